What follows belongs to an exercise in optimizing a design on an open flow for small area, a short achievable clock period and few clock cycles; a production flow would make more cautious choices.
RTL that was checked went through simulation tests only; none was proved equivalent to the original.
The runs stand in the order in which they began. Some may have run side by side, so a run need not build on the results above it, and the first need not be the original design.
Not every run is shown, and edits may drop behaviour that the tests do not exercise.
The RTL of run 3 was laid out without a check of its function.

===== design/flow/design.v =====
module sigtrans_rx #(
    parameter [15:0] SYNC = 16'hAAAA,    
    parameter [31:0] MBE  = 32'd1,       
    parameter integer RX_CAP = 64,
    parameter integer AW = 6             
) (
    input  wire        clk,
    input  wire        rst,
    input  wire        cmd_valid,
    input  wire [31:0] cmd,
    output wire        cmd_ready,
    input  wire [AW-1:0] buf_addr,
    output wire [7:0]  buf_rdata,
    output reg  [3:0]  err,
    output reg  [2:0]  outcome,
    output reg         found,
    output reg         frm_valid,
    output reg  [3:0]  cnt,
    output reg  [AW-1:0] idx,
    output reg  [15:0] length,
    output reg  [7:0]  csum_rx,
    output reg  [7:0]  csum_calc,
    output reg  [3:0]  csum_dist,
    output reg  [AW-1:0] frm_off,
    output reg  [AW:0] frm_len,
    output reg  [AW:0] rem_off,
    output reg  [AW:0] pay_off,
    output reg  [AW:0] pay_len,
    output reg  [AW:0] rx_len
);
    localparam integer HDR = 4;          
    localparam [7:0] OP_NOP = 8'h00, OP_CNT = 8'h01, OP_FIND = 8'h02,
                     OP_PARSE = 8'h03, OP_EXTRACT = 8'h04, OP_RECOVER = 8'h06,
                     OP_RXPUSH = 8'h08, OP_RXACCEPT = 8'h09, OP_RXDROP = 8'h0A,
                     OP_RXCLR = 8'h0B;
    localparam [3:0] E_NONE = 4'd0, E_INSUFF = 4'd2, E_NULLFRAME = 4'd3,
                     E_ILLEGAL = 4'd4, E_RXOVF = 4'd5;
    localparam [2:0] O_TOOSHORT = 3'd1, O_NOSYNC = 3'd2, O_INCOMPLETE = 3'd3,
                     O_INVALID = 3'd4, O_RECOVERED = 3'd5;
    localparam [2:0] S_IDLE = 3'd0, S_SCAN = 3'd1, S_HDR_HI = 3'd2,
                     S_HDR_LO = 3'd3, S_SUM = 3'd4, S_SHIFT = 3'd5;
    function [3:0] popcount8;
        input [7:0] v;
        integer b;
        begin
            popcount8 = 4'd0;
            for (b = 0; b < 8; b = b + 1)
                popcount8 = popcount8 + {3'd0, v[b]};
        end
    endfunction
    reg [2:0]    state;
    reg          mode_recover;     
    reg          mode_parse;       
    reg [23:0]   min_size;         
    reg [AW:0]   rd_ptr;           
    reg [AW:0]   base;             
    reg [7:0]    prev;             
    reg [7:0]    hdr_hi;           
    reg [15:0]   hdr_len;          
    reg [15:0]   sum_left;         
    reg [7:0]    sum_acc;          
    reg [AW:0]   shift_left;       
    assign cmd_ready = (state == S_IDLE);
    reg  [7:0] rxbuf [0:RX_CAP-1];
    wire       push_we;
    wire       shift_en  = (state == S_SHIFT);
    wire [7:0] push_data = cmd[15:8];
    genvar e;
    generate
        for (e = 0; e < RX_CAP; e = e + 1) begin : g_buf
            always @(posedge clk) begin
                if (push_we && rx_len == e)
                    rxbuf[e] <= push_data;
                else if (shift_en && e < RX_CAP - 1)
                    rxbuf[e] <= rxbuf[(e < RX_CAP - 1) ? e + 1 : e];
            end
        end
    endgenerate
    assign buf_rdata = rxbuf[buf_addr];
    wire [7:0] rd = rxbuf[rd_ptr[AW-1:0]];
    wire [4:0]  win_err   = popcount8(prev ^ SYNC[7:0]) + popcount8(rd ^ SYNC[15:8]);
    wire        win_match = ({27'd0, win_err} <= MBE);
    wire [AW:0] view_len  = rx_len - base;                  
    wire [15:0] hdr_l     = {hdr_hi, rd};
    wire [16:0] hdr_total = {1'b0, hdr_l} + HDR + 1;
    wire [3:0]  sum_dist  = popcount8(sum_acc ^ rd);
    wire [7:0]  op    = cmd[7:0];
    wire [23:0] imm24 = cmd[31:8];
    wire z_ok  = (cmd[31:8] == 24'd0);
    wire b_ok  = (cmd[31:16] == 16'd0);
    wire bb_ok = (cmd[31:24] == 8'd0);
    wire is_nop      = (op == OP_NOP)      && z_ok;
    wire is_cnt      = (op == OP_CNT)      && bb_ok;
    wire is_find     = (op == OP_FIND)     && z_ok;
    wire is_parse    = (op == OP_PARSE);
    wire is_extract  = (op == OP_EXTRACT)  && z_ok;
    wire is_recover  = (op == OP_RECOVER);
    wire is_rxpush   = (op == OP_RXPUSH)   && b_ok;
    wire is_rxaccept = (op == OP_RXACCEPT) && z_ok;
    wire is_rxdrop   = (op == OP_RXDROP);
    wire is_rxclr    = (op == OP_RXCLR)    && z_ok;
    wire accept = cmd_valid && cmd_ready;
    assign push_we = accept && is_rxpush && (rx_len != RX_CAP);
    wire [23:0] rx_len24 = {{(23-AW){1'b0}}, rx_len};
    wire        parse_fits = (imm24 <= rx_len24) && (rx_len24 - imm24 >= HDR);
    wire [AW:0] drop_k = (imm24 < rx_len24) ? imm24[AW:0] : rx_len;
    task invalidate;
        begin
            found     <= 1'b0;
            idx       <= {AW{1'b0}};
            frm_valid <= 1'b0;
            frm_off   <= {AW{1'b0}};
            frm_len   <= {(AW+1){1'b0}};
            rem_off   <= {(AW+1){1'b0}};
            pay_off   <= {(AW+1){1'b0}};
            pay_len   <= {(AW+1){1'b0}};
        end
    endtask
    task rec_exit;
        input [2:0]  oc;
        input        fnd;
        input [15:0] len;
        input [7:0]  crx;
        input [7:0]  ccalc;
        input [3:0]  cdist;
        input        fv;
        input [AW:0] flen;
        input [AW:0] roff;
        begin
            outcome   <= oc;
            found     <= fnd;
            idx       <= fnd ? base[AW-1:0] : {AW{1'b0}};
            length    <= len;
            csum_rx   <= crx;
            csum_calc <= ccalc;
            csum_dist <= cdist;
            frm_valid <= fv;
            frm_off   <= fv ? base[AW-1:0] : {AW{1'b0}};
            frm_len   <= flen;
            rem_off   <= roff;
            state     <= S_IDLE;
        end
    endtask
    localparam [AW:0] Z = {(AW+1){1'b0}};
    always @(posedge clk) begin
        if (rst) begin
            state        <= S_IDLE;
            err          <= E_NONE;
            outcome      <= 3'd0;
            cnt          <= 4'd0;
            length       <= 16'd0;
            csum_rx      <= 8'd0;
            csum_calc    <= 8'd0;
            csum_dist    <= 4'd0;
            rx_len       <= Z;
            invalidate;
            mode_recover <= 1'b0;
            mode_parse   <= 1'b0;
            min_size     <= 24'd0;
            rd_ptr       <= Z;
            base         <= Z;
            prev         <= 8'd0;
            hdr_hi       <= 8'd0;
            hdr_len      <= 16'd0;
            sum_left     <= 16'd0;
            sum_acc      <= 8'd0;
            shift_left   <= Z;
        end else begin
            case (state)
            S_IDLE: if (accept) begin
                err <= E_NONE;
                if (is_nop) begin
                end else if (is_cnt) begin
                    cnt <= popcount8(cmd[15:8] ^ cmd[23:16]);
                end else if (is_find || is_recover) begin
                    mode_recover <= is_recover;
                    min_size     <= imm24;
                    rd_ptr       <= Z;
                    base         <= Z;
                    if (is_recover && rx_len24 < imm24)
                        rec_exit(O_TOOSHORT, 1'b0, 16'd0, 8'd0, 8'd0, 4'd0, 1'b0, Z, Z);
                    else
                        state <= S_SCAN;
                end else if (is_parse) begin
                    if (parse_fits) begin
                        mode_parse <= 1'b1;
                        base       <= imm24[AW:0];
                        rd_ptr     <= imm24[AW:0] + 2;
                        state      <= S_HDR_HI;
                    end else begin
                        err <= E_INSUFF;
                    end
                end else if (is_extract) begin
                    if (frm_valid) begin
                        pay_off <= frm_off + HDR;
                        pay_len <= frm_len - (HDR + 1);
                    end else begin
                        err <= E_NULLFRAME;
                    end
                end else if (is_rxpush) begin
                    if (rx_len == RX_CAP)
                        err <= E_RXOVF;
                    else
                        rx_len <= rx_len + 1'b1;
                end else if (is_rxaccept || is_rxdrop) begin
                    invalidate;
                    shift_left <= is_rxaccept ? rem_off : drop_k;
                    if ((is_rxaccept ? rem_off : drop_k) != Z)
                        state <= S_SHIFT;
                end else if (is_rxclr) begin
                    invalidate;
                    rx_len <= Z;
                end else begin
                    err <= E_ILLEGAL;
                end
            end
            S_SCAN: begin
                if (rd_ptr >= rx_len) begin
                    if (mode_recover)
                        rec_exit(O_NOSYNC, 1'b0, 16'd0, 8'd0, 8'd0, 4'd0, 1'b0, Z, Z);
                    else begin
                        found <= 1'b0;
                        idx   <= {AW{1'b0}};
                        state <= S_IDLE;
                    end
                end else if (rd_ptr != Z && win_match) begin
                    if (mode_recover) begin
                        mode_parse <= 1'b0;
                        base       <= rd_ptr - 1'b1;
                        rd_ptr     <= rd_ptr + 1'b1;
                        state      <= S_HDR_HI;
                    end else begin
                        found <= 1'b1;
                        idx   <= rd_ptr[AW-1:0] - 1'b1;
                        state <= S_IDLE;
                    end
                end else begin
                    prev   <= rd;
                    rd_ptr <= rd_ptr + 1'b1;
                end
            end
            S_HDR_HI: begin
                if (!mode_parse && {{(23-AW){1'b0}}, view_len} < min_size)
                    rec_exit(O_TOOSHORT, 1'b1, 16'd0, 8'd0, 8'd0, 4'd0, 1'b0, Z, Z);
                else if (!mode_parse && view_len < HDR)
                    rec_exit(O_INCOMPLETE, 1'b1, 16'd0, 8'd0, 8'd0, 4'd0, 1'b0, Z, Z);
                else begin
                    hdr_hi <= rd;
                    rd_ptr <= rd_ptr + 1'b1;
                    state  <= S_HDR_LO;
                end
            end
            S_HDR_LO: begin
                if ({{(16-AW){1'b0}}, view_len} < hdr_total) begin
                    if (mode_parse) begin
                        err   <= E_INSUFF;
                        state <= S_IDLE;
                    end else
                        rec_exit(O_INCOMPLETE, 1'b1, hdr_l, 8'd0, 8'd0, 4'd0, 1'b0, Z, Z);
                end else begin
                    hdr_len  <= hdr_l;
                    sum_acc  <= 8'd0;
                    if (mode_parse) begin
                        sum_left <= 16'd0;
                        rd_ptr   <= base + HDR + hdr_l[AW:0];
                    end else begin
                        sum_left <= hdr_l;
                        rd_ptr   <= rd_ptr + 1'b1;
                    end
                    state <= S_SUM;
                end
            end
            S_SUM: begin
                if (sum_left == 16'd0) begin
                    if (mode_parse) begin
                        length  <= hdr_len;
                        pay_off <= base + HDR;
                        pay_len <= hdr_len[AW:0];
                        csum_rx <= rd;
                        state   <= S_IDLE;
                    end else if ({28'd0, sum_dist} <= MBE)
                        rec_exit(O_RECOVERED, 1'b1, hdr_len, rd, sum_acc, sum_dist,
                                 1'b1, HDR + 1 + hdr_len[AW:0],
                                 base + HDR + 1 + hdr_len[AW:0]);
                    else
                        rec_exit(O_INVALID, 1'b1, hdr_len, rd, sum_acc, sum_dist,
                                 1'b0, Z, base + 1'b1);
                end else begin
                    sum_acc  <= sum_acc + rd;
                    rd_ptr   <= rd_ptr + 1'b1;
                    sum_left <= sum_left - 1'b1;
                end
            end
            S_SHIFT: begin
                rx_len     <= rx_len - 1'b1;
                shift_left <= shift_left - 1'b1;
                if (shift_left == 1)
                    state <= S_IDLE;
            end
            default: state <= S_IDLE;
            endcase
        end
    end
endmodule

===== design/flow/run.sh =====
#!/bin/bash
# synth_recipe.tcl (not shown) runs the flow's synth.tcl, then flattens the netlist and writes it again
# the make line also repeats each setting of config.mk as NAME=value (left out here)
make -C /OpenROAD-flow-scripts/flow DESIGN_CONFIG=/design/flow/config.mk WORK_HOME=/design/flow/orfs CLKGATE_MAP_FILE= SYNTH_SCRIPT=/design/flow/synth_recipe.tcl finish

===== design/flow/constraint.sdc =====
create_clock -name core_clock -period 10.0 [get_ports {clk}]
set_input_delay 2.0000 -clock core_clock [delete_from_list [all_inputs] [get_ports {clk}]]
set_output_delay 2.0000 -clock core_clock [all_outputs]
set_load 0.01 [all_outputs]

===== design/flow/config.mk =====
export PLATFORM = sky130hd
export DESIGN_NAME = sigtrans_rx
export DESIGN_NICKNAME = sigtrans_rx
export VERILOG_FILES = /design/flow/design.v
export SDC_FILE = /design/flow/constraint.sdc
export NUM_CORES = 4
export LEC_CHECK = 0
export CAP_MARGIN = 20
export CORE_MARGIN = 2
export CORE_UTILIZATION = 35
export PLACE_DENSITY = 0.55
export SLEW_MARGIN = 20

==> summary.txt, run 1 <==
Clocking
  – Clk buf depth: 3
  – Total CTS buffers: 80
  – Root Driver: clkbuf_16
  – CTS tree: built
  – Setup Fix Bufs, Post-CTS: 0
  – # H-tree levels: 3
  – CTS sink cnt: just over 700
  – Clock-pin slew on the worst setup and hold paths: around 0.06 ns
  – Post-CTS Hold Fix Bufs: 0
  – Clk Latency, worst-skew pair: ~0.74 ns
  – Post-CTS sizing: 0

Floorplan
  – Die ar.: around 120000 sq um
  – Core Area: approximately 120000 sq um
  – Num rows: about 130
  – Die X-Extent: ~350 microns
  – Die H: 351 microns
  – # IOs: 146
  – Initial Util: a little over a third

Place
  – Port bufs: 144
  – GP Congestion: around 1.2
  – Dpl hpwl: 261 mm

Yosys
  – Sequential element share of the synthesized area: between 40% and 50%
  – EDFF count, synth: between 500 and 600
  – XOR/XNOR Fraction of Synth Area: 1.73%
  – Simple-gate share of the synthesized area: between 10 and 15%
  – Main synth FF type: edfxtp_1
  – Synth cell types: 89
  – Syn Nets: approximately 4300
  – Syn Inst Count: 4131
  – Largest family of logic cells by synthesized area: compound AO/OA/AOI/OAI gates
  – Post-Syn Area per Cell: approximately 10 sq um
  – Post-synthesis adder-cell area fraction: under 10%
  – Async S/R FF share, synth: 0%
  – Multiplexer share of the synthesized area: roughly an eighth
  – Post-synthesis register bit count: 713
  – Ys Warns: 2
  – Post-synthesis compound-gate area fraction: roughly 18%
  – Mapped cell area: between 40000 and 50000 sq um

STA
  – Max Slew Vio Count: 0
  – Setup violations, final: 0
  – Hold Vio Cnt, Final: 0
  – Post-Route Skew: 0.0525 ns
  – Tmin final: 8.85 ns
  – Tcrit/Tclk final: between 80% and 90%
  – RSZ-0062 raised after global routing: false
  – Max_slew headroom: about 7%
  – Final TNS setup: 0 ns
  – Worst-margin pin slew: between 1 and 1.5 ns
  – Achievable Freq: ~110 MHz

GRT
  – Initial antenna violation count: 99
  – First-pass GRT wire length: 411 mm
  – Grt total ovfl: 0
  – Largest net degree at the start of global routing: 122
  – Vias in the first global route: 38200
  – GRT Resource Usage Total: between 50% and 60%

Flow run
  – Max Cap Viol: 0

Route
  – Final wirelength: roughly 330 mm
  – Wire length per cell: 54.4 microns
  – Drt initial violations: 7800
  – First-pass iteration count of the detailed router: 7
  – Post-DRT Antenna Nets: 0
  – Routed vias/inst: around 7.3
  – DR vias: around 44000
  – # DRC: 0

Setup path
  – Critical Path Max Stage Delay: approximately 0.85 ns
  – Crit end category: register
  – Crit path launch type: register
  – Slowest-stage cell, CP: a222oi_1
  – CP Max Fanout: 23
  – Worst Setup Path Type: register to register
  – CP top delay family: adder cells
  – Crit-path most repeated cell: inv_1
  – Worst path buffer plus inverter count: 7
  – Critical Path RT: ~11 ns
  – Critical path arrival: 9.47 ns

Final layout
  – Final nets: approximately 4400
  – Fill cells: between 10000 and 15000
  – Share of layout cells above drive strength 1: 19.0%
  – Area grow syn2layout: 16.3%

Status
  – Status: finished clean

Hold path
  – HP Class: register to register
state kept, by name (all words and copies together) (netlist names), 6 cells and up:
signal,count
base,7
csum_calc,8
csum_rx,8
frm_len,7
frm_off,6
hdr_hi,8
hdr_len,16
idx,6
length,16
min_size,24
pay_len,7
pay_off,7
prev,8
rd_ptr,7
rem_off,7
rx_len,7
rxbuf,512
shift_left,7
sum_acc,8
sum_left,16
worst register-to-register path, delay by kind of cell, from the launching register on:
family | cells | cell delay (ns)
adder cells (fa/ha/maj) | 6 | 2.56
buffers and inverters | 7 | 1.15
flip-flops | 1 | 0.48
AND/OR/NAND/NOR | 8 | 2.25
AO/OA/AOI/OAI | 7 | 2.34
cell usage in the layout, fill, tap and decap left out, drive strengths merged, types with 11 or more instances in the layout:
master         synthesis  final
nor2b                 24     24
ha                    82     82
clkinv                 0     21
nand4                106    106
o22ai                 15     15
mux2                 405    405
and3                  52     52
nor2                 334    334
a22oi                260    260
fa                    23     23
a221oi                51     51
o21ai                245    245
or4                   15     15
dfxtp                201    201
nor4                  35     35
nor3b                 16     16
a21oi                164    164
mux2i                 67     67
xor2                  30     30
a31oi                 44     44
clkbuf               213    104
and2                  32     32
buf                   81    224
o2111ai               11     11
a21o                  20     20
nand2                350    350
a211oi                51     51
a32oi                 68     68
nand3                176    176
xnor2                 53     53
a311oi                12     12
nand2b                41     41
edfxtp               512    512
a22o                  55     55
nor3                  53     53
diode                  0     83
clkdlybuf4s50          0    135
or3                   14     14
inv                   91     97
Yosys cell counts (55+ instances only):
cell type	n	area, sq um
a21oi_1	164	821
a22o_1	55	482
a22oi_1	260	1950
a32oi_1	68	596
clkbuf_1	213	800
dfxtp_1	201	4020
edfxtp_1	512	15400
ha_1	82	1030
inv_1	89	334
mux2_2	403	4540
mux2i_1	67	671
nand2_1	350	1310
nand3_1	176	881
nand4_1	106	663
nor2_1	334	1250
o21ai_0	239	1200
kinds of logic (layout without fill, tap and decap cells):
| group | Yosys count | in the layout |
|---|---|---|
| buffers and inverters | 385 | 591 |
| XOR/XNOR | 83 | 83 |
| multiplexers | 472 | 472 |
| AND/OR/NAND/NOR | 1285 | 1285 |
| adder cells (fa/ha/maj) | 105 | 105 |
| AO/OA/AOI/OAI | 1087 | 1087 |
| flip-flops | 713 | 713 |
| other | 1 | 84 |
final cells by class:
| type | instances | area [sq um] | area share (%) |
|---|---|---|---|
| Multi-Input combinational cell | 3033 | 21300 | 43.5 |
| Sequential cell | 713 | 19400 | 39.6 |
| Timing Repair Buffer | 359 | 3070 | 6.26 |
| Clock buffer | 104 | 2130 | 4.36 |
| Tap cell | 1612 | 2020 | 4.12 |
| Clock inverter | 37 | 484 | 0.989 |
| Inverter | 91 | 342 | 0.697 |
| Antenna cell | 83 | 208 | 0.424 |
layer usage:
layer  global-route usage (%)  wire [microns]
met1                     62.1          122000
met2                     67.2          124000
met4                     41.3           31200
met3                     29.8           50300
met5                   0.0785             286
stage by stage:
stage	setup slack, ns	std cells	instance area [sq um]	utilization (%)	hold WS (ns)
global route	0.870	5953	48800	40.8	0.472
global placement	1.57	5807	46100	38.5	0.442
finish	1.15	6032	49000	40.9	0.451
CTS	1.46	5948	48700	40.7	0.455
floorplan	2.77	4131	42100	-	0.431
detailed placement	1.50	5807	46100	38.5	0.447
final timing paths:
kind | startpoint | to | slack, ns | cells after the start
max reg2reg | rd_ptr[0] | rd_ptr[0] | 1.15 | 28
min | csum_calc[3] | csum_calc[3] | 0.45 | 2
min reg2reg | csum_calc[3] | csum_calc[3] | 0.45 | 2
max | rd_ptr[0] | rd_ptr[0] | 1.15 | 28
Testbench counts, summed over its fixed seeds: cycles 161,535.
Power of run 1 is not shown: the default activity estimate is doubtful for this run.
==> run 2, diff against run 1 <==
==> design/flow/design.v (replaced) <==
module sigtrans_rx #(
    parameter [15:0] SYNC = 16'hAAAA,    
    parameter integer RX_CAP = 64,
    parameter integer AW = 6             
) (
    input  wire        clk,
    input  wire        rst,
    input  wire        cmd_valid,
    input  wire [31:0] cmd,
    output wire        cmd_ready,
    input  wire [AW-1:0] buf_addr,
    output wire [7:0]  buf_rdata,
    output reg  [3:0]  err,
    output reg  [2:0]  outcome,
    output reg         found,
    output reg         frm_valid,
    output reg  [3:0]  cnt,
    output reg  [AW-1:0] idx,
    output reg  [15:0] length,
    output reg  [7:0]  csum_rx,
    output reg  [7:0]  csum_calc,
    output reg  [3:0]  csum_dist,
    output reg  [AW-1:0] frm_off,
    output reg  [AW:0] frm_len,
    output reg  [AW:0] rem_off,
    output reg  [AW:0] pay_off,
    output reg  [AW:0] pay_len,
    output reg  [AW:0] rx_len
);
    localparam integer HDR = 4;          
    localparam [7:0] OP_NOP = 8'h00, OP_CNT = 8'h01, OP_FIND = 8'h02,
                     OP_PARSE = 8'h03, OP_EXTRACT = 8'h04, OP_RECOVER = 8'h06,
                     OP_RXPUSH = 8'h08, OP_RXACCEPT = 8'h09, OP_RXDROP = 8'h0A,
                     OP_RXCLR = 8'h0B;
    localparam [3:0] E_NONE = 4'd0, E_INSUFF = 4'd2, E_NULLFRAME = 4'd3,
                     E_ILLEGAL = 4'd4, E_RXOVF = 4'd5;
    localparam [2:0] O_TOOSHORT = 3'd1, O_NOSYNC = 3'd2, O_INCOMPLETE = 3'd3,
                     O_INVALID = 3'd4, O_RECOVERED = 3'd5;
    localparam [2:0] C_IDLE = 3'd0, C_RECOVER = 3'd1, C_FIND = 3'd2,
                     C_PHI = 3'd3, C_PLO = 3'd4, C_PCK = 3'd5;
    localparam [2:0] G_SCAN = 3'd0, G_HHI = 3'd1, G_HLO = 3'd2, G_SUM = 3'd3,
                     G_CK = 3'd4, G_DONE = 3'd5, G_LONG = 3'd6;
    function [3:0] popcount8;
        input [7:0] v;
        integer b;
        begin
            popcount8 = 4'd0;
            for (b = 0; b < 8; b = b + 1)
                popcount8 = popcount8 + {3'd0, v[b]};
        end
    endfunction
    function le1;
        input [7:0] v;
        begin
            le1 = ((v & (v - 8'd1)) == 8'd0);
        end
    endfunction
    reg [2:0]    cstate;
    reg [AW:0]   min_size;         
    reg [AW:0]   p_off;            
    reg [AW-1:0] p_addr;           
    reg [7:0]    p_hi;             
    reg [AW-1:0] head;             
    reg [AW-1:0] tail;             
    reg [2:0]    gstate;
    reg          la;
    reg [AW-1:0] ep;               
    reg [AW:0]   es;               
    reg [AW:0]   eavail;           
    reg          p_ex, p_le1;      
    reg [AW-1:0] ei;               
    reg [15:0]   eL;               
    reg [AW-1:0] eleft;            
    reg [7:0]    esum;
    reg [7:0]    ecrx;
    assign cmd_ready = (cstate == C_IDLE);
    reg  [7:0] rxbuf [0:RX_CAP-1];
    wire       push_we;
    wire [7:0] push_data = cmd[15:8];
    genvar e;
    generate
        for (e = 0; e < RX_CAP; e = e + 1) begin : g_buf
            always @(posedge clk) begin
                if (push_we && tail == e)
                    rxbuf[e] <= push_data;
            end
        end
    endgenerate
    wire [AW-1:0] buf_phys = head + buf_addr;
    assign buf_rdata = rxbuf[buf_phys];
    wire          p_rd   = (cstate == C_PHI) || (cstate == C_PLO) || (cstate == C_PCK);
    wire [AW-1:0] rd_adr = p_rd ? p_addr : ep;
    wire [7:0]    rd     = rxbuf[rd_adr];
    wire [7:0]  op    = cmd[7:0];
    wire [23:0] imm24 = cmd[31:8];
    wire z_ok  = (cmd[31:8] == 24'd0);
    wire b_ok  = (cmd[31:16] == 16'd0);
    wire bb_ok = (cmd[31:24] == 8'd0);
    wire is_nop      = (op == OP_NOP)      && z_ok;
    wire is_cnt      = (op == OP_CNT)      && bb_ok;
    wire is_find     = (op == OP_FIND)     && z_ok;
    wire is_parse    = (op == OP_PARSE);
    wire is_extract  = (op == OP_EXTRACT)  && z_ok;
    wire is_recover  = (op == OP_RECOVER);
    wire is_rxpush   = (op == OP_RXPUSH)   && b_ok;
    wire is_rxaccept = (op == OP_RXACCEPT) && z_ok;
    wire is_rxdrop   = (op == OP_RXDROP);
    wire is_rxclr    = (op == OP_RXCLR)    && z_ok;
    wire accept = cmd_valid && cmd_ready;
    wire full   = rx_len[AW];
    assign push_we = accept && is_rxpush && !full;
    wire        big24    = (imm24[23:AW+1] != 0);      
    wire [AW+1:0] p_lv   = {1'b0, rx_len} - {1'b0, imm24[AW:0]};
    wire        parse_fits = !big24 && !p_lv[AW+1] && (p_lv[AW:0] >= HDR);
    wire [AW:0] drop_k = (!big24 && imm24[AW:0] < rx_len) ? imm24[AW:0] : rx_len;
    wire        e_has  = (es != eavail);
    wire        r_ex   = (rd == SYNC[15:8]);
    wire        r_le1  = le1(rd ^ SYNC[15:8]);
    wire        win    = (p_ex && r_le1) || (p_le1 && r_ex);
    wire [15:0] hdr_l  = {eL[15:8], rd};
    wire        m_big  = (cstate == C_IDLE) ? big24 : 1'b0;
    wire [AW:0] m7     = (cstate == C_IDLE) ? imm24[AW:0] : min_size;
    wire        r_short = m_big || (rx_len < m7);
    wire [AW:0] ls      = rx_len - {1'b0, ei};
    wire        i_known = (gstate != G_SCAN);
    wire        nosync  = (gstate == G_SCAN) && !e_has;
    wire        l_known = (gstate == G_SUM) || (gstate == G_CK) ||
                          (gstate == G_DONE) || (gstate == G_LONG);
    wire [AW+1:0] tot   = {2'b00, eL[AW-1:0]} + (HDR + 1);    
    wire        ls_lt_t = (eL[15:AW] != 0) || ({1'b0, ls} < tot);
    wire [3:0]  cdist    = popcount8(esum ^ ecrx);
    wire        d_ok    = (cdist <= 4'd1);
    wire        r_ready = r_short || nosync ||
                          (i_known && (ls < m7 || ls < HDR)) ||
                          (l_known && ls_lt_t) || (gstate == G_DONE);
    wire [AW:0] r_roff  = d_ok ? (ei + tot[AW:0]) : ({1'b0, ei} + 1'b1);
    wire        f_ready = !(gstate == G_SCAN && e_has);
    localparam [AW:0] Z = {(AW+1){1'b0}};
    reg          g_restart;        
    reg [AW-1:0] g_ep;
    reg [AW:0]   g_avail;
    reg          g_la;
    reg          g_clr_la;         
    task invalidate;
        begin
            found     <= 1'b0;
            idx       <= {AW{1'b0}};
            frm_valid <= 1'b0;
            frm_off   <= {AW{1'b0}};
            frm_len   <= Z;
            rem_off   <= Z;
            pay_off   <= Z;
            pay_len   <= Z;
        end
    endtask
    task rec_commit;
        begin
            cstate <= C_IDLE;
            if (r_short) begin
                outcome <= O_TOOSHORT; found <= 1'b0; idx <= 0;
                length <= 0; csum_rx <= 0; csum_calc <= 0; csum_dist <= 0;
                frm_valid <= 0; frm_off <= 0; frm_len <= 0; rem_off <= 0;
            end else if (nosync) begin
                outcome <= O_NOSYNC; found <= 1'b0; idx <= 0;
                length <= 0; csum_rx <= 0; csum_calc <= 0; csum_dist <= 0;
                frm_valid <= 0; frm_off <= 0; frm_len <= 0; rem_off <= 0;
            end else if (ls < m7 || ls < HDR) begin
                outcome <= (ls < m7) ? O_TOOSHORT : O_INCOMPLETE;
                found <= 1'b1; idx <= ei;
                length <= 0; csum_rx <= 0; csum_calc <= 0; csum_dist <= 0;
                frm_valid <= 0; frm_off <= 0; frm_len <= 0; rem_off <= 0;
            end else if (ls_lt_t) begin
                outcome <= O_INCOMPLETE; found <= 1'b1; idx <= ei;
                length <= eL; csum_rx <= 0; csum_calc <= 0; csum_dist <= 0;
                frm_valid <= 0; frm_off <= 0; frm_len <= 0; rem_off <= 0;
            end else begin
                outcome <= d_ok ? O_RECOVERED : O_INVALID;
                found <= 1'b1; idx <= ei;
                length <= eL; csum_rx <= ecrx; csum_calc <= esum; csum_dist <= cdist;
                frm_valid <= d_ok;
                frm_off <= d_ok ? ei : {AW{1'b0}};
                frm_len <= d_ok ? tot[AW:0] : Z;
                rem_off <= r_roff;
            end
        end
    endtask
    wire         r_sets_roff = !r_short && !nosync && !(ls < m7 || ls < HDR) &&
                               !ls_lt_t;
    wire [AW-1:0] la_ep      = head + r_roff[AW-1:0];
    wire [AW:0]   la_avail   = rx_len - r_roff;
    always @(*) begin
        g_restart = 1'b0;
        g_ep      = head;
        g_avail   = rx_len;
        g_la      = 1'b0;
        g_clr_la  = 1'b0;
        if (cstate == C_IDLE && accept) begin
            if (is_recover) begin
                if (la)
                    g_restart = 1'b1;
                else if (r_ready && r_sets_roff) begin
                    g_restart = 1'b1; g_ep = la_ep; g_avail = la_avail; g_la = 1'b1;
                end
            end else if (is_find) begin
                if (la) g_restart = 1'b1;
            end else if (is_rxaccept) begin
                if (la) g_clr_la = 1'b1;
                else if (rem_off != Z) begin
                    g_restart = 1'b1; g_ep = head + rem_off[AW-1:0];
                    g_avail = rx_len - rem_off;
                end
            end else if (is_rxdrop) begin
                if (drop_k != Z) begin
                    g_restart = 1'b1; g_ep = head + drop_k[AW-1:0];
                    g_avail = rx_len - drop_k;
                end
            end else if (is_rxclr) begin
                g_restart = 1'b1; g_ep = tail; g_avail = Z;
            end
        end else if (cstate == C_RECOVER && r_ready && r_sets_roff) begin
            g_restart = 1'b1; g_ep = la_ep; g_avail = la_avail; g_la = 1'b1;
        end
    end
    always @(posedge clk) begin
        if (rst) begin
            gstate <= G_SCAN;
            la     <= 1'b0;
            ep     <= {AW{1'b0}};
            es     <= Z;
            eavail <= Z;
            p_ex   <= 1'b0;
            p_le1  <= 1'b0;
            ei     <= {AW{1'b0}};
            eL     <= 16'd0;
            eleft  <= {AW{1'b0}};
            esum   <= 8'd0;
            ecrx   <= 8'd0;
        end else if (g_restart) begin
            gstate <= G_SCAN;
            la     <= g_la;
            ep     <= g_ep;
            es     <= Z;
            eavail <= g_avail;
        end else begin
            if (g_clr_la)
                la <= 1'b0;
            if (push_we)
                eavail <= eavail + 1'b1;
            if (e_has && !p_rd && gstate != G_DONE && gstate != G_LONG) begin
                ep <= ep + 1'b1;
                es <= es + 1'b1;
                case (gstate)
                G_SCAN: begin
                    p_ex  <= r_ex;
                    p_le1 <= r_le1;
                    if (es != Z && win) begin
                        ei     <= es[AW-1:0] - 1'b1;
                        gstate <= G_HHI;
                    end
                end
                G_HHI: begin
                    eL[15:8] <= rd;
                    gstate   <= G_HLO;
                end
                G_HLO: begin
                    eL[7:0] <= rd;
                    esum    <= 8'd0;
                    eleft   <= rd[AW-1:0];
                    if (hdr_l > RX_CAP - HDR - 1)
                        gstate <= G_LONG;
                    else if (hdr_l == 16'd0)
                        gstate <= G_CK;
                    else
                        gstate <= G_SUM;
                end
                G_SUM: begin
                    esum  <= esum + rd;
                    eleft <= eleft - 1'b1;
                    if (eleft == 1)
                        gstate <= G_CK;
                end
                G_CK: begin
                    ecrx   <= rd;
                    gstate <= G_DONE;
                end
                default: ;
                endcase
            end
        end
    end
    always @(posedge clk) begin
        if (rst) begin
            cstate    <= C_IDLE;
            err       <= E_NONE;
            outcome   <= 3'd0;
            cnt       <= 4'd0;
            length    <= 16'd0;
            csum_rx   <= 8'd0;
            csum_calc <= 8'd0;
            csum_dist <= 4'd0;
            rx_len    <= Z;
            head      <= {AW{1'b0}};
            tail      <= {AW{1'b0}};
            invalidate;
            min_size  <= Z;
            p_off     <= Z;
            p_addr    <= {AW{1'b0}};
            p_hi      <= 8'd0;
        end else begin
            case (cstate)
            C_IDLE: if (accept) begin
                err <= E_NONE;
                if (is_nop) begin
                end else if (is_cnt) begin
                    cnt <= popcount8(cmd[15:8] ^ cmd[23:16]);
                end else if (is_find) begin
                    if (la || !f_ready)
                        cstate <= C_FIND;
                    else begin
                        found <= i_known;
                        idx   <= i_known ? ei : {AW{1'b0}};
                    end
                end else if (is_recover) begin
                    min_size <= imm24[AW:0];
                    if (r_short || (!la && r_ready))
                        rec_commit;
                    else
                        cstate <= C_RECOVER;
                end else if (is_parse) begin
                    if (parse_fits) begin
                        p_off  <= imm24[AW:0];
                        p_addr <= head + imm24[AW-1:0] + 2'd2;
                        cstate <= C_PHI;
                    end else begin
                        err <= E_INSUFF;
                    end
                end else if (is_extract) begin
                    if (frm_valid) begin
                        pay_off <= {1'b0, frm_off} + HDR;
                        pay_len <= frm_len - (HDR + 1);
                    end else begin
                        err <= E_NULLFRAME;
                    end
                end else if (is_rxpush) begin
                    if (full)
                        err <= E_RXOVF;
                    else begin
                        rx_len <= rx_len + 1'b1;
                        tail   <= tail + 1'b1;
                    end
                end else if (is_rxaccept) begin
                    invalidate;
                    head   <= head + rem_off[AW-1:0];
                    rx_len <= rx_len - rem_off;
                end else if (is_rxdrop) begin
                    invalidate;
                    head   <= head + drop_k[AW-1:0];
                    rx_len <= rx_len - drop_k;
                end else if (is_rxclr) begin
                    invalidate;
                    rx_len <= Z;
                    head   <= tail;
                end else begin
                    err <= E_ILLEGAL;
                end
            end
            C_RECOVER: if (r_ready) rec_commit;
            C_FIND: if (f_ready) begin
                found  <= i_known;
                idx    <= i_known ? ei : {AW{1'b0}};
                cstate <= C_IDLE;
            end
            C_PHI: begin
                p_hi   <= rd;
                p_addr <= p_addr + 1'b1;
                cstate <= C_PLO;
            end
            C_PLO: begin
                if (p_hi != 8'd0 || {1'b0, rx_len} - {1'b0, p_off} < {1'b0, rd} + 9'd5) begin
                    err    <= E_INSUFF;
                    cstate <= C_IDLE;
                end else begin
                    length  <= {p_hi, rd};
                    pay_off <= p_off + HDR;
                    pay_len <= rd[AW:0];
                    p_addr  <= p_addr + 1'b1 + rd[AW-1:0];
                    cstate  <= C_PCK;
                end
            end
            C_PCK: begin
                csum_rx <= rd;
                cstate  <= C_IDLE;
            end
            default: cstate <= C_IDLE;
            endcase
        end
    end
endmodule
==> run 2 against run 1 <==
  * Maximum frequency fell by 6.6%
  * Synthesized cell count down 11%
  * Clock-buffer cell count up 2
  * Sequential cell count is 7 higher
  * Hold slack worse by 0.0011 ns
  * Global-route usage shrank 4.6 points
  * Register-to-register slack got worse by 0.36 ns
  * Critical path type is now input port to output port
  * Critical endpoint is now buf_rdata[1]
  * Largest cell class is now registers
==> summary.txt, run 2 <==
Yosys
  – Top-count cell post-synth: edfxtp_1 (unchanged)
  – EDFF count, synth: 512 (unchanged)
  – Area contributors post-synth: edfxtp_1, dfxtp_1, a22oi_1, ha_1, nor2_1 (was edfxtp_1, mux2_2, dfxtp_1, a22oi_1, nand2_1)
  – Ys Warns: 2 (unchanged)
  – Mapped cell area: 38900 sq um (was 42100 sq um)
  – Post-Syn Area per Cell: 10.5 sq um (was 10.2 sq um)
  – Post-synthesis register bit count: 720 (was 713)
  – Main synth FF type: edfxtp_1 (unchanged)
  – Yosys top cell area share: 39.6% (was 36.5%)
  – Sequential element share of the synthesized area: 50.3% (was 46.1%)
  – Synth cell types: 106 (was 89)
  – Async S/R FF share, synth: 0% (unchanged)
  – Syn Nets: 3899 (was 4277)
  – Top cells by count, synth: edfxtp_1, nor2_1, nand2_1 (was edfxtp_1, mux2_2, nand2_1)
  – Largest area contributor in the netlist: edfxtp_1 (unchanged)
  – Syn Inst Count: 3697 (was 4131)

STA
  – Max Slew Vio Count: 0 (unchanged)
  – WHS: 0.450 ns (was 0.451 ns)
  – Post-Route Skew: 0.0378 ns (was 0.0525 ns)
  – Final TNS setup: 0 ns (unchanged)
  – RSZ-0062 raised after global routing: false (unchanged)
  – Hold Vio Cnt, Final: 0 (unchanged)
  – Achievable Freq: 105 MHz (was 113 MHz)
  – Tmin final: 9.48 ns (was 8.85 ns)
  – Max_slew headroom: 8.53% (was 7.03%)
  – Setup violations, final: 0 (unchanged)
  – Tcrit/Tclk final: 94.8% (was 88.5%)
  – Worst-margin pin slew: 1.37 ns (was 1.39 ns)

Setup path
  – Critical Path RT: 8.00 ns (was 10.62 ns)
  – R2R Path Start: cstate[1] (was rd_ptr[0])
  – R2R setup slack: 0.79 ns (was 1.15 ns)
  – Crit end category: output port (was register)
  – Slowest-stage cell, CP: or4_1 (was a222oi_1)
  – CP Max Fanout: 13 (was 23)
  – Critical path arrival: 7.48 ns (was 9.47 ns)
  – Reg2Reg Depth: 21 (was 28)
  – Worst-path cell chain: clkdlybuf4s50_1, ha_1, a21o_1, a21oi_1, o21bai_1, a21oi_1, xor2_1, nand2_1, nor2_1, a22o_1, a221oi_1, nand3_1, or4_1, nor4_1, a41oi_1, clkdlybuf4s50_1
  – Worst Setup Path Type: input port to output port (was register to register)
  – Reg2Reg Capture Point: length[15] (was rd_ptr[0])
  – Crit path launch type: input port (was register)
  – Critical Path Max Stage Delay: 0.61 ns (was 0.85 ns)

Final layout
  – Most common cell after layout, fill and taps aside: edfxtp_1 (unchanged)
  – Area grow syn2layout: 19.9% (was 16.3%)
  – Share of layout cells above drive strength 1: 13.2% (was 19.0%)
  – Reg area: 19500 sq um (was 19400 sq um)
  – Most flop-heavy register: rxbuf (unchanged)
  – Max reg flops: 512 (unchanged)
  – Biggest regs: rxbuf: 512 flops, eL: 16 flops, length: 16 flops (was rxbuf: 512 flops, min_size: 24 flops)
  – Most frequent cells in the layout: edfxtp_1, nor2_1, buf_4, nand2_1, a22oi_1 (was edfxtp_1, mux2_2, nand2_1, nor2_1, a22oi_1)
  – Final core occ: 42.2% (was 40.9%)
  – Multi-input logic area: 18500 sq um (was 21300 sq um)
  – Final nets: 4214 (was 4424)
  – Fill cells: 10700 (was 11500)

Clocking
  – Clock-pin slew on the worst setup and hold paths: 0.06 ns (about the same)
  – # H-tree levels: 3 (unchanged)
  – Root Driver: clkbuf_16 (unchanged)
  – CTS sink cnt: 720 (was 713)
  – Total CTS buffers: 82 (was 80)
  – Clk Latency, worst-skew pair: 0.72 ns (was 0.74 ns)
  – CTS tree: built (unchanged)
  – Post-CTS sizing: 0 (unchanged)
  – Setup Fix Bufs, Post-CTS: 0 (unchanged)
  – Post-CTS Hold Fix Bufs: 0 (unchanged)
  – Clk buf depth: 3 (unchanged)

Floorplan
  – Die ar.: 114000 sq um (was 123000 sq um)
  – Initial Util: 35.2% (about the same)
  – # IOs: 146 (unchanged)
  – Core Area: 110000 sq um (was 120000 sq um)
  – Die X-Extent: 337 microns (was 351 microns)
  – Die H: 337 microns (was 351 microns)
  – Num rows: 122 (was 127)

Hold path
  – Worst hold path stage count: 2 (unchanged)
  – Min-delay src: csum_calc[5] (was csum_calc[3])
  – Hold endpoint: csum_calc[5] (was csum_calc[3])
  – HP Class: register to register (unchanged)

Route
  – Routed vias/inst: 6.90 (was 7.28)
  – DR vias: 38600 (was 43900)
  – Post-DRT Antenna Nets: 0 (unchanged)
  – Drt initial violations: 5806 (was 7800)
  – First-pass iteration count of the detailed router: 8 (was 7)
  – Wire length per cell: 48.6 microns (was 54.4 microns)
  – # DRC: 0 (unchanged)
  – Final wirelength: 272 mm (was 328 mm)

GRT
  – First-pass GRT wire length: 352 mm (was 411 mm)
  – GRT Resource Usage Total: 47.5% (was 52.1%)
  – Initial antenna violation count: 50 (was 99)
  – Largest net degree at the start of global routing: 77 (was 122)
  – Vias in the first global route: 35300 (was 38200)
  – Grt total ovfl: 0 (unchanged)

Flow run
  – Max Cap Viol: 0 (unchanged)

Place
  – GP Congestion: 1.17 (was 1.21)
  – Port bufs: 144 (unchanged)
  – Dpl hpwl: 211 mm (was 261 mm)

Status
  – Status: finished clean (unchanged)
## run 2: cell count changes in the layout (fill, tap and decap cells not counted), moves of 46 or more
| cell | delta |
|---|---|
| nand2_1 | -105 |
| ha_1 | +59 |
| mux2_2 | -393 |
| buf_4 | +46 |
| o21ai_0 | -115 |
| diode_2 | -49 |
| nor2_1 | +80 |
## run 2: per-stage QoR
| stage | instances | cell area, sq um | setup WS [ns] |
|---|---|---|---|
| after floorplan | 3697 | 38900 | 2.90 |
| after global placement | 5403 | 43700 | 0.720 |
| after detailed placement | 5404 | 43700 | 0.754 |
| after CTS | 5553 | 46300 | 0.736 |
| after global routing | 5568 | 46500 | 0.0945 |
| final | 5599 | 46600 | 0.515 |
## run 2: worst max-delay path, delay by kind of cell
family	cells	cell delay, ns
buffers and inverters	2	1.03
and+or+nand+nor	5	2.32
AOI/OAI and AO/OA	7	1.62
adders and majority gates	1	0.31
xor gates and xnor gates	1	0.19
## run 2: cells by family after synthesis
logic type	share of synthesized area (%)
AND/OR/NAND/NOR	15.9
XOR/XNOR	3.07
flip-flops	50.3
buffers and inverters	3.31
other	0.00965
multiplexers	1.67
adder cells (fa/ha/maj)	5.61
AO/OA/AOI/OAI	20.1
## run 2: how the worst max path moves through the flow
stage / from / endpoint / depth (start not counted)
final: buf_addr[1] / buf_rdata[1] / 16
after CTS: buf_addr[1] / buf_rdata[1] / 16
after global placement: buf_addr[1] / buf_rdata[5] / 17
after global routing: buf_addr[0] / buf_rdata[5] / 17
after detailed placement: buf_addr[1] / buf_rdata[1] / 16
after floorplan: buf_addr[1] / buf_rdata[6] / 16
## run 2: final cells by class
class / count / share of cell area, %
clock inverter: 43 / 1.02
tap: 1488 / 4.00
clock buffer: 106 / 4.71
timing repair buffer: 411 / 7.52
inverter: 106 / 0.854
multi-input combinational: 2691 / 39.8
sequential: 720 / 41.9
antenna: 34 / 0.183
## run 2: routing by layer
| layer | part of all wire, % | wire length (microns) | track usage, % |
|---|---|---|---|
| met1 | 37 | 99600 | 54.6 |
| met2 | 42 | 115000 | 69.2 |
| met3 | 11 | 28900 | 18.1 |
| met4 | 11 | 28900 | 41.0 |
| met5 | 0.055 | 151 | 1.06 |
Testbench counts for the RTL of run 2, summed over its fixed seeds: cycles 75,423.
Power of run 2 is not shown: the default activity estimate is doubtful for this run.
==> run 3, diff against run 2 <==
==> design/flow/design.v (replaced) <==
module sigtrans_rx #(
    parameter [7:0]  SYNC0 = 8'hAA,      
    parameter [7:0]  SYNC1 = 8'hAA,      
    parameter integer RX_CAP = 64,
    parameter integer AW = 6             
) (
    input  wire        clk,
    input  wire        rst,
    input  wire        cmd_valid,
    input  wire [31:0] cmd,
    output wire        cmd_ready,
    input  wire [AW-1:0] buf_addr,
    output wire [7:0]  buf_rdata,
    output reg  [3:0]  err,
    output reg  [2:0]  outcome,
    output reg         found,
    output reg         frm_valid,
    output reg  [3:0]  cnt,
    output reg  [AW-1:0] idx,
    output reg  [15:0] length,
    output reg  [7:0]  csum_rx,
    output reg  [7:0]  csum_calc,
    output reg  [3:0]  csum_dist,
    output reg  [AW-1:0] frm_off,
    output reg  [AW:0] frm_len,
    output reg  [AW:0] rem_off,
    output reg  [AW:0] pay_off,
    output reg  [AW:0] pay_len,
    output reg  [AW:0] rx_len
);
    localparam integer HDR = 4;          
    localparam integer MAXL = RX_CAP - HDR - 1;    
    localparam [7:0] OP_NOP = 8'h00, OP_CNT = 8'h01, OP_FIND = 8'h02,
                     OP_PARSE = 8'h03, OP_EXTRACT = 8'h04, OP_RECOVER = 8'h06,
                     OP_RXPUSH = 8'h08, OP_RXACCEPT = 8'h09, OP_RXDROP = 8'h0A,
                     OP_RXCLR = 8'h0B;
    localparam [3:0] E_NONE = 4'd0, E_INSUFF = 4'd2, E_NULLFRAME = 4'd3,
                     E_ILLEGAL = 4'd4, E_RXOVF = 4'd5;
    localparam [2:0] O_TOOSHORT = 3'd1, O_NOSYNC = 3'd2, O_INCOMPLETE = 3'd3,
                     O_INVALID = 3'd4, O_RECOVERED = 3'd5;
    localparam [2:0] C_IDLE = 3'd0, C_RECOVER = 3'd1, C_FIND = 3'd2,
                     C_PHI = 3'd3, C_PLO = 3'd4, C_PCK = 3'd5;
    localparam [2:0] G_SCAN = 3'd0, G_HHI = 3'd1, G_HLO = 3'd2, G_SUM = 3'd3,
                     G_LONG = 3'd4;
    function [3:0] popcount8;
        input [7:0] v;
        integer b;
        begin
            popcount8 = 4'd0;
            for (b = 0; b < 8; b = b + 1)
                popcount8 = popcount8 + {3'd0, v[b]};
        end
    endfunction
    function le1;
        input [7:0] v;
        reg [3:0] z2, o2;          
        reg       z4a, z4b, o4a, o4b;
        integer   k;
        begin
            for (k = 0; k < 4; k = k + 1) begin
                z2[k] = !(v[2*k] | v[2*k+1]);
                o2[k] = !(v[2*k] & v[2*k+1]);
            end
            z4a = z2[0] & z2[1];
            z4b = z2[2] & z2[3];
            o4a = (z2[0] & o2[1]) | (o2[0] & z2[1]);
            o4b = (z2[2] & o2[3]) | (o2[2] & z2[3]);
            le1 = (z4a & o4b) | (o4a & z4b);
        end
    endfunction
    localparam [AW:0] Z = {(AW+1){1'b0}};
    reg [2:0]    cstate;
    reg [AW:0]   min_size;         
    reg [AW:0]   p_off;            
    reg [AW-1:0] p_addr;           
    reg [7:0]    p_hi;             
    reg [AW:0]   head;             
    reg [AW:0]   tail;             
    reg [2:0]    gstate;
    reg          hv;               
    reg [AW:0]   ep;               
    reg          first;            
    reg          p_ex, p_le1;      
    reg [AW:0]   ei;               
    reg [15:0]   eL;               
    reg [AW-1:0] eleft;            
    reg [7:0]    esum;
    reg [AW:0]   hi;
    reg [AW-1:0] hL;
    reg [7:0]    hsum;
    reg [7:0]    hcrx;
    assign cmd_ready = (cstate == C_IDLE);
    reg  [7:0] rxbuf [0:RX_CAP-1];
    wire       push_we;
    wire [7:0] push_data = cmd[15:8];
    genvar e;
    generate
        for (e = 0; e < RX_CAP; e = e + 1) begin : g_buf
            always @(posedge clk) begin
                if (push_we && tail[AW-1:0] == e)
                    rxbuf[e] <= push_data;
            end
        end
    endgenerate
    wire [7:0] da_lo = 8'd1 << buf_addr[2:0];
    wire [7:0] da_hi = 8'd1 << buf_addr[5:3];
    wire [7:0] dh_lo = 8'd1 << head[2:0];
    wire [7:0] dh_hi = 8'd1 << head[5:3];
    wire [7:0] lo_sel, hi_eq, hi_sel;
    wire [7:0] grp [0:7];
    genvar g, k;
    generate
        for (k = 0; k < 8; k = k + 1) begin : g_sel
            reg ls, hs;
            integer j;
            always @(*) begin
                ls = 1'b0;
                hs = 1'b0;
                for (j = 0; j < 8; j = j + 1) begin
                    ls = ls | (da_lo[j] & dh_lo[(k - j) & 7]);
                    hs = hs | (da_hi[j] & dh_hi[(k - j) & 7]);
                end
            end
            assign lo_sel[k] = ls;
            assign hi_eq[k]  = hs;
        end
    endgenerate
    integer jc;
    reg     lo_carry;
    always @(*) begin
        lo_carry = 1'b0;
        for (jc = 1; jc < 8; jc = jc + 1)
            lo_carry = lo_carry | (da_lo[jc] & (head[2:0] >= 8 - jc));
    end
    assign hi_sel = lo_carry ? {hi_eq[6:0], hi_eq[7]} : hi_eq;
    generate
        for (g = 0; g < 8; g = g + 1) begin : g_grp
            reg [7:0] v;
            integer j;
            always @(*) begin
                v = 8'd0;
                for (j = 0; j < 8; j = j + 1)
                    v = v | (rxbuf[8*g+j] & {8{lo_sel[j]}});
            end
            assign grp[g] = v;
        end
    endgenerate
    reg [7:0] buf_q;
    integer gq;
    always @(*) begin
        buf_q = 8'd0;
        for (gq = 0; gq < 8; gq = gq + 1)
            buf_q = buf_q | (grp[gq] & {8{hi_sel[gq]}});
    end
    assign buf_rdata = buf_q;
    wire          p_rd   = (cstate == C_PHI) || (cstate == C_PLO) || (cstate == C_PCK);
    wire [AW-1:0] rd_adr = p_rd ? p_addr : ep[AW-1:0];
    wire [7:0]    rd     = rxbuf[rd_adr];
    wire [7:0]  op    = cmd[7:0];
    wire [23:0] imm24 = cmd[31:8];
    wire z_ok  = (cmd[31:8] == 24'd0);
    wire b_ok  = (cmd[31:16] == 16'd0);
    wire bb_ok = (cmd[31:24] == 8'd0);
    wire is_nop      = (op == OP_NOP)      && z_ok;
    wire is_cnt      = (op == OP_CNT)      && bb_ok;
    wire is_find     = (op == OP_FIND)     && z_ok;
    wire is_parse    = (op == OP_PARSE);
    wire is_extract  = (op == OP_EXTRACT)  && z_ok;
    wire is_recover  = (op == OP_RECOVER);
    wire is_rxpush   = (op == OP_RXPUSH)   && b_ok;
    wire is_rxaccept = (op == OP_RXACCEPT) && z_ok;
    wire is_rxdrop   = (op == OP_RXDROP);
    wire is_rxclr    = (op == OP_RXCLR)    && z_ok;
    wire accept = cmd_valid && cmd_ready;
    wire full   = rx_len[AW];
    assign push_we = accept && is_rxpush && !full;
    wire        big24    = (imm24[23:AW+1] != 0);      
    wire [AW+1:0] p_lv   = {1'b0, rx_len} - {1'b0, imm24[AW:0]};
    wire        parse_fits = !big24 && !p_lv[AW+1] && (p_lv[AW:0] >= HDR);
    wire [AW:0] drop_k = (!big24 && imm24[AW:0] < rx_len) ? imm24[AW:0] : rx_len;
    wire        e_has  = (tail != ep);
    wire        r_ex   = (rd == SYNC1);
    wire        r_le1  = le1(rd ^ SYNC1);
    wire        win    = !first && ((p_ex && r_le1) || (p_le1 && r_ex));
    wire [15:0] hdr_l  = {eL[15:8], rd};
    wire        e_ok   = le1(esum ^ rd);
    wire        e_done = (gstate == G_SUM) && (eleft == 0) && !hv;
    wire        m_big   = (cstate == C_IDLE) ? big24 : 1'b0;
    wire [AW:0] m7      = (cstate == C_IDLE) ? imm24[AW:0] : min_size;
    wire        r_short = m_big || (rx_len < m7);
    wire [AW:0] ci      = hv ? hi : ei;
    wire [AW:0] ls      = tail - ci;
    wire [AW-1:0] ci_idx = ci[AW-1:0] - head[AW-1:0];
    wire        i_known = hv || (gstate != G_SCAN);
    wire        nosync  = (gstate == G_SCAN) && !e_has;
    wire        l_known = (gstate == G_SUM) || (gstate == G_LONG);
    wire [AW+1:0] tot   = {2'b00, eL[AW-1:0]} + (HDR + 1);    
    wire        ls_lt_t = (eL[15:AW] != 0) || ({1'b0, ls} < tot);
    wire [AW:0] htot    = {1'b0, hL} + (HDR + 1);
    wire [3:0]  hdist   = popcount8(hsum ^ hcrx);
    wire        h_ok    = (hdist <= 4'd1);
    wire        ls_lt_m = (ls < m7);
    wire        ls_lt_h = (ls < HDR);
    wire        r_ready = r_short || hv || nosync ||
                          (i_known && (ls_lt_m || ls_lt_h)) ||
                          (l_known && ls_lt_t);
    wire [AW:0] h_roff  = (h_ok ? htot : {{AW{1'b0}}, 1'b1}) + {1'b0, ci_idx};
    wire        f_ready = hv || !(gstate == G_SCAN && e_has);
    task invalidate;
        begin
            found     <= 1'b0;
            idx       <= {AW{1'b0}};
            frm_valid <= 1'b0;
            frm_off   <= {AW{1'b0}};
            frm_len   <= Z;
            rem_off   <= Z;
            pay_off   <= Z;
            pay_len   <= Z;
        end
    endtask
    task rec_commit;
        begin
            cstate <= C_IDLE;
            if (r_short || !i_known) begin
                outcome <= r_short ? O_TOOSHORT : O_NOSYNC;
                found <= 1'b0; idx <= 0;
                length <= 0; csum_rx <= 0; csum_calc <= 0; csum_dist <= 0;
                frm_valid <= 0; frm_off <= 0; frm_len <= 0; rem_off <= 0;
            end else if (ls_lt_m || ls_lt_h) begin
                outcome <= ls_lt_m ? O_TOOSHORT : O_INCOMPLETE;
                found <= 1'b1; idx <= ci_idx;
                length <= 0; csum_rx <= 0; csum_calc <= 0; csum_dist <= 0;
                frm_valid <= 0; frm_off <= 0; frm_len <= 0; rem_off <= 0;
            end else if (hv) begin
                outcome <= h_ok ? O_RECOVERED : O_INVALID;
                found <= 1'b1; idx <= ci_idx;
                length <= {{(16-AW){1'b0}}, hL}; csum_rx <= hcrx; csum_calc <= hsum;
                csum_dist <= hdist;
                frm_valid <= h_ok;
                frm_off <= h_ok ? ci_idx : {AW{1'b0}};
                frm_len <= h_ok ? htot : Z;
                rem_off <= h_roff;
            end else begin
                outcome <= O_INCOMPLETE; found <= 1'b1; idx <= ci_idx;
                length <= eL; csum_rx <= 0; csum_calc <= 0; csum_dist <= 0;
                frm_valid <= 0; frm_off <= 0; frm_len <= 0; rem_off <= 0;
            end
        end
    endtask
    reg          g_restart;        
    reg [AW:0]   g_ep;
    reg          g_clr_hv;         
    always @(*) begin
        g_restart = 1'b0;
        g_ep      = head;
        g_clr_hv  = 1'b0;
        if (cstate == C_IDLE && accept) begin
            if (is_rxaccept) begin
                if (rem_off != Z) begin
                    if (hv)
                        g_clr_hv = 1'b1;
                    else begin
                        g_restart = 1'b1; g_ep = head + rem_off;
                    end
                end
            end else if (is_rxdrop) begin
                if (drop_k != Z) begin
                    g_restart = 1'b1; g_ep = head + drop_k;
                end
            end else if (is_rxclr) begin
                g_restart = 1'b1; g_ep = tail;
            end
        end
    end
    wire e_go = !p_rd && e_has;
    always @(posedge clk) begin
        if (rst) begin
            gstate <= G_SCAN;
            hv     <= 1'b0;
            ep     <= Z;
            first  <= 1'b1;
        end else if (g_restart) begin
            gstate <= G_SCAN;
            hv     <= 1'b0;
            ep     <= g_ep;
            first  <= 1'b1;
        end else begin
            if (g_clr_hv)
                hv <= 1'b0;
            if (e_go) begin
                case (gstate)
                G_SCAN: begin
                    ep    <= ep + 1'b1;
                    first <= 1'b0;
                    p_ex  <= r_ex;
                    p_le1 <= r_le1;
                    if (win) begin
                        ei     <= ep - 1'b1;
                        gstate <= G_HHI;
                    end
                end
                G_HHI: begin
                    ep       <= ep + 1'b1;
                    eL[15:8] <= rd;
                    gstate   <= G_HLO;
                end
                G_HLO: begin
                    ep      <= ep + 1'b1;
                    eL[7:0] <= rd;
                    esum    <= 8'd0;
                    eleft   <= rd[AW-1:0];
                    if (hdr_l > MAXL)
                        gstate <= G_LONG;
                    else
                        gstate <= G_SUM;
                end
                G_SUM: begin
                    if (eleft != 0) begin
                        ep    <= ep + 1'b1;
                        esum  <= esum + rd;
                        eleft <= eleft - 1'b1;
                    end else if (!hv) begin
                        hv     <= 1'b1;
                        hi     <= ei;
                        hL     <= eL[AW-1:0];
                        hsum   <= esum;
                        hcrx   <= rd;
                        gstate <= G_SCAN;
                        first  <= 1'b1;
                        ep     <= e_ok ? (ep + 1'b1) : (ei + 1'b1);
                    end
                end
                default: ;
                endcase
            end
        end
    end
    always @(posedge clk) begin
        if (rst) begin
            cstate    <= C_IDLE;
            err       <= E_NONE;
            outcome   <= 3'd0;
            cnt       <= 4'd0;
            length    <= 16'd0;
            csum_rx   <= 8'd0;
            csum_calc <= 8'd0;
            csum_dist <= 4'd0;
            rx_len    <= Z;
            head      <= Z;
            tail      <= Z;
            invalidate;
        end else begin
            case (cstate)
            C_IDLE: if (accept) begin
                err <= E_NONE;
                if (is_nop) begin
                end else if (is_cnt) begin
                    cnt <= popcount8(cmd[15:8] ^ cmd[23:16]);
                end else if (is_find) begin
                    if (!f_ready)
                        cstate <= C_FIND;
                    else begin
                        found <= i_known;
                        idx   <= i_known ? ci_idx : {AW{1'b0}};
                    end
                end else if (is_recover) begin
                    min_size <= imm24[AW:0];
                    if (r_ready)
                        rec_commit;
                    else
                        cstate <= C_RECOVER;
                end else if (is_parse) begin
                    if (parse_fits) begin
                        p_off  <= imm24[AW:0];
                        p_addr <= head[AW-1:0] + imm24[AW-1:0] + 2'd2;
                        cstate <= C_PHI;
                    end else begin
                        err <= E_INSUFF;
                    end
                end else if (is_extract) begin
                    if (frm_valid) begin
                        pay_off <= {1'b0, frm_off} + HDR;
                        pay_len <= frm_len - (HDR + 1);
                    end else begin
                        err <= E_NULLFRAME;
                    end
                end else if (is_rxpush) begin
                    if (full)
                        err <= E_RXOVF;
                    else begin
                        rx_len <= rx_len + 1'b1;
                        tail   <= tail + 1'b1;
                    end
                end else if (is_rxaccept) begin
                    invalidate;
                    head   <= head + rem_off;
                    rx_len <= rx_len - rem_off;
                end else if (is_rxdrop) begin
                    invalidate;
                    head   <= head + drop_k;
                    rx_len <= rx_len - drop_k;
                end else if (is_rxclr) begin
                    invalidate;
                    rx_len <= Z;
                    head   <= tail;
                end else begin
                    err <= E_ILLEGAL;
                end
            end
            C_RECOVER: if (r_ready) rec_commit;
            C_FIND: if (f_ready) begin
                found  <= i_known;
                idx    <= i_known ? ci_idx : {AW{1'b0}};
                cstate <= C_IDLE;
            end
            C_PHI: begin
                p_hi   <= rd;
                p_addr <= p_addr + 1'b1;
                cstate <= C_PLO;
            end
            C_PLO: begin
                if (p_hi != 8'd0 || rx_len - p_off < {1'b0, rd} + 9'd5) begin
                    err    <= E_INSUFF;
                    cstate <= C_IDLE;
                end else begin
                    length  <= {p_hi, rd};
                    pay_off <= p_off + HDR;
                    pay_len <= rd[AW:0];
                    p_addr  <= p_addr + 1'b1 + rd[AW-1:0];
                    cstate  <= C_PCK;
                end
            end
            C_PCK: begin
                csum_rx <= rd;
                cstate  <= C_IDLE;
            end
            default: cstate <= C_IDLE;
            endcase
        end
    end
endmodule
--- a/design/flow/config.mk
+++ b/design/flow/config.mk
@@ -9,4 +9,5 @@
 export CORE_MARGIN = 2
 export CORE_UTILIZATION = 35
 export PLACE_DENSITY = 0.55
+export SETUP_SLACK_MARGIN = 3
 export SLEW_MARGIN = 20
==> run 3 against run 2 <==
  * Still clean on timing, DRC and antenna
  * Hold slack unchanged
  * Design area fell by 0.97%
  * Wire length shrank 17%
  * Sequential share of layout area is 3.0 points higher
  * First-iteration DRC count grew 0.29%
  * Clock-buffer cell count up 6
  * Final cell count fell by 10%
  * Die area down 2.3%
  * Global-route usage down 7.9 points
  * Non-clock buffer count down 31
  * Area after synthesis decreased by 2.3%
  * Sequential cell count is 12 higher
  * Largest cell class unchanged
==> summary.txt, run 3 <==
Floorplan
  – Die H: 333 microns (was 337 microns)
  – Core Area: 107000 sq um (was 110000 sq um)
  – Die ar.: 111000 sq um (was 114000 sq um)
  – # IOs: 146 (unchanged)
  – Num rows: 120 (was 122)
  – Initial Util: 35.4% (was 35.2%)
  – Die X-Extent: 333 microns (was 337 microns)

Clocking
  – CTS tree: built (unchanged)
  – # H-tree levels: 3 (unchanged)
  – Clock-pin slew on the worst setup and hold paths: 0.05 ns (was 0.06 ns)
  – Clk Latency, worst-skew pair: 0.72 ns (about the same)
  – Total CTS buffers: 84 (was 82)
  – Clk buf depth: 3 (unchanged)
  – CTS sink cnt: 732 (was 720)
  – Root Driver: clkbuf_16 (unchanged)

GRT
  – GRT Resource Usage Total: 39.6% (was 47.5%)
  – Grt met2 use: 60.1% (was 69.2%)
  – Top Usage Layer GRT: met2 (unchanged)
  – Vias in the first global route: 32500 (was 35300)
  – First-pass GRT wire length: 295 mm (was 352 mm)
  – Initial antenna violation count: 20 (was 50)
  – Met3 usage in global routing: 11.0% (was 18.1%)
  – Grt met1 use: 46.2% (was 54.6%)
  – Largest net degree at the start of global routing: 65 (was 77)
  – Grt total ovfl: 0 (unchanged)

STA
  – Post-Route Skew: 0.0532 ns (was 0.0378 ns)
  – Max Slew Vio Count: 0 (unchanged)
  – Max_slew headroom: 12.5% (was 8.53%)
  – WHS: 0.450 ns (unchanged)
  – Setup violations, final: 0 (unchanged)
  – Achievable Freq: 141 MHz (was 105 MHz)
  – Worst-margin pin slew: 1.31 ns (was 1.37 ns)
  – Final TNS setup: 0 ns (unchanged)
  – RSZ-0062 raised after global routing: true (was false)
  – Hold Vio Cnt, Final: 0 (unchanged)
  – Tcrit/Tclk final: 70.9% (was 94.8%)
  – Tmin final: 7.09 ns (was 9.48 ns)

Yosys
  – Top cells by count, synth: edfxtp_1, nor2_1, nand2_1 (unchanged)
  – Area contributors post-synth: edfxtp_1, dfxtp_1, ha_1, a222oi_1, a22oi_1 (was edfxtp_1, dfxtp_1, a22oi_1, ha_1, nor2_1)
  – Post-Syn Area per Cell: 11.6 sq um (was 10.5 sq um)
  – Synth cell types: 100 (was 106)
  – Ys Warns: 2 (unchanged)
  – Mapped cell area: 38000 sq um (was 38900 sq um)
  – Async S/R FF share, synth: 0% (unchanged)
  – Syn Inst Count: 3270 (was 3697)
  – Top-count cell post-synth: edfxtp_1 (unchanged)
  – Yosys top cell area share: 48.1% (was 39.6%)
  – EDFF count, synth: 608 (was 512)
  – Largest area contributor in the netlist: edfxtp_1 (unchanged)
  – Sequential element share of the synthesized area: 54.6% (was 50.3%)
  – Syn Nets: 3457 (was 3899)
  – Main synth FF type: edfxtp_1 (unchanged)
  – Post-synthesis register bit count: 732 (was 720)

Final layout
  – Most frequent cells in the layout: edfxtp_1, buf_4, nor2_1, nand2_1, a22oi_1 (was edfxtp_1, nor2_1, buf_4, nand2_1, a22oi_1)
  – Share of layout cells above drive strength 1: 16.2% (was 13.2%)
  – Multi-input logic area: 16900 sq um (was 18500 sq um)
  – Biggest regs: rxbuf: 512 flops, eL: 16 flops, length: 16 flops (unchanged)
  – Most flop-heavy register: rxbuf (unchanged)
  – Max reg flops: 512 (unchanged)
  – Final nets: 3736 (was 4214)
  – Most common cell after layout, fill and taps aside: edfxtp_1 (unchanged)
  – Fill cells: 10000 (was 10700)
  – Reg area: 20700 sq um (was 19500 sq um)
  – Area grow syn2layout: 21.5% (was 19.9%)

Setup path
  – Crit path launch type: input port (unchanged)
  – CP top delay family: compound AO/OA/AOI/OAI gates (was simple AND/OR/NAND/NOR gates)
  – Critical path arrival: 5.09 ns (was 7.48 ns)
  – Slowest-stage cell, CP: a222oi_1 (was or4_1)
  – Critical Path Max Stage Delay: 0.90 ns (was 0.61 ns)
  – Worst Setup Path Type: input port to output port (unchanged)
  – Crit end category: output port (unchanged)
  – Worst path buffer plus inverter count: 6 (was 2)
  – CP Max Fanout: 10 (was 13)
  – Critical Path RT: 8.00 ns (about the same)
  – Worst-path cell chain: clkdlybuf4s18_2, xor2_1, buf_6, nor2_4, buf_12, buf_4, buf_4, a222oi_1, a31oi_1, nor3_2, nand2_2, buf_6 (was clkdlybuf4s50_1, ha_1, a21o_1, a21oi_1, o21bai_1, a21oi_1, xor2_1, nand2_1, nor2_1, a22o_1, a221oi_1, nand3_1, or4_1, nor4_1, a41oi_1, clkdlybuf4s50_1)

Route
  – Final wirelength: 225 mm (was 272 mm)
  – Wire length per cell: 44.7 microns (was 48.6 microns)
  – DR vias: 34400 (was 38600)
  – Post-DRT Antenna Nets: 0 (unchanged)
  – First-pass iteration count of the detailed router: 14 (was 8)
  – Drt initial violations: 5823 (was 5806)
  – # DRC: 0 (unchanged)
  – Routed vias/inst: 6.83 (was 6.90)

Flow run
  – Max Cap Viol: 0 (unchanged)

Status
  – Status: finished clean (unchanged)

Place
  – Dpl hpwl: 165 mm (was 211 mm)
  – GP Congestion: 1.11 (was 1.17)
  – Port bufs: 144 (unchanged)

Hold path
  – HP Class: register to register (unchanged)
run 3: changes by cell type after synthesis, sizes merged, moves of 24 or more:
cell / delta
nor2: -171
a222oi: +116
edfxtp: +96
dfxtp: -84
a22oi: -83
nand2: -64
a21oi: -55
nand3: -52
a31oi: +37
a221oi: -28
nand4: -28
o21bai: -24
run 3: metrics by stage:
stage	setup WS, ns	area, sq um	instances	util [%]
finish	2.91	46100	5036	43.0
global route	2.92	46100	5024	42.9
CTS	2.92	45600	5007	42.5
detailed placement	1.68	42100	4820	39.2
global placement	1.69	42100	4820	39.2
floorplan	3.37	38000	3270	-
run 3: cells by family after synthesis:
group	count (synthesis)	synth area share, %
XOR/XNOR	141	3.25
AND/OR/NAND/NOR	924	12.4
other	1	0.00988
buffers and inverters	299	3.48
flip-flops	732	54.6
AO/OA/AOI/OAI	983	19.9
adder cells (fa/ha/maj)	148	5.26
multiplexers	42	1.13
run 3: cell type report:
type | count | area share, %
Clock inverter | 45 | 1.26
Timing Repair Buffer | 380 | 7.25
Inverter | 111 | 0.903
Multi-Input combinational cell | 2240 | 36.6
Tap cell | 1403 | 3.81
Antenna cell | 13 | 0.0705
Clock buffer | 112 | 5.12
Sequential cell | 732 | 45.0
run 3: worst register-to-register path: cells and delay by family, from the launching register on:
family / cells / cell delay [ns]
AND/OR/NAND/NOR: 6 / 1.66
XOR/XNOR: 1 / 0.22
AO/OA/AOI/OAI: 10 / 2.29
adder cells (fa/ha/maj): 1 / 0.33
flip-flops: 1 / 0.49
buffers and inverters: 7 / 1.59
run 3: timing repair:
item,4_1_cts,5_1_grt
gates resized for setup,97,78
setup buffers,29,13
hold buffers,0,0
gates cloned,1,2
pin swaps,29,34
endpoints found under the setup margin,193,342
run 3: path summary, 6_finish.rpt:
kind / start / endpoint / slack (ns) / cells after the start
worst max-delay path: buf_addr[2] / buf_rdata[5] / 2.91 / 12
worst min-delay path: csum_calc[5] / csum_calc[5] / 0.45 / 2
worst max register to register: cstate[2] / p_addr[4] / 3.16 / 25
worst min register to register: csum_calc[5] / csum_calc[5] / 0.45 / 2
run 3: per-layer routing:
metal | share of wire, % | vias to the layer above | wire (microns)
li1 | - | 13700 | -
met1 | 36 | 17100 | 80300
met2 | 43 | 2678 | 97900
met3 | 10 | 856 | 22900
met4 | 11 | 14 | 24100
met5 | 0.043 | - | 97
Power of run 3 is not shown: the default activity estimate is doubtful for this run.
==> run 4, diff against run 3 <==
--- a/design/flow/design.v
+++ b/design/flow/design.v
@@ -1,6 +1,5 @@
 module sigtrans_rx #(
-    parameter [7:0]  SYNC0 = 8'hAA,      
-    parameter [7:0]  SYNC1 = 8'hAA,      
+    parameter [7:0]  SYNC = 8'hAA,       
     parameter integer RX_CAP = 64,
     parameter integer AW = 6             
 ) (
@@ -21,12 +20,12 @@
     output reg  [7:0]  csum_rx,
     output reg  [7:0]  csum_calc,
     output reg  [3:0]  csum_dist,
-    output reg  [AW-1:0] frm_off,
+    output wire [AW-1:0] frm_off,
     output reg  [AW:0] frm_len,
     output reg  [AW:0] rem_off,
     output reg  [AW:0] pay_off,
     output reg  [AW:0] pay_len,
-    output reg  [AW:0] rx_len
+    output wire [AW:0] rx_len
 );
     localparam integer HDR = 4;          
     localparam integer MAXL = RX_CAP - HDR - 1;    
@@ -39,9 +38,9 @@
     localparam [2:0] O_TOOSHORT = 3'd1, O_NOSYNC = 3'd2, O_INCOMPLETE = 3'd3,
                      O_INVALID = 3'd4, O_RECOVERED = 3'd5;
     localparam [2:0] C_IDLE = 3'd0, C_RECOVER = 3'd1, C_FIND = 3'd2,
-                     C_PHI = 3'd3, C_PLO = 3'd4, C_PCK = 3'd5;
-    localparam [2:0] G_SCAN = 3'd0, G_HHI = 3'd1, G_HLO = 3'd2, G_SUM = 3'd3,
-                     G_LONG = 3'd4;
+                     C_PCHK = 3'd3, C_PSKP = 3'd4, C_PHI = 3'd5, C_PLO = 3'd6,
+                     C_PPAY = 3'd7;
+    localparam [1:0] G_SCAN = 2'd0, G_HDR = 2'd1, G_SUM = 2'd2, G_LONG = 2'd3;
     function [3:0] popcount8;
         input [7:0] v;
         integer b;
@@ -71,12 +70,9 @@
     localparam [AW:0] Z = {(AW+1){1'b0}};
     reg [2:0]    cstate;
     reg [AW:0]   min_size;         
-    reg [AW:0]   p_off;            
-    reg [AW-1:0] p_addr;           
-    reg [7:0]    p_hi;             
     reg [AW:0]   head;             
     reg [AW:0]   tail;             
-    reg [2:0]    gstate;
+    reg [1:0]    gstate;
     reg          hv;               
     reg [AW:0]   ep;               
     reg          first;            
@@ -90,6 +86,9 @@
     reg [7:0]    hsum;
     reg [7:0]    hcrx;
     assign cmd_ready = (cstate == C_IDLE);
+    assign frm_off   = frm_valid ? idx : {AW{1'b0}};
+    assign rx_len    = tail - head;
+    wire   full      = rx_len[AW];
     reg  [7:0] rxbuf [0:RX_CAP-1];
     wire       push_we;
     wire [7:0] push_data = cmd[15:8];
@@ -153,9 +152,22 @@
             buf_q = buf_q | (grp[gq] & {8{hi_sel[gq]}});
     end
     assign buf_rdata = buf_q;
-    wire          p_rd   = (cstate == C_PHI) || (cstate == C_PLO) || (cstate == C_PCK);
-    wire [AW-1:0] rd_adr = p_rd ? p_addr : ep[AW-1:0];
-    wire [7:0]    rd     = rxbuf[rd_adr];
+    localparam integer NR = RX_CAP / 2;
+    wire [NR-1:0] dec_o  = {{(NR-1){1'b0}}, 1'b1} << ep[AW-1:1];
+    wire [NR-1:0] dec_e  = ep[0] ? {dec_o[NR-2:0], dec_o[NR-1]} : dec_o;
+    reg  [7:0]    q_e, q_o;
+    integer       ri;
+    always @(*) begin
+        q_e = 8'd0;
+        q_o = 8'd0;
+        for (ri = 0; ri < NR; ri = ri + 1) begin
+            q_e = q_e | (rxbuf[2*ri]   & {8{dec_e[ri]}});
+            q_o = q_o | (rxbuf[2*ri+1] & {8{dec_o[ri]}});
+        end
+    end
+    wire [7:0] w0 = ep[0] ? q_o : q_e;
+    wire [7:0] w1 = ep[0] ? q_e : q_o;
+    wire [7:0] rd = w0;
     wire [7:0]  op    = cmd[7:0];
     wire [23:0] imm24 = cmd[31:8];
     wire z_ok  = (cmd[31:8] == 24'd0);
@@ -172,22 +184,30 @@
     wire is_rxdrop   = (op == OP_RXDROP);
     wire is_rxclr    = (op == OP_RXCLR)    && z_ok;
     wire accept = cmd_valid && cmd_ready;
-    wire full   = rx_len[AW];
     assign push_we = accept && is_rxpush && !full;
-    wire        big24    = (imm24[23:AW+1] != 0);      
-    wire [AW+1:0] p_lv   = {1'b0, rx_len} - {1'b0, imm24[AW:0]};
-    wire        parse_fits = !big24 && !p_lv[AW+1] && (p_lv[AW:0] >= HDR);
-    wire [AW:0] drop_k = (!big24 && imm24[AW:0] < rx_len) ? imm24[AW:0] : rx_len;
-    wire        e_has  = (tail != ep);
-    wire        r_ex   = (rd == SYNC1);
-    wire        r_le1  = le1(rd ^ SYNC1);
-    wire        win    = !first && ((p_ex && r_le1) || (p_le1 && r_ex));
-    wire [15:0] hdr_l  = {eL[15:8], rd};
-    wire        e_ok   = le1(esum ^ rd);
-    wire        e_done = (gstate == G_SUM) && (eleft == 0) && !hv;
-    wire        m_big   = (cstate == C_IDLE) ? big24 : 1'b0;
-    wire [AW:0] m7      = (cstate == C_IDLE) ? imm24[AW:0] : min_size;
-    wire        r_short = m_big || (rx_len < m7);
+    wire        big24  = (imm24[23:AW+1] != 0);        
+    wire        imm_le = !big24 && (imm24[AW:0] <= rx_len);
+    wire [AW:0] head_x = head + ((op[3] && op[0]) ? rem_off : imm24[AW:0]);
+    wire [AW:0] drop_h = imm_le ? head_x : tail;
+    wire [AW:0] e_av   = tail - ep;                     
+    wire        e_has  = (e_av != Z);
+    wire        e_two  = (e_av[AW:1] != 0);             
+    wire        x0     = (w0 == SYNC);
+    wire        l0     = le1(w0 ^ SYNC);
+    wire        x1     = (w1 == SYNC);
+    wire        l1     = le1(w1 ^ SYNC);
+    wire        win0   = !first && ((p_ex && l0) || (p_le1 && x0));
+    wire        win1   = e_two && ((x0 && l1) || (l0 && x1));
+    wire [15:0] hdr_l  = {w0, w1};
+    wire        s_one  = (eleft == 1);
+    wire        s_zero = (eleft == 0);
+    wire [7:0]  sum_f  = s_one ? esum + w0 : esum;      
+    wire [7:0]  ck_b   = s_one ? w1 : w0;               
+    wire        ck_in  = s_zero || (s_one && e_two);    
+    wire        e_ok   = le1(sum_f ^ ck_b);
+    wire        idle    = (cstate == C_IDLE);
+    wire        r_short = idle ? (big24 || rx_len < imm24[AW:0]) : (rx_len < min_size);
+    wire [AW:0] m7      = idle ? imm24[AW:0] : min_size;
     wire [AW:0] ci      = hv ? hi : ei;
     wire [AW:0] ls      = tail - ci;
     wire [AW-1:0] ci_idx = ci[AW-1:0] - head[AW-1:0];
@@ -198,7 +218,7 @@
     wire        ls_lt_t = (eL[15:AW] != 0) || ({1'b0, ls} < tot);
     wire [AW:0] htot    = {1'b0, hL} + (HDR + 1);
     wire [3:0]  hdist   = popcount8(hsum ^ hcrx);
-    wire        h_ok    = (hdist <= 4'd1);
+    wire        h_ok    = le1(hsum ^ hcrx);
     wire        ls_lt_m = (ls < m7);
     wire        ls_lt_h = (ls < HDR);
     wire        r_ready = r_short || hv || nosync ||
@@ -206,12 +226,17 @@
                           (l_known && ls_lt_t);
     wire [AW:0] h_roff  = (h_ok ? htot : {{AW{1'b0}}, 1'b1}) + {1'b0, ci_idx};
     wire        f_ready = hv || !(gstate == G_SCAN && e_has);
+    wire        p_lv_ok = (e_av >= HDR);                          
+    wire        p_t_ok  = (eL[15:8] == 8'd0) &&
+                          ({1'b0, e_av} >= {1'b0, rd} + 9'd2);    
+    wire        p_exit  = (cstate == C_PCHK && !p_lv_ok) ||
+                          (cstate == C_PLO && !p_t_ok) ||
+                          (cstate == C_PPAY && eleft == 0);
     task invalidate;
         begin
             found     <= 1'b0;
             idx       <= {AW{1'b0}};
             frm_valid <= 1'b0;
-            frm_off   <= {AW{1'b0}};
             frm_len   <= Z;
             rem_off   <= Z;
             pay_off   <= Z;
@@ -225,25 +250,24 @@
                 outcome <= r_short ? O_TOOSHORT : O_NOSYNC;
                 found <= 1'b0; idx <= 0;
                 length <= 0; csum_rx <= 0; csum_calc <= 0; csum_dist <= 0;
-                frm_valid <= 0; frm_off <= 0; frm_len <= 0; rem_off <= 0;
+                frm_valid <= 0; frm_len <= 0; rem_off <= 0;
             end else if (ls_lt_m || ls_lt_h) begin
                 outcome <= ls_lt_m ? O_TOOSHORT : O_INCOMPLETE;
                 found <= 1'b1; idx <= ci_idx;
                 length <= 0; csum_rx <= 0; csum_calc <= 0; csum_dist <= 0;
-                frm_valid <= 0; frm_off <= 0; frm_len <= 0; rem_off <= 0;
+                frm_valid <= 0; frm_len <= 0; rem_off <= 0;
             end else if (hv) begin
                 outcome <= h_ok ? O_RECOVERED : O_INVALID;
                 found <= 1'b1; idx <= ci_idx;
                 length <= {{(16-AW){1'b0}}, hL}; csum_rx <= hcrx; csum_calc <= hsum;
                 csum_dist <= hdist;
                 frm_valid <= h_ok;
-                frm_off <= h_ok ? ci_idx : {AW{1'b0}};
                 frm_len <= h_ok ? htot : Z;
                 rem_off <= h_roff;
             end else begin
                 outcome <= O_INCOMPLETE; found <= 1'b1; idx <= ci_idx;
                 length <= eL; csum_rx <= 0; csum_calc <= 0; csum_dist <= 0;
-                frm_valid <= 0; frm_off <= 0; frm_len <= 0; rem_off <= 0;
+                frm_valid <= 0; frm_len <= 0; rem_off <= 0;
             end
         end
     endtask
@@ -254,25 +278,30 @@
         g_restart = 1'b0;
         g_ep      = head;
         g_clr_hv  = 1'b0;
-        if (cstate == C_IDLE && accept) begin
+        if (idle && accept) begin
             if (is_rxaccept) begin
                 if (rem_off != Z) begin
                     if (hv)
                         g_clr_hv = 1'b1;
                     else begin
-                        g_restart = 1'b1; g_ep = head + rem_off;
+                        g_restart = 1'b1; g_ep = head_x;
                     end
                 end
             end else if (is_rxdrop) begin
-                if (drop_k != Z) begin
-                    g_restart = 1'b1; g_ep = head + drop_k;
+                if (!(imm_le && imm24[AW:0] == Z)) begin
+                    g_restart = 1'b1; g_ep = drop_h;
                 end
             end else if (is_rxclr) begin
                 g_restart = 1'b1; g_ep = tail;
+            end else if (is_parse && imm_le) begin
+                g_restart = 1'b1; g_ep = head_x;
             end
+        end else if (p_exit) begin
+            g_restart = 1'b1;
         end
     end
-    wire e_go = !p_rd && e_has;
+    wire p_mode = (cstate[2] || cstate == C_PCHK);
+    wire e_go   = !p_mode && e_has;
     always @(posedge clk) begin
         if (rst) begin
             gstate <= G_SCAN;
@@ -284,50 +313,76 @@
             hv     <= 1'b0;
             ep     <= g_ep;
             first  <= 1'b1;
+        end else if (p_mode) begin
+            case (cstate)
+            C_PCHK, C_PSKP: ep <= ep + 1'b1;
+            C_PHI: begin
+                ep       <= ep + 1'b1;
+                eL[15:8] <= rd;
+            end
+            C_PLO: begin
+                ep      <= ep + 1'b1;
+                ei      <= ep + 1'b1;
+                eL[7:0] <= rd;
+                eleft   <= rd[AW-1:0];
+            end
+            C_PPAY: begin
+                ep    <= ep + 1'b1;
+                eleft <= eleft - 1'b1;
+            end
+            default: ;
+            endcase
         end else begin
             if (g_clr_hv)
                 hv <= 1'b0;
             if (e_go) begin
                 case (gstate)
                 G_SCAN: begin
-                    ep    <= ep + 1'b1;
-                    first <= 1'b0;
-                    p_ex  <= r_ex;
-                    p_le1 <= r_le1;
-                    if (win) begin
+                    if (win0) begin
                         ei     <= ep - 1'b1;
-                        gstate <= G_HHI;
+                        ep     <= ep + 1'b1;
+                        gstate <= G_HDR;
+                    end else if (win1) begin
+                        ei     <= ep;
+                        ep     <= ep + 2'd2;
+                        gstate <= G_HDR;
+                    end else begin
+                        ep    <= ep + (e_two ? 2'd2 : 2'd1);
+                        first <= 1'b0;
+                        p_ex  <= e_two ? x1 : x0;
+                        p_le1 <= e_two ? l1 : l0;
                     end
                 end
-                G_HHI: begin
-                    ep       <= ep + 1'b1;
-                    eL[15:8] <= rd;
-                    gstate   <= G_HLO;
-                end
-                G_HLO: begin
-                    ep      <= ep + 1'b1;
-                    eL[7:0] <= rd;
-                    esum    <= 8'd0;
-                    eleft   <= rd[AW-1:0];
+                G_HDR: if (e_two) begin
+                    ep    <= ep + 2'd2;
+                    eL    <= hdr_l;
+                    esum  <= 8'd0;
+                    eleft <= w1[AW-1:0];
                     if (hdr_l > MAXL)
                         gstate <= G_LONG;
                     else
                         gstate <= G_SUM;
                 end
                 G_SUM: begin
-                    if (eleft != 0) begin
-                        ep    <= ep + 1'b1;
-                        esum  <= esum + rd;
-                        eleft <= eleft - 1'b1;
-                    end else if (!hv) begin
+                    if (ck_in && !hv) begin
                         hv     <= 1'b1;
                         hi     <= ei;
                         hL     <= eL[AW-1:0];
-                        hsum   <= esum;
-                        hcrx   <= rd;
+                        hsum   <= sum_f;
+                        hcrx   <= ck_b;
                         gstate <= G_SCAN;
                         first  <= 1'b1;
-                        ep     <= e_ok ? (ep + 1'b1) : (ei + 1'b1);
+                        ep     <= e_ok ? (ep + (s_one ? 2'd2 : 2'd1)) : (ei + 1'b1);
+                    end else if (!s_zero) begin
+                        if (e_two && !s_one) begin
+                            ep    <= ep + 2'd2;
+                            esum  <= esum + w0 + w1;
+                            eleft <= eleft - 2'd2;
+                        end else begin
+                            ep    <= ep + 1'b1;
+                            esum  <= esum + w0;
+                            eleft <= eleft - 1'b1;
+                        end
                     end
                 end
                 default: ;
@@ -345,7 +400,6 @@
             csum_rx   <= 8'd0;
             csum_calc <= 8'd0;
             csum_dist <= 4'd0;
-            rx_len    <= Z;
             head      <= Z;
             tail      <= Z;
             invalidate;
@@ -370,13 +424,10 @@
                     else
                         cstate <= C_RECOVER;
                 end else if (is_parse) begin
-                    if (parse_fits) begin
-                        p_off  <= imm24[AW:0];
-                        p_addr <= head[AW-1:0] + imm24[AW-1:0] + 2'd2;
-                        cstate <= C_PHI;
-                    end else begin
+                    if (imm_le)
+                        cstate <= C_PCHK;
+                    else
                         err <= E_INSUFF;
-                    end
                 end else if (is_extract) begin
                     if (frm_valid) begin
                         pay_off <= {1'b0, frm_off} + HDR;
@@ -387,22 +438,17 @@
                 end else if (is_rxpush) begin
                     if (full)
                         err <= E_RXOVF;
-                    else begin
-                        rx_len <= rx_len + 1'b1;
-                        tail   <= tail + 1'b1;
-                    end
+                    else
+                        tail <= tail + 1'b1;
                 end else if (is_rxaccept) begin
                     invalidate;
-                    head   <= head + rem_off;
-                    rx_len <= rx_len - rem_off;
+                    head <= head_x;
                 end else if (is_rxdrop) begin
                     invalidate;
-                    head   <= head + drop_k;
-                    rx_len <= rx_len - drop_k;
+                    head <= drop_h;
                 end else if (is_rxclr) begin
                     invalidate;
-                    rx_len <= Z;
-                    head   <= tail;
+                    head <= tail;
                 end else begin
                     err <= E_ILLEGAL;
                 end
@@ -413,24 +459,26 @@
                 idx    <= i_known ? ci_idx : {AW{1'b0}};
                 cstate <= C_IDLE;
             end
-            C_PHI: begin
-                p_hi   <= rd;
-                p_addr <= p_addr + 1'b1;
-                cstate <= C_PLO;
+            C_PCHK: begin
+                if (!p_lv_ok) begin
+                    err    <= E_INSUFF;
+                    cstate <= C_IDLE;
+                end else
+                    cstate <= C_PSKP;
             end
+            C_PSKP: cstate <= C_PHI;
+            C_PHI: cstate <= C_PLO;
             C_PLO: begin
-                if (p_hi != 8'd0 || rx_len - p_off < {1'b0, rd} + 9'd5) begin
+                if (!p_t_ok) begin
                     err    <= E_INSUFF;
                     cstate <= C_IDLE;
-                end else begin
-                    length  <= {p_hi, rd};
-                    pay_off <= p_off + HDR;
-                    pay_len <= rd[AW:0];
-                    p_addr  <= p_addr + 1'b1 + rd[AW-1:0];
-                    cstate  <= C_PCK;
-                end
+                end else
+                    cstate <= C_PPAY;
             end
-            C_PCK: begin
+            C_PPAY: if (eleft == 0) begin
+                length  <= eL;
+                pay_off <= {1'b0, ci_idx};
+                pay_len <= {1'b0, eL[AW-1:0]};
                 csum_rx <= rd;
                 cstate  <= C_IDLE;
             end
--- a/design/flow/config.mk
+++ b/design/flow/config.mk
@@ -9,5 +9,5 @@
 export CORE_MARGIN = 2
 export CORE_UTILIZATION = 35
 export PLACE_DENSITY = 0.55
-export SETUP_SLACK_MARGIN = 3
+export SETUP_SLACK_MARGIN = 4
 export SLEW_MARGIN = 20
==> run 4 against run 3 <==
  * Design area increased by 6.6%
  * Setup slack better by 0.27 ns
  * Global-route usage down 3.7 points
  * Core utilization grew 0.84 points
  * Highest routed layer unchanged
  * Via count grew 5.5%
  * Sequential cell count shrank 35
  * Non-clock buffer count up 73
  * Register-to-register slack better by 0.34 ns
  * Area after synthesis rose by 3.9%
  * Clock-buffer cell count decreased by 10
  * Maximum frequency grew 4.0%
  * First-iteration DRC count rose by 4.8%
==> summary.txt, run 4 <==
Status
  – Status: finished clean (unchanged)

Yosys
  – Main synth FF type: edfxtp_1 (unchanged)
  – Synth cell types: 110 (was 100)
  – Post-synthesis register bit count: 697 (was 732)
  – Top cells by count, synth: edfxtp_1, nor2_1, nand2_1 (unchanged)
  – Area contributors post-synth: edfxtp_1, dfxtp_1, ha_1, a222oi_1, nor2_1 (was edfxtp_1, dfxtp_1, ha_1, a222oi_1, a22oi_1)
  – EDFF count, synth: 587 (was 608)
  – Top-count cell post-synth: edfxtp_1 (unchanged)
  – Largest area contributor in the netlist: edfxtp_1 (unchanged)
  – Ys Warns: 2 (unchanged)
  – Syn Nets: 3776 (was 3457)
  – Sequential element share of the synthesized area: 50.3% (was 54.6%)
  – Async S/R FF share, synth: 0% (unchanged)
  – Post-Syn Area per Cell: 11.0 sq um (was 11.6 sq um)
  – Mapped cell area: 39400 sq um (was 38000 sq um)
  – Syn Inst Count: 3597 (was 3270)
  – Yosys top cell area share: 44.7% (was 48.1%)

STA
  – Max_slew headroom: 18.8% (was 12.5%)
  – Hold Vio Cnt, Final: 0 (unchanged)
  – Tmin final: 6.81 ns (was 7.09 ns)
  – Setup violations, final: 0 (unchanged)
  – Worst-margin pin slew: 1.21 ns (was 1.31 ns)
  – Max Slew Vio Count: 0 (unchanged)
  – RSZ-0062 raised after global routing: true (unchanged)
  – Achievable Freq: 147 MHz (was 141 MHz)
  – Final TNS setup: 0 ns (unchanged)
  – Post-Route Skew: 0.0417 ns (was 0.0532 ns)
  – Tcrit/Tclk final: 68.1% (was 70.9%)

Clocking
  – Clk Latency, worst-skew pair: 0.71 ns (was 0.72 ns)
  – CTS sink cnt: 697 (was 732)
  – Post-CTS Hold Fix Bufs: 0 (unchanged)
  – CTS tree: built (unchanged)
  – # H-tree levels: 3 (unchanged)
  – Clk buf depth: 3 (unchanged)
  – Total CTS buffers: 81 (was 84)
  – Clock-pin slew on the worst setup and hold paths: 0.05 ns (about the same)
  – Root Driver: clkbuf_16 (unchanged)

Setup path
  – R2R setup slack: 3.50 ns (was 3.16 ns)
  – Crit path launch type: input port (unchanged)
  – R2R Path Start: ep[4] (was cstate[2])
  – Reg2Reg Capture Point: ep[4] (was p_addr[4])
  – Critical path arrival: 4.81 ns (was 5.09 ns)
  – CP top delay family: compound AO/OA/AOI/OAI gates (unchanged)
  – Critical Path Max Stage Delay: 0.89 ns (was 0.90 ns)
  – Slowest-stage cell, CP: a222oi_1 (unchanged)
  – Critical Path RT: 8.00 ns (about the same)
  – Crit-path most repeated cell: buf_6
  – CP Max Fanout: 6 (was 10)
  – Worst-path cell chain: buf_12, xor2_4, buf_6, a21oi_4, nor2_4, clkbuf_16, a222oi_1, a31oi_1, a2111oi_4, nand2_2, buf_6 (was clkdlybuf4s18_2, xor2_1, buf_6, nor2_4, buf_12, buf_4, buf_4, a222oi_1, a31oi_1, nor3_2, nand2_2, buf_6)
  – Worst Setup Path Type: input port to output port (unchanged)
  – Worst path buffer plus inverter count: 4 (was 6)
  – Crit end category: output port (unchanged)
  – Reg2Reg Depth: 19 (was 25)

Place
  – Port bufs: 144 (unchanged)
  – Dpl hpwl: 151 mm (was 165 mm)
  – GP Congestion: 1.09 (was 1.11)

Final layout
  – Area grow syn2layout: 24.6% (was 21.5%)
  – Final nets: 4067 (was 3736)
  – Most common cell after layout, fill and taps aside: edfxtp_1 (unchanged)
  – Share of layout cells above drive strength 1: 19.8% (was 16.2%)
  – Most frequent cells in the layout: edfxtp_1, nor2_1, buf_4, nand2_1, a21oi_1 (was edfxtp_1, buf_4, nor2_1, nand2_1, a22oi_1)
  – Max reg flops: 512 (unchanged)
  – Biggest regs: rxbuf: 512 flops, eL: 16 flops, length: 16 flops (unchanged)
  – Most flop-heavy register: rxbuf (unchanged)

Floorplan
  – Die X-Extent: 340 microns (was 333 microns)
  – Die H: 340 microns (was 333 microns)
  – # IOs: 146 (unchanged)
  – Initial Util: 35.2% (was 35.4%)
  – Num rows: 123 (was 120)
  – Core Area: 112000 sq um (was 107000 sq um)
  – Die ar.: 115000 sq um (was 111000 sq um)

Hold path
  – Worst hold path stage count: 2 (unchanged)
  – Min-delay src: csum_calc[2] (was csum_calc[5])
  – Hold endpoint: csum_calc[2] (was csum_calc[5])
  – HP Class: register to register (unchanged)

GRT
  – Grt total ovfl: 0 (unchanged)
  – First-pass GRT wire length: 288 mm (was 295 mm)
  – Largest net degree at the start of global routing: 68 (was 65)
  – GRT Resource Usage Total: 35.9% (was 39.6%)
  – Top Usage Layer GRT: met2 (unchanged)
  – Vias in the first global route: 34100 (was 32500)
  – Grt met1 use: 42.3% (was 46.2%)
  – Initial antenna violation count: 15 (was 20)
  – Met3 usage in global routing: 11.6% (was 11.0%)
  – Grt met2 use: 54.5% (was 60.1%)

Route
  – Final wirelength: 212 mm (was 225 mm)
  – # DRC: 0 (unchanged)
  – Routed vias/inst: 6.64 (was 6.83)
  – Drt initial violations: 6102 (was 5823)
  – Post-DRT Antenna Nets: 0 (unchanged)
  – Wire length per cell: 38.8 microns (was 44.7 microns)
  – First-pass iteration count of the detailed router: 12 (was 14)
  – DR vias: 36300 (was 34400)

Flow run
  – Max Cap Viol: 0 (unchanged)
==> run 4: through the flow <==
step,hold slack [ns],worst slack [ns],std cells,cell area (sq um),util [%]
3_5_place_dp,0.446,1.35,5113,42800,38.2
5_1_grt,0.466,3.23,5454,49100,43.8
4_1_cts,0.454,3.30,5405,48300,43.0
2_1_floorplan,0.472,3.94,3597,39700,-
6_report,0.449,3.19,5463,49200,43.8
3_3_place_gp,0.441,1.21,5113,42800,38.1
==> run 4: logic make-up after synthesis <==
| family | share of synthesized area [%] |
|---|---|
| and+or+nand+nor | 13.8 |
| DFF | 50.3 |
| other | 0.00951 |
| buffers and inverters | 4.27 |
| muxes | 4.17 |
| adders and majority gates | 4.77 |
| AOI/OAI and AO/OA | 19.7 |
| xor gates and xnor gates | 2.99 |
==> run 4: cell type report <==
| cell class | instances | area, sq um |
|---|---|---|
| Inverter | 128 | 507 |
| Clock buffer | 102 | 2140 |
| Tap cell | 1500 | 1880 |
| Sequential cell | 697 | 19900 |
| Clock inverter | 47 | 567 |
| Timing Repair Buffer | 453 | 4520 |
| Antenna cell | 9 | 22.5 |
| Fill cell | 10500 | 63000 |
| Multi-Input combinational cell | 2527 | 19700 |
==> run 4: worst reg2reg max path, stage by stage, from the launching register on <==
cell and delay [ns]:
dfxtp_4 0.51, buf_12 0.22, mux2i_1 0.92, o22ai_1 0.24, nor4_2 0.61, nand4_1 0.38
nor2_1 0.30, a21oi_4 0.14, ha_1 0.45, a21oi_4 0.10, or2_2 0.33, and3_1 0.18
a221oi_1 0.28, and4bb_1 0.27, maj3_2 0.19, nor4b_4 0.44, nor3_4 0.18, mux2_4 0.34
o311ai_2 0.22, a41oi_1 0.07
==> run 4: repair_timing <==
item | in CTS | in global routing
resized for setup | 333 | 88
setup buffers | 134 | 44
setup endpoints to repair | 111 | 134
pin swaps | 133 | 72
gates cloned | 9 | 5
==> run 4: worst max-delay path by stage <==
| stage | from | cells past startpoint | to |
|---|---|---|---|
| 2_1_floorplan | buf_addr[1] | 11 | buf_rdata[0] |
| 3_3_place_gp | buf_addr[2] | 12 | buf_rdata[4] |
| 3_5_place_dp | buf_addr[2] | 12 | buf_rdata[4] |
| 4_1_cts | buf_addr[0] | 11 | buf_rdata[1] |
| 5_1_grt | buf_addr[2] | 12 | buf_rdata[2] |
| 6_report | buf_addr[2] | 11 | buf_rdata[1] |
==> run 4: layer usage <==
| metal | wire [microns] | vias to the layer above |
|---|---|---|
| li1 | - | 14800 |
| met1 | 76600 | 18000 |
| met2 | 92100 | 2711 |
| met3 | 23200 | 790 |
| met4 | 20100 | 10 |
| met5 | 57 | - |
Testbench counts for the RTL of run 4, summed over its fixed seeds: cycles 60,998.
Power of run 4 is not shown: the default activity estimate is doubtful for this run.
==> run 5, diff against run 4 <==
--- a/design/flow/config.mk
+++ b/design/flow/config.mk
@@ -9,5 +9,5 @@
 export CORE_MARGIN = 2
 export CORE_UTILIZATION = 35
 export PLACE_DENSITY = 0.55
-export SETUP_SLACK_MARGIN = 4
+export SETUP_SLACK_MARGIN = 5
 export SLEW_MARGIN = 20
==> run 5 against run 4 <==
  * Setup slack better by 0.15 ns
  * Final cell count is 0.97% higher
  * Wire length is 4.1% higher
  * Clock-buffer cell count is 4 lower
  * Highest routed layer unchanged
==> summary.txt, run 5 <==
Yosys
  – EDFF count, synth: 587 (unchanged)
  – Area contributors post-synth: edfxtp_1, dfxtp_1, ha_1, a222oi_1, nor2_1 (unchanged)
  – Syn Inst Count: 3597 (unchanged)
  – Yosys top cell area share: 44.7% (unchanged)
  – Mapped cell area: 39400 sq um (unchanged)
  – Top cells by count, synth: edfxtp_1, nor2_1, nand2_1 (unchanged)
  – Synth cell types: 110 (unchanged)
  – Post-synthesis register bit count: 697 (unchanged)
  – Largest area contributor in the netlist: edfxtp_1 (unchanged)
  – Sequential element share of the synthesized area: 50.3% (unchanged)
  – Top-count cell post-synth: edfxtp_1 (unchanged)
  – Async S/R FF share, synth: 0% (unchanged)
  – Post-Syn Area per Cell: 11.0 sq um (unchanged)
  – Syn Nets: 3776 (unchanged)
  – Ys Warns: 2 (unchanged)
  – Main synth FF type: edfxtp_1 (unchanged)

STA
  – Max_slew headroom: 32.2% (was 18.8%)
  – Worst-margin pin slew: 0.991 ns (was 1.21 ns)
  – Post-Route Skew: 0.0404 ns (was 0.0417 ns)
  – Final TNS setup: 0 ns (unchanged)
  – Achievable Freq: 150 MHz (was 147 MHz)
  – Max Slew Vio Count: 0 (unchanged)
  – Tmin final: 6.66 ns (was 6.81 ns)
  – RSZ-0062 raised after global routing: true (unchanged)
  – Tcrit/Tclk final: 66.6% (was 68.1%)
  – Setup violations, final: 0 (unchanged)
  – Hold Vio Cnt, Final: 0 (unchanged)

GRT
  – Grt total ovfl: 0 (unchanged)
  – Largest net degree at the start of global routing: 60 (was 68)
  – Vias in the first global route: 34500 (was 34100)
  – Initial antenna violation count: 15 (unchanged)
  – GRT Resource Usage Total: 37.0% (was 35.9%)
  – First-pass GRT wire length: 295 mm (was 288 mm)

Final layout
  – Final nets: 4123 (was 4067)
  – Post-route cell area: 50900 sq um (was 49200 sq um)
  – Most common cell after layout, fill and taps aside: edfxtp_1 (unchanged)
  – Most frequent cells in the layout: edfxtp_1, buf_4, nand2_1, nor2_1, a21oi_1 (was edfxtp_1, nor2_1, buf_4, nand2_1, a21oi_1)
  – Most flop-heavy register: rxbuf (unchanged)
  – Biggest regs: rxbuf: 512 flops, eL: 16 flops, length: 16 flops (unchanged)
  – Share of layout cells above drive strength 1: 24.3% (was 19.8%)
  – Area grow syn2layout: 28.9% (was 24.6%)
  – Max reg flops: 512 (unchanged)

Route
  – Wire length per cell: 40.1 microns (was 38.8 microns)
  – Post-DRT Antenna Nets: 0 (unchanged)
  – # DRC: 0 (unchanged)
  – Final wirelength: 221 mm (was 212 mm)
  – First-pass iteration count of the detailed router: 14 (was 12)
  – Routed vias/inst: 6.67 (was 6.64)
  – DR vias: 36800 (was 36300)
  – Drt initial violations: 6208 (was 6102)

Clocking
  – CTS tree: built (unchanged)
  – Post-CTS Hold Fix Bufs: 0 (unchanged)
  – Clock-pin slew on the worst setup and hold paths: 0.05 ns (about the same)
  – Clk Latency, worst-skew pair: 0.70 ns (was 0.71 ns)
  – Root Driver: clkbuf_16 (unchanged)
  – Total CTS buffers: 80 (was 81)
  – # H-tree levels: 3 (unchanged)
  – Clk buf depth: 3 (unchanged)
  – CTS sink cnt: 697 (unchanged)

Setup path
  – Worst Setup Path Type: input port to output port (unchanged)
  – Critical Path RT: 8.00 ns (about the same)
  – Crit path launch type: input port (unchanged)
  – Worst-path cell chain: buf_8, xor2_4, nor2_2, a21oi_2, buf_4, nor2_4, buf_6, buf_16, a222oi_1, nand3_1, a2111oi_4, nand2_2, buf_6 (was buf_12, xor2_4, buf_6, a21oi_4, nor2_4, clkbuf_16, a222oi_1, a31oi_1, a2111oi_4, nand2_2, buf_6)
  – Crit-path most repeated cell: buf_6 (unchanged)
  – Crit end category: output port (unchanged)
  – CP Max Fanout: 12 (was 6)
  – Slowest-stage cell, CP: a222oi_1 (unchanged)
  – Reg2Reg Depth: 24 (was 19)
  – Crit path from: buf_addr[2] (unchanged)
  – Reg2Reg Capture Point: ep[4] (unchanged)
  – Critical Path Max Stage Delay: 0.51 ns (was 0.89 ns)
  – R2R Path Start: ep[2] (was ep[4])
  – R2R setup slack: 3.44 ns (was 3.50 ns)
  – Critical path arrival: 4.66 ns (was 4.81 ns)

Floorplan
  – Die ar.: 115000 sq um (unchanged)
  – Die X-Extent: 340 microns (unchanged)
  – Die H: 340 microns (unchanged)
  – Core Area: 112000 sq um (unchanged)
  – Initial Util: 35.2% (unchanged)
  – # IOs: 146 (unchanged)
  – Num rows: 123 (unchanged)

Place
  – Placed cell areas: 43100 sq um (was 42800 sq um)
  – Dpl hpwl: 154 mm (was 151 mm)
  – Port bufs: 144 (unchanged)
  – GP Congestion: 1.08 (was 1.09)

Hold path
  – HP Class: register to register (unchanged)
  – Hold endpoint: csum_calc[3] (was csum_calc[2])
  – Min-delay src: csum_calc[3] (was csum_calc[2])
  – Worst hold path stage count: 2 (unchanged)

Status
  – Status: finished clean (unchanged)

Flow run
  – Max Cap Viol: 0 (unchanged)
run 5: cell count changes in the layout (fill, tap and decap cells not counted), moves of 6 or more:
cell       before  now
nand3_1       137  129
a22oi_2        21   27
a22oi_1       105   99
buf_6          42   61
buf_12         31   48
nor2_4          8   32
bufbuf_16       3   10
nor2_1        254  195
nor2_2         11   46
run 5: final cells by class:
class / count / area (sq um)
multi-input cells: 2528 / 20500
well taps: 1500 / 1880
diodes: 10 / 25.0
flip-flops and latches: 697 / 19900
inverters: 128 / 510
repair buffers: 509 / 5520
fillers: 10300 / 61300
clock buffers: 98 / 2110
clock inverters: 46 / 458
run 5: per-layer routing:
metal | global-route usage (%) | wire (microns) | vias up
li1 | - | - | 14900
met1 | 43.7 | 78500 | 18200
met2 | 54.7 | 93200 | 2802
met3 | 12.0 | 25200 | 825
met4 | 30.6 | 23900 | 10
met5 | 0.613 | 124 | -
run 5: worst max-delay path by stage:
| stage | end | cells after the start |
|---|---|---|
| floorplan | ep[4] | 30 |
| global placement | buf_rdata[2] | 11 |
| detailed placement | buf_rdata[2] | 11 |
| CTS | buf_rdata[6] | 14 |
| global route | ep[5] | 27 |
| finish | buf_rdata[6] | 13 |
run 5: repair_timing:
| item | CTS | global route |
|---|---|---|
| cloned | 21 | 5 |
| gates resized for setup | 454 | 86 |
| hold endpoints to repair | 0 | 0 |
| setup buffers | 202 | 43 |
| setup endpoints to repair | 718 | 499 |
| pin swaps | 167 | 71 |
run 5: cells by family (layout without fill, tap and decap cells):
family	count (synthesis)	count (layout)	share of synthesized area [%]
AOI/OAI and AO/OA	1030	1033	19.7
adders and majority gates	140	140	4.77
muxes	151	152	4.17
buffers and inverters	377	781	4.27
and+or+nand+nor	1067	1068	13.8
DFF	697	697	50.3
xor gates and xnor gates	134	134	2.99
other	1	11	0.00951
run 5: worst max-delay path, delay by kind of cell:
family          cells  cell delay, ns
compound gates      3            1.14
xor+xnor            1            0.23
buf+inv             5            0.74
simple gates        4            0.54
run 5: stage by stage:
step	std cells	setup WS (ns)	hold slack, ns	util, %
2_1_floorplan	3597	4.02	0.472	-
3_3_place_gp	5091	1.59	0.439	38.4
3_5_place_dp	5091	1.64	0.443	38.4
4_1_cts	5458	3.43	0.450	44.5
5_1_grt	5508	3.36	0.463	45.3
6_report	5516	3.34	0.445	45.3
Power of run 5 is not shown: the default activity estimate is doubtful for this run.
==> run 6, diff against run 5 <==
--- a/design/flow/design.v
+++ b/design/flow/design.v
@@ -81,10 +81,13 @@
     reg [15:0]   eL;               
     reg [AW-1:0] eleft;            
     reg [7:0]    esum;
+    reg          nw_v;             
+    reg [AW:0]   nw;               
     reg [AW:0]   hi;
     reg [AW-1:0] hL;
     reg [7:0]    hsum;
     reg [7:0]    hcrx;
+    reg          hlong;            
     assign cmd_ready = (cstate == C_IDLE);
     assign frm_off   = frm_valid ? idx : {AW{1'b0}};
     assign rx_len    = tail - head;
@@ -205,6 +208,19 @@
     wire [7:0]  ck_b   = s_one ? w1 : w0;               
     wire        ck_in  = s_zero || (s_one && e_two);    
     wire        e_ok   = le1(sum_f ^ ck_b);
+    reg  [1:0]  c_n;
+    always @(*) begin
+        case (gstate)
+        G_SCAN:  c_n = win0 ? 2'd1 : (e_two ? 2'd2 : 2'd1);
+        G_HDR:   c_n = e_two ? 2'd2 : 2'd0;
+        G_SUM:   c_n = (ck_in && !hv) ? (s_one ? 2'd2 : 2'd1) :
+                       s_zero ? 2'd0 : ((e_two && !s_one) ? 2'd2 : 2'd1);
+        default: c_n = nw_v ? 2'd0 : (e_two ? 2'd2 : 2'd1);
+        endcase
+    end
+    wire        c_two  = c_n[1];
+    wire        t_new  = !nw_v && (win0 || (c_two && win1));
+    wire [AW:0] t_at   = win0 ? ep - 1'b1 : ep;
     wire        idle    = (cstate == C_IDLE);
     wire        r_short = idle ? (big24 || rx_len < imm24[AW:0]) : (rx_len < min_size);
     wire [AW:0] m7      = idle ? imm24[AW:0] : min_size;
@@ -256,7 +272,7 @@
                 found <= 1'b1; idx <= ci_idx;
                 length <= 0; csum_rx <= 0; csum_calc <= 0; csum_dist <= 0;
                 frm_valid <= 0; frm_len <= 0; rem_off <= 0;
-            end else if (hv) begin
+            end else if (hv && !hlong) begin
                 outcome <= h_ok ? O_RECOVERED : O_INVALID;
                 found <= 1'b1; idx <= ci_idx;
                 length <= {{(16-AW){1'b0}}, hL}; csum_rx <= hcrx; csum_calc <= hsum;
@@ -266,7 +282,8 @@
                 rem_off <= h_roff;
             end else begin
                 outcome <= O_INCOMPLETE; found <= 1'b1; idx <= ci_idx;
-                length <= eL; csum_rx <= 0; csum_calc <= 0; csum_dist <= 0;
+                length <= hv ? {hsum, hcrx} : eL;
+                csum_rx <= 0; csum_calc <= 0; csum_dist <= 0;
                 frm_valid <= 0; frm_len <= 0; rem_off <= 0;
             end
         end
@@ -274,10 +291,12 @@
     reg          g_restart;        
     reg [AW:0]   g_ep;
     reg          g_clr_hv;         
+    reg          g_follow;         
     always @(*) begin
         g_restart = 1'b0;
         g_ep      = head;
         g_clr_hv  = 1'b0;
+        g_follow  = 1'b0;
         if (idle && accept) begin
             if (is_rxaccept) begin
                 if (rem_off != Z) begin
@@ -288,7 +307,12 @@
                     end
                 end
             end else if (is_rxdrop) begin
-                if (!(imm_le && imm24[AW:0] == Z)) begin
+                if (drop_h == ci + 1'b1 && (hv ? (hlong || !h_ok) : (gstate != G_SCAN)))
+                    if (hv)
+                        g_clr_hv = 1'b1;
+                    else
+                        g_follow = 1'b1;
+                else if (!(imm_le && imm24[AW:0] == Z)) begin
                     g_restart = 1'b1; g_ep = drop_h;
                 end
             end else if (is_rxclr) begin
@@ -301,7 +325,7 @@
         end
     end
     wire p_mode = (cstate[2] || cstate == C_PCHK);
-    wire e_go   = !p_mode && e_has;
+    wire e_go   = !p_mode && (e_has || (gstate == G_LONG && !hv));
     always @(posedge clk) begin
         if (rst) begin
             gstate <= G_SCAN;
@@ -313,6 +337,12 @@
             hv     <= 1'b0;
             ep     <= g_ep;
             first  <= 1'b1;
+        end else if (g_follow) begin
+            gstate <= G_SCAN;
+            if (nw_v) begin
+                ep    <= nw;
+                first <= 1'b1;
+            end
         end else if (p_mode) begin
             case (cstate)
             C_PCHK, C_PSKP: ep <= ep + 1'b1;
@@ -338,19 +368,22 @@
             if (e_go) begin
                 case (gstate)
                 G_SCAN: begin
+                    first <= 1'b0;
+                    nw_v  <= 1'b0;
                     if (win0) begin
                         ei     <= ep - 1'b1;
                         ep     <= ep + 1'b1;
-                        gstate <= G_HDR;
-                    end else if (win1) begin
-                        ei     <= ep;
-                        ep     <= ep + 2'd2;
+                        p_ex   <= x0;
+                        p_le1  <= l0;
                         gstate <= G_HDR;
                     end else begin
-                        ep    <= ep + (e_two ? 2'd2 : 2'd1);
-                        first <= 1'b0;
-                        p_ex  <= e_two ? x1 : x0;
-                        p_le1 <= e_two ? l1 : l0;
+                        if (win1) begin
+                            ei     <= ep;
+                            gstate <= G_HDR;
+                        end
+                        ep    <= ep + c_n;
+                        p_ex  <= c_two ? x1 : x0;
+                        p_le1 <= c_two ? l1 : l0;
                     end
                 end
                 G_HDR: if (e_two) begin
@@ -358,6 +391,12 @@
                     eL    <= hdr_l;
                     esum  <= 8'd0;
                     eleft <= w1[AW-1:0];
+                    p_ex  <= x1;
+                    p_le1 <= l1;
+                    if (t_new) begin
+                        nw_v <= 1'b1;
+                        nw   <= t_at;
+                    end
                     if (hdr_l > MAXL)
                         gstate <= G_LONG;
                     else
@@ -370,21 +409,51 @@
                         hL     <= eL[AW-1:0];
                         hsum   <= sum_f;
                         hcrx   <= ck_b;
+                        hlong  <= 1'b0;
                         gstate <= G_SCAN;
-                        first  <= 1'b1;
-                        ep     <= e_ok ? (ep + (s_one ? 2'd2 : 2'd1)) : (ei + 1'b1);
-                    end else if (!s_zero) begin
-                        if (e_two && !s_one) begin
-                            ep    <= ep + 2'd2;
-                            esum  <= esum + w0 + w1;
-                            eleft <= eleft - 2'd2;
+                        if (e_ok) begin
+                            ep    <= ep + c_n;
+                            first <= 1'b1;
+                        end else if (nw_v || t_new) begin
+                            ep    <= nw_v ? nw : t_at;
+                            first <= 1'b1;
                         end else begin
-                            ep    <= ep + 1'b1;
-                            esum  <= esum + w0;
-                            eleft <= eleft - 1'b1;
+                            ep    <= ep + c_n;
+                            p_ex  <= c_two ? x1 : x0;
+                            p_le1 <= c_two ? l1 : l0;
+                        end
+                    end else if (c_n != 2'd0) begin
+                        ep    <= ep + c_n;
+                        esum  <= esum + w0 + (c_two ? w1 : 8'd0);
+                        eleft <= eleft - c_n;
+                        p_ex  <= c_two ? x1 : x0;
+                        p_le1 <= c_two ? l1 : l0;
+                        if (t_new) begin
+                            nw_v <= 1'b1;
+                            nw   <= t_at;
                         end
                     end
                 end
+                G_LONG: if (!hv) begin
+                    hv     <= 1'b1;
+                    hlong  <= 1'b1;
+                    hi     <= ei;
+                    hsum   <= eL[15:8];
+                    hcrx   <= eL[7:0];
+                    gstate <= G_SCAN;
+                    if (nw_v) begin
+                        ep    <= nw;
+                        first <= 1'b1;
+                    end
+                end else if (!nw_v) begin
+                    ep    <= ep + c_n;
+                    p_ex  <= c_two ? x1 : x0;
+                    p_le1 <= c_two ? l1 : l0;
+                    if (t_new) begin
+                        nw_v <= 1'b1;
+                        nw   <= t_at;
+                    end
+                end
                 default: ;
                 endcase
             end
--- a/design/flow/config.mk
+++ b/design/flow/config.mk
@@ -9,5 +9,5 @@
 export CORE_MARGIN = 2
 export CORE_UTILIZATION = 35
 export PLACE_DENSITY = 0.55
-export SETUP_SLACK_MARGIN = 5
+export SETUP_SLACK_MARGIN = 4
 export SLEW_MARGIN = 20
==> run 6 against run 5 <==
  * Still clean
  * Via count rose by 7.3%
  * Synthesized cell count increased by 5.4%
  * Final cell count grew 4.6%
  * Non-clock buffer count increased by 49
  * First-iteration DRC count up 18%
  * Design area up 2.9%
  * Area after synthesis increased by 2.7%
  * Sequential share of layout area fell by 0.58 points
  * Wire length grew 6.7%
  * Hold slack gained 0.0026 ns
  * Critical path depth is 1 lower
  * Critical path type unchanged
  * Largest cell class unchanged
  * Highest routed layer unchanged
==> summary.txt, run 6 <==
Route
  – Final wirelength: 236 mm (was 221 mm)
  – First-pass iteration count of the detailed router: 11 (was 14)
  – Routed vias/inst: 6.84 (was 6.67)
  – Wire length per cell: 40.9 microns (was 40.1 microns)
  – # DRC: 0 (unchanged)
  – Drt initial violations: 7312 (was 6208)
  – DR vias: 39500 (was 36800)
  – Post-DRT Antenna Nets: 0 (unchanged)

Final layout
  – Final nets: 4349 (was 4123)
  – Reg area: 20100 sq um (was 19900 sq um)
  – Max reg flops: 512 (unchanged)
  – Share of layout cells above drive strength 1: 24.6% (was 24.3%)
  – Multi-input logic area: 21400 sq um (was 20500 sq um)
  – Most frequent cells in the layout: edfxtp_1, nor2_1, buf_4, nand2_1, a21oi_1 (was edfxtp_1, buf_4, nand2_1, nor2_1, a21oi_1)
  – Area grow syn2layout: 29.1% (was 28.9%)
  – Fill cells: 10600 (was 10300)
  – Most flop-heavy register: rxbuf (unchanged)
  – Most common cell after layout, fill and taps aside: edfxtp_1 (unchanged)
  – Biggest regs: rxbuf: 512 flops, eL: 16 flops, length: 16 flops (unchanged)

Place
  – Dpl hpwl: 162 mm (was 154 mm)
  – Port bufs: 144 (unchanged)
  – GP Congestion: 1.12 (was 1.08)

Setup path
  – Crit-path most repeated cell: buf_6 (unchanged)
  – Crit path launch type: input port (unchanged)
  – R2R Path Start: ep[5] (was ep[2])
  – Crit path from: buf_addr[2] (unchanged)
  – Worst-path cell chain: buf_12, xor2_4, buf_6, a21oi_4, nor2_4, buf_6, buf_12, a222oi_1, a31oi_1, a2111oi_4, nand2_2, buf_6 (was buf_8, xor2_4, nor2_2, a21oi_2, buf_4, nor2_4, buf_6, buf_16, a222oi_1, nand3_1, a2111oi_4, nand2_2, buf_6)
  – Critical Path RT: 8.00 ns (about the same)
  – Critical Path Max Stage Delay: 0.86 ns (was 0.51 ns)
  – Critical path arrival: 4.85 ns (was 4.66 ns)
  – CP Max Fanout: 7 (was 12)
  – Reg2Reg Depth: 28 (was 24)
  – Crit end category: output port (unchanged)
  – R2R setup slack: 3.73 ns (was 3.44 ns)
  – Worst Setup Path Type: input port to output port (unchanged)
  – Reg2Reg Capture Point: esum[7] (was ep[4])
  – Slowest-stage cell, CP: a222oi_1 (unchanged)

STA
  – Achievable Freq: 146 MHz (was 150 MHz)
  – Setup violations, final: 0 (unchanged)
  – Max Slew Vio Count: 0 (unchanged)
  – Post-Route Skew: 0.0547 ns (was 0.0404 ns)
  – RSZ-0062 raised after global routing: true (unchanged)
  – Worst-margin pin slew: 1.42 ns (was 0.991 ns)
  – Max_slew headroom: 5.62% (was 32.2%)
  – Tcrit/Tclk final: 68.5% (was 66.6%)
  – WHS: 0.448 ns (was 0.445 ns)
  – Final TNS setup: 0 ns (unchanged)
  – Hold Vio Cnt, Final: 0 (unchanged)
  – Tmin final: 6.85 ns (was 6.66 ns)

Yosys
  – Post-synthesis compound-gate area fraction: 20.2% (was 19.7%)
  – Synth cell types: 124 (was 110)
  – Sequential element share of the synthesized area: 49.6% (was 50.3%)
  – Top cells by count, synth: edfxtp_1, nor2_1, nand2_1 (unchanged)
  – Largest family of logic cells by synthesized area: compound AO/OA/AOI/OAI gates (unchanged)
  – Yosys top cell area share: 44.2% (was 44.7%)
  – Area contributors post-synth: edfxtp_1, dfxtp_1, ha_1, nor2_1, a222oi_1 (was edfxtp_1, dfxtp_1, ha_1, a222oi_1, nor2_1)
  – Post-synthesis adder-cell area fraction: 4.51% (was 4.77%)
  – XOR/XNOR Fraction of Synth Area: 2.94% (was 2.99%)
  – Async S/R FF share, synth: 0% (unchanged)
  – Top-count cell post-synth: edfxtp_1 (unchanged)
  – Mapped cell area: 40500 sq um (was 39400 sq um)
  – Syn Inst Count: 3790 (was 3597)
  – Post-synthesis register bit count: 706 (was 697)
  – Main synth FF type: edfxtp_1 (unchanged)
  – Simple-gate share of the synthesized area: 13.9% (was 13.8%)
  – Syn Nets: 3963 (was 3776)
  – Multiplexer share of the synthesized area: 4.79% (was 4.17%)
  – EDFF count, synth: 596 (was 587)
  – Ys Warns: 2 (unchanged)
  – Post-Syn Area per Cell: 10.7 sq um (was 11.0 sq um)
  – Largest area contributor in the netlist: edfxtp_1 (unchanged)

Clocking
  – Clk buf depth: 3 (unchanged)
  – # H-tree levels: 3 (unchanged)
  – CTS tree: built (unchanged)
  – Post-CTS Hold Fix Bufs: 0 (unchanged)
  – Clk Latency, worst-skew pair: 0.73 ns (was 0.70 ns)
  – Root Driver: clkbuf_16 (unchanged)
  – CTS sink cnt: 706 (was 697)
  – Total CTS buffers: 82 (was 80)
  – Clock-pin slew on the worst setup and hold paths: 0.06 ns (was 0.05 ns)

GRT
  – GRT Resource Usage Total: 38.6% (was 37.0%)
  – Largest net degree at the start of global routing: 72 (was 60)
  – Vias in the first global route: 36600 (was 34500)
  – Grt total ovfl: 0 (unchanged)
  – Initial antenna violation count: 16 (was 15)
  – First-pass GRT wire length: 313 mm (was 295 mm)

Hold path
  – Worst hold path stage count: 2 (unchanged)
  – Hold endpoint: csum_calc[5] (was csum_calc[3])
  – Min-delay src: csum_calc[5] (was csum_calc[3])
  – HP Class: register to register (unchanged)

Floorplan
  – Die ar.: 118000 sq um (was 115000 sq um)
  – Die H: 344 microns (was 340 microns)
  – Die X-Extent: 344 microns (was 340 microns)
  – Initial Util: 35.4% (was 35.2%)
  – # IOs: 146 (unchanged)
  – Num rows: 124 (was 123)
  – Core Area: 115000 sq um (was 112000 sq um)

Status
  – Status: finished clean (unchanged)

Flow run
  – Max Cap Viol: 0 (unchanged)
[run 6: cell types whose count changed after synthesis, sizes merged, moves of 16 or more]
| cell | before | now |
|---|---|---|
| a2111oi | 36 | 20 |
| a22oi | 126 | 153 |
| nand4 | 54 | 30 |
| o21ai | 101 | 131 |
| nor2 | 272 | 379 |
| nand2 | 250 | 230 |
| a21oi | 185 | 223 |
| a31oi | 63 | 89 |
| nand3b | 34 | 15 |
| inv | 126 | 108 |
[run 6: repair_timing]
item	CTS	global route
pin swaps	131	108
setup buffers	193	72
endpoints found under the setup margin	407	212
cloned	10	4
gates resized for setup	421	221
[run 6: worst max-delay path by stage]
| stage | end | slack (ns) | cells after the start |
|---|---|---|---|
| after floorplan | ei[0] | 4.02 | 19 |
| after global placement | buf_rdata[2] | 1.47 | 11 |
| after detailed placement | buf_rdata[2] | 1.55 | 11 |
| after CTS | buf_rdata[2] | 3.42 | 12 |
| after global routing | buf_rdata[6] | 3.26 | 12 |
| final | buf_rdata[6] | 3.15 | 12 |
[run 6: cells by family after synthesis]
logic type,Yosys count
xor+xnor,135
fa+ha+maj,136
flops,706
compound gates,1123
mux,175
simple gates,1145
buf+inv,369
other cells,1
[run 6: metrics by stage]
step           setup WS (ns)  std cells  area (sq um)  util (%)
2_1_floorplan           4.02       3790         40700         -
3_3_place_gp            1.47       5320         44000      38.4
3_5_place_dp            1.55       5320         44000      38.4
4_1_cts                 3.42       5672         50500      44.1
5_1_grt                 3.26       5755         52300      45.7
6_report                3.15       5768         52300      45.7
[run 6: per-layer routing]
layer,routed length [microns],track usage [%],up-vias
li1,-,-,15700
met1,80900,44.1,19300
met2,97300,56.8,3371
met3,31100,15.6,1167
met4,26000,31.4,4
met5,276,1.92,-
[run 6: critical path, delay by kind of cell]
kind / cells / cell delay [ns]
buf+inv: 5 / 0.68
xor+xnor: 1 / 0.18
simple gates: 2 / 0.21
compound gates: 4 / 1.76
[run 6: final cells by class]
cell class,count,share of cell area [%]
clock buffers,103,4.21
flip-flops and latches,706,38.5
diodes,15,0.0718
clock inverters,46,1.09
repair buffers,558,10.8
multi-input cells,2717,40.9
well taps,1512,3.62
inverters,111,0.892
Testbench counts for the RTL of run 6, summed over its fixed seeds: cycles 57,519.
Power of run 6 is not shown: the default activity estimate is doubtful for this run.
==> run 7, diff against run 6 <==
--- a/design/flow/design.v
+++ b/design/flow/design.v
@@ -233,7 +233,9 @@
     wire [AW+1:0] tot   = {2'b00, eL[AW-1:0]} + (HDR + 1);    
     wire        ls_lt_t = (eL[15:AW] != 0) || ({1'b0, ls} < tot);
     wire [AW:0] htot    = {1'b0, hL} + (HDR + 1);
-    wire [3:0]  hdist   = popcount8(hsum ^ hcrx);
+    wire        pc_cmd  = idle && (op == OP_CNT);
+    wire [3:0]  pcount  = popcount8(pc_cmd ? (cmd[15:8] ^ cmd[23:16]) : (hsum ^ hcrx));
+    wire [3:0]  hdist   = pcount;
     wire        h_ok    = le1(hsum ^ hcrx);
     wire        ls_lt_m = (ls < m7);
     wire        ls_lt_h = (ls < HDR);
@@ -478,7 +480,7 @@
                 err <= E_NONE;
                 if (is_nop) begin
                 end else if (is_cnt) begin
-                    cnt <= popcount8(cmd[15:8] ^ cmd[23:16]);
+                    cnt <= pcount;
                 end else if (is_find) begin
                     if (!f_ready)
                         cstate <= C_FIND;
==> design/flow/flow/run.sh (new file) <==
#!/bin/bash
# Standard ORFS layout (standard.sh), with the port buffers that
# placement inserts made of the smallest plain buffer; timing repair
# upsizes the ones on critical paths.
set -uo pipefail
export BUFFER_PORTS_ARGS="-buffer_cell sky130_fd_sc_hd__buf_1"
bash standard.sh > standard.log 2>&1
status=$?
exit $status
==> design/flow/standard.sh (new file) <==
#!/bin/bash
# synth_recipe.tcl (not shown) runs the flow's synth.tcl, then flattens the netlist and writes it again
# the make line also repeats each setting of config.mk as NAME=value (left out here)
make -C /OpenROAD-flow-scripts/flow DESIGN_CONFIG=/design/flow/config.mk WORK_HOME=/design/flow/orfs CLKGATE_MAP_FILE= SYNTH_SCRIPT=/design/flow/synth_recipe.tcl "${@:-finish}"
--- a/design/flow/config.mk
+++ b/design/flow/config.mk
@@ -8,6 +8,8 @@
 export CAP_MARGIN = 20
 export CORE_MARGIN = 2
 export CORE_UTILIZATION = 35
+export CTS_BUF_LIST = sky130_fd_sc_hd__clkbuf_8
 export PLACE_DENSITY = 0.55
 export SETUP_SLACK_MARGIN = 4
 export SLEW_MARGIN = 20
+export TNS_END_PERCENT = 5
removed: design/flow/run.sh
==> run 7 against run 6 <==
  * Still clean
  * Wire length fell by 5.9%
  * Area after synthesis fell by 0.54%
  * Maximum frequency fell by 4.7%
  * Die area fell by 0.53%
  * Register-to-register slack got worse by 0.60 ns
  * Via count fell by 2.9%
  * Clock skew rose by 0.023 ns
  * Setup slack got worse by 0.34 ns
  * Core utilization fell by 2.8 points
  * Non-clock buffer count fell by 112
==> summary.txt, run 7 <==
Status
  – Status: finished clean (unchanged)

Place
  – Port bufs: 144 (unchanged)
  – Placed cell areas: 42700 sq um (was 44000 sq um)
  – Dpl hpwl: 155 mm (was 162 mm)
  – Placed Instances: 5253 (was 5320)
  – GP Congestion: 1.10 (was 1.12)

Route
  – # DRC: 0 (unchanged)
  – First-pass iteration count of the detailed router: 11 (unchanged)
  – Routed vias/inst: 6.74 (was 6.84)
  – Wire length per cell: 39.0 microns (was 40.9 microns)
  – Post-DRT Antenna Nets: 0 (unchanged)
  – Final wirelength: 222 mm (was 236 mm)
  – Drt initial violations: 6850 (was 7312)
  – DR vias: 38300 (was 39500)

Clocking
  – CTS sink cnt: 706 (unchanged)
  – Clk Latency, worst-skew pair: 0.90 ns (was 0.73 ns)
  – # H-tree levels: 3 (unchanged)
  – Total CTS buffers: 120 (was 82)
  – CTS tree: built (unchanged)
  – Clk buf depth: 3 (unchanged)
  – Clock-pin slew on the worst setup and hold paths: 0.07 ns (was 0.06 ns)
  – Root Driver: clkbuf_8 (was clkbuf_16)
  – Post-CTS Hold Fix Bufs: 0 (unchanged)

Floorplan
  – Die ar.: 118000 sq um (about the same)
  – Die H: 343 microns (was 344 microns)
  – Initial Util: 35.3% (was 35.4%)
  – Core Area: 114000 sq um (was 115000 sq um)
  – # IOs: 146 (unchanged)
  – Die X-Extent: 343 microns (was 344 microns)
  – Num rows: 124 (unchanged)

GRT
  – Initial antenna violation count: 16 (unchanged)
  – Grt total ovfl: 0 (unchanged)
  – GRT Resource Usage Total: 36.5% (was 38.6%)
  – Largest net degree at the start of global routing: 65 (was 72)
  – First-pass GRT wire length: 298 mm (was 313 mm)
  – Vias in the first global route: 35800 (was 36600)

Yosys
  – Syn Nets: 3924 (was 3963)
  – Ys Warns: 2 (unchanged)
  – Yosys top cell area share: 44.4% (was 44.2%)
  – Syn Inst Count: 3760 (was 3790)
  – EDFF count, synth: 596 (unchanged)
  – Sequential element share of the synthesized area: 49.9% (was 49.6%)
  – Top cells by count, synth: edfxtp_1, nor2_1, nand2_1 (unchanged)
  – Post-synthesis register bit count: 706 (unchanged)
  – Async S/R FF share, synth: 0% (unchanged)
  – Area contributors post-synth: edfxtp_1, dfxtp_1, a222oi_1, ha_1, nor2_1 (was edfxtp_1, dfxtp_1, ha_1, nor2_1, a222oi_1)
  – Post-Syn Area per Cell: 10.7 sq um (about the same)
  – Top-count cell post-synth: edfxtp_1 (unchanged)
  – Synth cell types: 102 (was 124)
  – Largest area contributor in the netlist: edfxtp_1 (unchanged)
  – Main synth FF type: edfxtp_1 (unchanged)
  – Mapped cell area: 40300 sq um (was 40500 sq um)

Final layout
  – Post-route cell area: 48900 sq um (was 52300 sq um)
  – Most common cell after layout, fill and taps aside: edfxtp_1 (unchanged)
  – Final nets: 4229 (was 4349)
  – Area grow syn2layout: 21.5% (was 29.1%)
  – Share of layout cells above drive strength 1: 19.3% (was 24.6%)
  – Biggest regs: rxbuf: 512 flops, eL: 16 flops, length: 16 flops (unchanged)
  – Max reg flops: 512 (unchanged)
  – Most flop-heavy register: rxbuf (unchanged)
  – Most frequent cells in the layout: edfxtp_1, nor2_1, nand2_1, buf_4, a21oi_1 (was edfxtp_1, nor2_1, buf_4, nand2_1, a21oi_1)
  – Fin cells: 5685 (was 5768)

Setup path
  – Crit path launch type: input port (unchanged)
  – Crit end category: output port (unchanged)
  – Worst Setup Path Type: input port to output port (unchanged)
  – Critical Path RT: 8.00 ns (about the same)
  – CP Max Fanout: 12 (was 7)
  – Critical path arrival: 5.18 ns (was 4.85 ns)

STA
  – Tmin final: 7.18 ns (was 6.85 ns)
  – Final TNS setup: 0 ns (unchanged)
  – Achievable Freq: 139 MHz (was 146 MHz)
  – Setup violations, final: 0 (unchanged)
  – Tcrit/Tclk final: 71.8% (was 68.5%)
  – Max_slew headroom: 20.5% (was 5.62%)
  – RSZ-0062 raised after global routing: true (unchanged)
  – Post-Route Skew: 0.0778 ns (was 0.0547 ns)
  – Worst-margin pin slew: 1.19 ns (was 1.42 ns)
  – Max Slew Vio Count: 0 (unchanged)
  – WHS: 0.448 ns (about the same)
  – Hold Vio Cnt, Final: 0 (unchanged)

Flow run
  – Max Cap Viol: 0 (unchanged)

Hold path
  – HP Class: register to register (unchanged)
==> run 7: cell families after synthesis <==
logic type | count (synthesis) | synth area share (%)
multiplexers | 167 | 4.42
flip-flops | 706 | 49.9
other | 1 | 0.00931
adder cells (fa/ha/maj) | 127 | 4.18
XOR/XNOR | 139 | 3.06
buffers and inverters | 371 | 4.03
AND/OR/NAND/NOR | 1126 | 13.9
AO/OA/AOI/OAI | 1123 | 20.5
==> run 7: stage by stage <==
step	utilization [%]	setup WS [ns]
after floorplan	-	3.79
after global placement	37.4	1.41
after detailed placement	37.4	1.63
after CTS	42.0	3.00
after global routing	42.8	2.90
final	42.9	2.82
==> run 7: per-layer routing <==
layer  vias up  share of wire, %  GRT usage, %
met4        14               9.2          25.7
met2      3074                42          54.0
li1      15500                 -             -
met3       867                12          12.7
met1     18800                36          44.2
met5         -             0.057        0.0801
==> run 7: worst max-delay path, cell delays in order <==
cell and delay (ns):
buf_12 0.12, xor2_4 0.15, buf_6 0.14, a21oi_4 0.15, nor2_4 0.07, buf_12 0.13
buf_12 0.15, buf_16 0.14, a222oi_1 0.82, a31oi_1 0.48, or4_4 0.68, buf_6 0.15
==> run 7: cell type report <==
type / instances / area, sq um
fill: 11100 / 65200
multi-input combinational: 2685 / 20200
timing repair buffer: 446 / 3740
clock buffer: 131 / 1800
clock inverter: 92 / 693
antenna: 7 / 17.5
sequential: 706 / 20100
tap: 1512 / 1890
inverter: 106 / 425
==> run 7: final timing paths <==
| kind | start | end | slack, ns | cells after the start |
|---|---|---|---|---|
| setup / recovery | buf_addr[2] | buf_rdata[3] | 2.82 | 12 |
| hold / removal | csum_dist[2] | csum_dist[2] | 0.45 | 2 |
| setup reg to reg | ep[4] | ep[6] | 3.13 | 24 |
| hold reg to reg | csum_dist[2] | csum_dist[2] | 0.45 | 2 |
==> run 7: timing repair <==
item / 4_1_cts / 5_1_grt
pin swaps: 73 / 58
setup buffers: 139 / 43
setup endpoints to repair: 175 / 153
cloned: 12 / 4
gates resized for setup: 254 / 89
Testbench counts for the RTL of run 7, summed over its fixed seeds: cycles 57,519.
Power of run 7 is not shown: the default activity estimate is doubtful for this run.
==> run 8, diff against run 7 <==
==> design/flow/flow/run.sh (replaced) <==
#!/bin/bash
# Standard ORFS layout (standard.sh), except that a222oi_1 is not
# used: it has no stronger size, so timing repair cannot upsize it when it
# ends up driving a long wire. The rest of the list is the platform's own.
set -uo pipefail
DU="sky130_fd_sc_hd__probe_p_8 sky130_fd_sc_hd__probec_p_8 sky130_fd_sc_hd__lpflow_bleeder_1 sky130_fd_sc_hd__lpflow_clkbufkapwr_1 sky130_fd_sc_hd__lpflow_clkbufkapwr_16 sky130_fd_sc_hd__lpflow_clkbufkapwr_2 sky130_fd_sc_hd__lpflow_clkbufkapwr_4 sky130_fd_sc_hd__lpflow_clkbufkapwr_8 sky130_fd_sc_hd__lpflow_clkinvkapwr_1 sky130_fd_sc_hd__lpflow_clkinvkapwr_16 sky130_fd_sc_hd__lpflow_clkinvkapwr_2 sky130_fd_sc_hd__lpflow_clkinvkapwr_4 sky130_fd_sc_hd__lpflow_clkinvkapwr_8 sky130_fd_sc_hd__lpflow_decapkapwr_12 sky130_fd_sc_hd__lpflow_decapkapwr_3 sky130_fd_sc_hd__lpflow_decapkapwr_4 sky130_fd_sc_hd__lpflow_decapkapwr_6 sky130_fd_sc_hd__lpflow_decapkapwr_8 sky130_fd_sc_hd__lpflow_inputiso0n_1 sky130_fd_sc_hd__lpflow_inputiso0p_1 sky130_fd_sc_hd__lpflow_inputiso1n_1 sky130_fd_sc_hd__lpflow_inputiso1p_1 sky130_fd_sc_hd__lpflow_inputisolatch_1 sky130_fd_sc_hd__lpflow_isobufsrc_1 sky130_fd_sc_hd__lpflow_isobufsrc_16 sky130_fd_sc_hd__lpflow_isobufsrc_2 sky130_fd_sc_hd__lpflow_isobufsrc_4 sky130_fd_sc_hd__lpflow_isobufsrc_8 sky130_fd_sc_hd__lpflow_isobufsrckapwr_16 sky130_fd_sc_hd__lpflow_lsbuf_lh_hl_isowell_tap_1 sky130_fd_sc_hd__lpflow_lsbuf_lh_hl_isowell_tap_2 sky130_fd_sc_hd__lpflow_lsbuf_lh_hl_isowell_tap_4 sky130_fd_sc_hd__lpflow_lsbuf_lh_isowell_4 sky130_fd_sc_hd__lpflow_lsbuf_lh_isowell_tap_1 sky130_fd_sc_hd__lpflow_lsbuf_lh_isowell_tap_2 sky130_fd_sc_hd__lpflow_lsbuf_lh_isowell_tap_4 sky130_fd_sc_hd__a222oi_1"
bash standard.sh "DONT_USE_CELLS=$DU" finish > standard.log 2>&1
exit $?
==> run 8 against run 7 <==
  * Clock skew fell by 0.024 ns
  * Setup slack improved by 0.32 ns
  * Non-clock buffer count increased by 7
  * Area after synthesis grew 0.73%
  * Hold slack gained 0.0074 ns
  * Global-route usage fell by 0.34 points
  * Synthesized cell count rose by 2.1%
  * Sequential share of layout area shrank 1.2 points
  * Sequential cell count stayed put
  * First-iteration DRC count shrank 20%
==> summary.txt, run 8 <==
Route
  – Final wirelength: 221 mm (was 222 mm)
  – Wire length per cell: 38.2 microns (was 39.0 microns)
  – # DRC: 0 (unchanged)
  – First-pass iteration count of the detailed router: 8 (was 11)
  – DR vias: 38500 (was 38300)
  – Post-DRT Antenna Nets: 0 (unchanged)
  – Routed vias/inst: 6.67 (was 6.74)
  – Drt initial violations: 5508 (was 6850)

Place
  – Port bufs: 144 (unchanged)
  – Dpl hpwl: 160 mm (was 155 mm)
  – GP Congestion: 1.11 (was 1.10)

Setup path
  – CP Max Fanout: 8 (was 12)
  – Worst-path cell chain: buf_6, xor2_4, buf_4, nor2_1, a21oi_4, buf_4, a22oi_1, a31oi_1, nor4_4, o21ai_1, or4_4, buf_2 (was buf_12, xor2_4, buf_6, a21oi_4, nor2_4, buf_12, buf_12, buf_16, a222oi_1, a31oi_1, or4_4, buf_6)
  – Crit-path most repeated cell: buf_4 (was buf_12)
  – Crit end category: output port (unchanged)
  – Critical Path RT: 8.00 ns (about the same)
  – Critical Path Max Stage Delay: 0.58 ns (was 0.82 ns)
  – Critical path arrival: 4.86 ns (was 5.18 ns)
  – Crit path launch type: input port (unchanged)
  – Worst Setup Path Type: input port to output port (unchanged)
  – Slowest-stage cell, CP: or4_4 (was a222oi_1)

Clocking
  – Clk Latency, worst-skew pair: 0.89 ns (was 0.90 ns)
  – CTS sink cnt: 706 (unchanged)
  – Clk buf depth: 3 (unchanged)
  – Root Driver: clkbuf_8 (unchanged)
  – Total CTS buffers: 130 (was 120)
  – Clock-pin slew on the worst setup and hold paths: 0.06 ns (was 0.07 ns)
  – CTS tree: built (unchanged)
  – # H-tree levels: 4 (was 3)

Final layout
  – Most frequent cells in the layout: edfxtp_1, nor2_1, buf_4, nand2_1, a21oi_1 (was edfxtp_1, nor2_1, nand2_1, buf_4, a21oi_1)
  – Area grow syn2layout: 24.0% (was 21.5%)
  – Biggest regs: rxbuf: 512 flops, eL: 16 flops, length: 16 flops (unchanged)
  – Max reg flops: 512 (unchanged)
  – Share of layout cells above drive strength 1: 20.9% (was 19.3%)
  – Most common cell after layout, fill and taps aside: edfxtp_1 (unchanged)
  – Most flop-heavy register: rxbuf (unchanged)
  – Final nets: 4325 (was 4229)

STA
  – Tmin final: 6.86 ns (was 7.18 ns)
  – Final TNS setup: 0 ns (unchanged)
  – Post-Route Skew: 0.0537 ns (was 0.0778 ns)
  – RSZ-0062 raised after global routing: true (unchanged)
  – Max_slew headroom: 24.5% (was 20.5%)
  – Max Slew Vio Count: 0 (unchanged)
  – Achievable Freq: 146 MHz (was 139 MHz)
  – Hold Vio Cnt, Final: 0 (unchanged)
  – Setup violations, final: 0 (unchanged)
  – Worst-margin pin slew: 1.13 ns (was 1.19 ns)
  – Tcrit/Tclk final: 68.6% (was 71.8%)

GRT
  – Largest net degree at the start of global routing: 56 (was 65)
  – GRT Resource Usage Total: 36.1% (was 36.5%)
  – First-pass GRT wire length: 296 mm (was 298 mm)
  – Initial antenna violation count: 8 (was 16)
  – Vias in the first global route: 35700 (was 35800)
  – Grt total ovfl: 0 (unchanged)

Floorplan
  – Die H: 345 microns (was 343 microns)
  – Num rows: 124 (unchanged)
  – Initial Util: 35.4% (was 35.3%)
  – Die ar.: 119000 sq um (was 118000 sq um)
  – Core Area: 115000 sq um (was 114000 sq um)
  – # IOs: 146 (unchanged)
  – Die X-Extent: 345 microns (was 343 microns)

Yosys
  – Syn Nets: 4004 (was 3924)
  – Mapped cell area: 40600 sq um (was 40300 sq um)
  – Async S/R FF share, synth: 0% (unchanged)
  – Ys Warns: 2 (unchanged)
  – Yosys top cell area share: 44.1% (was 44.4%)
  – Sequential element share of the synthesized area: 49.5% (was 49.9%)
  – Synth cell types: 101 (was 102)
  – Syn Inst Count: 3840 (was 3760)
  – EDFF count, synth: 596 (unchanged)
  – Post-synthesis register bit count: 706 (unchanged)
  – Largest area contributor in the netlist: edfxtp_1 (unchanged)
  – Post-Syn Area per Cell: 10.6 sq um (was 10.7 sq um)
  – Top-count cell post-synth: edfxtp_1 (unchanged)
  – Top cells by count, synth: edfxtp_1, nor2_1, nand2_1 (unchanged)
  – Main synth FF type: edfxtp_1 (unchanged)
  – Area contributors post-synth: edfxtp_1, dfxtp_1, a22oi_1, ha_1, nor2_1 (was edfxtp_1, dfxtp_1, a222oi_1, ha_1, nor2_1)

Hold path
  – HP Class: register to register (unchanged)

Flow run
  – Max Cap Viol: 0 (unchanged)

Status
  – Status: finished clean (unchanged)
## run 8: cell types whose count changed in the layout (fill, tap and decap cells not counted), sizes merged, moves of 4 or more
| cell | before | now |
|---|---|---|
| bufbuf | 8 | 0 |
| buf | 428 | 327 |
| a22o | 28 | 91 |
| nand2 | 243 | 250 |
| a21oi | 195 | 200 |
| a22oi | 124 | 193 |
| a221oi | 43 | 108 |
| a222oi | 138 | 0 |
| clkdlybuf4s50 | 0 | 119 |
| bufinv | 9 | 5 |
## run 8: critical path, delay by kind of cell
kind,cells,cell delay [ns]
AND/OR/NAND/NOR,3,1.06
AO/OA/AOI/OAI,4,0.87
buffers and inverters,4,0.73
XOR/XNOR,1,0.18
## run 8: metal layers
layer	GRT usage [%]	vias to the layer above	part of all wire, %
met1	44.7	19000	37
met2	52.7	2966	42
met4	26.5	8	8.9
li1	-	15700	-
met3	11.6	789	12
met5	0	-	0.044
## run 8: worst paths after layout
kind | start | endpoint | slack, ns | cells past startpoint
worst max register to register | ep[2] | ep[5] | 3.33 | 29
worst max-delay path | buf_addr[2] | buf_rdata[1] | 3.14 | 12
worst min-delay path | csum_dist[0] | csum_dist[0] | 0.46 | 2
worst min register to register | csum_dist[0] | csum_dist[0] | 0.46 | 2
## run 8: final cells by class
cell class | count | area, sq um
diodes | 7 | 17.5
clock buffers | 139 | 1910
clock inverters | 93 | 594
fillers | 10900 | 64300
inverters | 104 | 419
multi-input cells | 2766 | 21100
flip-flops and latches | 706 | 20100
well taps | 1512 | 1890
repair buffers | 453 | 4240
## run 8: logic make-up after synthesis
| logic type | count (synthesis) | synth area share [%] |
|---|---|---|
| xor gates and xnor gates | 139 | 3.03 |
| and+or+nand+nor | 1136 | 14.0 |
| AOI/OAI and AO/OA | 1193 | 21.1 |
| muxes | 166 | 4.35 |
| buffers and inverters | 372 | 3.86 |
| other | 1 | 0.00924 |
| DFF | 706 | 49.5 |
| adders and majority gates | 127 | 4.15 |
## run 8: repair_timing
action	in CTS	in global routing
setup buffers	79	74
gates resized for setup	275	170
hold buffers	0	0
endpoints found under the setup margin	167	157
pin swaps	53	62
cloned	4	0
## run 8: through the flow
step / std cells / setup slack, ns / util, % / area [sq um] / hold slack (ns)
detailed placement: 5383 / 1.32 / 38.6 / 44300 / 0.450
global placement: 5383 / 1.19 / 38.6 / 44300 / 0.441
finish: 5780 / 3.14 / 43.9 / 50300 / 0.455
floorplan: 3840 / 3.80 / - / 40900 / 0.424
CTS: 5698 / 3.16 / 42.7 / 48900 / 0.458
global route: 5775 / 3.14 / 43.9 / 50300 / 0.474
Power of run 8 is not shown: the default activity estimate is doubtful for this run.
==> run 9, diff against run 8 <==
==> design/flow/run.sh (new file) <==
#!/bin/bash
# synth_recipe.tcl (not shown) runs the flow's synth.tcl, then flattens the netlist and writes it again
# the make line also repeats each setting of config.mk as NAME=value (left out here)
make -C /OpenROAD-flow-scripts/flow DESIGN_CONFIG=/design/flow/config.mk WORK_HOME=/design/flow/orfs CLKGATE_MAP_FILE= SYNTH_SCRIPT=/design/flow/synth_recipe.tcl finish
--- a/design/flow/config.mk
+++ b/design/flow/config.mk
@@ -12,4 +12,4 @@
 export PLACE_DENSITY = 0.55
 export SETUP_SLACK_MARGIN = 4
 export SLEW_MARGIN = 20
-export TNS_END_PERCENT = 5
+export TNS_END_PERCENT = 0
removed: design/flow/flow/run.sh
removed: design/flow/standard.sh
==> run 9 against run 8 <==
  * Area after synthesis down 0.72%
  * Clock-buffer cell count fell by 6
  * Non-clock buffer count down 67
  * Final cell count down 2.7%
  * Die area shrank 0.72%
  * Global-route usage fell by 0.22 points
  * Via count shrank 0.62%
  * Still clean
  * Setup slack worse by 0.36 ns
==> summary.txt, run 9 <==
Setup path
  – CP Max Fanout: 5 (was 8)
  – Crit path launch type: input port (unchanged)
  – Slowest-stage cell, CP: clkdlybuf4s50_1 (was or4_4)
  – Critical Path RT: 8.00 ns (about the same)
  – CP top delay family: buffers and inverters (was simple AND/OR/NAND/NOR gates)
  – Crit end category: output port (unchanged)
  – R2R setup slack: 3.00 ns (was 3.33 ns)
  – Worst-path cell chain: buf_12, xor2_4, buf_8, a21oi_4, buf_4, o32ai_4, buf_12, buf_4, a22oi_2, a31oi_1, nor4_1, nand2_2, clkdlybuf4s50_1 (was buf_6, xor2_4, buf_4, nor2_1, a21oi_4, buf_4, a22oi_1, a31oi_1, nor4_4, o21ai_1, or4_4, buf_2)
  – Critical path arrival: 5.22 ns (was 4.86 ns)
  – Worst path buffer plus inverter count: 6 (was 4)
  – Reg2Reg Depth: 29 (unchanged)
  – Worst Setup Path Type: input port to output port (unchanged)
  – R2R Path Start: ep[2] (unchanged)
  – Critical Path Max Stage Delay: 0.51 ns (was 0.58 ns)
  – Reg2Reg Capture Point: esum[7] (was ep[5])

Route
  – Wire length per cell: 38.5 microns (was 38.2 microns)
  – Met3 WL: 27.8 mm (was 26.0 mm)
  – Drt initial violations: 7204 (was 5508)
  – Total length of routed met2 wires: 90.7 mm (was 92.7 mm)
  – First-pass iteration count of the detailed router: 15 (was 8)
  – # DRC: 0 (unchanged)
  – Post-DRT Antenna Nets: 0 (unchanged)
  – Routed vias/inst: 6.81 (was 6.67)
  – Met1 wire length: 76.9 mm (was 82.2 mm)
  – Final wirelength: 217 mm (was 221 mm)
  – DR top layer: met5 (unchanged)
  – DR vias: 38300 (was 38500)

Hold path
  – HP Class: register to register (unchanged)
  – Min-delay src: csum_calc[4] (was csum_dist[0])
  – Hold endpoint: csum_calc[4] (was csum_dist[0])
  – Worst hold path stage count: 2 (unchanged)

GRT
  – First-pass GRT wire length: 293 mm (was 296 mm)
  – GRT Resource Usage Total: 35.9% (was 36.1%)
  – Vias in the first global route: 35500 (was 35700)
  – Initial antenna violation count: 27 (was 8)
  – Grt total ovfl: 0 (unchanged)
  – Largest net degree at the start of global routing: 85 (was 56)

Final layout
  – Most flop-heavy register: rxbuf (unchanged)
  – Final nets: 4170 (was 4325)
  – Max reg flops: 512 (unchanged)
  – Share of layout cells above drive strength 1: 17.3% (was 20.9%)
  – Most frequent cells in the layout: edfxtp_1, nor2_1, nand2_1, buf_4, a21oi_1 (was edfxtp_1, nor2_1, buf_4, nand2_1, a21oi_1)
  – Post-route cell area: 48200 sq um (was 50300 sq um)
  – Biggest regs: rxbuf: 512 flops, eL: 16 flops, length: 16 flops (unchanged)
  – Most common cell after layout, fill and taps aside: edfxtp_1 (unchanged)
  – Area grow syn2layout: 19.6% (was 24.0%)
  – Fill cells: 11100 (was 10900)

Clocking
  – CTS tree: built (unchanged)
  – Clk buf depth: 3 (unchanged)
  – Root Driver: clkbuf_8 (unchanged)
  – CTS sink cnt: 706 (unchanged)
  – Clk Latency, worst-skew pair: 0.88 ns (was 0.89 ns)
  – # H-tree levels: 3 (was 4)
  – Clock-pin slew on the worst setup and hold paths: 0.06 ns (about the same)
  – Total CTS buffers: 120 (was 130)

Yosys
  – Post-synthesis register bit count: 706 (unchanged)
  – Ys Warns: 2 (unchanged)
  – Synth cell types: 102 (was 101)
  – Yosys top cell area share: 44.4% (was 44.1%)
  – Sequential element share of the synthesized area: 49.9% (was 49.5%)
  – Post-Syn Area per Cell: 10.7 sq um (was 10.6 sq um)
  – EDFF count, synth: 596 (unchanged)
  – Top cells by count, synth: edfxtp_1, nor2_1, nand2_1 (unchanged)
  – Main synth FF type: edfxtp_1 (unchanged)
  – Syn Inst Count: 3760 (was 3840)
  – Area contributors post-synth: edfxtp_1, dfxtp_1, a222oi_1, ha_1, nor2_1 (was edfxtp_1, dfxtp_1, a22oi_1, ha_1, nor2_1)
  – Largest area contributor in the netlist: edfxtp_1 (unchanged)
  – Async S/R FF share, synth: 0% (unchanged)
  – Syn Nets: 3924 (was 4004)
  – Top-count cell post-synth: edfxtp_1 (unchanged)
  – Mapped cell area: 40300 sq um (was 40600 sq um)

Place
  – Placed cell areas: 43800 sq um (was 44300 sq um)
  – GP Congestion: 1.07 (was 1.11)
  – Dpl hpwl: 153 mm (was 160 mm)
  – Port bufs: 144 (unchanged)

STA
  – Hold Vio Cnt, Final: 0 (unchanged)
  – RSZ-0062 raised after global routing: true (unchanged)
  – Setup violations, final: 0 (unchanged)
  – Final TNS setup: 0 ns (unchanged)
  – WHS: 0.450 ns (was 0.455 ns)
  – Worst-margin pin slew: 1.31 ns (was 1.13 ns)
  – Post-Route Skew: 0.0570 ns (was 0.0537 ns)
  – Achievable Freq: 139 MHz (was 146 MHz)
  – Tmin final: 7.22 ns (was 6.86 ns)
  – Max Slew Vio Count: 0 (unchanged)
  – Max_slew headroom: 13.0% (was 24.5%)
  – Tcrit/Tclk final: 72.2% (was 68.6%)

Flow run
  – Max Cap Viol: 0 (unchanged)

Floorplan
  – Die ar.: 118000 sq um (was 119000 sq um)
  – Die X-Extent: 343 microns (was 345 microns)
  – Core Area: 114000 sq um (was 115000 sq um)
  – Die H: 343 microns (was 345 microns)
  – Initial Util: 35.3% (was 35.4%)
  – Num rows: 124 (unchanged)
  – # IOs: 146 (unchanged)

Status
  – Status: finished clean (unchanged)
## run 9: changes by cell type after synthesis, sizes merged, moves of 3 or more
cell,before,now
a222oi,0,138
a22oi,193,124
a221oi,108,43
a22o,91,28
clkbuf,191,180
buf,77,85
nand2,250,243
a21oi,200,195
inv,102,105
nand2b,29,26
## run 9: cell type report
| cell class | instances | area [sq um] | area share, % |
|---|---|---|---|
| Sequential cell | 706 | 20100 | 41.8 |
| Multi-Input combinational cell | 2686 | 19800 | 41.0 |
| Timing Repair Buffer | 386 | 3690 | 7.65 |
| Tap cell | 1512 | 1890 | 3.92 |
| Clock buffer | 133 | 1830 | 3.80 |
| Clock inverter | 81 | 460 | 0.955 |
| Inverter | 106 | 417 | 0.864 |
| Antenna cell | 12 | 30.0 | 0.0623 |
## run 9: cell families (layout without fill, tap and decap cells)
logic type,Yosys count,in the layout,synth area share (%)
buffers and inverters,371,706,4.03
and+or+nand+nor,1126,1128,13.9
AOI/OAI and AO/OA,1123,1123,20.5
adders and majority gates,127,127,4.18
xor gates and xnor gates,139,139,3.06
muxes,167,168,4.42
other,1,13,0.00931
DFF,706,706,49.9
## run 9: stage by stage
stage	setup WS (ns)	cells	utilization, %
floorplan	3.79	3760	-
detailed placement	1.35	5275	38.3
global placement	1.40	5275	38.3
finish	2.78	5622	42.2
global route	2.85	5614	42.2
CTS	3.05	5576	41.8
## run 9: routing by layer
metal / global-route usage (%) / up-vias
met1: 42.5 / 18700
met4: 27.5 / 22
met2: 52.7 / 3205
met3: 13.4 / 982
met5: 0.561 / -
li1: - / 15400
## run 9: worst max path at each step
stage | start | endpoint | slack [ns] | depth (start not counted)
3_3_place_gp | buf_addr[2] | buf_rdata[5] | 1.40 | 11
6_report | buf_addr[2] | buf_rdata[2] | 2.78 | 13
5_1_grt | buf_addr[2] | buf_rdata[3] | 2.85 | 14
2_1_floorplan | buf_addr[1] | buf_rdata[1] | 3.79 | 13
4_1_cts | buf_addr[2] | buf_rdata[3] | 3.05 | 13
3_5_place_dp | buf_addr[2] | buf_rdata[5] | 1.35 | 11
## run 9: what timing repair did
item,CTS,global route
hold buffers,0,0
setup endpoints to repair,163,232
pin swaps,60,30
gates cloned,9,0
gates resized for setup,187,37
setup buffers,78,30
## run 9: worst reg2reg max path, delay by kind of cell, from the launching register on
kind / cells / cell delay, ns
adders and majority gates: 3 / 0.91
AOI/OAI and AO/OA: 11 / 1.87
DFF: 1 / 0.44
buffers and inverters: 5 / 1.11
xor gates and xnor gates: 2 / 0.32
and+or+nand+nor: 8 / 2.10
Power of run 9 is not shown: the default activity estimate is doubtful for this run.
==> run 10, diff against run 9 <==
--- a/design/flow/config.mk
+++ b/design/flow/config.mk
@@ -9,7 +9,7 @@
 export CORE_MARGIN = 2
 export CORE_UTILIZATION = 35
 export CTS_BUF_LIST = sky130_fd_sc_hd__clkbuf_8
-export PLACE_DENSITY = 0.55
+export PLACE_DENSITY = 0.65
 export SETUP_SLACK_MARGIN = 4
 export SLEW_MARGIN = 20
 export TNS_END_PERCENT = 0
==> run 10 against run 9 <==
  * Sequential cell count stayed put
  * Hold slack better by 0.0012 ns
  * Wire length is 0.30% higher
  * First-iteration DRC count is 3.6% higher
  * Synthesized cell count stayed put
  * Largest cell class unchanged
  * Area after synthesis stayed put
  * Core utilization is 0.14 points lower
  * Global-route usage is 0.31 points lower
  * Final cell count is 0.34% lower
  * Clock-buffer cell count is 11 lower
  * Setup slack worse by 0.28 ns
==> summary.txt, run 10 <==
Status
  – Status: finished clean (unchanged)

Yosys
  – Post-synthesis register bit count: 706 (unchanged)
  – Mapped cell area: 40300 sq um (unchanged)
  – Synth cell types: 102 (unchanged)
  – Largest area contributor in the netlist: edfxtp_1 (unchanged)
  – Largest family of logic cells by synthesized area: compound AO/OA/AOI/OAI gates (unchanged)
  – Top cells by count, synth: edfxtp_1, nor2_1, nand2_1 (unchanged)
  – Post-synthesis compound-gate area fraction: 20.5% (unchanged)
  – XOR/XNOR Fraction of Synth Area: 3.06% (unchanged)
  – Main synth FF type: edfxtp_1 (unchanged)
  – Syn Inst Count: 3760 (unchanged)
  – Multiplexer share of the synthesized area: 4.42% (unchanged)
  – EDFF count, synth: 596 (unchanged)
  – Sequential element share of the synthesized area: 49.9% (unchanged)
  – Simple-gate share of the synthesized area: 13.9% (unchanged)
  – Area contributors post-synth: edfxtp_1, dfxtp_1, a222oi_1, ha_1, nor2_1 (unchanged)
  – Top-count cell post-synth: edfxtp_1 (unchanged)
  – Ys Warns: 2 (unchanged)
  – Post-Syn Area per Cell: 10.7 sq um (unchanged)
  – Post-synthesis adder-cell area fraction: 4.18% (unchanged)
  – Yosys top cell area share: 44.4% (unchanged)
  – Async S/R FF share, synth: 0% (unchanged)
  – Syn Nets: 3924 (unchanged)

Clocking
  – Clk Latency, worst-skew pair: 0.84 ns (was 0.88 ns)
  – Clock-pin slew on the worst setup and hold paths: 0.05 ns (was 0.06 ns)
  – Clk buf depth: 3 (unchanged)
  – CTS sink cnt: 706 (unchanged)
  – # H-tree levels: 3 (unchanged)
  – CTS tree: built (unchanged)
  – Total CTS buffers: 115 (was 120)
  – Root Driver: clkbuf_8 (unchanged)
  – Post-CTS Hold Fix Bufs: 0 (unchanged)

STA
  – Tmin final: 7.50 ns (was 7.22 ns)
  – Achievable Freq: 133 MHz (was 139 MHz)
  – Setup violations, final: 0 (unchanged)
  – Max Slew Vio Count: 0 (unchanged)
  – Post-Route Skew: 0.0750 ns (was 0.0570 ns)
  – Final TNS setup: 0 ns (unchanged)
  – RSZ-0062 raised after global routing: true (unchanged)
  – Worst setup margin: 2.50 ns (was 2.78 ns)
  – Tcrit/Tclk final: 75.0% (was 72.2%)
  – Worst-margin pin slew: 1.38 ns (was 1.31 ns)
  – Hold Vio Cnt, Final: 0 (unchanged)
  – Max_slew headroom: 8.19% (was 13.0%)

Final layout
  – Max reg flops: 512 (unchanged)
  – Share of layout cells above drive strength 1: 16.1% (was 17.3%)
  – Post-route cell area: 48000 sq um (was 48200 sq um)
  – Final core occ: 42.1% (was 42.2%)
  – Most flop-heavy register: rxbuf (unchanged)
  – Final nets: 4149 (was 4170)
  – Most common cell after layout, fill and taps aside: edfxtp_1 (unchanged)
  – Biggest regs: rxbuf: 512 flops, eL: 16 flops, length: 16 flops (unchanged)
  – Area grow syn2layout: 19.2% (was 19.6%)
  – Most frequent cells in the layout: edfxtp_1, nor2_1, nand2_1, a21oi_1, buf_4 (was edfxtp_1, nor2_1, nand2_1, buf_4, a21oi_1)

Place
  – Place WS: 1.28 ns (was 1.35 ns)
  – Port bufs: 144 (unchanged)
  – Placed cell areas: 43800 sq um (about the same)
  – GP Congestion: 1.12 (was 1.07)
  – Dpl hpwl: 154 mm (was 153 mm)

Floorplan
  – Die H: 343 microns (unchanged)
  – Die ar.: 118000 sq um (unchanged)
  – Die X-Extent: 343 microns (unchanged)
  – Num rows: 124 (unchanged)
  – Core Area: 114000 sq um (unchanged)
  – Initial Util: 35.3% (unchanged)
  – # IOs: 146 (unchanged)

Route
  – First-pass iteration count of the detailed router: 14 (was 15)
  – DR vias: 38900 (was 38300)
  – Wire length per cell: 38.8 microns (was 38.5 microns)
  – Routed vias/inst: 6.94 (was 6.81)
  – # DRC: 0 (unchanged)
  – Drt initial violations: 7465 (was 7204)
  – Post-DRT Antenna Nets: 0 (unchanged)
  – Final wirelength: 217 mm (about the same)

Setup path
  – R2R setup slack: 2.82 ns (was 3.00 ns)
  – Critical Path RT: 8.00 ns (about the same)
  – Reg2Reg Capture Point: ep[3] (was esum[7])
  – R2R Path Start: ep[4] (was ep[2])
  – Reg2Reg Depth: 26 (was 29)
  – CP Max Fanout: 26 (was 5)
  – Worst Setup Path Type: input port to output port (unchanged)
  – Critical path arrival: 5.50 ns (was 5.22 ns)
  – Crit end category: output port (unchanged)
  – Crit path launch type: input port (unchanged)

Hold path
  – Hold endpoint: csum_calc[0] (was csum_calc[4])
  – Min-delay src: csum_calc[0] (was csum_calc[4])
  – HP Class: register to register (unchanged)
  – Worst hold path stage count: 2 (unchanged)

GRT
  – Initial antenna violation count: 15 (was 27)
  – First-pass GRT wire length: 292 mm (was 293 mm)
  – Vias in the first global route: 35700 (was 35500)
  – Largest net degree at the start of global routing: 105 (was 85)
  – GRT Resource Usage Total: 35.6% (was 35.9%)
  – Grt total ovfl: 0 (unchanged)

Flow run
  – Max Cap Viol: 0 (unchanged)
-- run 10: cell count changes in the layout (fill, tap and decap cells not counted), sizes merged, moves of 2 or more --
cell / delta
clkdlybuf4s15: +2
bufinv: +10
dlygate4sd2: -3
inv: +7
clkinv: -6
buf: -16
bufbuf: -3
clkinvlp: -4
clkbuf: -8
-- run 10: worst max path at each step --
stage,startpoint,end
finish,buf_addr[2],buf_rdata[5]
global route,ep[2],ep[3]
CTS,buf_addr[2],buf_rdata[7]
detailed placement,buf_addr[2],buf_rdata[7]
global placement,buf_addr[2],buf_rdata[7]
floorplan,buf_addr[1],buf_rdata[1]
-- run 10: repair_timing --
| action | in CTS | in global routing |
|---|---|---|
| gates cloned | 5 | 1 |
| gates resized for setup | 151 | 53 |
| pin swaps | 68 | 40 |
| setup buffers | 53 | 37 |
| setup endpoints to repair | 161 | 240 |
-- run 10: kinds of logic after synthesis --
logic type      after synthesis
buf+inv                     371
simple gates               1126
mux                         167
other cells                   1
compound gates             1123
flops                       706
fa+ha+maj                   127
xor+xnor                    139
-- run 10: worst max-delay path, cell delays in order --
cell and delay [ns]:
buf_12 0.12, xor2_4 0.18, buf_6 0.15, a21oi_4 0.18
nor2_4 0.13, buf_4 0.17, buf_6 0.19, a222oi_1 1.10
a31oi_1 0.31, nor4_1 0.41, nand2_2 0.21, clkdlybuf4s15_1 0.29
-- run 10: cell type report --
type / count / area (sq um)
timing repair buffer: 369 / 3400
fill: 11000 / 66200
clock buffer: 122 / 1680
tap: 1512 / 1890
clock inverter: 88 / 718
antenna: 13 / 32.5
multi-input combinational: 2687 / 19800
inverter: 106 / 415
sequential: 706 / 20100
-- run 10: stage by stage --
step | hold slack [ns] | instances
6_report | 0.451 | 5603
4_1_cts | 0.453 | 5542
5_1_grt | 0.473 | 5591
2_1_floorplan | 0.424 | 3760
3_5_place_dp | 0.446 | 5274
3_3_place_gp | 0.443 | 5274
-- run 10: metal layers --
layer | GRT usage, % | vias to the layer above | routed length (microns)
met4 | 26.6 | 12 | 21100
li1 | - | 15400 | -
met5 | 0.641 | - | 174
met3 | 14.9 | 988 | 31900
met1 | 42.3 | 18800 | 75600
met2 | 51.1 | 3669 | 88400
Power of run 10 is not shown: the default activity estimate is doubtful for this run.
==> run 11, diff against run 10 <==
==> design/flow/flow/run.sh (new file) <==
#!/bin/bash
# Standard ORFS layout (standard.sh), except that a222oi_1 is not
# used: it has no stronger size, so timing repair cannot upsize it when it
# ends up driving a long wire. The rest of the list is the platform's own.
set -uo pipefail
DU="sky130_fd_sc_hd__probe_p_8 sky130_fd_sc_hd__probec_p_8 sky130_fd_sc_hd__lpflow_bleeder_1 sky130_fd_sc_hd__lpflow_clkbufkapwr_1 sky130_fd_sc_hd__lpflow_clkbufkapwr_16 sky130_fd_sc_hd__lpflow_clkbufkapwr_2 sky130_fd_sc_hd__lpflow_clkbufkapwr_4 sky130_fd_sc_hd__lpflow_clkbufkapwr_8 sky130_fd_sc_hd__lpflow_clkinvkapwr_1 sky130_fd_sc_hd__lpflow_clkinvkapwr_16 sky130_fd_sc_hd__lpflow_clkinvkapwr_2 sky130_fd_sc_hd__lpflow_clkinvkapwr_4 sky130_fd_sc_hd__lpflow_clkinvkapwr_8 sky130_fd_sc_hd__lpflow_decapkapwr_12 sky130_fd_sc_hd__lpflow_decapkapwr_3 sky130_fd_sc_hd__lpflow_decapkapwr_4 sky130_fd_sc_hd__lpflow_decapkapwr_6 sky130_fd_sc_hd__lpflow_decapkapwr_8 sky130_fd_sc_hd__lpflow_inputiso0n_1 sky130_fd_sc_hd__lpflow_inputiso0p_1 sky130_fd_sc_hd__lpflow_inputiso1n_1 sky130_fd_sc_hd__lpflow_inputiso1p_1 sky130_fd_sc_hd__lpflow_inputisolatch_1 sky130_fd_sc_hd__lpflow_isobufsrc_1 sky130_fd_sc_hd__lpflow_isobufsrc_16 sky130_fd_sc_hd__lpflow_isobufsrc_2 sky130_fd_sc_hd__lpflow_isobufsrc_4 sky130_fd_sc_hd__lpflow_isobufsrc_8 sky130_fd_sc_hd__lpflow_isobufsrckapwr_16 sky130_fd_sc_hd__lpflow_lsbuf_lh_hl_isowell_tap_1 sky130_fd_sc_hd__lpflow_lsbuf_lh_hl_isowell_tap_2 sky130_fd_sc_hd__lpflow_lsbuf_lh_hl_isowell_tap_4 sky130_fd_sc_hd__lpflow_lsbuf_lh_isowell_4 sky130_fd_sc_hd__lpflow_lsbuf_lh_isowell_tap_1 sky130_fd_sc_hd__lpflow_lsbuf_lh_isowell_tap_2 sky130_fd_sc_hd__lpflow_lsbuf_lh_isowell_tap_4 sky130_fd_sc_hd__a222oi_1"
bash standard.sh "DONT_USE_CELLS=$DU" finish > standard.log 2>&1
exit $?
==> design/flow/standard.sh (new file) <==
#!/bin/bash
# synth_recipe.tcl (not shown) runs the flow's synth.tcl, then flattens the netlist and writes it again
# the make line also repeats each setting of config.mk as NAME=value (left out here)
make -C /OpenROAD-flow-scripts/flow DESIGN_CONFIG=/design/flow/config.mk WORK_HOME=/design/flow/orfs CLKGATE_MAP_FILE= SYNTH_SCRIPT=/design/flow/synth_recipe.tcl "${@:-finish}"
--- a/design/flow/config.mk
+++ b/design/flow/config.mk
@@ -9,7 +9,7 @@
 export CORE_MARGIN = 2
 export CORE_UTILIZATION = 35
 export CTS_BUF_LIST = sky130_fd_sc_hd__clkbuf_8
-export PLACE_DENSITY = 0.65
+export PLACE_DENSITY = 0.55
 export SETUP_SLACK_MARGIN = 4
 export SLEW_MARGIN = 20
 export TNS_END_PERCENT = 0
removed: design/flow/run.sh
==> run 11 against run 10 <==
  * Final cell count increased by 2.7%
  * Hold slack about the same
  * Sequential share of layout area decreased by 1.4 points
  * Core utilization increased by 1.3 points
  * Global-route usage increased by 0.24 points
  * Synthesized cell count increased by 2.1%
  * Maximum frequency increased by 7.5%
  * Wire length increased by 0.75%
  * Critical path depth decreased by 2
  * Register-to-register slack improved by 0.25 ns
  * Setup slack improved by 0.52 ns
  * Critical path type unchanged
==> summary.txt, run 11 <==
STA
  – Max_slew headroom: 15.3% (was 8.19%)
  – Tcrit/Tclk final: 69.7% (was 75.0%)
  – Max Slew Vio Count: 0 (unchanged)
  – Worst setup margin: 3.03 ns (was 2.50 ns)
  – Setup violations, final: 0 (unchanged)
  – RSZ-0062 raised after global routing: true (unchanged)
  – Final TNS setup: 0 ns (unchanged)
  – Post-Route Skew: 0.0942 ns (was 0.0750 ns)
  – Hold Vio Cnt, Final: 0 (unchanged)
  – Worst-margin pin slew: 1.27 ns (was 1.38 ns)
  – Tmin final: 6.97 ns (was 7.50 ns)
  – Achievable Freq: 143 MHz (was 133 MHz)

Route
  – Drt initial violations: 5938 (was 7465)
  – First-pass iteration count of the detailed router: 9 (was 14)
  – # DRC: 0 (unchanged)
  – Final wirelength: 219 mm (was 217 mm)
  – Post-DRT Antenna Nets: 0 (unchanged)
  – Routed vias/inst: 6.74 (was 6.94)
  – DR vias: 38800 (was 38900)
  – Wire length per cell: 38.0 microns (was 38.8 microns)

Yosys
  – Area contributors post-synth: edfxtp_1, dfxtp_1, a22oi_1, ha_1, nor2_1 (was edfxtp_1, dfxtp_1, a222oi_1, ha_1, nor2_1)
  – Top-count cell post-synth: edfxtp_1 (unchanged)
  – Largest area contributor in the netlist: edfxtp_1 (unchanged)
  – Largest family of logic cells by synthesized area: compound AO/OA/AOI/OAI gates (unchanged)
  – Async S/R FF share, synth: 0% (unchanged)
  – Synth cell types: 101 (was 102)
  – Syn Inst Count: 3840 (was 3760)
  – Post-synthesis register bit count: 706 (unchanged)
  – Ys Warns: 2 (unchanged)
  – Post-Syn Area per Cell: 10.6 sq um (was 10.7 sq um)
  – Sequential element share of the synthesized area: 49.5% (was 49.9%)
  – Multiplexer share of the synthesized area: 4.35% (was 4.42%)
  – Simple-gate share of the synthesized area: 14.0% (was 13.9%)
  – Post-synthesis adder-cell area fraction: 4.15% (was 4.18%)
  – Mapped cell area: 40600 sq um (was 40300 sq um)
  – Yosys top cell area share: 44.1% (was 44.4%)
  – Main synth FF type: edfxtp_1 (unchanged)
  – Top cells by count, synth: edfxtp_1, nor2_1, nand2_1 (unchanged)
  – EDFF count, synth: 596 (unchanged)
  – XOR/XNOR Fraction of Synth Area: 3.03% (was 3.06%)
  – Post-synthesis compound-gate area fraction: 21.1% (was 20.5%)
  – Syn Nets: 4004 (was 3924)

Clocking
  – # H-tree levels: 3 (unchanged)
  – Clk Latency, worst-skew pair: 0.88 ns (was 0.84 ns)
  – Root Driver: clkbuf_8 (unchanged)
  – CTS tree: built (unchanged)
  – Clock-pin slew on the worst setup and hold paths: 0.06 ns (was 0.05 ns)
  – Clk buf depth: 3 (unchanged)
  – Total CTS buffers: 121 (was 115)
  – CTS sink cnt: 706 (unchanged)

Final layout
  – Area grow syn2layout: 22.6% (was 19.2%)
  – Final core occ: 43.4% (was 42.1%)
  – Most common cell after layout, fill and taps aside: edfxtp_1 (unchanged)
  – Max reg flops: 512 (unchanged)
  – Final nets: 4293 (was 4149)
  – Biggest regs: rxbuf: 512 flops, eL: 16 flops, length: 16 flops (unchanged)
  – Most frequent cells in the layout: edfxtp_1, nor2_1, nand2_1, buf_4, a21oi_1 (was edfxtp_1, nor2_1, nand2_1, a21oi_1, buf_4)
  – Share of layout cells above drive strength 1: 19.4% (was 16.1%)
  – Fin cells: 5754 (was 5603)
  – Most flop-heavy register: rxbuf (unchanged)

Floorplan
  – Initial Util: 35.4% (was 35.3%)
  – Die H: 345 microns (was 343 microns)
  – Die ar.: 119000 sq um (was 118000 sq um)
  – Die X-Extent: 345 microns (was 343 microns)
  – Num rows: 124 (unchanged)
  – # IOs: 146 (unchanged)
  – Core Area: 115000 sq um (was 114000 sq um)

Place
  – Placed Instances: 5387 (was 5274)
  – Dpl hpwl: 155 mm (was 154 mm)
  – Place WS: 1.23 ns (was 1.28 ns)
  – Port bufs: 144 (unchanged)
  – GP Congestion: 1.09 (was 1.12)

GRT
  – GRT Resource Usage Total: 35.8% (was 35.6%)
  – Largest net degree at the start of global routing: 57 (was 105)
  – First-pass GRT wire length: 295 mm (was 292 mm)
  – Vias in the first global route: 35800 (was 35700)
  – Initial antenna violation count: 13 (was 15)
  – Grt total ovfl: 0 (unchanged)

Setup path
  – Reg2Reg Depth: 25 (was 26)
  – CP Max Fanout: 14 (was 26)
  – Crit end category: output port (unchanged)
  – Critical path arrival: 4.97 ns (was 5.50 ns)
  – R2R setup slack: 3.07 ns (was 2.82 ns)
  – Critical Path RT: 8.00 ns (about the same)
  – Crit path launch type: input port (unchanged)
  – Worst Setup Path Type: input port to output port (unchanged)

Hold path
  – HP Class: register to register (unchanged)
  – Worst hold path stage count: 2 (unchanged)

Flow run
  – Max Cap Viol: 0 (unchanged)

Status
  – Status: finished clean (unchanged)
[run 11: path summary, 6_finish.rpt]
check	start	endpoint
worst max register to register	ep[4]	ep[6]
worst min register to register	csum_dist[0]	csum_dist[0]
worst min-delay path	csum_dist[0]	csum_dist[0]
worst max-delay path	buf_addr[2]	buf_rdata[1]
[run 11: cell families after synthesis]
group	after synthesis
muxes	166
AOI/OAI and AO/OA	1193
DFF	706
and+or+nand+nor	1136
adders and majority gates	127
other	1
xor gates and xnor gates	139
buffers and inverters	372
[run 11: layout make-up]
class	count	area [sq um]
Sequential cell	706	20100
Inverter	104	415
Tap cell	1512	1890
Fill cell	11000	64900
Antenna cell	7	17.5
Clock inverter	103	887
Clock buffer	126	1730
Timing Repair Buffer	426	3970
Multi-Input combinational cell	2770	20700
[run 11: per-stage QoR]
step,hold slack (ns),cell area [sq um]
6_report,0.451,49800
5_1_grt,0.471,49800
4_1_cts,0.455,49100
3_5_place_dp,0.447,44300
3_3_place_gp,0.440,44300
2_1_floorplan,0.424,40900
[run 11: layer usage]
layer  track usage, %  vias to the layer above  part of all wire [%]
met5                0                        -                 0.032
met4             22.7                       10                   8.2
met3             13.2                      828                    14
met2             52.1                     3220                    41
met1             44.8                    19100                    37
li1                 -                    15700                     -
[run 11: timing repair]
| action | in CTS | in global routing |
|---|---|---|
| endpoints found under the hold margin | 0 | 0 |
| hold buffers | 0 | 0 |
| gates cloned | 9 | 1 |
| endpoints found under the setup margin | 178 | 156 |
| gates resized for setup | 283 | 66 |
| setup buffers | 86 | 35 |
| pin swaps | 58 | 21 |
[run 11: critical path: stages]
cell	delay, ns
buf_4	0.17
xnor2_4	0.24
buf_4	0.18
buf_4	0.19
nor2_2	0.21
a22o_1	0.34
a221oi_1	0.70
a31oi_1	0.22
or4_4	0.57
buf_6	0.15
Power of run 11 is not shown: the default activity estimate is doubtful for this run.
==> run 12, diff against run 11 <==
==> design/flow/run.sh (new file) <==
#!/bin/bash
# synth_recipe.tcl (not shown) runs the flow's synth.tcl, then flattens the netlist and writes it again
# the make line also repeats each setting of config.mk as NAME=value (left out here)
make -C /OpenROAD-flow-scripts/flow DESIGN_CONFIG=/design/flow/config.mk WORK_HOME=/design/flow/orfs CLKGATE_MAP_FILE= SYNTH_SCRIPT=/design/flow/synth_recipe.tcl finish
--- a/design/flow/config.mk
+++ b/design/flow/config.mk
@@ -7,7 +7,7 @@
 export LEC_CHECK = 0
 export CAP_MARGIN = 20
 export CORE_MARGIN = 2
-export CORE_UTILIZATION = 35
+export CORE_UTILIZATION = 40
 export CTS_BUF_LIST = sky130_fd_sc_hd__clkbuf_8
 export PLACE_DENSITY = 0.55
 export SETUP_SLACK_MARGIN = 4
removed: design/flow/flow/run.sh
removed: design/flow/standard.sh
==> run 12 against run 11 <==
  * Still clean on timing, DRC and antenna
  * Clock skew shrank 0.041 ns
  * First-iteration DRC count increased by 19%
  * Sequential cell count unchanged
  * Setup slack worse by 0.49 ns
  * Die area shrank 13%
  * Critical path type unchanged
  * Critical endpoint is now buf_rdata[0]
  * Largest cell class is now registers
==> summary.txt, run 12 <==
STA
  – Setup violations, final: 0 (unchanged)
  – Achievable Freq: 134 MHz (was 143 MHz)
  – Final TNS setup: 0 ns (unchanged)
  – Post-Route Skew: 0.0534 ns (was 0.0942 ns)
  – Worst-margin pin slew: 1.41 ns (was 1.27 ns)
  – Max Slew Vio Count: 0 (unchanged)
  – Tmin final: 7.46 ns (was 6.97 ns)
  – Max_slew headroom: 6.29% (was 15.3%)
  – Hold Vio Cnt, Final: 0 (unchanged)
  – Tcrit/Tclk final: 74.6% (was 69.7%)
  – RSZ-0062 raised after global routing: true (unchanged)

Place
  – GP Congestion: 1.07 (was 1.09)
  – Placed Instances: 5079 (was 5387)
  – Dpl hpwl: 165 mm (was 155 mm)
  – Port bufs: 144 (unchanged)

Final layout
  – Final nets: 4164 (was 4293)
  – Reg area: 20100 sq um (about the same)
  – Most common cell after layout, fill and taps aside: edfxtp_1 (unchanged)
  – Area grow syn2layout: 18.9% (was 22.6%)
  – Multi-input logic area: 19700 sq um (was 20700 sq um)
  – Fill cells: 9170 (was 11000)
  – Most flop-heavy register: rxbuf (unchanged)
  – Share of layout cells above drive strength 1: 16.7% (was 19.4%)
  – Max reg flops: 512 (unchanged)
  – Biggest regs: rxbuf: 512 flops, eL: 16 flops, length: 16 flops (unchanged)
  – Fin cells: 5403 (was 5754)
  – Most frequent cells in the layout: edfxtp_1, nor2_1, nand2_1, buf_4, a21oi_1 (unchanged)

Yosys
  – EDFF count, synth: 596 (unchanged)
  – Largest area contributor in the netlist: edfxtp_1 (unchanged)
  – Post-synthesis register bit count: 706 (unchanged)
  – Syn Nets: 3924 (was 4004)
  – Synth cell types: 102 (was 101)
  – Post-Syn Area per Cell: 10.7 sq um (was 10.6 sq um)
  – Async S/R FF share, synth: 0% (unchanged)
  – Top-count cell post-synth: edfxtp_1 (unchanged)
  – Main synth FF type: edfxtp_1 (unchanged)
  – Ys Warns: 2 (unchanged)
  – Top cells by count, synth: edfxtp_1, nor2_1, nand2_1 (unchanged)
  – Sequential element share of the synthesized area: 49.9% (was 49.5%)
  – Mapped cell area: 40300 sq um (was 40600 sq um)
  – Yosys top cell area share: 44.4% (was 44.1%)
  – Syn Inst Count: 3760 (was 3840)
  – Area contributors post-synth: edfxtp_1, dfxtp_1, a222oi_1, ha_1, nor2_1 (was edfxtp_1, dfxtp_1, a22oi_1, ha_1, nor2_1)

Setup path
  – Crit path launch type: input port (unchanged)
  – R2R Path Start: ep[5] (was ep[4])
  – Worst Setup Path Type: input port to output port (unchanged)
  – Crit path from: buf_addr[2] (unchanged)
  – Crit end category: output port (unchanged)
  – Critical Path RT: 8.00 ns (about the same)
  – Reg2Reg Depth: 25 (unchanged)
  – CP Max Fanout: 12 (was 14)
  – Critical path arrival: 5.46 ns (was 4.97 ns)

Floorplan
  – Die H: 321 microns (was 345 microns)
  – Die X-Extent: 321 microns (was 345 microns)
  – Core Area: 100000 sq um (was 115000 sq um)
  – Initial Util: 40.3% (was 35.4%)
  – Die ar.: 103000 sq um (was 119000 sq um)
  – # IOs: 146 (unchanged)
  – Num rows: 116 (was 124)

Clocking
  – Clock-pin slew on the worst setup and hold paths: 0.06 ns (about the same)
  – CTS sink cnt: 706 (unchanged)
  – CTS tree: built (unchanged)
  – Total CTS buffers: 130 (was 121)
  – Root Driver: clkbuf_8 (unchanged)
  – Clk Latency, worst-skew pair: 0.87 ns (was 0.88 ns)
  – Post-CTS Hold Fix Bufs: 0 (unchanged)
  – # H-tree levels: 4 (was 3)
  – Clk buf depth: 3 (unchanged)

Route
  – Wire length per cell: 42.7 microns (was 38.0 microns)
  – Final wirelength: 231 mm (was 219 mm)
  – Met3 WL: 28.1 mm (was 30.1 mm)
  – Post-DRT Antenna Nets: 0 (unchanged)
  – # DRC: 0 (unchanged)
  – DR top layer: met5 (unchanged)
  – Routed vias/inst: 7.07 (was 6.74)
  – Met1 wire length: 79.1 mm (was 80.7 mm)
  – Total length of routed met2 wires: 98.9 mm (was 90.0 mm)
  – DR vias: 38200 (was 38800)
  – First-pass iteration count of the detailed router: 13 (was 9)
  – Drt initial violations: 7071 (was 5938)

GRT
  – GRT Resource Usage Total: 43.7% (was 35.8%)
  – Vias in the first global route: 35300 (was 35800)
  – Largest net degree at the start of global routing: 69 (was 57)
  – First-pass GRT wire length: 307 mm (was 295 mm)
  – Initial antenna violation count: 23 (was 13)
  – Grt total ovfl: 0 (unchanged)

Hold path
  – Min-delay src: csum_calc[3] (was csum_dist[0])
  – Worst hold path stage count: 2 (unchanged)
  – HP Class: register to register (unchanged)

Status
  – Status: finished clean (unchanged)

Flow run
  – Max Cap Viol: 0 (unchanged)
==> run 12: changes by cell type after synthesis, moves of 10 or more <==
cell,change
buf_6,+12
a22o_1,-63
clkbuf_1,-10
a222oi_1,+138
a22oi_1,-69
a221oi_1,-65
==> run 12: worst max-delay path, stage by stage <==
cell	delay, ns
buf_12	0.11
xor2_4	0.16
buf_6	0.14
a21oi_4	0.15
buf_12	0.12
buf_4	0.25
nor2_4	0.18
a222oi_1	0.99
a31oi_1	0.28
nor4_1	0.41
buf_4	0.20
nand2_2	0.12
dlygate4sd2_1	0.32
==> run 12: logic make-up after synthesis <==
| kind of cell | share of synthesized area (%) |
|---|---|
| and+or+nand+nor | 13.9 |
| AOI/OAI and AO/OA | 20.5 |
| DFF | 49.9 |
| buffers and inverters | 4.03 |
| muxes | 4.42 |
| xor gates and xnor gates | 3.06 |
| adders and majority gates | 4.18 |
| other | 0.00931 |
==> run 12: path summary, 6_finish.rpt <==
check	end	slack (ns)
hold / removal	csum_calc[3]	0.45
hold reg to reg	csum_calc[3]	0.45
setup / recovery	buf_rdata[0]	2.54
setup reg to reg	ep[6]	2.76
==> run 12: what timing repair did <==
item                       4_1_cts  5_1_grt
setup buffers                   44       25
setup endpoints to repair      175      160
hold endpoints to repair         0        0
gates cloned                     4        2
pin swaps                       47       18
gates resized for setup        155       50
==> run 12: stage by stage <==
| step | utilization (%) | hold slack [ns] | setup WS [ns] | instance area [sq um] |
|---|---|---|---|---|
| floorplan | - | 0.424 | 3.79 | 40600 |
| global placement | 43.7 | 0.438 | 0.836 | 43700 |
| detailed placement | 43.7 | 0.445 | 0.896 | 43700 |
| CTS | 47.3 | 0.451 | 2.79 | 47300 |
| global route | 47.9 | 0.465 | 2.63 | 47900 |
| finish | 47.9 | 0.448 | 2.54 | 47900 |
==> run 12: per-layer routing <==
metal,global-route usage [%],vias up
li1,-,15400
met1,49.8,18600
met2,65.3,3214
met3,15.9,977
met4,36.7,10
met5,0.946,-
==> run 12: layout make-up <==
cell class,count,area share [%]
Clock inverter,85,1.30
Clock buffer,140,4.02
Tap cell,1298,3.39
Timing Repair Buffer,370,7.21
Antenna cell,12,0.0627
Inverter,106,0.854
Sequential cell,706,42.0
Multi-Input combinational cell,2686,41.2
Power of run 12 is not shown: the default activity estimate is doubtful for this run.
==> run 13, diff against run 12 <==
--- a/design/flow/config.mk
+++ b/design/flow/config.mk
@@ -7,7 +7,7 @@
 export LEC_CHECK = 0
 export CAP_MARGIN = 20
 export CORE_MARGIN = 2
-export CORE_UTILIZATION = 40
+export CORE_UTILIZATION = 30
 export CTS_BUF_LIST = sky130_fd_sc_hd__clkbuf_8
 export PLACE_DENSITY = 0.55
 export SETUP_SLACK_MARGIN = 4
==> run 13 against run 12 <==
  * Final cell count up 9.1%
  * Design area increased by 2.1%
  * Critical endpoint is now buf_rdata[5]
  * Clock-buffer cell count unchanged
  * Wire length is 0.98% lower
  * Highest routed layer unchanged
  * Sequential share of layout area is 0.87 points lower
  * Still clean on timing, DRC and antenna
  * Non-clock buffer count increased by 15
  * Register-to-register slack improved by 0.22 ns
  * Global-route usage down 11 points
==> summary.txt, run 13 <==
Clocking
  – Total CTS buffers: 131 (was 130)
  – Clk Latency, worst-skew pair: 0.97 ns (was 0.87 ns)
  – Root Driver: clkbuf_8 (unchanged)
  – CTS sink cnt: 706 (unchanged)
  – Clock-pin slew on the worst setup and hold paths: 0.06 ns (about the same)
  – # H-tree levels: 4 (unchanged)
  – CTS tree: built (unchanged)
  – Clk buf depth: 3 (unchanged)

Place
  – GP Congestion: 1.09 (was 1.07)
  – Port bufs: 144 (unchanged)
  – Place WS: 1.38 ns (was 0.896 ns)
  – Placed Instances: 5538 (was 5079)
  – Dpl hpwl: 165 mm (about the same)

Yosys
  – EDFF count, synth: 596 (unchanged)
  – Yosys top cell area share: 44.4% (unchanged)
  – Syn Inst Count: 3760 (unchanged)
  – Sequential element share of the synthesized area: 49.9% (unchanged)
  – Post-synthesis register bit count: 706 (unchanged)
  – Mapped cell area: 40300 sq um (unchanged)
  – Top-count cell post-synth: edfxtp_1 (unchanged)
  – Synth cell types: 102 (unchanged)
  – Main synth FF type: edfxtp_1 (unchanged)
  – Top cells by count, synth: edfxtp_1, nor2_1, nand2_1 (unchanged)
  – Async S/R FF share, synth: 0% (unchanged)
  – Area contributors post-synth: edfxtp_1, dfxtp_1, a222oi_1, ha_1, nor2_1 (unchanged)
  – Post-Syn Area per Cell: 10.7 sq um (unchanged)
  – Ys Warns: 2 (unchanged)
  – Syn Nets: 3924 (unchanged)
  – Largest area contributor in the netlist: edfxtp_1 (unchanged)

Setup path
  – Critical Path RT: 8.00 ns (about the same)
  – Slowest-stage cell, CP: a222oi_1 (unchanged)
  – Worst-path cell chain: buf_2, nand2_2, buf_4, nor2_1, a21oi_4, nor2_4, buf_4, buf_6, buf_4, a222oi_1, a31oi_1, nor4_4, nand2_2, buf_2 (was buf_12, xor2_4, buf_6, a21oi_4, buf_12, buf_4, nor2_4, a222oi_1, a31oi_1, nor4_1, buf_4, nand2_2, dlygate4sd2_1)
  – Crit end category: output port (unchanged)
  – R2R setup slack: 2.98 ns (was 2.76 ns)
  – CP Max Fanout: 5 (was 12)
  – Critical Path Max Stage Delay: 0.82 ns (was 0.99 ns)
  – Reg2Reg Capture Point: ep[3] (was ep[6])
  – Crit-path most repeated cell: buf_4
  – Crit path launch type: input port (unchanged)
  – Worst Setup Path Type: input port to output port (unchanged)
  – R2R Path Start: ep[3] (was ep[5])
  – Reg2Reg Depth: 22 (was 25)
  – Worst path buffer plus inverter count: 6 (unchanged)
  – CP top delay family: compound AO/OA/AOI/OAI gates (unchanged)
  – Critical path arrival: 5.22 ns (was 5.46 ns)

Floorplan
  – Core Area: 133000 sq um (was 100000 sq um)
  – Die X-Extent: 370 microns (was 321 microns)
  – Num rows: 134 (was 116)
  – Die H: 370 microns (was 321 microns)
  – Die ar.: 137000 sq um (was 103000 sq um)
  – Initial Util: 30.2% (was 40.3%)
  – # IOs: 146 (unchanged)

Final layout
  – Max reg flops: 512 (unchanged)
  – Fin cells: 5897 (was 5403)
  – Share of layout cells above drive strength 1: 17.4% (was 16.7%)
  – Reg area: 20100 sq um (unchanged)
  – Most common cell after layout, fill and taps aside: edfxtp_1 (unchanged)
  – Multi-input logic area: 19800 sq um (was 19700 sq um)
  – Most frequent cells in the layout: edfxtp_1, nor2_1, nand2_1, buf_4, a21oi_1 (unchanged)
  – Biggest regs: rxbuf: 512 flops, eL: 16 flops, length: 16 flops (unchanged)
  – Final nets: 4178 (was 4164)
  – Fill cells: 13400 (was 9170)
  – Most flop-heavy register: rxbuf (unchanged)
  – Area grow syn2layout: 21.4% (was 18.9%)

STA
  – Hold Vio Cnt, Final: 0 (unchanged)
  – Max Slew Vio Count: 0 (unchanged)
  – Worst-margin pin slew: 1.20 ns (was 1.41 ns)
  – Tcrit/Tclk final: 72.2% (was 74.6%)
  – RSZ-0062 raised after global routing: true (unchanged)
  – Tmin final: 7.22 ns (was 7.46 ns)
  – Post-Route Skew: 0.0896 ns (was 0.0534 ns)
  – Final TNS setup: 0 ns (unchanged)
  – Achievable Freq: 139 MHz (was 134 MHz)
  – Worst setup margin: 2.78 ns (was 2.54 ns)
  – Setup violations, final: 0 (unchanged)
  – Max_slew headroom: 19.8% (was 6.29%)

GRT
  – Initial antenna violation count: 17 (was 23)
  – GRT Resource Usage Total: 32.2% (was 43.7%)
  – Vias in the first global route: 35900 (was 35300)
  – Largest net degree at the start of global routing: 74 (was 69)
  – Grt total ovfl: 0 (unchanged)
  – First-pass GRT wire length: 304 mm (was 307 mm)

Route
  – Post-DRT Antenna Nets: 0 (unchanged)
  – Final wirelength: 229 mm (was 231 mm)
  – Routed vias/inst: 6.52 (was 7.07)
  – # DRC: 0 (unchanged)
  – First-pass iteration count of the detailed router: 14 (was 13)
  – Drt initial violations: 6815 (was 7071)
  – Wire length per cell: 38.8 microns (was 42.7 microns)
  – DR vias: 38500 (was 38200)

Hold path
  – Hold endpoint: csum_dist[0] (was csum_calc[3])
  – HP Class: register to register (unchanged)
  – Worst hold path stage count: 2 (unchanged)
  – Min-delay src: csum_dist[0] (was csum_calc[3])

Status
  – Status: finished clean (unchanged)

Flow run
  – Max Cap Viol: 0 (unchanged)
[run 13: cell count changes in the layout (fill, tap and decap cells not counted), moves of 6 or more]
cell,change
a2111oi_0,-6
buf_4,+17
buf_6,+7
inv_1,+13
buf_2,-8
[run 13: logic make-up (layout without fill, tap and decap cells)]
family / after synthesis / count (layout) / share of synthesized area (%)
adders and majority gates: 127 / 127 / 4.18
other: 1 / 11 / 0.00931
and+or+nand+nor: 1126 / 1126 / 13.9
buffers and inverters: 371 / 729 / 4.03
AOI/OAI and AO/OA: 1123 / 1123 / 20.5
muxes: 167 / 168 / 4.42
xor gates and xnor gates: 139 / 139 / 3.06
DFF: 706 / 706 / 49.9
[run 13: worst max-delay path by stage]
stage	from	endpoint	slack (ns)	depth (start not counted)
floorplan	buf_addr[1]	buf_rdata[1]	3.79	13
global placement	buf_addr[2]	buf_rdata[2]	1.46	12
detailed placement	cmd[0]	nw[3]	1.38	20
CTS	buf_addr[2]	buf_rdata[7]	3.10	12
global route	buf_addr[1]	buf_rdata[4]	2.92	15
finish	buf_addr[1]	buf_rdata[5]	2.78	14
[run 13: per-layer routing]
metal,track usage [%],up-vias,share of wire [%]
met4,23.4,10,8.8
met1,38.4,18900,36
met2,47.3,3184,42
met5,0,-,0.029
li1,-,15400,-
met3,12.4,895,13
[run 13: repair_timing]
action / 4_1_cts / 5_1_grt
gates cloned: 4 / 0
resized for setup: 215 / 41
hold endpoints to repair: 0 / 0
setup buffers: 81 / 25
pin swaps: 80 / 38
hold buffers: 0 / 0
endpoints found under the setup margin: 177 / 158
[run 13: per-stage QoR]
step | util [%] | hold WS, ns | cell area, sq um
2_1_floorplan | - | 0.424 | 40600
3_3_place_gp | 33.1 | 0.441 | 44200
3_5_place_dp | 33.1 | 0.448 | 44200
4_1_cts | 36.3 | 0.456 | 48500
5_1_grt | 36.6 | 0.472 | 48900
6_report | 36.7 | 0.450 | 48900
[run 13: tightest hold or removal path, delay by kind of cell, from the launching register on]
kind               cells  cell delay, ns
AOI/OAI and AO/OA      1            0.05
DFF                    1            0.31
and+or+nand+nor        1            0.05
[run 13: final cells by class]
cell class	count	area share, %
flip-flops and latches	706	41.1
multi-input cells	2684	40.5
repair buffers	385	7.55
well taps	1768	4.52
clock buffers	140	3.94
clock inverters	98	1.41
inverters	106	0.869
diodes	10	0.0511
Power of run 13 is not shown: the default activity estimate is doubtful for this run.

## port drivers added, routing unchanged
In the flow no input, the clock included, has a driving cell. The finished layouts below were timed again as built, in two steps. Step 1 (the two cells are an assumption about what drives the block):
set clk [get_ports {clk}]
set_driving_cell -lib_cell sky130_fd_sc_hd__clkbuf_16 $clk
set_driving_cell -lib_cell sky130_fd_sc_hd__buf_2 [delete_from_list [all_inputs] $clk]
Step 2 moves the port delays by t, midway between the first and last clock arrival at a register: inputs arrive t later, outputs are due t later. That takes back most of the time a late clock gives input paths. Three values: ideal ports, drivers, drivers and shift; two values: the first two.
run | t (ns) | setup slack, ns | worst setup path after step 2 | cell pins on the clock port's net
run 1 | 0.798 | 1.145 / 1.145 / 1.145 | register to register | 1
run 2 | 0.774 | 0.515 / 0.493 / 0.493 | input to output | 1
run 3 | 0.768 | 2.915 / 2.888 / 2.271 | input to register | 1
run 4 | 0.768 | 3.188 / 3.132 / 3.132 | input to output | 1
run 5 | 0.750 | 3.335 / 3.281 / 3.281 | input to output | 1
run 6 | 0.782 | 3.152 / 3.091 / 3.091 | input to output | 1
run 7 | 0.935 | 2.815 / 2.758 / 2.758 | input to output | 1
run 8 | 0.932 | 3.137 / 3.100 / 2.814 | input to register | 1
run 9 | 0.929 | 2.781 / 2.735 / 2.286 | input to register | 1
run 10 | 0.875 | 2.504 / 2.457 / 2.286 | input to register | 1
run 11 | 0.902 | 3.028 / 3.005 / 2.617 | input to register | 1
run 12 | 0.915 | 2.542 / 2.492 / 2.204 | input to register | 1
run 13 | 0.992 | 2.783 / 2.748 / 2.288 | input to register | 1
After both steps every run listed still meets setup and hold. For run 3, which loses most, drivers alone change the setup slack by -0.027 ns; drivers and shift together by -0.644 ns.
